Background: an optimization exercise with open tools, aiming at small area. Do not read the settings as production practice. RTL that was checked went through simulation tests only; none was proved equivalent to the original. Order is by start time. A run may have started before the one above it ended, and the first run may already hold edits. Some runs may be left out. An edit can pass the tests and still lose a function that they never use. Only the layout flow was run in runs 3 and 4; the RTL was not checked for function there. Power and IR drop assume default switching activity.

[flow/run.sh]
#!/bin/bash
# synth_recipe.tcl (not shown) runs the flow's synth.tcl, then flattens the netlist and writes it again
# the make line also repeats each setting of config.mk as NAME=value (left out here)
make -C /OpenROAD-flow-scripts/flow DESIGN_CONFIG=/design/flow/config.mk WORK_HOME=/design/flow/orfs CLKGATE_MAP_FILE= SYNTH_SCRIPT=/design/flow/synth_recipe.tcl finish
[flow/config.mk]
export PLATFORM = sky130hd
export DESIGN_NAME = dcc_packet_core
export DESIGN_NICKNAME = dcc_packet_core
export VERILOG_FILES = /design/flow/design.v
export SDC_FILE = /design/flow/constraint.sdc
export NUM_CORES = 4
export LEC_CHECK = 0
export CAP_MARGIN = 20
export CORE_MARGIN = 2
export CORE_UTILIZATION = 40
export SLEW_MARGIN = 20
[flow/constraint.sdc]
create_clock -name core_clock -period 10.0 [get_ports {clk}]
set_input_delay 2.0000 -clock core_clock [delete_from_list [all_inputs] [get_ports {clk}]]
set_output_delay 2.0000 -clock core_clock [all_outputs]
set_load 0.01 [all_outputs]
[flow/design.v]
module dcc_encoder (
    input  wire [39:0] payload,    
    input  wire [2:0]  k,          
    output wire [47:0] bytes,      
    output reg  [55:0] frame,
    output reg  [5:0]  bit_count
);
    reg [7:0] q [0:5];
    reg [7:0] csum;
    reg [5:0] stop_pos;
    integer i;
    always @* begin
        csum = 8'h00;
        for (i = 0; i < 5; i = i + 1) begin
            if (i < k)
                q[i] = payload[39 - 8*i -: 8];
            else
                q[i] = 8'h00;
            csum = csum ^ q[i];
        end
        q[5] = 8'h00;
        for (i = 2; i <= 5; i = i + 1)
            if (i == k)
                q[i] = csum;
        frame = {1'b0, q[0], 1'b0, q[1], 1'b0, q[2],
                 1'b0, q[3], 1'b0, q[4], 1'b0, q[5], 2'b00};
        stop_pos  = 6'd9 * ({3'd0, k} + 6'd1);
        frame[6'd55 - stop_pos] = 1'b1;
        bit_count = stop_pos + 6'd1;
    end
    assign bytes = {q[0], q[1], q[2], q[3], q[4], q[5]};
endmodule
module dcc_cmd_decode #(
    parameter N = 12
) (
    input  wire [207:0] cmd_word,
    input  wire         acc_rev,       
    output reg          do_load,       
    output reg          do_rsp,        
    output reg  [1:0]   rsp_kind,      
    output reg  [3:0]   slot,          
    output reg  [39:0]  payload,       
    output reg  [2:0]   k,             
    output reg  [7:0]   rep,           
    output reg  [6:0]   rsp_speed,
    output reg          rsp_dir
);
    localparam OP_THROTTLE  = 8'h01;
    localparam OP_FUNCTION  = 8'h02;
    localparam OP_ACCESSORY = 8'h03;
    localparam OP_RAW       = 8'h04;
    localparam OP_MAIN_CVB  = 8'h08;
    localparam OP_MAIN_CVBT = 8'h09;
    localparam OP_PRINT_LAST= 8'h0A;
    localparam OP_PRINT_CAP = 8'h0B;
    localparam [1:0] RSP_THROTTLE = 2'd0;
    localparam [1:0] RSP_INVALID  = 2'd1;
    localparam [1:0] RSP_LAST     = 2'd2;
    localparam [1:0] RSP_CAP      = 2'd3;
    wire [7:0] opcode = cmd_word[7:0];
    wire [3:0] argc   = cmd_word[11:8];
    wire [3:0] rsv    = cmd_word[15:12];
    wire signed [31:0] a0 = cmd_word[47:16];
    wire signed [31:0] a1 = cmd_word[79:48];
    wire signed [31:0] a2 = cmd_word[111:80];
    wire signed [31:0] a3 = cmd_word[143:112];
    wire signed [31:0] a4 = cmd_word[175:144];
    wire signed [31:0] a5 = cmd_word[207:176];
    function in_range;
        input signed [31:0] v;
        input signed [31:0] lo;
        input signed [31:0] hi;
        begin
            in_range = (v >= lo) && (v <= hi);
        end
    endfunction
    function [15:0] cab_bytes;
        input [31:0] cab;
        begin
            if (cab <= 32'd127)
                cab_bytes = {cab[7:0], 8'h00};
            else
                cab_bytes = {cab[15:8] | 8'hC0, cab[7:0]};
        end
    endfunction
    function cab_two;
        input [31:0] cab;
        begin
            cab_two = (cab > 32'd127);
        end
    endfunction
    function [39:0] with_cab;
        input [31:0] cab;
        input [23:0] rest;
        reg   [15:0] cb;
        begin
            cb = cab_bytes(cab);
            if (cab_two(cab))
                with_cab = {cb, rest};
            else
                with_cab = {cb[15:8], rest, 8'h00};
        end
    endfunction
    reg [7:0]  b0, b1, b2;
    reg [7:0]  speed_code;
    reg [6:0]  speed_rep;
    reg [9:0]  cv_a;
    reg [2:0]  bitn;
    reg        bitv;
    reg [2:0]  nbytes;
    reg        bytes_ok;
    always @* begin
        do_load   = 1'b0;
        do_rsp    = 1'b0;
        rsp_kind  = RSP_THROTTLE;
        slot      = 4'd0;
        payload   = 40'd0;
        k         = 3'd2;
        rep       = 8'd0;
        rsp_speed = 7'd0;
        rsp_dir   = 1'b0;
        b0 = 8'd0; b1 = 8'd0; b2 = 8'd0;
        speed_code = 8'd0;
        speed_rep  = 7'd0;
        cv_a = 10'd0;
        bitn = 3'd0;
        bitv = 1'b0;
        nbytes = 3'd0;
        bytes_ok = 1'b0;
        if (rsv == 4'd0) begin
            case (opcode)
            OP_THROTTLE: begin
                if (argc == 4'd4 && in_range(a0, 1, N) && in_range(a1, 0, 10239)
                    && in_range(a3, 0, 1)) begin
                    if (a2 < 0) begin
                        speed_code = 8'd1;
                        speed_rep  = 7'd0;
                    end else if (a2 == 0) begin
                        speed_code = 8'd0;
                        speed_rep  = 7'd0;
                    end else if (a2 >= 126) begin
                        speed_code = 8'd127;
                        speed_rep  = 7'd126;
                    end else begin
                        speed_code = a2[7:0] + 8'd1;
                        speed_rep  = a2[6:0];
                    end
                    b0 = 8'h3F;
                    b1 = speed_code | {a3[0], 7'd0};
                    payload   = with_cab(a1, {b0, b1, 8'h00});
                    k         = cab_two(a1) ? 3'd4 : 3'd3;
                    slot      = a0[3:0];
                    rep       = 8'd0;
                    do_load   = 1'b1;
                    do_rsp    = 1'b1;
                    rsp_kind  = RSP_THROTTLE;
                    rsp_speed = speed_rep;
                    rsp_dir   = a3[0];
                end
            end
            OP_FUNCTION: begin
                if (argc == 4'd2 && in_range(a0, 0, 10239) && in_range(a1, 0, 255)) begin
                    b0 = (a1[7:0] | 8'h80) & 8'hBF;
                    payload = with_cab(a0, {b0, 16'h0000});
                    k       = cab_two(a0) ? 3'd3 : 3'd2;
                    rep     = 8'd4;
                    do_load = 1'b1;
                end else if (argc == 4'd3 && in_range(a0, 0, 10239) && in_range(a1, 0, 255)
                             && in_range(a2, 0, 255)) begin
                    b0 = (a1[7:0] | 8'hDE) & 8'hDF;
                    b1 = a2[7:0];
                    payload = with_cab(a0, {b0, b1, 8'h00});
                    k       = cab_two(a0) ? 3'd4 : 3'd3;
                    rep     = 8'd4;
                    do_load = 1'b1;
                end
            end
            OP_ACCESSORY: begin
                if (argc == 4'd3 && in_range(a0, 0, 511) && in_range(a1, 0, 3)
                    && in_range(a2, 0, 1)) begin
                    b0 = {2'b10, a0[5:0]};
                    b1 = {1'b0, a0[8:6], 1'b0, a1[1:0], a2[0] ^ acc_rev} ^ 8'hF8;
                    payload = {b0, b1, 24'd0};
                    k       = 3'd2;
                    rep     = 8'd4;
                    do_load = 1'b1;
                end
            end
            OP_RAW: begin
                if (argc < 4'd3 || argc > 4'd6) begin
                    do_rsp   = 1'b1;
                    rsp_kind = RSP_INVALID;
                end else begin
                    nbytes   = argc[2:0] - 3'd1;
                    bytes_ok = in_range(a1, 0, 255) && in_range(a2, 0, 255)
                               && (nbytes < 3'd3 || in_range(a3, 0, 255))
                               && (nbytes < 3'd4 || in_range(a4, 0, 255))
                               && (nbytes < 3'd5 || in_range(a5, 0, 255));
                    if (!bytes_ok) begin
                        do_rsp   = 1'b1;
                        rsp_kind = RSP_INVALID;
                    end else if (in_range(a0, 0, N)) begin
                        payload = {a1[7:0], a2[7:0],
                                   (nbytes >= 3'd3) ? a3[7:0] : 8'h00,
                                   (nbytes >= 3'd4) ? a4[7:0] : 8'h00,
                                   (nbytes >= 3'd5) ? a5[7:0] : 8'h00};
                        k       = nbytes;
                        slot    = a0[3:0];
                        rep     = 8'd0;
                        do_load = 1'b1;
                    end
                end
            end
            OP_MAIN_CVB: begin
                if (argc == 4'd3 && in_range(a0, 0, 10239) && in_range(a1, 1, 1024)
                    && in_range(a2, 0, 255)) begin
                    cv_a = a1[9:0] - 10'd1;
                    b0 = 8'hEC + {6'd0, cv_a[9:8]};
                    b1 = cv_a[7:0];
                    b2 = a2[7:0];
                    payload = with_cab(a0, {b0, b1, b2});
                    k       = cab_two(a0) ? 3'd5 : 3'd4;
                    rep     = 8'd4;
                    do_load = 1'b1;
                end
            end
            OP_MAIN_CVBT: begin
                if (argc == 4'd4 && in_range(a0, 0, 10239) && in_range(a1, 1, 1024)) begin
                    cv_a = a1[9:0] - 10'd1;
                    if (a2 < 0)       bitn = 3'd0;
                    else if (a2 > 7)  bitn = 3'd7;
                    else              bitn = a2[2:0];
                    if (a3 < 0)       bitv = 1'b0;
                    else if (a3 > 1)  bitv = 1'b1;
                    else              bitv = a3[0];
                    b0 = 8'hE8 + {6'd0, cv_a[9:8]};
                    b1 = cv_a[7:0];
                    b2 = {4'hF, bitv, bitn};
                    payload = with_cab(a0, {b0, b1, b2});
                    k       = cab_two(a0) ? 3'd5 : 3'd4;
                    rep     = 8'd4;
                    do_load = 1'b1;
                end
            end
            OP_PRINT_LAST: begin
                if (argc == 4'd0) begin
                    do_rsp   = 1'b1;
                    rsp_kind = RSP_LAST;
                end
            end
            OP_PRINT_CAP: begin
                if (argc == 4'd0) begin
                    do_rsp   = 1'b1;
                    rsp_kind = RSP_CAP;
                end
            end
            default: ;   
            endcase
        end
    end
endmodule
module dcc_packet_core (
    input  wire         clk,
    input  wire         rst,           
    input  wire         cmd_valid,
    output wire         cmd_ready,
    input  wire [207:0] cmd_word,
    input  wire         cfg_we,
    input  wire         cfg_acc_rev,
    input  wire         pkt_done,      
    output wire [55:0]  tx_frame,      
    output wire [5:0]   tx_len,        
    output wire [3:0]   tx_slot,       
    output reg          rsp_valid,
    output reg  [1:0]   rsp_kind,      
    output reg  [3:0]   rsp_slot,
    output reg  [6:0]   rsp_speed,
    output reg          rsp_dir,
    output reg  [2:0]   rsp_len,
    output reg  [47:0]  rsp_bytes,
    output reg  [7:0]   rsp_rep
);
    localparam N = 12;
    localparam [3:0] CUR_IDLE = 4'd15;
    localparam [55:0] IDLE_FRAME = 56'h7F_80_1F_F0_00_00_00;
    localparam [5:0]  IDLE_LEN   = 6'd28;
    localparam [1:0] RSP_LAST     = 2'd2;
    localparam [1:0] RSP_CAP      = 2'd3;
    localparam S_IDLE = 1'b0;
    localparam S_EXEC = 1'b1;
    integer i;
    reg acc_rev;
    wire        dec_load, dec_rsp;
    wire [1:0]  dec_kind;
    wire [3:0]  dec_slot;
    wire [39:0] dec_payload;
    wire [2:0]  dec_k;
    wire [7:0]  dec_rep;
    wire [6:0]  dec_speed;
    wire        dec_dir;
    dcc_cmd_decode #(.N(N)) u_dec (
        .cmd_word (cmd_word),
        .acc_rev  (acc_rev),
        .do_load  (dec_load),
        .do_rsp   (dec_rsp),
        .rsp_kind (dec_kind),
        .slot     (dec_slot),
        .payload  (dec_payload),
        .k        (dec_k),
        .rep      (dec_rep),
        .rsp_speed(dec_speed),
        .rsp_dir  (dec_dir)
    );
    reg         state;
    reg         c_load, c_rsp;
    reg  [1:0]  c_kind;
    reg  [3:0]  c_slot;
    reg  [39:0] c_payload;
    reg  [2:0]  c_k;
    reg  [7:0]  c_rep;
    reg  [6:0]  c_speed;
    reg         c_dir;
    assign cmd_ready = (state == S_IDLE);
    wire accept = cmd_valid && cmd_ready;
    wire [47:0] enc_bytes;
    wire [55:0] enc_frame;
    wire [5:0]  enc_bits;
    dcc_encoder u_enc (
        .payload  (c_payload),
        .k        (c_k),
        .bytes    (enc_bytes),
        .frame    (enc_frame),
        .bit_count(enc_bits)
    );
    reg [55:0] slot_buf  [0:N];    
    reg [5:0]  slot_bits [0:N];
    reg [3:0]  map       [1:N];    
    reg [3:0]  recycle_reg;        
    reg [3:0]  max_loaded;
    reg        next_valid;
    reg [3:0]  next_slot;
    reg [7:0]  next_repeat;
    reg [3:0]  cur;
    reg [3:0]  rot;
    reg [7:0]  repeat_left;
    reg [55:0] latched_buf;
    reg [5:0]  latched_bits;
    reg        last_valid;
    reg [3:0]  last_slot;
    reg [2:0]  last_len;
    reg [47:0] last_bytes;
    reg [7:0]  last_rep;
    assign tx_frame = latched_buf;
    assign tx_len   = latched_bits;
    assign tx_slot  = cur;
    wire [3:0] prev = (c_slot == 4'd0) ? 4'd0 : map[c_slot];
    reg  [3:0] cand;
    reg        in_place;
    reg  [3:0] new_recycle;
    always @* begin
        in_place    = 1'b0;
        new_recycle = recycle_reg;
        if (recycle_reg != 4'd0) begin
            cand        = recycle_reg;
            new_recycle = prev;
        end else if (max_loaded < N) begin
            cand        = max_loaded + 4'd1;
            new_recycle = prev;
        end else begin
            cand        = prev;
            in_place    = 1'b1;
        end
    end
    reg [3:0] rot_start;
    reg [3:0] rot_pick;
    reg       rot_found;
    always @* begin
        rot_start = ((rot >= 4'd1) && (rot < max_loaded)) ? rot + 4'd1 : 4'd1;
        rot_found = 1'b0;
        rot_pick  = 4'd0;
        for (i = N; i >= 1; i = i - 1)
            if (i >= rot_start && i <= max_loaded && !slot_buf[i][0]) begin
                rot_found = 1'b1;
                rot_pick  = i[3:0];
            end
        if (!rot_found)
            for (i = N; i >= 1; i = i - 1)
                if (i < rot_start && i <= max_loaded && !slot_buf[i][0]) begin
                    rot_found = 1'b1;
                    rot_pick  = i[3:0];
                end
    end
    wire exec_load = (state == S_EXEC) && c_load && !next_valid;
    wire exec_done = (state == S_EXEC) && (!c_load || !next_valid);
    always @(posedge clk) begin
        if (rst) begin
            state       <= S_IDLE;
            acc_rev     <= 1'b0;
            c_load      <= 1'b0;
            c_rsp       <= 1'b0;
            c_kind      <= 2'd0;
            c_slot      <= 4'd0;
            c_payload   <= 40'd0;
            c_k         <= 3'd2;
            c_rep       <= 8'd0;
            c_speed     <= 7'd0;
            c_dir       <= 1'b0;
            for (i = 0; i <= N; i = i + 1) begin
                slot_buf[i]  <= 56'd1;
                slot_bits[i] <= 6'd0;
            end
            for (i = 1; i <= N; i = i + 1)
                map[i] <= 4'd0;
            recycle_reg  <= 4'd0;
            max_loaded   <= 4'd0;
            next_valid   <= 1'b0;
            next_slot    <= 4'd0;
            next_repeat  <= 8'd0;
            cur          <= CUR_IDLE;
            rot          <= 4'd0;
            repeat_left  <= 8'd0;
            latched_buf  <= IDLE_FRAME;
            latched_bits <= IDLE_LEN;
            last_valid   <= 1'b0;
            last_slot    <= 4'd0;
            last_len     <= 3'd0;
            last_bytes   <= 48'd0;
            last_rep     <= 8'd0;
            rsp_valid    <= 1'b0;
            rsp_kind     <= 2'd0;
            rsp_slot     <= 4'd0;
            rsp_speed    <= 7'd0;
            rsp_dir      <= 1'b0;
            rsp_len      <= 3'd0;
            rsp_bytes    <= 48'd0;
            rsp_rep      <= 8'd0;
        end else begin
            rsp_valid <= 1'b0;
            if (cfg_we && state == S_IDLE)
                acc_rev <= cfg_acc_rev;
            if (accept) begin
                state     <= S_EXEC;
                c_load    <= dec_load;
                c_rsp     <= dec_rsp;
                c_kind    <= dec_kind;
                c_slot    <= dec_slot;
                c_payload <= dec_payload;
                c_k       <= dec_k;
                c_rep     <= dec_rep;
                c_speed   <= dec_speed;
                c_dir     <= dec_dir;
            end
            if (exec_load) begin
                if (c_slot == 4'd0) begin
                    slot_buf[0]  <= enc_frame;
                    slot_bits[0] <= enc_bits;
                    next_slot    <= 4'd0;
                end else begin
                    slot_buf[cand]  <= enc_frame;
                    slot_bits[cand] <= enc_bits;
                    map[c_slot]     <= cand;
                    next_slot       <= cand;
                    recycle_reg     <= new_recycle;
                    if (!in_place && prev != 4'd0)
                        slot_buf[prev][0] <= 1'b1;
                    if (cand > max_loaded)
                        max_loaded <= cand;
                end
                next_valid  <= 1'b1;
                next_repeat <= c_rep;
                last_valid  <= 1'b1;
                last_slot   <= c_slot;
                last_len    <= c_k + 3'd1;
                last_bytes  <= enc_bytes;
                last_rep    <= c_rep;
            end
            if (exec_done) begin
                state <= S_IDLE;
                if (c_rsp && !(c_kind == RSP_LAST && !last_valid)) begin
                    rsp_valid <= 1'b1;
                    rsp_kind  <= c_kind;
                    rsp_slot  <= (c_kind == RSP_CAP) ? N[3:0]
                               : (c_kind == RSP_LAST) ? last_slot : c_slot;
                    rsp_speed <= c_speed;
                    rsp_dir   <= c_dir;
                    rsp_len   <= last_len;
                    rsp_bytes <= last_bytes;
                    rsp_rep   <= last_rep;
                end
            end
            if (pkt_done) begin
                if (cur == 4'd0 && repeat_left != 8'd0) begin
                    repeat_left <= repeat_left - 8'd1;
                end else if (next_valid) begin
                    latched_buf  <= slot_buf[next_slot];
                    latched_bits <= slot_bits[next_slot];
                    cur          <= next_slot;
                    if (next_slot == 4'd0) begin
                        repeat_left <= next_repeat;
                    end else begin
                        repeat_left <= 8'd0;
                        rot         <= next_slot;
                    end
                    next_valid <= 1'b0;
                end else if (rot_found) begin
                    latched_buf  <= slot_buf[rot_pick];
                    latched_bits <= slot_bits[rot_pick];
                    cur          <= rot_pick;
                    rot          <= rot_pick;
                end else begin
                    latched_buf  <= IDLE_FRAME;
                    latched_bits <= IDLE_LEN;
                    cur          <= CUR_IDLE;
                end
            end
        end
    end
endmodule
==> flow_metrics.env, run 1 <==
export IMPL_status="no timing/DRC/antenna violations"
export IMPL_place_congestion=0.938
export IMPL_ys_types=94
export IMPL_routed_wl_mm=246
export IMPL_final_cell_mix="nor2_1 (1079), edfxtp_1 (1040), nand2_1 (961)"
export IMPL_seq_area_sq_mm=0.0373
export IMPL_wl_per_cell_microns=29.1
export IMPL_worst_pin_slew_ns=1.20
export IMPL_fillCellCount=15100
export IMPL_clk_latency_ns=0.82
export IMPL_cts_setup_buffers=0
export IMPL_rows=149
export IMPL_numCtsBuffers=148
export IMPL_switching_power_mw=2.76
export IMPL_crit_type="register to register"
export IMPL_multiInputGateArea_sq_mm=0.0269
export IMPL_arrival_ns=7.01
export IMPL_synth_mux_area_share_pct=12.4
export IMPL_synth_compound_area_share_pct=9.39
export IMPL_worst_path_stages=15
export IMPL_final_common_cell="nor2_1"
export IMPL_placed_area_sq_mm=0.0718
export IMPL_avgSynthCellArea_sq_um=11.0
export IMPL_worstRegToRegCells=15
export IMPL_antenna_left=0
export IMPL_crit_path_cell_trace="inv_1, ha_1, nor2b_1, nor2_1, o31ai_1, and4bb_1, or3b_4, nor3_2, a32o_1, buf_4, nor2b_4, buf_4, nand3_1, nand4_1, o211ai_1"
export IMPL_hp_start="c_speed[4]$_SDFFE_PP0P_"
export IMPL_die_h_microns=411
export IMPL_gr_total_overflow=0
export IMPL_hold_path_end="rsp_speed[4]$_SDFFE_PP0P_"
export IMPL_r2r_end="latched_buf[39]$_SDFFE_PP0P_"
export IMPL_syn_area_sq_mm=0.0663
export IMPL_p_clk_share_pct=45.3
export IMPL_via_count=52900
export IMPL_fin_hold_ws_ns=0.448
export IMPL_max_slew_margin_rel_pct=19.9
export IMPL_dr_pass1_iters=9
export IMPL_dieArea_sq_mm=0.169
export IMPL_synth_edff_count=1040
export IMPL_synth_seq_cells=1341
export IMPL_area_growth_pct=15.8
export IMPL_largest_reg_flops=896
export IMPL_fp_coreArea_sq_mm=0.165
export IMPL_power_total_mw=12.3
export IMPL_nNetsFinal=6392
export IMPL_period_share_pct=63.6
export IMPL_cts_root_buffer="clkbuf_16"
export IMPL_synth_yosys_warnings=4
export IMPL_grt_pass1_vias=51400
export IMPL_rsz0062_at_grt="no"
export IMPL_io_pins=355
export IMPL_die_w_microns=411
export IMPL_drc=0
export IMPL_antenna_found_initial=6
export IMPL_setup_viol=0
export IMPL_start_kind="register"
export IMPL_synth_top_cell_by_area="edfxtp_1"
export IMPL_async_reset_ff_share_pct=0
export IMPL_crit_family="simple AND/OR/NAND/NOR gates"
export IMPL_crit_top_cell="buf_4"
export IMPL_io_buffers=347
export IMPL_initial_core_util_pct=40.2
export IMPL_timing_critical_path_buf_inv=3
export IMPL_grt_pass1_wl_mm=353
export IMPL_holdPathStages=2
export IMPL_power_density_mw_per_mm2=160
export IMPL_synth_comb_area_leader="simple AND/OR/NAND/NOR gates"
export IMPL_design_area_sq_mm=0.0767
export IMPL_crit_slowest_cell="buf_4"
export IMPL_swShare_pct=22.4
export IMPL_clock_sinks=1341
export IMPL_slowest_delay_ns=0.94
export IMPL_fin_ws_ns=3.64
export IMPL_critPathMaxFanout=45
export IMPL_cts_resized=0
export IMPL_synth_simple_area_share_pct=16.7
export IMPL_synth_area_leaders="edfxtp_1 (47%), mux4_2 (11%), dfxtp_1 (9.1%)"
export IMPL_yosys_area_share_adder_pct=0.623
export IMPL_p_comb_share_pct=3.9
export IMPL_cts_htree_levels=4
export IMPL_placed_cells=8183
export IMPL_final_util_pct=46.6
export IMPL_clock_skew_ns=0.0434
export IMPL_rr_startpoint="rot[0]$_SDFFE_PP0P_"
export IMPL_slew_violations=0
export IMPL_hold_buffers=0
export IMPL_cts_tree="done"
export IMPL_vias_per_cell=6.26
export IMPL_fin_crit_ns=6.36
export IMPL_drt_iter0_markers=7418
export IMPL_synth_cells=6034
export IMPL_top_register="slot_buf"
export IMPL_peakVddDrop_v=0.000176
export IMPL_place_ws_ns=3.36
export IMPL_fmax_mhz=157
export IMPL_synth_xor_area_share_pct=0.727
export IMPL_cp_end_kind="register"
export IMPL_hold_violations=0
export IMPL_critPathRequiredTime_ns=10.64
export IMPL_tns_ns=0
export IMPL_p_leak_nw=24.4
export IMPL_rrSetupSlack_ns=3.64
export IMPL_hold_class="register to register"
export IMPL_place_hpwl_mm=147
export IMPL_pwr_share_seq_pct=50.8
export IMPL_yosysSeqAreaShare_pct=56.2
export IMPL_synth_top_area_share_pct=47.1
export IMPL_grt_max_degree=143
export IMPL_clockBufferDepth=3
export IMPL_reg_top3="slot_buf (896), slot_bits (96), map (64)"
export IMPL_synth_top_flop_cell="edfxtp_1"
export IMPL_finalNonFillerCells=8460
export IMPL_grt_util_all_layers_pct=28.5
export IMPL_cap_violations=0
export IMPL_drive_gt1_share_pct=12.4
export IMPL_path_clk_slew_ns=0.06
export IMPL_cell_internal_pwr_mw=9.53
[per-layer routing]
metal / up-vias / GRT usage [%] / wire, microns
li1: 22400 / - / -
met1: 26200 / 37.7 / 92800
met2: 3695 / 44.8 / 113000
met3: 641 / 6.56 / 29800
met4: 0 / 12.4 / 11300
met5: - / 0 / 0
[synthesized netlist by cell type (21+ instances only)]
cell / n
xnor2_1: 39
o21ai_0: 126
a31oi_1: 37
ha_1: 33
buf_2: 71
a21oi_1: 244
a32oi_1: 66
o21ai_1: 31
buf_1: 44
nand2_1: 983
nor4_1: 60
nand3_1: 250
a211oi_1: 38
o211ai_1: 43
nor2_1: 1088
edfxtp_1: 1040
nand4_1: 76
and2_1: 45
o22a_1: 21
clkbuf_1: 373
mux4_2: 331
dfxtp_1: 301
a221oi_1: 26
nor3_1: 50
a22oi_1: 97
mux2i_1: 74
inv_1: 109
o22ai_1: 36
[area by class of cell]
class	count	share of cell area, %
repair buffers	468	5.86
well taps	2189	3.57
flip-flops and latches	1341	48.6
diodes	4	0.0130
inverters	113	0.553
clock inverters	80	1.11
clock buffers	192	5.27
multi-input cells	4073	35.1
[worst max-delay path by stage]
stage                                   start                            to  slack (ns)
after floorplan                      register     slot_bits[0][0]$_DFFE_PP_        3.65
after global placement           cmd_word[66]    c_payload[21]$_SDFFE_PP0P_        3.23
after detailed placement         cmd_word[66]    c_payload[12]$_SDFFE_PP0P_        3.36
after CTS                            register    slot_buf[11][44]$_DFFE_PP_        3.44
after global routing      rot[0]$_SDFFE_PP0P_  latched_buf[52]$_SDFFE_PP1P_        3.29
final                     rot[0]$_SDFFE_PP0P_  latched_buf[39]$_SDFFE_PP0P_        3.64
[power groups by stage]
stage	logic (mW)	clock network (mW)	registers (mW)
floorplan	0.233	0	6.32
global placement	0.468	0	6.34
detailed placement	0.470	0	6.35
CTS	0.471	5.61	6.23
global route	0.496	5.82	6.25
finish	0.477	5.57	6.24
[logic make-up after synthesis]
family	count (synthesis)
multiplexers	409
adder cells (fa/ha/maj)	33
AND/OR/NAND/NOR	2645
other	1
XOR/XNOR	55
AO/OA/AOI/OAI	920
flip-flops	1341
buffers and inverters	630
[worst reg2reg max path: stages, from the launching register on]
cell and delay [ns]:
dfxtp_1 0.61, inv_1 0.19, ha_1 0.52, nor2b_1 0.44, nor2_1 0.07, o31ai_1 0.38, and4bb_1 0.38, or3b_4 0.44
nor3_2 0.18, a32o_1 0.20, buf_4 0.46, nor2b_4 0.74, buf_4 0.94, nand3_1 0.37, nand4_1 0.19, o211ai_1 0.10
==> run 2, diff against run 1 <==
==> flow/design.v (replaced) <==
module dcc_encoder (
    input  wire [39:0] payload,    
    input  wire [1:0]  kc,         
    output wire [47:0] bytes,      
    output wire [55:0] frame,
    output wire [5:0]  bit_count
);
    wire [7:0] p0 = payload[39:32];
    wire [7:0] p1 = payload[31:24];
    wire [7:0] p2 = payload[23:16];
    wire [7:0] p3 = payload[15:8];
    wire [7:0] p4 = payload[7:0];
    wire [7:0] cs = p0 ^ p1 ^ p2 ^ p3 ^ p4;
    wire [7:0] q2 = p2 | ((kc == 2'd0) ? cs : 8'h00);
    wire [7:0] q3 = p3 | ((kc == 2'd1) ? cs : 8'h00);
    wire [7:0] q4 = p4 | ((kc == 2'd2) ? cs : 8'h00);
    wire [7:0] q5 =      ((kc == 2'd3) ? cs : 8'h00);
    assign bytes = {p0, p1, q2, q3, q4, q5};
    assign frame = {1'b0, p0, 1'b0, p1, 1'b0, q2, kc == 2'd0, q3, kc == 2'd1, q4,
                    kc == 2'd2, q5, kc == 2'd3, 1'b0};
    assign bit_count = (kc == 2'd0) ? 6'd28 : (kc == 2'd1) ? 6'd37 : (kc == 2'd2) ? 6'd46 : 6'd55;
endmodule
module dcc_cmd_decode (
    input  wire [207:0] cmd_word,
    input  wire         acc_rev,       
    output reg          do_load,       
    output reg          do_rsp,        
    output reg  [1:0]   rsp_kind,      
    output reg  [3:0]   slot,          
    output reg  [39:0]  payload,
    output reg  [1:0]   kc,            
    output reg          rep4,          
    output reg          thr            
);
    wire [7:0]  opcode = cmd_word[7:0];
    wire [3:0]  argc   = cmd_word[11:8];
    wire        rsv_ok = (cmd_word[15:12] == 4'd0);
    wire [31:0] a0 = cmd_word[47:16];
    wire [31:0] a1 = cmd_word[79:48];
    wire [31:0] a2 = cmd_word[111:80];
    wire [31:0] a3 = cmd_word[143:112];
    wire [31:0] a4 = cmd_word[175:144];
    wire [31:0] a5 = cmd_word[207:176];
    function z;
        input [31:0] x;
        input integer n;
        integer j;
        begin
            z = 1'b1;
            for (j = 0; j < 32; j = j + 1)
                if (j >= n && x[j]) z = 1'b0;
        end
    endfunction
    function cab_ok;
        input [31:0] x;
        begin
            cab_ok = z(x, 14) && !(x[13] && (x[12] || x[11]));
        end
    endfunction
    function cv_ok;
        input [31:0] x;
        begin
            cv_ok = (z(x, 10) && (x[9:0] != 10'd0)) || (x == 32'd1024);
        end
    endfunction
    wire is_thr  = (opcode == 8'h01);
    wire [31:0] cab = is_thr ? a1 : a0;
    wire        two = (cab[13:7] != 7'd0);       
    wire        cabv = cab_ok(cab);
    wire [9:0]  cv_a = a1[9:0] - 10'd1;
    wire        sp_neg  = a2[31];
    wire        sp_big  = !a2[31] && (!z(a2, 7) || (a2[6:0] >= 7'd126));
    wire [6:0]  sp_inc  = a2[6:0] + 7'd1;
    wire [6:0]  sp_code = sp_neg ? 7'd1 : sp_big ? 7'd127 : (a2[6:0] == 7'd0) ? 7'd0 : sp_inc;
    wire [2:0]  bitn = a2[31] ? 3'd0 : !z(a2, 3) ? 3'd7 : a2[2:0];
    wire        bitv = !a3[31] && (a3[30:0] != 31'd0);
    reg  [23:0] rest;    
    reg         cabcmd;
    always @* begin
        do_load  = 1'b0;
        do_rsp   = 1'b0;
        rsp_kind = 2'd1;
        slot     = 4'd0;
        kc       = 2'd0;
        rep4     = 1'b0;
        thr      = 1'b0;
        rest     = 24'd0;
        cabcmd   = 1'b1;
        payload  = 40'd0;
        if (rsv_ok) begin
            case (opcode)
            8'h01: begin
                rest = {8'h3F, a3[0], sp_code, 8'h00};
                kc   = two ? 2'd2 : 2'd1;
                slot = a0[3:0];
                if (argc == 4'd4 && z(a0, 4) && a0[3:0] != 4'd0 && a0[3:0] <= 4'd12
                    && cabv && z(a3, 1)) begin
                    do_load = 1'b1;
                    thr     = 1'b1;
                end
            end
            8'h02: begin
                rep4 = 1'b1;
                if (argc == 4'd2) begin
                    rest = {2'b10, a1[5:0], 16'h0000};
                    kc   = two ? 2'd1 : 2'd0;
                    if (cabv && z(a1, 8)) do_load = 1'b1;
                end else begin
                    rest = {7'b1101111, a1[0], a2[7:0], 8'h00};
                    kc   = two ? 2'd2 : 2'd1;
                    if (argc == 4'd3 && cabv && z(a1, 8) && z(a2, 8)) do_load = 1'b1;
                end
            end
            8'h03: begin
                cabcmd = 1'b0;
                rep4   = 1'b1;
                payload = {2'b10, a0[5:0], 1'b1, ~a0[8:6], 1'b1, a1[1:0], a2[0] ^ acc_rev, 24'd0};
                if (argc == 4'd3 && z(a0, 9) && z(a1, 2) && z(a2, 1)) do_load = 1'b1;
            end
            8'h04: begin
                cabcmd = 1'b0;
                kc     = argc[1:0] - 2'd3;
                slot   = a0[3:0];
                payload = {a1[7:0], a2[7:0],
                           (argc >= 4'd4) ? a3[7:0] : 8'h00,
                           (argc >= 4'd5) ? a4[7:0] : 8'h00,
                           (argc >= 4'd6) ? a5[7:0] : 8'h00};
                if (argc < 4'd3 || argc > 4'd6)
                    do_rsp = 1'b1;
                else if (!(z(a1, 8) && z(a2, 8) && (argc < 4'd4 || z(a3, 8))
                           && (argc < 4'd5 || z(a4, 8)) && (argc < 4'd6 || z(a5, 8))))
                    do_rsp = 1'b1;
                else if (z(a0, 4) && a0[3:0] <= 4'd12)
                    do_load = 1'b1;
            end
            8'h08: begin
                rep4 = 1'b1;
                rest = {6'b111011, cv_a[9:8], cv_a[7:0], a2[7:0]};
                kc   = two ? 2'd3 : 2'd2;
                if (argc == 4'd3 && cabv && cv_ok(a1) && z(a2, 8)) do_load = 1'b1;
            end
            8'h09: begin
                rep4 = 1'b1;
                rest = {6'b111010, cv_a[9:8], cv_a[7:0], 4'hF, bitv, bitn};
                kc   = two ? 2'd3 : 2'd2;
                if (argc == 4'd4 && cabv && cv_ok(a1)) do_load = 1'b1;
            end
            8'h0A: begin
                rsp_kind = 2'd2;
                if (argc == 4'd0) do_rsp = 1'b1;
            end
            8'h0B: begin
                rsp_kind = 2'd3;
                if (argc == 4'd0) do_rsp = 1'b1;
            end
            default: ;
            endcase
        end
        if (cabcmd)
            payload = two ? {2'b11, cab[13:8], cab[7:0], rest}
                          : {cab[7:0], rest, 8'h00};
    end
endmodule
module dcc_packet_core (
    input  wire         clk,
    input  wire         rst,           
    input  wire         cmd_valid,
    output wire         cmd_ready,
    input  wire [207:0] cmd_word,
    input  wire         cfg_we,
    input  wire         cfg_acc_rev,
    input  wire         pkt_done,      
    output wire [55:0]  tx_frame,      
    output wire [5:0]   tx_len,        
    output wire [3:0]   tx_slot,       
    output reg          rsp_valid,
    output reg  [1:0]   rsp_kind,      
    output wire [3:0]   rsp_slot,
    output wire [6:0]   rsp_speed,
    output wire         rsp_dir,
    output wire [2:0]   rsp_len,
    output wire [47:0]  rsp_bytes,
    output wire [7:0]   rsp_rep
);
    localparam NS = 13;                
    localparam EW = 47;                
    localparam [41:0] IDLE_PK = {8'hFF, 32'h0, 2'd0};    
    reg acc_rev;
    wire        dec_load, dec_rsp, dec_rep4, dec_thr;
    wire [1:0]  dec_kind, dec_kc;
    wire [3:0]  dec_slot;
    wire [39:0] dec_payload;
    dcc_cmd_decode u_dec (
        .cmd_word (cmd_word),
        .acc_rev  (acc_rev),
        .do_load  (dec_load),
        .do_rsp   (dec_rsp),
        .rsp_kind (dec_kind),
        .slot     (dec_slot),
        .payload  (dec_payload),
        .kc       (dec_kc),
        .rep4     (dec_rep4),
        .thr      (dec_thr)
    );
    reg  [39:0] c_pay;
    reg  [1:0]  c_kc;
    reg  [3:0]  c_slot;
    reg         c_rep4;
    reg         c_thr;
    reg         waiting;               
    reg         last_valid;
    reg  [EW*NS-1:0] ring;
    reg  [3:0]  h;                     
    reg  [3:0]  recycle_reg;           
    reg  [3:0]  max_loaded;
    reg         next_valid;
    reg  [3:0]  next_slot;
    reg         next_rep4;
    reg         cj_run;
    reg  [3:0]  cj_cnt;
    reg         cj_inplace;
    reg  [3:0]  cur;
    reg  [3:0]  rot;
    reg  [2:0]  repeat_left;
    reg  [41:0] latch;                 
    reg         eg_wait;               
    reg         eg_run;
    reg         eg_scan;               
    reg  [3:0]  eg_cnt;
    reg  [4:0]  best;
    assign cmd_ready = !waiting && !cj_run;
    wire accept = cmd_valid && cmd_ready;
    wire [47:0] tx_bytes_unused;
    dcc_encoder u_tx (
        .payload  (latch[41:2]),
        .kc       (latch[1:0]),
        .bytes    (tx_bytes_unused),
        .frame    (tx_frame),
        .bit_count(tx_len)
    );
    assign tx_slot = cur;
    wire [55:0] rsp_frame_unused;
    wire [5:0]  rsp_bits_unused;
    dcc_encoder u_rsp (
        .payload  (c_pay),
        .kc       (c_kc),
        .bytes    (rsp_bytes),
        .frame    (rsp_frame_unused),
        .bit_count(rsp_bits_unused)
    );
    wire [7:0] sp_byte = c_kc[0] ? c_pay[23:16] : c_pay[15:8];
    assign rsp_dir   = sp_byte[7];
    assign rsp_speed = (sp_byte[6:1] == 6'd0) ? 7'd0 : sp_byte[6:0] - 7'd1;
    assign rsp_slot  = (rsp_kind == 2'd3) ? 4'd12 : c_slot;
    assign rsp_len   = {1'b0, c_kc} + 3'd3;
    assign rsp_rep   = {5'd0, c_rep4, 2'd0};
    wire [EW-1:0] hd     = ring[EW*NS-1 -: EW];
    wire          hd_v   = hd[0];
    wire [3:0]    hd_own = hd[4:1];
    wire [41:0]   hd_pk  = hd[46:5];
    wire rel = waiting && !next_valid;
    wire one_shot = (c_slot == 4'd0);
    wire match_prev = hd_v && (hd_own == c_slot);
    wire cj_write   = cj_run && (cj_inplace ? match_prev : (h == next_slot));
    wire cj_inval   = cj_run && !cj_inplace && match_prev;
    wire [EW-1:0] wr_entry = cj_write ? {c_pay, c_kc, c_slot, !one_shot}
                                      : {hd[46:1], hd_v && !cj_inval};
    wire [4:0] key    = {h <= rot, h};
    wire       eg_hit = eg_run && (eg_scan ? (hd_v && key < best) : (h == cur));
    wire eg_event = (pkt_done && !cj_run) || (eg_wait && !cj_run);
    wire [3:0] rotc = (cur != 4'd0 && cur != 4'd15) ? cur : rot;
    wire r1 = (cur == 4'd0) && (repeat_left != 3'd0);
    wire r2 = !r1 && next_valid;
    wire r3 = !r1 && !next_valid && (max_loaded != 4'd0);
    wire r4 = !r1 && !next_valid && (max_loaded == 4'd0);
    always @(posedge clk) begin
        ring <= {ring[EW*(NS-1)-1:0], wr_entry};
        if (rst) begin : clr
            integer i;
            for (i = 0; i < NS; i = i + 1)
                ring[EW*i] <= 1'b0;
        end
        if (rst) begin
            h           <= 4'd0;
            acc_rev     <= 1'b0;
            waiting     <= 1'b0;
            last_valid  <= 1'b0;
            recycle_reg <= 4'd0;
            max_loaded  <= 4'd0;
            next_valid  <= 1'b0;
            cj_run      <= 1'b0;
            cur         <= 4'd15;
            rot         <= 4'd0;
            repeat_left <= 3'd0;
            latch       <= IDLE_PK;
            eg_wait     <= 1'b0;
            eg_run      <= 1'b0;
            rsp_valid   <= 1'b0;
        end else begin
            h <= (h == 4'd12) ? 4'd0 : h + 4'd1;
            rsp_valid <= 1'b0;
            if (cfg_we && cmd_ready)
                acc_rev <= cfg_acc_rev;
            if (accept) begin
                if (dec_load) begin
                    waiting <= 1'b1;
                    c_pay   <= dec_payload;
                    c_kc    <= dec_kc;
                    c_slot  <= dec_slot;
                    c_rep4  <= dec_rep4;
                    c_thr   <= dec_thr;
                end
                if (dec_rsp && !(dec_kind == 2'd2 && !last_valid)) begin
                    rsp_valid <= 1'b1;
                    rsp_kind  <= dec_kind;
                end
            end
            if (rel) begin
                waiting    <= 1'b0;
                last_valid <= 1'b1;
                next_valid <= 1'b1;
                next_rep4  <= c_rep4;
                cj_run     <= 1'b1;
                cj_cnt     <= 4'd0;
                cj_inplace <= 1'b0;
                if (one_shot) begin
                    next_slot <= 4'd0;
                end else if (recycle_reg != 4'd0) begin
                    next_slot   <= recycle_reg;
                    recycle_reg <= 4'd0;
                end else if (max_loaded != 4'd12) begin
                    next_slot  <= max_loaded + 4'd1;
                    max_loaded <= max_loaded + 4'd1;
                end else begin
                    cj_inplace <= 1'b1;
                end
                if (c_thr) begin
                    rsp_valid <= 1'b1;
                    rsp_kind  <= 2'd0;
                end
            end
            if (cj_run) begin
                cj_cnt <= cj_cnt + 4'd1;
                if (cj_cnt == 4'd12)
                    cj_run <= 1'b0;
                if (cj_inval)
                    recycle_reg <= h;
                if (cj_inplace && cj_write)
                    next_slot <= h;
            end
            if (pkt_done && cj_run)
                eg_wait <= 1'b1;
            if (eg_event) begin
                eg_wait <= 1'b0;
                if (r1) begin
                    repeat_left <= repeat_left - 3'd1;
                end else begin
                    rot <= rotc;
                    if (r2) begin
                        cur         <= next_slot;
                        repeat_left <= (next_slot == 4'd0 && next_rep4) ? 3'd4 : 3'd0;
                        next_valid  <= 1'b0;
                        eg_run      <= 1'b1;
                        eg_scan     <= 1'b0;
                        eg_cnt      <= 4'd0;
                    end else if (r3) begin
                        if (!(rotc < max_loaded))
                            rot <= 4'd0;
                        eg_run  <= 1'b1;
                        eg_scan <= 1'b1;
                        eg_cnt  <= 4'd0;
                        best    <= 5'h1F;
                    end else begin
                        cur   <= 4'd15;
                        latch <= IDLE_PK;
                    end
                end
            end
            if (eg_run) begin
                eg_cnt <= eg_cnt + 4'd1;
                if (eg_cnt == 4'd12)
                    eg_run <= 1'b0;
                if (eg_hit) begin
                    latch <= hd_pk;
                    if (eg_scan) begin
                        cur  <= h;
                        best <= key;
                    end
                end
            end
        end
    end
endmodule
==> flow_metrics.env, run 2 <==
export IMPL_rsz0062_at_grt="no"
export IMPL_rows=88
export IMPL_synth_cells=1973
export IMPL_arrival_ns=3.31
export IMPL_crit_slowest_cell="edfxtp_1"
export IMPL_grt_max_degree=54
export IMPL_place_hpwl_mm=46.6
export IMPL_drive_gt1_share_pct=8.32
export IMPL_start_kind="register"
export IMPL_tns_ns=0
export IMPL_synth_compound_area_share_pct=8.08
export IMPL_cell_internal_pwr_mw=4.73
export IMPL_avgSynthCellArea_sq_um=11.9
export IMPL_critPathRequiredTime_ns=8.00
export IMPL_via_count=15300
export IMPL_place_ws_ns=4.23
export IMPL_slowest_delay_ns=0.70
export IMPL_fin_crit_ns=5.31
export IMPL_routed_wl_mm=63.5
export IMPL_top_register="ring"
export IMPL_fillCellCount=5112
export IMPL_hold_buffers=0
export IMPL_power_density_mw_per_mm2=200
export IMPL_initial_core_util_pct=40.7
export IMPL_fmax_mhz=188
export IMPL_cap_violations=0
export IMPL_async_reset_ff_share_pct=0
export IMPL_status="no timing/DRC/antenna violations"
export IMPL_hold_violations=0
export IMPL_reg_top3="ring (611), latch (42), c_pay (40)"
export IMPL_wl_met3_mm=3.89
export IMPL_grt_util_all_layers_pct=21.0
export IMPL_antenna_left=0
export IMPL_period_share_pct=53.1
export IMPL_cts_setup_buffers=0
export IMPL_dr_pass1_iters=5
export IMPL_area_growth_pct=26.9
export IMPL_top_layer="met4"
export IMPL_synth_xor_area_share_pct=3.76
export IMPL_cts_resized=0
export IMPL_io_buffers=342
export IMPL_largest_reg_flops=611
export IMPL_final_cell_mix="dfxtp_1 (684), clkdlybuf4s50_1 (341), nand2_1 (167)"
export IMPL_cp_end_kind="output port"
export IMPL_numCtsBuffers=72
export IMPL_hp_start="ring[327]$_DFF_P_"
export IMPL_yosysSeqAreaShare_pct=67.1
export IMPL_die_h_microns=247
export IMPL_setup_viol=0
export IMPL_swShare_pct=20.7
export IMPL_synth_top_area_share_pct=58.1
export IMPL_crit_type="register to output port"
export IMPL_final_common_cell="dfxtp_1"
export IMPL_seq_area_sq_mm=0.0158
export IMPL_grt_pass1_wl_mm=94.4
export IMPL_pwr_share_seq_pct=51.2
export IMPL_die_w_microns=247
export IMPL_ys_types=68
export IMPL_synth_top_cell_by_area="dfxtp_1"
export IMPL_slew_violations=0
export IMPL_cts_root_buffer="clkbuf_16"
export IMPL_wl_met2_mm=28.6
export IMPL_syn_area_sq_mm=0.0236
export IMPL_place_congestion=0.907
export IMPL_critPathMaxFanout=16
export IMPL_synth_simple_area_share_pct=10.8
export IMPL_switching_power_mw=1.24
export IMPL_synth_mux_area_share_pct=4.51
export IMPL_drc=0
export IMPL_max_slew_margin_rel_pct=32.9
export IMPL_path_clk_slew_ns=0.06
export IMPL_worst_pin_slew_ns=0.997
export IMPL_io_pins=355
export IMPL_crit_start="c_kc[0]$_SDFFCE_PN0P_"
export IMPL_fp_coreArea_sq_mm=0.0579
export IMPL_antenna_found_initial=3
export IMPL_synth_edff_count=70
export IMPL_cts_htree_levels=3
export IMPL_fin_ws_ns=4.69
export IMPL_synth_top_flop_cell="dfxtp_1"
export IMPL_synth_seq_cells=754
export IMPL_synth_most_common_cell="dfxtp_1"
export IMPL_grt_pass1_vias=15300
export IMPL_hold_class="register to register"
export IMPL_p_leak_nw=11.6
export IMPL_synth_area_leaders="dfxtp_1 (58%), edfxtp_1 (8.9%), xnor2_1 (3.1%)"
export IMPL_crit_family="buffers and inverters"
export IMPL_gr_total_overflow=0
export IMPL_timing_critical_path_buf_inv=2
export IMPL_rr_startpoint="h[0]$_SDFF_PP0_"
export IMPL_drt_iter0_markers=1063
export IMPL_clk_latency_ns=0.61
export IMPL_p_clk_share_pct=45.6
export IMPL_synth_cells_most_frequent="dfxtp_1 (684), nand2_1 (168), nor2_1 (109)"
export IMPL_multiInputGateArea_sq_mm=0.00701
export IMPL_drt_met1_wl_mm=28.6
export IMPL_vias_per_cell=4.92
export IMPL_cts_tree="done"
export IMPL_yosys_area_share_adder_pct=2.23
export IMPL_wl_per_cell_microns=20.4
export IMPL_crit_path_cell_trace="inv_1, ha_1, a21o_1, clkdlybuf4s50_1"
export IMPL_peakVddDrop_v=0.000116
export IMPL_nNetsFinal=2544
export IMPL_final_util_pct=51.6
export IMPL_clock_sinks=754
export IMPL_clock_skew_ns=0.0176
export IMPL_p_comb_share_pct=3.1
export IMPL_dieArea_sq_mm=0.0608
export IMPL_synth_comb_area_leader="simple AND/OR/NAND/NOR gates"
export IMPL_synth_yosys_warnings=2
export IMPL_clockBufferDepth=3
run 2: changes by cell type after synthesis, sizes merged, moves of 66 or more:
| cell | change |
|---|---|
| a21oi | -163 |
| a22oi | -85 |
| a32oi | -66 |
| buf | -72 |
| clkbuf | -322 |
| dfxtp | +383 |
| edfxtp | -970 |
| inv | -67 |
| mux4 | -331 |
| nand2 | -815 |
| nand3 | -222 |
| nor2 | -982 |
| o21ai | -96 |
run 2: worst register-to-register path: cells and delay by family (launching register included):
kind / cells / cell delay (ns)
buffers and inverters: 3 / 1.07
flip-flops: 1 / 0.57
AO/OA/AOI/OAI: 5 / 0.54
adder cells (fa/ha/maj): 2 / 0.42
AND/OR/NAND/NOR: 3 / 0.41
multiplexers: 1 / 0.31
run 2: final cells by class:
type,instances,share of cell area (%)
Clock inverter,30,1.21
Multi-Input combinational cell,1062,23.5
Tap cell,765,3.20
Timing Repair Buffer,354,11.7
Clock buffer,100,6.93
Sequential cell,754,52.9
Antenna cell,3,0.0251
Inverter,44,0.553
run 2: power by group through the flow:
stage	Sequential [mW]	Combinational, mW	Clock, mW
finish	3.05	0.187	2.72
global route	3.05	0.200	2.91
CTS	3.05	0.186	2.79
detailed placement	3.12	0.186	0
global placement	3.12	0.184	0
floorplan	3.12	0.0648	0
run 2: cell families after synthesis:
kind of cell / after synthesis
multiplexers: 100
AND/OR/NAND/NOR: 515
flip-flops: 754
adder cells (fa/ha/maj): 42
XOR/XNOR: 101
AO/OA/AOI/OAI: 292
other: 2
buffers and inverters: 167
run 2: layer usage:
layer | track usage [%] | vias up
li1 | - | 7329
met1 | 27.7 | 7304
met2 | 33.2 | 572
met3 | 4.16 | 113
met4 | 9.62 | 0
met5 | 0 | -
run 2: path summary, 6_finish.rpt:
kind	cells after the start	slack, ns	end
worst max-delay path	4	4.69	rsp_bytes[28]
worst min-delay path	0	0.32	ring[374]$_DFF_P_
worst max register to register	14	6.62	latch[26]$_SDFF_PP0_
worst min register to register	0	0.32	ring[374]$_DFF_P_
run 2: stage by stage:
stage                     cell area, sq um  std cells  hold WS, ns  power (mW)
final                                29900       3112        0.317        5.96
after global routing                 29900       3109        0.323        6.16
after CTS                            29900       3109        0.317        6.03
after detailed placement             27400       2979        0.312        3.31
after global placement               27400       2979        0.310        3.31
after floorplan                      23600       1983        0.310        3.18
==> run 3, diff against run 2 <==
--- a/flow/design.v
+++ b/flow/design.v
@@ -183,7 +183,7 @@
     output wire [7:0]   rsp_rep
 );
     localparam NS = 13;                
-    localparam EW = 47;                
+    localparam EW = 46;                
     localparam [41:0] IDLE_PK = {8'hFF, 32'h0, 2'd0};    
     reg acc_rev;
     wire        dec_load, dec_rsp, dec_rep4, dec_thr;
@@ -219,6 +219,7 @@
     reg         cj_run;
     reg  [3:0]  cj_cnt;
     reg         cj_inplace;
+    reg         cj_clear;              
     reg  [3:0]  cur;
     reg  [3:0]  rot;
     reg  [2:0]  repeat_left;
@@ -227,7 +228,6 @@
     reg         eg_run;
     reg         eg_scan;               
     reg  [3:0]  eg_cnt;
-    reg  [4:0]  best;
     assign cmd_ready = !waiting && !cj_run;
     wire accept = cmd_valid && cmd_ready;
     wire [47:0] tx_bytes_unused;
@@ -255,18 +255,20 @@
     assign rsp_len   = {1'b0, c_kc} + 3'd3;
     assign rsp_rep   = {5'd0, c_rep4, 2'd0};
     wire [EW-1:0] hd     = ring[EW*NS-1 -: EW];
-    wire          hd_v   = hd[0];
-    wire [3:0]    hd_own = hd[4:1];
-    wire [41:0]   hd_pk  = hd[46:5];
+    wire [3:0]    hd_own = hd[3:0];
+    wire          hd_v   = (hd_own != 4'd0);
+    wire [41:0]   hd_pk  = hd[45:4];
     wire rel = waiting && !next_valid;
     wire one_shot = (c_slot == 4'd0);
     wire match_prev = hd_v && (hd_own == c_slot);
-    wire cj_write   = cj_run && (cj_inplace ? match_prev : (h == next_slot));
-    wire cj_inval   = cj_run && !cj_inplace && match_prev;
-    wire [EW-1:0] wr_entry = cj_write ? {c_pay, c_kc, c_slot, !one_shot}
-                                      : {hd[46:1], hd_v && !cj_inval};
-    wire [4:0] key    = {h <= rot, h};
-    wire       eg_hit = eg_run && (eg_scan ? (hd_v && key < best) : (h == cur));
+    wire cj_write   = cj_run && !cj_clear && (cj_inplace ? match_prev : (h == next_slot));
+    wire cj_inval   = cj_run && (cj_clear || (!cj_inplace && match_prev));
+    wire [EW-1:0] wr_entry = cj_write ? {c_pay, c_kc, c_slot}
+                                      : {hd[45:4], cj_inval ? 4'd0 : hd_own};
+    wire [4:0] key     = {h <= rot, h};
+    wire [4:0] cur_key = {cur <= rot, cur};
+    wire       eg_hit  = eg_run && (eg_scan ? (hd_v && (cur == 4'd15 || key < cur_key))
+                                            : (h == cur));
     wire eg_event = (pkt_done && !cj_run) || (eg_wait && !cj_run);
     wire [3:0] rotc = (cur != 4'd0 && cur != 4'd15) ? cur : rot;
     wire r1 = (cur == 4'd0) && (repeat_left != 3'd0);
@@ -275,11 +277,6 @@
     wire r4 = !r1 && !next_valid && (max_loaded == 4'd0);
     always @(posedge clk) begin
         ring <= {ring[EW*(NS-1)-1:0], wr_entry};
-        if (rst) begin : clr
-            integer i;
-            for (i = 0; i < NS; i = i + 1)
-                ring[EW*i] <= 1'b0;
-        end
         if (rst) begin
             h           <= 4'd0;
             acc_rev     <= 1'b0;
@@ -288,7 +285,9 @@
             recycle_reg <= 4'd0;
             max_loaded  <= 4'd0;
             next_valid  <= 1'b0;
-            cj_run      <= 1'b0;
+            cj_run      <= 1'b1;
+            cj_cnt      <= 4'd0;
+            cj_clear    <= 1'b1;
             cur         <= 4'd15;
             rot         <= 4'd0;
             repeat_left <= 3'd0;
@@ -323,6 +322,7 @@
                 cj_run     <= 1'b1;
                 cj_cnt     <= 4'd0;
                 cj_inplace <= 1'b0;
+                cj_clear   <= 1'b0;
                 if (one_shot) begin
                     next_slot <= 4'd0;
                 end else if (recycle_reg != 4'd0) begin
@@ -343,7 +343,7 @@
                 cj_cnt <= cj_cnt + 4'd1;
                 if (cj_cnt == 4'd12)
                     cj_run <= 1'b0;
-                if (cj_inval)
+                if (cj_inval && !cj_clear)
                     recycle_reg <= h;
                 if (cj_inplace && cj_write)
                     next_slot <= h;
@@ -369,7 +369,7 @@
                         eg_run  <= 1'b1;
                         eg_scan <= 1'b1;
                         eg_cnt  <= 4'd0;
-                        best    <= 5'h1F;
+                        cur     <= 4'd15;
                     end else begin
                         cur   <= 4'd15;
                         latch <= IDLE_PK;
@@ -382,10 +382,8 @@
                     eg_run <= 1'b0;
                 if (eg_hit) begin
                     latch <= hd_pk;
-                    if (eg_scan) begin
-                        cur  <= h;
-                        best <= key;
-                    end
+                    if (eg_scan)
+                        cur <= h;
                 end
             end
         end
==> flow/flow/run.sh (new file) <==
#!/bin/bash
# Standard ORFS layout (standard.sh), with two changes:
#  - each port gets a sky130_fd_sc_hd__buf_1 buffer (the default picks a larger cell);
#  - clock tree synthesis uses small clock buffers and inserts no dummy loads.
set -euo pipefail
cd "$(dirname "$0")/.."
export BUFFER_PORTS_ARGS="-buffer_cell sky130_fd_sc_hd__buf_1"
export CTS_ARGS="-sink_clustering_enable -repair_clock_nets -dont_use_dummy_load -buf_list {sky130_fd_sc_hd__clkbuf_4 sky130_fd_sc_hd__clkbuf_8}"
bash standard.sh > flow_standard.log 2>&1
==> flow/standard.sh (new file) <==
#!/bin/bash
# synth_recipe.tcl (not shown) runs the flow's synth.tcl, then flattens the netlist and writes it again
# the make line also repeats each setting of config.mk as NAME=value (left out here)
make -C /OpenROAD-flow-scripts/flow DESIGN_CONFIG=/design/flow/config.mk WORK_HOME=/design/flow/orfs CLKGATE_MAP_FILE= SYNTH_SCRIPT=/design/flow/synth_recipe.tcl "${@:-finish}"
removed: flow/run.sh
==> flow_metrics.env, run 3 <==
export IMPL_status="no timing/DRC/antenna violations"
export IMPL_fin_ws_ns=4.85
export IMPL_synth_cells_most_frequent="dfxtp_1 (676), nand2_1 (150), nor2_1 (97)"
export IMPL_dieArea_sq_mm=0.0601
export IMPL_synth_area_leaders="dfxtp_1 (58%), edfxtp_1 (7.9%), xnor2_1 (2.9%)"
export IMPL_wl_per_cell_microns=20.0
export IMPL_initial_core_util_pct=40.4
export IMPL_grt_max_degree=50
export IMPL_placed_area_sq_mm=0.0251
export IMPL_fin_crit_ns=5.15
export IMPL_reg_top3="ring (598), latch (42), c_pay (40)"
export IMPL_setup_viol=0
export IMPL_cts_setup_buffers=0
export IMPL_crit_slowest_cell="edfxtp_1"
export IMPL_yosysSeqAreaShare_pct=66.0
export IMPL_grt_pass1_wl_mm=92.5
export IMPL_synth_top_flop_cell="dfxtp_1"
export IMPL_fp_coreArea_sq_mm=0.0576
export IMPL_slowest_delay_ns=1.07
export IMPL_die_w_microns=245
export IMPL_power_total_mw=4.96
export IMPL_synth_most_common_cell="dfxtp_1"
export IMPL_timing_critical_path_buf_inv=2
export IMPL_hold_violations=0
export IMPL_synth_yosys_warnings=2
export IMPL_finalNonFillerCells=3066
export IMPL_largest_reg_flops=598
export IMPL_rsz0062_at_grt="no"
export IMPL_io_pins=355
export IMPL_place_ws_ns=4.30
export IMPL_ys_types=82
export IMPL_peakVddDrop_v=0.0000971
export IMPL_async_reset_ff_share_pct=0
export IMPL_grt_pass1_vias=15500
export IMPL_die_h_microns=245
export IMPL_clock_sinks=737
export IMPL_vias_per_cell=5.02
export IMPL_grt_util_all_layers_pct=20.4
export IMPL_cts_root_buffer="clkbuf_8"
export IMPL_clockBufferDepth=3
export IMPL_worst_pin_slew_ns=1.11
export IMPL_max_slew_margin_rel_pct=25.8
export IMPL_cp_end_kind="output port"
export IMPL_final_common_cell="dfxtp_1"
export IMPL_synth_top_area_share_pct=58.1
export IMPL_slew_violations=0
export IMPL_placed_cells=2960
export IMPL_synth_cells=1946
export IMPL_via_count=15400
export IMPL_start_kind="register"
export IMPL_crit_family="flip-flops"
export IMPL_clock_skew_ns=0.107
export IMPL_critPathRequiredTime_ns=8.00
export IMPL_cap_violations=0
export IMPL_power_density_mw_per_mm2=187
export IMPL_routed_wl_mm=61.4
export IMPL_crit_type="register to output port"
export IMPL_clk_latency_ns=0.68
export IMPL_path_clk_slew_ns=0.06
export IMPL_hold_class="register to register"
export IMPL_top_register="ring"
export IMPL_drive_gt1_share_pct=8.61
export IMPL_place_congestion=0.903
export IMPL_design_area_sq_mm=0.0265
export IMPL_arrival_ns=3.15
export IMPL_final_cell_mix="dfxtp_1 (676), buf_1 (341), nand2_1 (150)"
export IMPL_fmax_mhz=194
export IMPL_io_buffers=342
export IMPL_dr_pass1_iters=7
export IMPL_final_util_pct=46.0
export IMPL_drc=0
export IMPL_synth_seq_cells=737
export IMPL_period_share_pct=51.5
export IMPL_tns_ns=0
export IMPL_cts_tree="done"
export IMPL_crit_path_cell_trace="inv_1, o31ai_1, o2111a_1, nor2_1, buf_1"
export IMPL_numCtsBuffers=104
export IMPL_synth_top_cell_by_area="dfxtp_1"
export IMPL_critPathMaxFanout=16
export IMPL_fillCellCount=5356
export IMPL_avgSynthCellArea_sq_um=12.0
export IMPL_cts_htree_levels=3
export IMPL_p_leak_nw=9.88
export IMPL_area_growth_pct=13.9
export IMPL_place_hpwl_mm=45.7
export IMPL_syn_area_sq_mm=0.0233
export IMPL_cts_resized=0
export IMPL_antenna_found_initial=4
export IMPL_fin_hold_ws_ns=0.268
export IMPL_drt_iter0_markers=847
export IMPL_nNetsFinal=2563
export IMPL_gr_total_overflow=0
export IMPL_rows=88
export IMPL_hold_buffers=0
export IMPL_synth_edff_count=61
export IMPL_antenna_left=0
run 3: changes by cell type in the layout (fill, tap and decap cells not counted), sizes merged, moves of 8 or more:
| cell | previous run | this run |
|---|---|---|
| and2 | 40 | 30 |
| o21ai | 62 | 51 |
| clkdlybuf4s50 | 341 | 0 |
| mux2i | 54 | 63 |
| buf | 13 | 356 |
| nand2 | 168 | 151 |
| inv | 50 | 42 |
| dfxtp | 684 | 676 |
| edfxtp | 70 | 61 |
| clkinv | 20 | 1 |
| nand3 | 30 | 42 |
| nor2 | 109 | 97 |
run 3: worst paths after layout:
check | start | endpoint | slack (ns) | cells after the start
min reg2reg | ring[229]$_DFF_P_ | ring[275]$_DFF_P_ | 0.27 | 0
max reg2reg | cur[1]$_SDFF_PP1_ | latch[4]$_SDFF_PP0_ | 6.91 | 11
min | ring[229]$_DFF_P_ | ring[275]$_DFF_P_ | 0.27 | 0
max | c_kc[0]$_SDFFCE_PN0P_ | rsp_speed[5] | 4.85 | 5
run 3: worst register-to-register path, cell delays in order, from the launching register on:
cell and delay (ns):
dfxtp_1 0.58, ha_1 0.32, nor2b_1 0.13, o21ai_0 0.14
nand2b_1 0.07, a21oi_1 0.17, a41oi_1 0.07, ha_1 0.29
a21oi_1 0.22, a21bo_2 0.17, buf_4 0.58, mux2i_1 0.32
run 3: cells by family after synthesis:
group / after synthesis / share of synthesized area [%]
other: 2 / 0.0323
xor gates and xnor gates: 97 / 3.65
DFF: 737 / 66.0
muxes: 109 / 4.99
and+or+nand+nor: 509 / 11.1
buffers and inverters: 161 / 3.43
adders and majority gates: 48 / 2.58
AOI/OAI and AO/OA: 283 / 8.19
run 3: cell type report:
cell class | instances | area (sq um) | area share (%)
clock buffers | 104 | 1430 | 5.40
repair buffers | 357 | 1400 | 5.27
well taps | 765 | 957 | 3.61
multi-input cells | 1058 | 7190 | 27.1
flip-flops and latches | 737 | 15400 | 58.0
diodes | 2 | 5.00 | 0.0189
inverters | 43 | 164 | 0.618
run 3: report_power, final:
| part | internal (mW) | switching [mW] |
|---|---|---|
| Clock | 0.913 | 0.931 |
| Combinational | 0.0462 | 0.0847 |
| Sequential | 2.98 | 0.00568 |
| Total | 3.94 | 1.02 |
run 3: per-layer routing:
layer  global-route usage, %  up-vias  routed length [microns]
met4                    7.69        0                     1680
met2                    33.7      542                    28900
met1                    26.6     7439                    27500
met3                    3.72       96                     3270
met5                       0        -                        0
li1                        -     7324                        -
==> run 4, diff against run 3 <==
==> flow/run.sh (new file) <==
#!/bin/bash
# synth_recipe.tcl (not shown) runs the flow's synth.tcl, then flattens the netlist and writes it again
# the make line also repeats each setting of config.mk as NAME=value (left out here)
make -C /OpenROAD-flow-scripts/flow DESIGN_CONFIG=/design/flow/config.mk WORK_HOME=/design/flow/orfs CLKGATE_MAP_FILE= SYNTH_SCRIPT=/design/flow/synth_recipe.tcl finish
--- a/flow/config.mk
+++ b/flow/config.mk
@@ -8,4 +8,5 @@
 export CAP_MARGIN = 20
 export CORE_MARGIN = 2
 export CORE_UTILIZATION = 40
+export CTS_BUF_LIST = sky130_fd_sc_hd__clkbuf_4 sky130_fd_sc_hd__clkbuf_8
 export SLEW_MARGIN = 20
removed: flow/flow/run.sh
removed: flow/standard.sh
==> flow_metrics.env, run 4 <==
export IMPL_status="no timing/DRC/antenna violations"
export IMPL_synth_top_flop_cell="dfxtp_1"
export IMPL_final_cell_mix="dfxtp_1 (676), clkdlybuf4s50_1 (341), nand2_1 (150)"
export IMPL_io_pins=355
export IMPL_ys_types=82
export IMPL_grt_max_degree=50
export IMPL_hold_path_end="ring[130]$_DFF_P_"
export IMPL_peakVddDrop_v=0.000114
export IMPL_hold_class="register to register"
export IMPL_fin_crit_ns=5.76
export IMPL_via_count=15600
export IMPL_r2r_end="latch[13]$_SDFF_PP0_"
export IMPL_io_buffers=342
export IMPL_cts_resized=0
export IMPL_synth_cells_most_frequent="dfxtp_1 (676), nand2_1 (150), nor2_1 (97)"
export IMPL_drc=0
export IMPL_synth_seq_cells=737
export IMPL_antenna_found_initial=7
export IMPL_crit_slowest_cell="clkdlybuf4s50_1"
export IMPL_rsz0062_at_grt="no"
export IMPL_area_growth_pct=28.2
export IMPL_synth_cells=1946
export IMPL_crit_family="buffers and inverters"
export IMPL_switching_power_mw=1.26
export IMPL_drive_gt1_share_pct=12.4
export IMPL_path_clk_slew_ns=0.07
export IMPL_top_layer="met4"
export IMPL_crit_path_cell_trace="clkdlybuf4s50_1, nand4b_1, a21oi_1, nor2_1, nor3_1, a21boi_4, buf_4"
export IMPL_rrSetupSlack_ns=6.84
export IMPL_final_util_pct=51.8
export IMPL_grt_pass1_wl_mm=95.1
export IMPL_max_slew_margin_rel_pct=25.4
export IMPL_worst_path_stages=7
export IMPL_p_comb_share_pct=3.1
export IMPL_place_hpwl_mm=46.4
export IMPL_gr_total_overflow=0
export IMPL_rr_startpoint="cur[1]$_SDFF_PP1_"
export IMPL_top_register="ring"
export IMPL_pwr_share_seq_pct=50.0
export IMPL_hp_start="ring[84]$_DFF_P_"
export IMPL_hold_violations=0
export IMPL_timing_critical_path_buf_inv=2
export IMPL_async_reset_ff_share_pct=0
export IMPL_die_h_microns=245
export IMPL_synth_edff_count=61
export IMPL_wl_met2_mm=29.8
export IMPL_dieArea_sq_mm=0.0601
export IMPL_fp_coreArea_sq_mm=0.0576
export IMPL_critPathMaxFanout=48
export IMPL_initial_core_util_pct=40.4
export IMPL_slowest_delay_ns=1.09
export IMPL_clockBufferDepth=3
export IMPL_period_share_pct=57.6
export IMPL_tns_ns=0
export IMPL_p_clk_share_pct=46.9
export IMPL_cts_htree_levels=3
export IMPL_clock_skew_ns=0.0489
export IMPL_drt_met1_wl_mm=27.7
export IMPL_wl_per_cell_microns=20.0
export IMPL_antenna_left=0
export IMPL_clock_sinks=737
export IMPL_avgSynthCellArea_sq_um=12.0
export IMPL_place_congestion=0.888
export IMPL_nNetsFinal=2565
export IMPL_routed_wl_mm=63.1
export IMPL_synth_top_cell_by_area="dfxtp_1"
export IMPL_clk_latency_ns=0.72
export IMPL_reg_top3="ring (598), latch (42), c_pay (40)"
export IMPL_yosysSeqAreaShare_pct=66.0
export IMPL_power_density_mw_per_mm2=200
export IMPL_cap_violations=0
export IMPL_synth_yosys_warnings=2
export IMPL_grt_util_all_layers_pct=20.9
export IMPL_drt_iter0_markers=981
export IMPL_rows=88
export IMPL_p_leak_nw=11.5
export IMPL_cts_setup_buffers=0
export IMPL_fmax_mhz=174
export IMPL_worstRegToRegCells=11
export IMPL_slew_violations=0
export IMPL_crit_type="input pin to register"
export IMPL_synth_top_area_share_pct=58.1
export IMPL_wl_met3_mm=3.99
export IMPL_arrival_ns=6.09
export IMPL_holdPathStages=0
export IMPL_hold_buffers=0
export IMPL_start_kind="input pin"
export IMPL_synth_most_common_cell="dfxtp_1"
export IMPL_numCtsBuffers=110
export IMPL_die_w_microns=245
export IMPL_final_common_cell="dfxtp_1"
export IMPL_cp_end_kind="register"
export IMPL_syn_area_sq_mm=0.0233
export IMPL_multiInputGateArea_sq_mm=0.00719
export IMPL_setup_viol=0
export IMPL_cts_root_buffer="clkbuf_8"
export IMPL_synth_area_leaders="dfxtp_1 (58%), edfxtp_1 (7.9%), xnor2_1 (2.9%)"
export IMPL_largest_reg_flops=598
export IMPL_grt_pass1_vias=15700
export IMPL_seq_area_sq_mm=0.0154
export IMPL_fillCellCount=5044
export IMPL_critPathRequiredTime_ns=10.33
export IMPL_dr_pass1_iters=6
export IMPL_cell_internal_pwr_mw=4.71
export IMPL_swShare_pct=21.1
export IMPL_vias_per_cell=4.92
export IMPL_worst_pin_slew_ns=1.12
export IMPL_cts_tree="done"
## run 4: cell counts after synthesis
Identical to the previous run, type by type.
## run 4: cell families after synthesis
logic type | Yosys count | share of synthesized area (%)
AO/OA/AOI/OAI | 283 | 8.19
other | 2 | 0.0323
adder cells (fa/ha/maj) | 48 | 2.58
AND/OR/NAND/NOR | 509 | 11.1
flip-flops | 737 | 66.0
buffers and inverters | 161 | 3.43
XOR/XNOR | 97 | 3.65
multiplexers | 109 | 4.99
## run 4: per-stage QoR
step	cell area (sq um)	total power, mW	cells	setup WS, ns	hold WS, ns
global route	29900	6.18	3164	4.12	0.310
CTS	29900	6.04	3163	4.25	0.289
floorplan	23300	3.11	1956	3.50	0.310
finish	29900	5.97	3164	4.24	0.297
global placement	27200	3.23	2956	3.79	0.310
detailed placement	27200	3.23	2956	3.70	0.312
## run 4: worst max path at each step
stage	start	to	slack, ns
floorplan	cmd_word[48]	c_kc[0]$_SDFFCE_PN0P_	3.50
global placement	cmd_word[0]	c_pay[12]$_DFFE_PP_	3.79
detailed placement	cmd_word[0]	c_pay[8]$_DFFE_PP_	3.70
CTS	c_kc[0]$_SDFFCE_PN0P_	rsp_speed[6]	4.25
global route	cmd_word[0]	c_pay[16]$_DFFE_PP_	4.12
finish	cmd_word[0]	c_pay[29]$_DFFE_PP_	4.24
## run 4: per-layer routing
layer / track usage (%) / vias up
met3: 4.13 / 103
li1: - / 7429
met1: 27.6 / 7482
met5: 0 / -
met4: 7.19 / 0
met2: 34.3 / 556
## run 4: layout make-up
cell class              instances  area share [%]
clock inverters                31            1.45
clock buffers                 176            7.51
repair buffers                353            11.7
flip-flops and latches        737            51.5
multi-input cells            1058            24.1
well taps                     765            3.21
inverters                      43           0.549
diodes                          1         0.00838
## run 4: worst reg2reg max path, stage by stage (launching register included)
cell and delay [ns]:
dfxtp_1 0.57, ha_1 0.32, nor2b_1 0.13, o21ai_0 0.13, nand2b_1 0.08, a21oi_1 0.16, a41oi_1 0.07, ha_1 0.30
a21oi_1 0.24, a21bo_2 0.18, buf_4 0.58, mux2i_1 0.33
## run 4: power groups by stage
stage,Clock [mW],Combinational [mW],Sequential (mW)
after floorplan,0,0.0633,3.04
after CTS,2.87,0.185,2.98
after detailed placement,0,0.184,3.05
final,2.80,0.186,2.98
after global routing,3.00,0.198,2.98
after global placement,0,0.183,3.05
==> run 5, diff against run 4 <==
--- a/flow/design.v
+++ b/flow/design.v
@@ -23,143 +23,100 @@
 module dcc_cmd_decode (
     input  wire [207:0] cmd_word,
     input  wire         acc_rev,       
-    output reg          do_load,       
-    output reg          do_rsp,        
-    output reg  [1:0]   rsp_kind,      
-    output reg  [3:0]   slot,          
-    output reg  [39:0]  payload,
-    output reg  [1:0]   kc,            
-    output reg          rep4,          
-    output reg          thr            
+    output wire         do_load,       
+    output wire         do_rsp,        
+    output wire [1:0]   rsp_kind,      
+    output wire [3:0]   slot,          
+    output wire [39:0]  payload,
+    output wire [1:0]   kc,            
+    output wire         rep4,          
+    output wire         thr            
 );
-    wire [7:0]  opcode = cmd_word[7:0];
-    wire [3:0]  argc   = cmd_word[11:8];
-    wire        rsv_ok = (cmd_word[15:12] == 4'd0);
+    wire [7:0]  op   = cmd_word[7:0];
+    wire [3:0]  argc = cmd_word[11:8];
     wire [31:0] a0 = cmd_word[47:16];
     wire [31:0] a1 = cmd_word[79:48];
     wire [31:0] a2 = cmd_word[111:80];
     wire [31:0] a3 = cmd_word[143:112];
     wire [31:0] a4 = cmd_word[175:144];
     wire [31:0] a5 = cmd_word[207:176];
-    function z;
-        input [31:0] x;
-        input integer n;
-        integer j;
-        begin
-            z = 1'b1;
-            for (j = 0; j < 32; j = j + 1)
-                if (j >= n && x[j]) z = 1'b0;
-        end
-    endfunction
-    function cab_ok;
-        input [31:0] x;
-        begin
-            cab_ok = z(x, 14) && !(x[13] && (x[12] || x[11]));
-        end
-    endfunction
-    function cv_ok;
-        input [31:0] x;
-        begin
-            cv_ok = (z(x, 10) && (x[9:0] != 10'd0)) || (x == 32'd1024);
-        end
-    endfunction
-    wire is_thr  = (opcode == 8'h01);
-    wire [31:0] cab = is_thr ? a1 : a0;
-    wire        two = (cab[13:7] != 7'd0);       
-    wire        cabv = cab_ok(cab);
+    wire a0_h14 = (a0[31:14] == 18'd0);
+    wire a0_h9  = a0_h14 && (a0[13:9] == 5'd0);
+    wire a0_h4  = a0_h9  && (a0[8:4] == 5'd0);
+    wire a1_h14 = (a1[31:14] == 18'd0);
+    wire a1_h10 = a1_h14 && (a1[13:10] == 4'd0);
+    wire a1_h8  = a1_h10 && (a1[9:8] == 2'd0);
+    wire a1_h2  = a1_h8  && (a1[7:2] == 6'd0);
+    wire a2_h8  = (a2[31:8] == 24'd0);
+    wire a2_h7  = a2_h8 && !a2[7];
+    wire a2_h3  = a2_h7 && (a2[6:3] == 4'd0);
+    wire a2_h1  = a2_h3 && (a2[2:1] == 2'd0);
+    wire a3_h8  = (a3[31:8] == 24'd0);
+    wire a3_h1  = a3_h8 && (a3[7:1] == 7'd0);
+    wire a4_h8  = (a4[31:8] == 24'd0);
+    wire a5_h8  = (a5[31:8] == 24'd0);
+    wire a0_cab = a0_h14 && !(a0[13] && (a0[12] || a0[11]));        
+    wire a1_cab = a1_h14 && !(a1[13] && (a1[12] || a1[11]));
+    wire a0_slot = a0_h4 && !(a0[3] && a0[2] && (a0[1] || a0[0]));  
+    wire a1_cv  = (a1_h10 && (a1[9:0] != 10'd0))
+                  || (a1_h14 && a1[13:0] == 14'd1024);               
+    wire base = (cmd_word[15:12] == 4'd0) && (op[7:4] == 4'd0);
+    wire op1 = base && (op[3:0] == 4'h1);
+    wire op2 = base && (op[3:0] == 4'h2);
+    wire op3 = base && (op[3:0] == 4'h3);
+    wire op4 = base && (op[3:0] == 4'h4);
+    wire op8 = base && (op[3:0] == 4'h8);
+    wire op9 = base && (op[3:0] == 4'h9);
+    wire opA = base && (op[3:0] == 4'hA);
+    wire opB = base && (op[3:0] == 4'hB);
+    wire raw_argc = (argc >= 4'd3) && (argc <= 4'd6);
+    wire raw_bytes = a1_h8 && a2_h8 && (argc < 4'd4 || a3_h8)
+                     && (argc < 4'd5 || a4_h8) && (argc < 4'd6 || a5_h8);
+    assign do_load =
+          (op1 && argc == 4'd4 && a0_slot && a0[3:0] != 4'd0 && a1_cab && a3_h1)
+       || (op2 && argc == 4'd2 && a0_cab && a1_h8)
+       || (op2 && argc == 4'd3 && a0_cab && a1_h8 && a2_h8)
+       || (op3 && argc == 4'd3 && a0_h9 && a1_h2 && a2_h1)
+       || (op4 && raw_argc && raw_bytes && a0_slot)
+       || (op8 && argc == 4'd3 && a0_cab && a1_cv && a2_h8)
+       || (op9 && argc == 4'd4 && a0_cab && a1_cv);
+    assign do_rsp = (op4 && !(raw_argc && raw_bytes))
+                    || ((opA || opB) && argc == 4'd0);
+    assign rsp_kind = {op[3], !op[3] || op[0]};
+    wire is_raw = op[2];
+    wire is_acc = op[1] && op[0];
+    wire is_thr = !op[3] && !op[1] && op[0] && !op[2];
+    wire is_fn  = !op[3] && op[1];
+    wire is_cvb = op[3] && !op[0];
+    wire long_fn = argc[0];            
+    assign thr  = is_thr;
+    assign rep4 = !(is_thr || is_raw);
+    assign slot = (is_thr || is_raw) ? a0[3:0] : 4'd0;
+    wire [13:0] cab = is_thr ? a1[13:0] : a0[13:0];
+    wire        two = (cab[13:7] != 7'd0);
     wire [9:0]  cv_a = a1[9:0] - 10'd1;
-    wire        sp_neg  = a2[31];
-    wire        sp_big  = !a2[31] && (!z(a2, 7) || (a2[6:0] >= 7'd126));
-    wire [6:0]  sp_inc  = a2[6:0] + 7'd1;
-    wire [6:0]  sp_code = sp_neg ? 7'd1 : sp_big ? 7'd127 : (a2[6:0] == 7'd0) ? 7'd0 : sp_inc;
-    wire [2:0]  bitn = a2[31] ? 3'd0 : !z(a2, 3) ? 3'd7 : a2[2:0];
+    wire        sp_big  = !a2[31] && (!a2_h7 || (a2[6:0] >= 7'd126));
+    wire [6:0]  sp_code = a2[31] ? 7'd1 : sp_big ? 7'd127 : (a2[6:0] == 7'd0) ? 7'd0 : a2[6:0] + 7'd1;
+    wire [2:0]  bitn = a2[31] ? 3'd0 : !a2_h3 ? 3'd7 : a2[2:0];
     wire        bitv = !a3[31] && (a3[30:0] != 31'd0);
-    reg  [23:0] rest;    
-    reg         cabcmd;
-    always @* begin
-        do_load  = 1'b0;
-        do_rsp   = 1'b0;
-        rsp_kind = 2'd1;
-        slot     = 4'd0;
-        kc       = 2'd0;
-        rep4     = 1'b0;
-        thr      = 1'b0;
-        rest     = 24'd0;
-        cabcmd   = 1'b1;
-        payload  = 40'd0;
-        if (rsv_ok) begin
-            case (opcode)
-            8'h01: begin
-                rest = {8'h3F, a3[0], sp_code, 8'h00};
-                kc   = two ? 2'd2 : 2'd1;
-                slot = a0[3:0];
-                if (argc == 4'd4 && z(a0, 4) && a0[3:0] != 4'd0 && a0[3:0] <= 4'd12
-                    && cabv && z(a3, 1)) begin
-                    do_load = 1'b1;
-                    thr     = 1'b1;
-                end
-            end
-            8'h02: begin
-                rep4 = 1'b1;
-                if (argc == 4'd2) begin
-                    rest = {2'b10, a1[5:0], 16'h0000};
-                    kc   = two ? 2'd1 : 2'd0;
-                    if (cabv && z(a1, 8)) do_load = 1'b1;
-                end else begin
-                    rest = {7'b1101111, a1[0], a2[7:0], 8'h00};
-                    kc   = two ? 2'd2 : 2'd1;
-                    if (argc == 4'd3 && cabv && z(a1, 8) && z(a2, 8)) do_load = 1'b1;
-                end
-            end
-            8'h03: begin
-                cabcmd = 1'b0;
-                rep4   = 1'b1;
-                payload = {2'b10, a0[5:0], 1'b1, ~a0[8:6], 1'b1, a1[1:0], a2[0] ^ acc_rev, 24'd0};
-                if (argc == 4'd3 && z(a0, 9) && z(a1, 2) && z(a2, 1)) do_load = 1'b1;
-            end
-            8'h04: begin
-                cabcmd = 1'b0;
-                kc     = argc[1:0] - 2'd3;
-                slot   = a0[3:0];
-                payload = {a1[7:0], a2[7:0],
-                           (argc >= 4'd4) ? a3[7:0] : 8'h00,
-                           (argc >= 4'd5) ? a4[7:0] : 8'h00,
-                           (argc >= 4'd6) ? a5[7:0] : 8'h00};
-                if (argc < 4'd3 || argc > 4'd6)
-                    do_rsp = 1'b1;
-                else if (!(z(a1, 8) && z(a2, 8) && (argc < 4'd4 || z(a3, 8))
-                           && (argc < 4'd5 || z(a4, 8)) && (argc < 4'd6 || z(a5, 8))))
-                    do_rsp = 1'b1;
-                else if (z(a0, 4) && a0[3:0] <= 4'd12)
-                    do_load = 1'b1;
-            end
-            8'h08: begin
-                rep4 = 1'b1;
-                rest = {6'b111011, cv_a[9:8], cv_a[7:0], a2[7:0]};
-                kc   = two ? 2'd3 : 2'd2;
-                if (argc == 4'd3 && cabv && cv_ok(a1) && z(a2, 8)) do_load = 1'b1;
-            end
-            8'h09: begin
-                rep4 = 1'b1;
-                rest = {6'b111010, cv_a[9:8], cv_a[7:0], 4'hF, bitv, bitn};
-                kc   = two ? 2'd3 : 2'd2;
-                if (argc == 4'd4 && cabv && cv_ok(a1)) do_load = 1'b1;
-            end
-            8'h0A: begin
-                rsp_kind = 2'd2;
-                if (argc == 4'd0) do_rsp = 1'b1;
-            end
-            8'h0B: begin
-                rsp_kind = 2'd3;
-                if (argc == 4'd0) do_rsp = 1'b1;
-            end
-            default: ;
-            endcase
-        end
-        if (cabcmd)
-            payload = two ? {2'b11, cab[13:8], cab[7:0], rest}
-                          : {cab[7:0], rest, 8'h00};
-    end
+    wire [7:0] r0 = is_thr ? 8'h3F
+                  : is_fn  ? (long_fn ? {7'b1101111, a1[0]} : {2'b10, a1[5:0]})
+                  : {5'b11101, !op[0], cv_a[9:8]};
+    wire [7:0] r1 = is_thr ? {a3[0], sp_code}
+                  : is_fn  ? (long_fn ? a2[7:0] : 8'h00)
+                  : cv_a[7:0];
+    wire [7:0] r2 = (is_thr || is_fn) ? 8'h00
+                  : is_cvb ? a2[7:0] : {4'hF, bitv, bitn};
+    wire [39:0] cab_pay = two ? {2'b11, cab[13:8], cab[7:0], r0, r1, r2}
+                              : {cab[7:0], r0, r1, r2, 8'h00};
+    wire [39:0] acc_pay = {2'b10, a0[5:0], 1'b1, ~a0[8:6], 1'b1, a1[1:0], a2[0] ^ acc_rev, 24'd0};
+    wire [39:0] raw_pay = {a1[7:0], a2[7:0],
+                           (argc[2:0] >= 3'd4) ? a3[7:0] : 8'h00,
+                           (argc[2:0] >= 3'd5) ? a4[7:0] : 8'h00,
+                           (argc[2:0] == 3'd6) ? a5[7:0] : 8'h00};
+    assign payload = is_raw ? raw_pay : is_acc ? acc_pay : cab_pay;
+    wire [1:0] cab_kc = (is_thr || (is_fn && long_fn)) ? 2'd1 : is_fn ? 2'd0 : 2'd2;
+    assign kc = is_raw ? argc[1:0] - 2'd3 : is_acc ? 2'd0 : cab_kc + {1'b0, two};
 endmodule
 module dcc_packet_core (
     input  wire         clk,
==> flow/flow/run.sh (new file) <==
#!/bin/bash
# Standard ORFS layout (standard.sh), with two changes:
#  - each port gets a sky130_fd_sc_hd__buf_1 buffer (the default picks a larger cell);
#  - clock tree synthesis uses clkbuf_8 leaf clusters of up to 16 registers and
#    inserts no dummy loads.
set -euo pipefail
cd "$(dirname "$0")/.."
export BUFFER_PORTS_ARGS="-buffer_cell sky130_fd_sc_hd__buf_1"
export CTS_ARGS="-sink_clustering_enable -repair_clock_nets -dont_use_dummy_load -buf_list sky130_fd_sc_hd__clkbuf_8 -sink_clustering_size 16 -sink_clustering_max_diameter 60"
bash standard.sh > flow_standard.log 2>&1
==> flow/standard.sh (new file) <==
#!/bin/bash
# synth_recipe.tcl (not shown) runs the flow's synth.tcl, then flattens the netlist and writes it again
# the make line also repeats each setting of config.mk as NAME=value (left out here)
make -C /OpenROAD-flow-scripts/flow DESIGN_CONFIG=/design/flow/config.mk WORK_HOME=/design/flow/orfs CLKGATE_MAP_FILE= SYNTH_SCRIPT=/design/flow/synth_recipe.tcl "${@:-finish}"
--- a/flow/config.mk
+++ b/flow/config.mk
@@ -8,5 +8,4 @@
 export CAP_MARGIN = 20
 export CORE_MARGIN = 2
 export CORE_UTILIZATION = 40
-export CTS_BUF_LIST = sky130_fd_sc_hd__clkbuf_4 sky130_fd_sc_hd__clkbuf_8
 export SLEW_MARGIN = 20
removed: flow/run.sh
==> flow_metrics.env, run 5 <==
export IMPL_fp_coreArea_sq_mm=0.0565
export IMPL_final_cell_mix="dfxtp_1 (676), buf_1 (341), nand2_1 (165)"
export IMPL_grt_max_degree=52
export IMPL_synth_most_common_cell="dfxtp_1"
export IMPL_synth_simple_area_share_pct=10.7
export IMPL_wl_per_cell_microns=21.4
export IMPL_grt_util_all_layers_pct=21.3
export IMPL_dr_pass1_iters=6
export IMPL_fin_crit_ns=4.92
export IMPL_synth_comb_area_leader="simple AND/OR/NAND/NOR gates"
export IMPL_worstRegToRegCells=12
export IMPL_syn_area_sq_mm=0.0229
export IMPL_dieArea_sq_mm=0.0592
export IMPL_synth_area_leaders="dfxtp_1 (59%), edfxtp_1 (8.0%), xnor2_1 (3.2%)"
export IMPL_p_leak_nw=9.49
export IMPL_setup_viol=0
export IMPL_synth_compound_area_share_pct=8.09
export IMPL_synth_cells=1924
export IMPL_grt_pass1_vias=14700
export IMPL_worst_path_stages=8
export IMPL_reg_top3="ring (598), latch (42), c_pay (40)"
export IMPL_area_growth_pct=11.2
export IMPL_crit_slowest_cell="nor4_1"
export IMPL_io_pins=355
export IMPL_rrSetupSlack_ns=6.71
export IMPL_power_density_mw_per_mm2=177
export IMPL_slew_violations=0
export IMPL_nNetsFinal=2495
export IMPL_cts_tree="done"
export IMPL_top_register="ring"
export IMPL_vias_per_cell=5.00
export IMPL_via_count=15000
export IMPL_synth_top_flop_cell="dfxtp_1"
export IMPL_cp_end_kind="register"
export IMPL_hold_buffers=0
export IMPL_peakVddDrop_v=0.000112
export IMPL_antenna_found_initial=11
export IMPL_clock_sinks=737
export IMPL_critPathMaxFanout=48
export IMPL_period_share_pct=49.2
export IMPL_cts_setup_buffers=0
export IMPL_drive_gt1_share_pct=6.00
export IMPL_gr_total_overflow=0
export IMPL_path_clk_slew_ns=0.10
export IMPL_cap_violations=0
export IMPL_synth_yosys_warnings=1
export IMPL_hold_violations=0
export IMPL_drc=0
export IMPL_cts_root_buffer="clkbuf_8"
export IMPL_synth_seq_cells=737
export IMPL_crit_path_cell_trace="buf_1, nor4_1, nand4_1, o32ai_1, nor4bb_1, o21ai_0, a211oi_4, buf_4"
export IMPL_synth_mux_area_share_pct=4.51
export IMPL_ys_types=78
export IMPL_numCtsBuffers=57
export IMPL_yosysSeqAreaShare_pct=67.0
export IMPL_worst_pin_slew_ns=1.01
export IMPL_holdPathStages=0
export IMPL_clockBufferDepth=3
export IMPL_crit_family="simple AND/OR/NAND/NOR gates"
export IMPL_clk_latency_ns=0.69
export IMPL_start_kind="input pin"
export IMPL_crit_type="input pin to register"
export IMPL_tns_ns=0
export IMPL_synth_top_area_share_pct=59.0
export IMPL_synth_top_cell_by_area="dfxtp_1"
export IMPL_largest_reg_flops=598
export IMPL_cts_htree_levels=2
export IMPL_rsz0062_at_grt="no"
export IMPL_fin_ws_ns=5.08
export IMPL_io_buffers=342
export IMPL_grt_pass1_wl_mm=93.6
export IMPL_avgSynthCellArea_sq_um=11.9
export IMPL_clock_skew_ns=0.112
export IMPL_drt_iter0_markers=999
export IMPL_fmax_mhz=203
export IMPL_synth_xor_area_share_pct=3.67
export IMPL_synth_cells_most_frequent="dfxtp_1 (676), nand2_1 (165), nor2_1 (118)"
export IMPL_arrival_ns=5.12
export IMPL_antenna_left=0
export IMPL_status="no timing/DRC/antenna violations"
export IMPL_synth_edff_count=61
export IMPL_routed_wl_mm=64.0
export IMPL_die_w_microns=243
export IMPL_initial_core_util_pct=40.6
export IMPL_place_congestion=0.938
export IMPL_place_hpwl_mm=49.3
export IMPL_hold_class="register to register"
export IMPL_async_reset_ff_share_pct=0
export IMPL_place_ws_ns=4.51
export IMPL_final_common_cell="dfxtp_1"
export IMPL_yosys_area_share_adder_pct=2.46
export IMPL_timing_critical_path_buf_inv=2
export IMPL_die_h_microns=243
export IMPL_rows=87
export IMPL_critPathRequiredTime_ns=10.20
export IMPL_cts_resized=0
export IMPL_slowest_delay_ns=0.80
export IMPL_max_slew_margin_rel_pct=32.3
## run 5: cell count changes in the layout (fill, tap and decap cells not counted), sizes merged, moves of 22 or more
cell,before,now
clkdlybuf4s50,341,0
buf,12,354
nor2,97,119
clkbuf,176,58
## run 5: area by class of cell
class                           count  area, sq um
Multi-Input combinational cell   1040         6820
Fill cell                        5288        31000
Antenna cell                        4         10.0
Sequential cell                   737        15400
Clock buffer                       57          785
Tap cell                          756          946
Timing Repair Buffer              355         1380
Inverter                           45          169
## run 5: metrics by stage
stage	util (%)	hold slack [ns]	cells	instance area (sq um)	total power, mW
global route	45.1	0.253	2992	25500	4.70
CTS	45.1	0.253	2990	25500	4.58
finish	45.1	0.260	2994	25500	4.52
global placement	43.7	0.310	2933	24700	3.23
detailed placement	43.7	0.312	2933	24700	3.23
floorplan	-	0.310	1934	23000	3.14
## run 5: layer usage
layer	wire [microns]	global-route usage (%)	vias to the layer above
li1	-	-	7087
met1	27400	27.0	7205
met2	30800	36.6	544
met3	3420	3.48	125
met4	2340	7.81	10
met5	62	0	-
## run 5: cells by family (layout without fill, tap and decap cells)
kind of cell,count (synthesis),in the layout
buffers and inverters,157,457
other,2,16
AO/OA/AOI/OAI,284,284
AND/OR/NAND/NOR,505,505
adder cells (fa/ha/maj),45,45
flip-flops,737,737
multiplexers,98,98
XOR/XNOR,96,96
## run 5: final timing paths
| check | startpoint | to |
|---|---|---|
| setup / recovery | cmd_word[142] | c_pay[27]$_DFFE_PP_ |
| hold / removal | ring[194]$_DFF_P_ | ring[240]$_DFF_P_ |
| setup reg to reg | cur[0]$_SDFF_PP1_ | latch[31]$_SDFF_PP0_ |
| hold reg to reg | ring[194]$_DFF_P_ | ring[240]$_DFF_P_ |
## run 5: power by group
part | internal [mW] | switching, mW
clock network | 0.508 | 0.844
logic | 0.0584 | 0.120
registers | 2.98 | 0.00716
total | 3.54 | 0.972
==> run 6, diff against run 5 <==
--- a/flow/config.mk
+++ b/flow/config.mk
@@ -7,5 +7,6 @@
 export LEC_CHECK = 0
 export CAP_MARGIN = 20
 export CORE_MARGIN = 2
-export CORE_UTILIZATION = 40
+export CORE_UTILIZATION = 60
+export PLACE_DENSITY = 0.7
 export SLEW_MARGIN = 20
==> flow_metrics.env, run 6 <==
export IMPL_antenna_found_initial=6
export IMPL_cp_end_kind="register"
export IMPL_clock_skew_ns=0.0716
export IMPL_synth_comb_area_leader="simple AND/OR/NAND/NOR gates"
export IMPL_fp_coreArea_sq_mm=0.0377
export IMPL_cap_violations=0
export IMPL_via_count=14900
export IMPL_reg_top3="ring (598), latch (42), c_pay (40)"
export IMPL_wl_per_cell_microns=21.5
export IMPL_fillCellCount=2858
export IMPL_timing_critical_path_buf_inv=2
export IMPL_period_share_pct=48.9
export IMPL_antenna_left=0
export IMPL_synth_edff_count=61
export IMPL_dieArea_sq_mm=0.0398
export IMPL_slew_violations=0
export IMPL_synth_compound_area_share_pct=8.09
export IMPL_start_kind="input pin"
export IMPL_hold_violations=0
export IMPL_yosys_area_share_adder_pct=2.46
export IMPL_top_register="ring"
export IMPL_peakVddDrop_v=0.0000958
export IMPL_drc=0
export IMPL_arrival_ns=5.31
export IMPL_synth_area_leaders="dfxtp_1 (59%), edfxtp_1 (8.0%), xnor2_1 (3.2%)"
export IMPL_p_leak_nw=9.47
export IMPL_die_h_microns=199
export IMPL_largest_reg_flops=598
export IMPL_slowest_delay_ns=0.70
export IMPL_nNetsFinal=2492
export IMPL_synth_yosys_warnings=1
export IMPL_cts_tree="done"
export IMPL_avgSynthCellArea_sq_um=11.9
export IMPL_power_density_mw_per_mm2=178
export IMPL_max_slew_margin_rel_pct=35.2
export IMPL_fin_crit_ns=4.89
export IMPL_routed_wl_mm=59.0
export IMPL_status="no timing/DRC/antenna violations"
export IMPL_ys_types=78
export IMPL_crit_slowest_cell="or4b_4"
export IMPL_hold_buffers=0
export IMPL_synth_simple_area_share_pct=10.7
export IMPL_crit_top_cell="or4b_4"
export IMPL_place_ws_ns=4.63
export IMPL_vias_per_cell=5.42
export IMPL_place_hpwl_mm=44.8
export IMPL_synth_cells=1924
export IMPL_synth_top_flop_cell="dfxtp_1"
export IMPL_clock_sinks=737
export IMPL_synth_mux_area_share_pct=4.51
export IMPL_setup_viol=0
export IMPL_synth_most_common_cell="dfxtp_1"
export IMPL_critPathMaxFanout=25
export IMPL_io_buffers=342
export IMPL_worst_pin_slew_ns=0.969
export IMPL_final_common_cell="dfxtp_1"
export IMPL_clockBufferDepth=3
export IMPL_synth_top_area_share_pct=59.0
export IMPL_path_clk_slew_ns=0.10
export IMPL_synth_top_cell_by_area="dfxtp_1"
export IMPL_drt_iter0_markers=1233
export IMPL_initial_core_util_pct=60.8
export IMPL_cts_root_buffer="clkbuf_8"
export IMPL_async_reset_ff_share_pct=0
export IMPL_synth_cells_most_frequent="dfxtp_1 (676), nand2_1 (165), nor2_1 (118)"
export IMPL_clk_latency_ns=0.64
export IMPL_numCtsBuffers=55
export IMPL_cts_setup_buffers=0
export IMPL_crit_type="input pin to register"
export IMPL_synth_seq_cells=737
export IMPL_power_total_mw=4.48
export IMPL_critPathRequiredTime_ns=10.42
export IMPL_hold_class="register to register"
export IMPL_dr_pass1_iters=6
export IMPL_syn_area_sq_mm=0.0229
export IMPL_grt_pass1_vias=14400
export IMPL_final_util_pct=66.7
export IMPL_synth_xor_area_share_pct=3.67
export IMPL_fin_ws_ns=5.11
export IMPL_die_w_microns=199
export IMPL_grt_max_degree=52
export IMPL_fmax_mhz=205
export IMPL_cts_htree_levels=2
export IMPL_cts_resized=0
export IMPL_drive_gt1_share_pct=5.87
export IMPL_rows=71
export IMPL_place_congestion=0.944
export IMPL_crit_path_cell_trace="buf_1, or4b_4, inv_2, or4b_4, a21boi_4, nand2_1, o31ai_1"
export IMPL_area_growth_pct=9.69
export IMPL_yosysSeqAreaShare_pct=67.0
export IMPL_io_pins=355
export IMPL_grt_pass1_wl_mm=85.3
export IMPL_rsz0062_at_grt="no"
export IMPL_final_cell_mix="dfxtp_1 (676), buf_1 (341), nand2_1 (165)"
export IMPL_tns_ns=0
export IMPL_grt_util_all_layers_pct=29.3
export IMPL_crit_family="simple AND/OR/NAND/NOR gates"
export IMPL_gr_total_overflow=0
run 6: cell families (layout without fill, tap and decap cells):
kind of cell	Yosys count	after routing
flops	737	737
mux	98	98
simple gates	505	505
xor+xnor	96	96
other cells	2	18
fa+ha+maj	45	45
compound gates	284	284
buf+inv	157	454
run 6: worst register-to-register path, stage by stage, from the launching register on:
cell and delay [ns]:
dfxtp_1 0.67, inv_1 0.27, ha_1 0.26, nor2b_1 0.10, o21ai_0 0.07, nand2b_1 0.07
a21oi_1 0.06, a41oi_1 0.20, ha_1 0.26, a21oi_1 0.20, a21bo_2 0.16, buf_4 0.59
mux2i_1 0.38
run 6: layout make-up:
type / count / area, sq um / share of cell area (%)
antenna: 6 / 15.0 / 0.0597
tap: 511 / 639 / 2.54
timing repair buffer: 354 / 1380 / 5.47
inverter: 45 / 169 / 0.672
sequential: 737 / 15400 / 61.1
multi-input combinational: 1040 / 6820 / 27.1
clock buffer: 55 / 757 / 3.01
run 6: path summary, 6_finish.rpt:
check / startpoint / end / slack [ns] / depth (start not counted)
worst max-delay path: cmd_word[0] / c_pay[3]$_DFFE_PP_ / 5.11 / 7
worst min-delay path: ring[223]$_DFF_P_ / ring[269]$_DFF_P_ / 0.27 / 0
worst max register to register: cur[0]$_SDFF_PP1_ / latch[27]$_SDFF_PP0_ / 6.59 / 12
worst min register to register: ring[223]$_DFF_P_ / ring[269]$_DFF_P_ / 0.27 / 0
run 6: per-layer routing:
metal / GRT usage, % / vias up / wire length (microns)
met2: 51.8 / 563 / 29800
li1: - / 7084 / -
met1: 35.7 / 7130 / 23800
met3: 4.03 / 118 / 2990
met5: 0 / - / 0
met4: 13.1 / 0 / 2390
run 6: where the power goes:
part | total, mW | internal, mW | switching, mW
registers | 2.98 | 2.98 | 0.00670
logic | 0.170 | 0.0581 | 0.112
clock network | 1.32 | 0.491 | 0.832
run 6: stage by stage:
| stage | std cells | hold slack [ns] | instance area, sq um |
|---|---|---|---|
| 2_1_floorplan | 1934 | 0.310 | 23000 |
| 4_1_cts | 2742 | 0.279 | 25100 |
| 5_1_grt | 2747 | 0.285 | 25100 |
| 3_3_place_gp | 2687 | 0.310 | 24400 |
| 6_report | 2748 | 0.274 | 25100 |
| 3_5_place_dp | 2687 | 0.312 | 24400 |
==> run 7, diff against run 6 <==
--- a/flow/design.v
+++ b/flow/design.v
@@ -29,8 +29,7 @@
     output wire [3:0]   slot,          
     output wire [39:0]  payload,
     output wire [1:0]   kc,            
-    output wire         rep4,          
-    output wire         thr            
+    output wire         not_raw        
 );
     wire [7:0]  op   = cmd_word[7:0];
     wire [3:0]  argc = cmd_word[11:8];
@@ -89,8 +88,7 @@
     wire is_fn  = !op[3] && op[1];
     wire is_cvb = op[3] && !op[0];
     wire long_fn = argc[0];            
-    assign thr  = is_thr;
-    assign rep4 = !(is_thr || is_raw);
+    assign not_raw = !is_raw;
     assign slot = (is_thr || is_raw) ? a0[3:0] : 4'd0;
     wire [13:0] cab = is_thr ? a1[13:0] : a0[13:0];
     wire        two = (cab[13:7] != 7'd0);
@@ -143,7 +141,7 @@
     localparam EW = 46;                
     localparam [41:0] IDLE_PK = {8'hFF, 32'h0, 2'd0};    
     reg acc_rev;
-    wire        dec_load, dec_rsp, dec_rep4, dec_thr;
+    wire        dec_load, dec_rsp, dec_cab;
     wire [1:0]  dec_kind, dec_kc;
     wire [3:0]  dec_slot;
     wire [39:0] dec_payload;
@@ -156,14 +154,12 @@
         .slot     (dec_slot),
         .payload  (dec_payload),
         .kc       (dec_kc),
-        .rep4     (dec_rep4),
-        .thr      (dec_thr)
+        .not_raw  (dec_cab)
     );
     reg  [39:0] c_pay;
     reg  [1:0]  c_kc;
     reg  [3:0]  c_slot;
-    reg         c_rep4;
-    reg         c_thr;
+    reg         c_cab;                 
     reg         waiting;               
     reg         last_valid;
     reg  [EW*NS-1:0] ring;
@@ -210,7 +206,7 @@
     assign rsp_speed = (sp_byte[6:1] == 6'd0) ? 7'd0 : sp_byte[6:0] - 7'd1;
     assign rsp_slot  = (rsp_kind == 2'd3) ? 4'd12 : c_slot;
     assign rsp_len   = {1'b0, c_kc} + 3'd3;
-    assign rsp_rep   = {5'd0, c_rep4, 2'd0};
+    assign rsp_rep   = {5'd0, c_cab && (c_slot == 4'd0), 2'd0};
     wire [EW-1:0] hd     = ring[EW*NS-1 -: EW];
     wire [3:0]    hd_own = hd[3:0];
     wire          hd_v   = (hd_own != 4'd0);
@@ -263,8 +259,7 @@
                     c_pay   <= dec_payload;
                     c_kc    <= dec_kc;
                     c_slot  <= dec_slot;
-                    c_rep4  <= dec_rep4;
-                    c_thr   <= dec_thr;
+                    c_cab   <= dec_cab;
                 end
                 if (dec_rsp && !(dec_kind == 2'd2 && !last_valid)) begin
                     rsp_valid <= 1'b1;
@@ -275,7 +270,7 @@
                 waiting    <= 1'b0;
                 last_valid <= 1'b1;
                 next_valid <= 1'b1;
-                next_rep4  <= c_rep4;
+                next_rep4  <= c_cab && one_shot;
                 cj_run     <= 1'b1;
                 cj_cnt     <= 4'd0;
                 cj_inplace <= 1'b0;
@@ -291,7 +286,7 @@
                 end else begin
                     cj_inplace <= 1'b1;
                 end
-                if (c_thr) begin
+                if (c_cab && !one_shot) begin
                     rsp_valid <= 1'b1;
                     rsp_kind  <= 2'd0;
                 end
==> flow/flow/run.sh (replaced) <==
#!/bin/bash
# Standard ORFS layout (standard.sh), with these changes:
#  - synthesis maps the combinational logic with an area-oriented ABC script
#    (flow/synth_area.tcl wraps the standard synth_recipe.tcl);
#  - each port gets a sky130_fd_sc_hd__buf_1 buffer (the default picks a larger cell);
#  - clock tree synthesis uses small leaf clusters of one buffer size and
#    inserts no dummy loads.
set -euo pipefail
cd "$(dirname "$0")/.."
export FLOW_WORK="$PWD"
export FLOW_ABC_SCRIPT="$PWD/flow/abc_area.script"
export BUFFER_PORTS_ARGS="-buffer_cell sky130_fd_sc_hd__buf_1"
export CTS_ARGS="-sink_clustering_enable -repair_clock_nets -dont_use_dummy_load -buf_list sky130_fd_sc_hd__clkbuf_8 -sink_clustering_size 16 -sink_clustering_max_diameter 60"
sed "s#SYNTH_SCRIPT=[^ ]*synth_recipe.tcl#SYNTH_SCRIPT=$PWD/flow/synth_area.tcl#" standard.sh > standard_area.sh
grep -q "synth_area.tcl" standard_area.sh
bash standard_area.sh > flow_standard.log 2>&1
==> flow/flow/abc_area.script (new file) <==
strash; dch -f; map -a; mfs2; strash; dch -f; map -a; topo
==> flow/flow/synth_area.tcl (new file) <==
# Standard synthesis (synth_recipe.tcl, unchanged), except that the ABC call that maps
# the combinational logic to cells uses the area-oriented script in abc_area.script.
# Registers are not touched by ABC, so they keep the standard synthesis's cells and names.
proc abc {args} {
  set i [lsearch -exact $args -script]
  if {$i >= 0} {
    set args [lreplace $args $i [expr {$i + 1}] -script $::env(FLOW_ABC_SCRIPT)]
  }
  set j [lsearch -exact $args -D]
  if {$j >= 0} {
    set args [lreplace $args $j [expr {$j + 1}]]
  }
  yosys abc {*}$args
}
source $::env(FLOW_WORK)/synth_recipe.tcl
==> flow_metrics.env, run 7 <==
export IMPL_avgSynthCellArea_sq_um=11.1
export IMPL_cts_tree="done"
export IMPL_cts_root_buffer="clkbuf_8"
export IMPL_synth_top_area_share_pct=61.2
export IMPL_crit_top_cell="clkinv_1"
export IMPL_cp_end_kind="register"
export IMPL_async_reset_ff_share_pct=0
export IMPL_setup_viol=0
export IMPL_io_pins=355
export IMPL_grt_pass1_vias=15000
export IMPL_place_ws_ns=3.94
export IMPL_io_buffers=342
export IMPL_hold_buffers=0
export IMPL_numCtsBuffers=54
export IMPL_synth_most_common_cell="dfxtp_1"
export IMPL_rsz0062_at_grt="no"
export IMPL_reg_top3="ring (598), latch (42), c_pay (40)"
export IMPL_dieArea_sq_mm=0.0384
export IMPL_ys_types=43
export IMPL_status="no timing/DRC/antenna violations"
export IMPL_fmax_mhz=187
export IMPL_rrSetupSlack_ns=6.41
export IMPL_power_total_mw=4.47
export IMPL_synth_top_cell_by_area="dfxtp_1"
export IMPL_design_area_sq_mm=0.0245
export IMPL_initial_core_util_pct=60.6
export IMPL_drc=0
export IMPL_synth_xor_area_share_pct=2.97
export IMPL_start_kind="input pin"
export IMPL_critPathRequiredTime_ns=10.33
export IMPL_r2r_end="latch[30]$_SDFF_PP0_"
export IMPL_critPathMaxFanout=36
export IMPL_crit_family="buffers and inverters"
export IMPL_cts_setup_buffers=0
export IMPL_place_congestion=0.937
export IMPL_grt_max_degree=71
export IMPL_routed_wl_mm=57.8
export IMPL_final_common_cell="dfxtp_1"
export IMPL_crit_start="cmd_word[0]"
export IMPL_rows=70
export IMPL_clockBufferDepth=3
export IMPL_worst_pin_slew_ns=0.905
export IMPL_via_count=15200
export IMPL_arrival_ns=5.67
export IMPL_fin_crit_ns=5.34
export IMPL_synth_simple_area_share_pct=10.7
export IMPL_vias_per_cell=5.38
export IMPL_slew_violations=0
export IMPL_die_h_microns=196
export IMPL_nNetsFinal=2623
export IMPL_fp_coreArea_sq_mm=0.0364
export IMPL_area_growth_pct=11.0
export IMPL_final_cell_mix="dfxtp_1 (676), buf_1 (341), nand2_1 (251)"
export IMPL_max_slew_margin_rel_pct=39.1
export IMPL_crit_slowest_cell="or4_2"
export IMPL_placed_area_sq_mm=0.0238
export IMPL_p_leak_nw=9.20
export IMPL_antenna_left=0
export IMPL_synth_seq_cells=736
export IMPL_clock_skew_ns=0.0964
export IMPL_cts_resized=0
export IMPL_synth_comb_area_leader="simple AND/OR/NAND/NOR gates"
export IMPL_fin_ws_ns=4.66
export IMPL_synth_mux_area_share_pct=0.0453
export IMPL_synth_cells_most_frequent="dfxtp_1 (676), nand2_1 (251), clkinv_1 (170)"
export IMPL_grt_pass1_wl_mm=86.3
export IMPL_synth_area_leaders="dfxtp_1 (61%), edfxtp_1 (8.2%), nand2_1 (4.3%)"
export IMPL_synth_compound_area_share_pct=9.92
export IMPL_tns_ns=0
export IMPL_synth_edff_count=60
export IMPL_fillCellCount=2791
export IMPL_largest_reg_flops=598
export IMPL_antenna_found_initial=1
export IMPL_multiInputGateArea_sq_mm=0.00586
export IMPL_worst_path_stages=18
export IMPL_yosys_area_share_adder_pct=2.55
export IMPL_syn_area_sq_mm=0.0221
export IMPL_drive_gt1_share_pct=3.56
export IMPL_rr_startpoint="cj_run$_SDFF_PP1_"
export IMPL_timing_critical_path_buf_inv=8
export IMPL_wl_per_cell_microns=20.4
export IMPL_period_share_pct=53.4
export IMPL_dr_pass1_iters=5
export IMPL_fin_hold_ws_ns=0.283
export IMPL_crit_type="input pin to register"
export IMPL_clock_sinks=736
export IMPL_hold_class="register to register"
export IMPL_cts_htree_levels=2
export IMPL_peakVddDrop_v=0.000164
export IMPL_top_register="ring"
export IMPL_place_hpwl_mm=43.8
export IMPL_grt_util_all_layers_pct=30.0
export IMPL_clk_latency_ns=0.67
export IMPL_hold_violations=0
export IMPL_cap_violations=0
export IMPL_synth_top_flop_cell="dfxtp_1"
export IMPL_synth_cells=1990
export IMPL_gr_total_overflow=0
export IMPL_cp_endpoint="c_kc[0]$_DFFE_PP_"
export IMPL_slowest_delay_ns=0.54
export IMPL_path_clk_slew_ns=0.09
export IMPL_seq_area_sq_mm=0.0153
export IMPL_worstRegToRegCells=8
export IMPL_power_density_mw_per_mm2=182
export IMPL_hp_start="ring[92]$_DFF_P_"
export IMPL_yosysSeqAreaShare_pct=69.4
export IMPL_synth_yosys_warnings=1
export IMPL_drt_iter0_markers=988
export IMPL_crit_path_cell_trace="buf_1, clkinv_1, nor3_1, clkinv_1, nor2_2, buf_4, clkinv_1, nand2_1, nand2_1, or4_2, nor2_1, buf_4, nor2_1, buf_4, clkinv_1, nand2_1, o21ai_0, o21ai_0"
export IMPL_die_w_microns=196
==> run 7: changes by cell type after synthesis, sizes merged, moves of 47 or more <==
cell    previous run  this run
mux2i             55         1
nand2            165       251
clkinv             1       170
xnor2             83        19
nand3             28        75
a21o              52         0
o21ai             63       128
==> run 7: how the worst min path moves through the flow <==
stage | slack (ns) | to | cells after the start
CTS | 0.28 | ring[320]$_DFF_P_ | 0
global placement | 0.31 | ring[212]$_DFF_P_ | 0
floorplan | 0.31 | ring[100]$_DFF_P_ | 0
global route | 0.28 | ring[87]$_DFF_P_ | 0
finish | 0.28 | ring[138]$_DFF_P_ | 0
detailed placement | 0.31 | ring[460]$_DFF_P_ | 0
==> run 7: metal layers <==
layer  track usage (%)  vias up  share of wire [%]
li1                  -     7350                  -
met1              37.8     7214                 42
met2              52.4      576                 49
met3              4.95      102                5.7
met4              10.4        0                3.2
met5                 0        -                  0
==> run 7: layout make-up <==
type,instances,share of cell area (%)
sequential,736,62.5
inverter,170,2.61
multi-input combinational,1050,23.9
timing repair buffer,352,5.55
tap,468,2.39
antenna,1,0.0102
clock buffer,54,3.03
==> run 7: logic make-up after synthesis <==
group           count (synthesis)
compound gates                371
xor+xnor                       75
mux                             1
fa+ha+maj                      45
flops                         736
other cells                     2
simple gates                  546
buf+inv                       214
==> run 7: worst reg2reg max path: stages, from the launching register on <==
cell,delay (ns)
dfxtp_1,0.42
a21oi_1,0.45
clkinv_1,0.26
nor2_1,0.29
clkinv_1,0.26
nor2_1,0.72
clkinv_2,0.73
nand3_1,0.29
a21oi_1,0.09
==> run 7: report_power, final <==
group          switching (mW)  internal (mW)
Combinational           0.118         0.0579
Clock                   0.831          0.483
Sequential            0.00819           2.97
Total                   0.958           3.51
==> run 7: metrics by stage <==
| stage | util [%] | std cells |
|---|---|---|
| floorplan | - | 2000 |
| global placement | 65.3 | 2776 |
| detailed placement | 65.3 | 2776 |
| CTS | 67.3 | 2830 |
| global route | 67.3 | 2831 |
| finish | 67.3 | 2831 |
==> run 8, diff against run 7 <==
--- a/flow/flow/run.sh
+++ b/flow/flow/run.sh
@@ -10,7 +10,7 @@
 export FLOW_WORK="$PWD"
 export FLOW_ABC_SCRIPT="$PWD/flow/abc_area.script"
 export BUFFER_PORTS_ARGS="-buffer_cell sky130_fd_sc_hd__buf_1"
-export CTS_ARGS="-sink_clustering_enable -repair_clock_nets -dont_use_dummy_load -buf_list sky130_fd_sc_hd__clkbuf_8 -sink_clustering_size 16 -sink_clustering_max_diameter 60"
+export CTS_ARGS="-sink_clustering_enable -repair_clock_nets -dont_use_dummy_load -buf_list sky130_fd_sc_hd__clkbuf_4 -sink_clustering_size 10 -sink_clustering_max_diameter 40"
 sed "s#SYNTH_SCRIPT=[^ ]*synth_recipe.tcl#SYNTH_SCRIPT=$PWD/flow/synth_area.tcl#" standard.sh > standard_area.sh
 grep -q "synth_area.tcl" standard_area.sh
 bash standard_area.sh > flow_standard.log 2>&1
==> flow/flow/abc_area.script (replaced) <==
strash; &get -n; &dch -f; &nf -a; &put; mfs2; strash; dch -f; map -a; topo
==> flow_metrics.env, run 8 <==
export IMPL_synth_top_flop_cell="dfxtp_1"
export IMPL_cts_tree="done"
export IMPL_area_growth_pct=10.7
export IMPL_async_reset_ff_share_pct=0
export IMPL_worst_path_stages=9
export IMPL_slew_violations=0
export IMPL_fp_coreArea_sq_mm=0.0364
export IMPL_grt_pass1_vias=15300
export IMPL_crit_slowest_cell="edfxtp_1"
export IMPL_synth_cells=1968
export IMPL_synth_seq_cells=736
export IMPL_hold_class="register to register"
export IMPL_reg_top3="ring (598), latch (42), c_pay (40)"
export IMPL_status="no timing/DRC/antenna violations"
export IMPL_peakVddDrop_v=0.0000936
export IMPL_fin_crit_ns=5.14
export IMPL_synth_most_common_cell="dfxtp_1"
export IMPL_placed_area_sq_mm=0.0238
export IMPL_crit_type="register to output port"
export IMPL_max_slew_margin_rel_pct=31.0
export IMPL_antenna_found_initial=4
export IMPL_synth_yosys_warnings=1
export IMPL_synth_top_area_share_pct=61.2
export IMPL_dr_pass1_iters=7
export IMPL_cts_htree_levels=3
export IMPL_routed_wl_mm=57.2
export IMPL_yosysSeqAreaShare_pct=69.4
export IMPL_p_clk_share_pct=28.2
export IMPL_cap_violations=0
export IMPL_crit_path_cell_trace="o21ai_0, clkinv_1, nor2_1, clkinv_1, nor2_1, nand3b_1, nor2_1, a21oi_1, buf_1"
export IMPL_grt_pass1_wl_mm=85.1
export IMPL_synth_edff_count=60
export IMPL_synth_cells_most_frequent="dfxtp_1 (676), o21ai_0 (189), nand2_1 (187)"
export IMPL_dieArea_sq_mm=0.0384
export IMPL_critPathRequiredTime_ns=8.00
export IMPL_power_density_mw_per_mm2=180
export IMPL_path_clk_slew_ns=0.10
export IMPL_grt_util_all_layers_pct=29.7
export IMPL_numCtsBuffers=89
export IMPL_rows=70
export IMPL_tns_ns=0
export IMPL_worstRegToRegCells=17
export IMPL_die_h_microns=196
export IMPL_gr_total_overflow=0
export IMPL_hold_buffers=0
export IMPL_switching_power_uw=965
export IMPL_cts_setup_buffers=0
export IMPL_timing_critical_path_buf_inv=3
export IMPL_final_cell_mix="dfxtp_1 (676), buf_1 (342), o21ai_0 (189)"
export IMPL_placed_cells=2754
export IMPL_via_count=15300
export IMPL_arrival_ns=3.14
export IMPL_io_buffers=342
export IMPL_pwr_share_seq_pct=67.6
export IMPL_holdPathStages=0
export IMPL_place_hpwl_mm=43.9
export IMPL_p_comb_share_pct=4.1
export IMPL_initial_core_util_pct=60.6
export IMPL_top_register="ring"
export IMPL_vias_per_cell=5.39
export IMPL_wl_per_cell_microns=20.1
export IMPL_avgSynthCellArea_sq_um=11.2
export IMPL_cts_root_buffer="clkbuf_4"
export IMPL_clk_latency_ns=0.81
export IMPL_ys_types=43
export IMPL_syn_area_sq_mm=0.0221
export IMPL_rr_startpoint="h[0]$_SDFF_PP0_"
export IMPL_final_common_cell="dfxtp_1"
export IMPL_antenna_left=0
export IMPL_final_util_pct=67.1
export IMPL_worst_pin_slew_ns=1.03
export IMPL_clock_skew_ns=0.122
export IMPL_setup_viol=0
export IMPL_crit_top_cell="nor2_1"
export IMPL_nNetsFinal=2637
export IMPL_io_pins=355
export IMPL_clock_sinks=736
export IMPL_drive_gt1_share_pct=5.56
export IMPL_cp_end_kind="output port"
export IMPL_place_congestion=0.973
export IMPL_crit_start="c_kc[0]$_DFFE_PP_"
export IMPL_drt_iter0_markers=904
export IMPL_period_share_pct=51.4
export IMPL_cell_internal_pwr_mw=3.44
export IMPL_slowest_delay_ns=0.67
export IMPL_clockBufferDepth=3
export IMPL_start_kind="register"
export IMPL_p_leak_nw=9.11
export IMPL_design_area_sq_mm=0.0245
export IMPL_rsz0062_at_grt="no"
export IMPL_crit_family="simple AND/OR/NAND/NOR gates"
export IMPL_finalNonFillerCells=2847
export IMPL_swShare_pct=21.9
export IMPL_hp_start="ring[322]$_DFF_P_"
export IMPL_largest_reg_flops=598
export IMPL_grt_max_degree=78
export IMPL_drc=0
export IMPL_synth_top_cell_by_area="dfxtp_1"
export IMPL_synth_area_leaders="dfxtp_1 (61%), edfxtp_1 (8.2%), o21ai_0 (4.3%)"
export IMPL_hold_violations=0
export IMPL_cts_resized=0
export IMPL_critPathMaxFanout=19
export IMPL_die_w_microns=196
export IMPL_fmax_mhz=194
[run 8: cell types whose count changed after synthesis, moves of 14 or more]
cell / delta
nand2_1: -64
o21ai_0: +61
nand3_1: -29
o21bai_1: -16
mux2_2: +15
xnor2_1: +14
[run 8: through the flow]
step                      worst slack, ns  hold WS (ns)  total power [mW]
after floorplan                      3.02         0.310              3.14
after global placement               4.07         0.310              3.23
after detailed placement             3.97         0.312              3.23
after CTS                            4.74         0.261              4.44
after global routing                 4.54         0.276              4.58
final                                4.86         0.276              4.41
[run 8: cell type report]
cell class / instances / area [sq um]
repair buffers: 353 / 1380
multi-input cells: 1018 / 5810
diodes: 3 / 7.51
well taps: 468 / 586
flip-flops and latches: 736 / 15300
fillers: 2811 / 12000
clock buffers: 89 / 668
inverters: 180 / 676
[run 8: final timing paths]
| check | endpoint | slack (ns) |
|---|---|---|
| hold reg to reg | ring[368]$_DFF_P_ | 0.28 |
| setup reg to reg | latch[38]$_SDFF_PP1_ | 6.16 |
| hold / removal | ring[368]$_DFF_P_ | 0.28 |
| setup / recovery | rsp_speed[4] | 4.86 |
[run 8: metal layers]
| metal | vias to the layer above | routed length [microns] | GRT usage, % |
|---|---|---|---|
| met5 | - | 17 | 0 |
| met4 | 2 | 2780 | 14.7 |
| met3 | 148 | 2900 | 5.00 |
| met2 | 580 | 28200 | 51.5 |
| met1 | 7218 | 23300 | 35.9 |
| li1 | 7384 | - | - |
[run 8: kinds of logic after synthesis]
| family | synth area share [%] |
|---|---|
| DFF | 69.4 |
| and+or+nand+nor | 9.20 |
| AOI/OAI and AO/OA | 10.3 |
| buffers and inverters | 4.55 |
| xor gates and xnor gates | 3.13 |
| adders and majority gates | 2.55 |
| muxes | 0.855 |
| other | 0.0340 |
[run 8: worst register-to-register path, delay by kind of cell, from the launching register on]
family	cells	cell delay, ns
fa+ha+maj	2	0.61
compound gates	5	0.63
buf+inv	3	1.33
simple gates	7	0.63
flops	1	0.47
[run 8: power groups by stage]
stage / Combinational [mW] / Sequential [mW] / Clock, mW
after floorplan: 0.0897 / 3.05 / 0
after global placement: 0.178 / 3.05 / 0
after detailed placement: 0.179 / 3.05 / 0
after CTS: 0.180 / 2.98 / 1.28
after global routing: 0.199 / 2.98 / 1.39
final: 0.183 / 2.98 / 1.24
==> run 9, diff against run 8 <==
==> flow/flow/abc_area.script (replaced) <==
strash; &get -n; &deepsyn -T 60; &put; dch -f; amap; mfs2; strash; dch -f; amap; topo
==> flow_metrics.env, run 9 <==
export IMPL_status="no timing/DRC/antenna violations"
export IMPL_synth_top_cell_by_area="dfxtp_1"
export IMPL_synth_edff_count=60
export IMPL_p_leak_nw=8.78
export IMPL_clock_sinks=736
export IMPL_numCtsBuffers=88
export IMPL_crit_family="buffers and inverters"
export IMPL_initial_core_util_pct=60.7
export IMPL_hold_violations=0
export IMPL_peakVddDrop_v=0.000162
export IMPL_rows=69
export IMPL_worst_path_stages=17
export IMPL_tns_ns=0
export IMPL_drt_iter0_markers=975
export IMPL_synth_top_flop_cell="dfxtp_1"
export IMPL_cp_end_kind="register"
export IMPL_clock_skew_ns=0.0942
export IMPL_final_util_pct=67.3
export IMPL_start_kind="input pin"
export IMPL_antenna_left=0
export IMPL_worstRegToRegCells=19
export IMPL_fin_crit_ns=6.96
export IMPL_crit_slowest_cell="nor2_1"
export IMPL_dieArea_sq_mm=0.0374
export IMPL_period_share_pct=69.6
export IMPL_synth_yosys_warnings=1
export IMPL_final_common_cell="dfxtp_1"
export IMPL_drc=0
export IMPL_dr_pass1_iters=6
export IMPL_arrival_ns=7.41
export IMPL_synth_top_area_share_pct=62.9
export IMPL_hold_path_end="ring[553]$_DFF_P_"
export IMPL_cts_htree_levels=3
export IMPL_hp_start="ring[507]$_DFF_P_"
export IMPL_synth_area_leaders="dfxtp_1 (63%), edfxtp_1 (8.4%), clkinv_1 (4.1%)"
export IMPL_rrSetupSlack_ns=6.45
export IMPL_hold_class="register to register"
export IMPL_crit_start="cmd_word[2]"
export IMPL_synth_seq_cells=736
export IMPL_wl_per_cell_microns=21.3
export IMPL_async_reset_ff_share_pct=0
export IMPL_clockBufferDepth=3
export IMPL_power_density_mw_per_mm2=184
export IMPL_fmax_mhz=144
export IMPL_fp_coreArea_sq_mm=0.0355
export IMPL_synth_cells=1855
export IMPL_timing_critical_path_buf_inv=8
export IMPL_grt_pass1_vias=14700
export IMPL_place_ws_ns=2.53
export IMPL_reg_top3="ring (598), latch (42), c_pay (40)"
export IMPL_place_hpwl_mm=43.9
export IMPL_worst_pin_slew_ns=0.882
export IMPL_grt_pass1_wl_mm=85.4
export IMPL_nNetsFinal=2521
export IMPL_r2r_end="cur[2]$_SDFF_PP1_"
export IMPL_io_buffers=342
export IMPL_area_growth_pct=10.9
export IMPL_top_register="ring"
export IMPL_hold_buffers=0
export IMPL_final_cell_mix="dfxtp_1 (676), buf_1 (342), clkinv_1 (234)"
export IMPL_antenna_found_initial=6
export IMPL_rr_startpoint="h[0]$_SDFF_PP0_"
export IMPL_cts_setup_buffers=0
export IMPL_largest_reg_flops=598
export IMPL_yosysSeqAreaShare_pct=71.2
export IMPL_ys_types=49
export IMPL_cts_resized=0
export IMPL_routed_wl_mm=58.1
export IMPL_crit_type="input pin to register"
export IMPL_path_clk_slew_ns=0.09
export IMPL_holdPathStages=0
export IMPL_placed_area_sq_mm=0.0232
export IMPL_drive_gt1_share_pct=4.42
export IMPL_io_pins=355
export IMPL_critPathMaxFanout=20
export IMPL_place_congestion=0.997
export IMPL_slowest_delay_ns=0.74
export IMPL_clk_latency_ns=0.77
export IMPL_max_slew_margin_rel_pct=41.0
export IMPL_grt_max_degree=58
export IMPL_design_area_sq_mm=0.0239
export IMPL_setup_viol=0
export IMPL_power_total_mw=4.39
export IMPL_crit_top_cell="clkinv_1"
export IMPL_slew_violations=0
export IMPL_vias_per_cell=5.51
export IMPL_die_w_microns=193
export IMPL_synth_most_common_cell="dfxtp_1"
export IMPL_cts_tree="done"
export IMPL_die_h_microns=193
export IMPL_via_count=15000
export IMPL_crit_path_cell_trace="buf_1, buf_4, clkinv_1, nand2_1, clkinv_1, nand3_1, nor2_1, nor2_1, clkinv_1, nor2_1, clkinv_1, nor2_1, clkinv_1, nor2_1, clkinv_1, o22ai_1, a2111oi_0"
export IMPL_rsz0062_at_grt="no"
export IMPL_syn_area_sq_mm=0.0215
export IMPL_gr_total_overflow=0
export IMPL_avgSynthCellArea_sq_um=11.6
export IMPL_synth_cells_most_frequent="dfxtp_1 (676), clkinv_1 (234), nor2_1 (161)"
export IMPL_critPathRequiredTime_ns=10.45
export IMPL_cts_root_buffer="clkbuf_4"
export IMPL_cap_violations=0
export IMPL_fin_ws_ns=3.04
export IMPL_grt_util_all_layers_pct=30.4
==> run 9: cell count changes after synthesis, sizes merged, moves of 33 or more <==
cell	before	now
xnor2	33	0
o22ai	7	135
o21ai	189	108
a21oi	106	50
clkinv	180	234
nand2	187	71
==> run 9: where the power goes <==
group / switching (mW) / internal [mW] / total (mW)
Clock: 0.841 / 0.405 / 1.25
Combinational: 0.114 / 0.0539 / 0.168
Sequential: 0.00522 / 2.97 / 2.98
Total: 0.961 / 3.43 / 4.39
==> run 9: metal layers <==
metal,part of all wire [%],GRT usage (%)
met4,4.6,14.5
met1,42,39.4
met5,0,0
met2,47,50.1
met3,6.0,4.95
==> run 9: cell type report <==
cell class | count | area, sq um
timing repair buffer | 351 | 1350
antenna | 6 | 15.0
inverter | 234 | 878
sequential | 736 | 15300
multi-input combinational | 851 | 5050
clock buffer | 88 | 661
fill | 2683 | 11600
tap | 461 | 577
==> run 9: kinds of logic (layout without fill, tap and decap cells) <==
kind of cell / count (synthesis) / count (layout) / share of synthesized area (%)
AO/OA/AOI/OAI: 406 / 406 / 12.0
other: 2 / 18 / 0.0349
XOR/XNOR: 19 / 19 / 0.773
flip-flops: 736 / 736 / 71.2
adder cells (fa/ha/maj): 45 / 45 / 2.61
buffers and inverters: 278 / 673 / 5.61
AND/OR/NAND/NOR: 369 / 369 / 7.78
==> run 9: how the worst max path moves through the flow <==
stage                           to  slack [ns]
2_1_floorplan     ring[38]$_DFF_P_        4.39
3_3_place_gp   c_pay[26]$_DFFE_PP_        2.60
3_5_place_dp   c_pay[26]$_DFFE_PP_        2.53
4_1_cts        c_pay[26]$_DFFE_PP_        3.31
5_1_grt        c_pay[26]$_DFFE_PP_        2.67
6_report       c_pay[26]$_DFFE_PP_        3.04
==> run 9: worst reg2reg max path: cells and delay by family (launching register included) <==
kind                     cells  cell delay (ns)
buffers and inverters        3             0.50
adder cells (fa/ha/maj)      2             0.61
AND/OR/NAND/NOR              9             1.24
flip-flops                   1             0.41
AO/OA/AOI/OAI                5             0.64
==> run 9: through the flow <==
step | instances | hold slack (ns)
global placement | 2633 | 0.309
detailed placement | 2633 | 0.312
global route | 2727 | 0.238
finish | 2727 | 0.257
floorplan | 1865 | 0.310
CTS | 2721 | 0.250
==> run 10, diff against run 9 <==
--- a/flow/design.v
+++ b/flow/design.v
@@ -192,15 +192,12 @@
         .bit_count(tx_len)
     );
     assign tx_slot = cur;
-    wire [55:0] rsp_frame_unused;
-    wire [5:0]  rsp_bits_unused;
-    dcc_encoder u_rsp (
-        .payload  (c_pay),
-        .kc       (c_kc),
-        .bytes    (rsp_bytes),
-        .frame    (rsp_frame_unused),
-        .bit_count(rsp_bits_unused)
-    );
+    wire [7:0] rsp_cs = c_pay[39:32] ^ c_pay[31:24] ^ c_pay[23:16] ^ c_pay[15:8] ^ c_pay[7:0];
+    assign rsp_bytes = {c_pay[39:24],
+                        c_pay[23:16] | ((c_kc == 2'd0) ? rsp_cs : 8'h00),
+                        c_pay[15:8]  | (!c_kc[1] ? rsp_cs : 8'h00),
+                        c_pay[7:0]   | ((c_kc != 2'd3) ? rsp_cs : 8'h00),
+                        rsp_cs};
     wire [7:0] sp_byte = c_kc[0] ? c_pay[23:16] : c_pay[15:8];
     assign rsp_dir   = sp_byte[7];
     assign rsp_speed = (sp_byte[6:1] == 6'd0) ? 7'd0 : sp_byte[6:0] - 7'd1;
==> flow_metrics.env, run 10 <==
export IMPL_fmax_mhz=161
export IMPL_clockBufferDepth=3
export IMPL_async_reset_ff_share_pct=0
export IMPL_max_slew_margin_rel_pct=30.5
export IMPL_area_growth_pct=11.1
export IMPL_via_count=15200
export IMPL_dieArea_sq_mm=0.0373
export IMPL_wl_met3_mm=3.47
export IMPL_fp_coreArea_sq_mm=0.0354
export IMPL_syn_area_sq_mm=0.0215
export IMPL_wl_per_cell_microns=21.2
export IMPL_cell_internal_pwr_mw=3.45
export IMPL_ys_types=49
export IMPL_worst_pin_slew_ns=1.04
export IMPL_peakVddDrop_v=0.000148
export IMPL_dr_pass1_iters=7
export IMPL_synth_yosys_warnings=1
export IMPL_drive_gt1_share_pct=4.54
export IMPL_routed_wl_mm=58.0
export IMPL_synth_cells=1860
export IMPL_place_hpwl_mm=44.0
export IMPL_rows=69
export IMPL_critPathRequiredTime_ns=10.55
export IMPL_io_pins=355
export IMPL_arrival_ns=6.75
export IMPL_p_leak_nw=8.77
export IMPL_rsz0062_at_grt="no"
export IMPL_synth_top_flop_cell="dfxtp_1"
export IMPL_gr_total_overflow=0
export IMPL_drt_iter0_markers=1012
export IMPL_grt_max_degree=49
export IMPL_slew_violations=0
export IMPL_cts_setup_buffers=0
export IMPL_cp_end_kind="register"
export IMPL_synth_cells_most_frequent="dfxtp_1 (676), clkinv_1 (247), nor2_1 (170)"
export IMPL_path_clk_slew_ns=0.10
export IMPL_cts_root_buffer="clkbuf_4"
export IMPL_initial_core_util_pct=60.6
export IMPL_reg_top3="ring (598), latch (42), c_pay (40)"
export IMPL_p_comb_share_pct=3.8
export IMPL_start_kind="input pin"
export IMPL_cts_tree="done"
export IMPL_antenna_found_initial=3
export IMPL_clock_skew_ns=0.113
export IMPL_die_h_microns=193
export IMPL_synth_top_area_share_pct=63.1
export IMPL_grt_pass1_wl_mm=83.1
export IMPL_setup_viol=0
export IMPL_tns_ns=0
export IMPL_status="no timing/DRC/antenna violations"
export IMPL_synth_most_common_cell="dfxtp_1"
export IMPL_p_clk_share_pct=28.6
export IMPL_antenna_left=0
export IMPL_hold_class="register to register"
export IMPL_drc=0
export IMPL_numCtsBuffers=91
export IMPL_synth_area_leaders="dfxtp_1 (63%), edfxtp_1 (8.4%), clkinv_1 (4.3%)"
export IMPL_synth_seq_cells=736
export IMPL_crit_type="input pin to register"
export IMPL_grt_util_all_layers_pct=30.5
export IMPL_final_cell_mix="dfxtp_1 (676), buf_1 (342), clkinv_1 (247)"
export IMPL_final_util_pct=67.3
export IMPL_final_common_cell="dfxtp_1"
export IMPL_synth_edff_count=60
export IMPL_period_share_pct=62.0
export IMPL_clock_sinks=736
export IMPL_clk_latency_ns=0.79
export IMPL_cap_violations=0
export IMPL_power_density_mw_per_mm2=185
export IMPL_grt_pass1_vias=14600
export IMPL_cts_htree_levels=3
export IMPL_synth_top_cell_by_area="dfxtp_1"
export IMPL_io_buffers=342
export IMPL_largest_reg_flops=598
export IMPL_drt_met1_wl_mm=23.4
export IMPL_wl_met2_mm=28.6
export IMPL_vias_per_cell=5.55
export IMPL_switching_power_uw=953
export IMPL_top_layer="met4"
export IMPL_fin_crit_ns=6.20
export IMPL_hold_violations=0
export IMPL_top_register="ring"
export IMPL_avgSynthCellArea_sq_um=11.5
export IMPL_cts_resized=0
export IMPL_die_w_microns=193
export IMPL_pwr_share_seq_pct=67.7
export IMPL_yosysSeqAreaShare_pct=71.5
export IMPL_rrSetupSlack_ns=5.75
export IMPL_swShare_pct=21.7
export IMPL_nNetsFinal=2526
export IMPL_critPathMaxFanout=16
export IMPL_place_congestion=0.980
export IMPL_hold_buffers=0
==> run 10: cell types whose count changed after synthesis, sizes merged, moves of 4 or more <==
cell     change
nor3         -5
xor2        -12
o22ai       +10
o21bai       -4
o21ai       -15
nor2         +9
o22a         -7
a2111oi      -4
clkinv      +13
nand3       -12
a21oi       +17
==> run 10: critical path: stages <==
cell and delay, ns:
buf_1 0.57, nor2_1 0.16, nand2_1 0.41, clkinv_1 0.40
nand2_1 0.36, clkinv_1 0.17, nor2_1 0.82, clkinv_1 0.43
nor2_1 0.51, clkinv_1 0.53, o221ai_1 0.37
==> run 10: per-layer routing <==
layer / vias to the layer above / GRT usage, %
li1: 7185 / -
met1: 7130 / 36.8
met2: 672 / 53.2
met3: 174 / 5.63
met4: 0 / 14.2
met5: - / 0
==> run 10: cells by family after synthesis <==
family | after synthesis | synth area share (%)
other | 2 | 0.0350
DFF | 736 | 71.5
AOI/OAI and AO/OA | 409 | 11.9
and+or+nand+nor | 372 | 7.91
adders and majority gates | 43 | 2.51
buffers and inverters | 291 | 5.86
xor gates and xnor gates | 7 | 0.286
==> run 10: final timing paths <==
| path | start | to | cells after the start |
|---|---|---|---|
| setup / recovery | cmd_word[2] | c_pay[17]$_DFFE_PP_ | 11 |
| setup reg to reg | ring[552]$_DFF_P_ | ring[42]$_DFF_P_ | 9 |
| hold reg to reg | ring[145]$_DFF_P_ | ring[191]$_DFF_P_ | 0 |
| hold / removal | ring[145]$_DFF_P_ | ring[191]$_DFF_P_ | 0 |
==> run 10: power by group through the flow <==
stage	sequential [mW]	combinational, mW	clock [mW]
finish	2.98	0.166	1.26
global route	2.98	0.180	1.40
CTS	2.98	0.163	1.29
detailed placement	3.05	0.162	0
global placement	3.05	0.162	0
floorplan	3.04	0.0789	0
==> run 10: through the flow <==
stage | power, mW | setup WS, ns | hold WS [ns] | std cells | instance area [sq um]
final | 4.40 | 3.80 | 0.277 | 2733 | 23800
after global routing | 4.56 | 3.60 | 0.255 | 2733 | 23800
after CTS | 4.43 | 3.98 | 0.270 | 2728 | 23800
after detailed placement | 3.21 | 3.21 | 0.312 | 2637 | 23100
after global placement | 3.21 | 3.36 | 0.310 | 2637 | 23100
after floorplan | 3.12 | 1.25 | 0.310 | 1870 | 21500
==> run 10: final cells by class <==
class / count / area [sq um]
Multi-Input combinational cell: 843 / 4960
Tap cell: 461 / 577
Inverter: 247 / 927
Antenna cell: 5 / 12.5
Timing Repair Buffer: 350 / 1340
Sequential cell: 736 / 15300
Fill cell: 2664 / 11600
Clock buffer: 91 / 683
==> run 11, diff against run 10 <==
--- a/flow/design.v
+++ b/flow/design.v
@@ -202,7 +202,7 @@
     assign rsp_dir   = sp_byte[7];
     assign rsp_speed = (sp_byte[6:1] == 6'd0) ? 7'd0 : sp_byte[6:0] - 7'd1;
     assign rsp_slot  = (rsp_kind == 2'd3) ? 4'd12 : c_slot;
-    assign rsp_len   = {1'b0, c_kc} + 3'd3;
+    assign rsp_len   = {c_kc != 2'd0, c_kc[1] ~^ c_kc[0], !c_kc[0]};    
     assign rsp_rep   = {5'd0, c_cab && (c_slot == 4'd0), 2'd0};
     wire [EW-1:0] hd     = ring[EW*NS-1 -: EW];
     wire [3:0]    hd_own = hd[3:0];
@@ -215,10 +215,19 @@
     wire cj_inval   = cj_run && (cj_clear || (!cj_inplace && match_prev));
     wire [EW-1:0] wr_entry = cj_write ? {c_pay, c_kc, c_slot}
                                       : {hd[45:4], cj_inval ? 4'd0 : hd_own};
-    wire [4:0] key     = {h <= rot, h};
-    wire [4:0] cur_key = {cur <= rot, cur};
-    wire       eg_hit  = eg_run && (eg_scan ? (hd_v && (cur == 4'd15 || key < cur_key))
-                                            : (h == cur));
+    function lt4;
+        input [3:0] a, b;
+        begin
+            lt4 = (!a[3] && b[3]) || ((a[3] ~^ b[3]) &&
+                  ((!a[2] && b[2]) || ((a[2] ~^ b[2]) &&
+                  ((!a[1] && b[1]) || ((a[1] ~^ b[1]) && (!a[0] && b[0]))))));
+        end
+    endfunction
+    wire       h_late   = !lt4(rot, h);        
+    wire       cur_late = !lt4(rot, cur);
+    wire       h_first  = (!h_late && cur_late) || ((h_late == cur_late) && lt4(h, cur));
+    wire       eg_hit   = eg_run && (eg_scan ? (hd_v && (cur == 4'd15 || h_first))
+                                             : (h == cur));
     wire eg_event = (pkt_done && !cj_run) || (eg_wait && !cj_run);
     wire [3:0] rotc = (cur != 4'd0 && cur != 4'd15) ? cur : rot;
     wire r1 = (cur == 4'd0) && (repeat_left != 3'd0);
@@ -313,7 +322,7 @@
                         eg_scan     <= 1'b0;
                         eg_cnt      <= 4'd0;
                     end else if (r3) begin
-                        if (!(rotc < max_loaded))
+                        if (!lt4(rotc, max_loaded))
                             rot <= 4'd0;
                         eg_run  <= 1'b1;
                         eg_scan <= 1'b1;
--- a/flow/flow/run.sh
+++ b/flow/flow/run.sh
@@ -1,6 +1,7 @@
 #!/bin/bash
 # Standard ORFS layout (standard.sh), with these changes:
-#  - synthesis maps the combinational logic with an area-oriented ABC script
+#  - synthesis maps the combinational logic with an area-oriented ABC script,
+#    without mapping adders to adder cells first
 #    (flow/synth_area.tcl wraps the standard synth_recipe.tcl);
 #  - each port gets a sky130_fd_sc_hd__buf_1 buffer (the default picks a larger cell);
 #  - clock tree synthesis uses small leaf clusters of one buffer size and
==> flow/flow/synth_area.tcl (replaced) <==
# Standard synthesis (synth_recipe.tcl, unchanged), except that
#  - the ABC call that maps the combinational logic to cells uses the area-oriented
#    script in abc_area.script;
#  - adders are not mapped to half/full adder cells before ABC (no ADDER_MAP_FILE),
#    so ABC maps all of the combinational logic.
# Registers are not touched by either, so they keep the standard synthesis's cells and names.
set ::env(ADDER_MAP_FILE) ""
proc abc {args} {
  set i [lsearch -exact $args -script]
  if {$i >= 0} {
    set args [lreplace $args $i [expr {$i + 1}] -script $::env(FLOW_ABC_SCRIPT)]
  }
  set j [lsearch -exact $args -D]
  if {$j >= 0} {
    set args [lreplace $args $j [expr {$j + 1}]]
  }
  yosys abc {*}$args
}
source $::env(FLOW_WORK)/synth_recipe.tcl
==> flow_metrics.env, run 11 <==
export IMPL_tns_ns=0
export IMPL_cts_setup_buffers=0
export IMPL_crit_type="input pin to register"
export IMPL_cts_root_buffer="clkbuf_4"
export IMPL_status="no timing/DRC/antenna violations"
export IMPL_vias_per_cell=5.58
export IMPL_largest_reg_flops=598
export IMPL_clock_sinks=736
export IMPL_wl_per_cell_microns=21.5
export IMPL_antenna_found_initial=10
export IMPL_fin_hold_ws_ns=0.302
export IMPL_cts_resized=0
export IMPL_reg_top3="ring (598), latch (42), c_pay (40)"
export IMPL_gr_total_overflow=0
export IMPL_drt_iter0_markers=1242
export IMPL_cp_end_kind="register"
export IMPL_fillCellCount=2612
export IMPL_area_growth_pct=11.2
export IMPL_avgSynthCellArea_sq_um=11.5
export IMPL_synth_cells_most_frequent="dfxtp_1 (676), clkinv_1 (236), nor2_1 (175)"
export IMPL_synth_most_common_cell="dfxtp_1"
export IMPL_dieArea_sq_mm=0.0364
export IMPL_critPathMaxFanout=24
export IMPL_rsz0062_at_grt="no"
export IMPL_die_h_microns=191
export IMPL_synth_area_leaders="dfxtp_1 (65%), edfxtp_1 (8.6%), o22ai_1 (4.3%)"
export IMPL_synth_top_area_share_pct=64.6
export IMPL_synth_top_flop_cell="dfxtp_1"
export IMPL_gr_usage_met2_pct=54.0
export IMPL_crit_path_cell_trace="buf_1, clkinv_1, nor2_1, clkinv_1, nor2_1, buf_4, clkinv_1, nand2_1, nand2_1, nor2_1, clkinv_1, nor2_1, clkinv_1, nor2_1, o32ai_1"
export IMPL_hold_class="register to register"
export IMPL_clock_skew_ns=0.0693
export IMPL_cts_tree="done"
export IMPL_synth_edff_count=60
export IMPL_start_kind="input pin"
export IMPL_routed_wl_mm=58.0
export IMPL_die_w_microns=191
export IMPL_rows=68
export IMPL_via_count=15000
export IMPL_synth_seq_cells=736
export IMPL_worst_pin_slew_ns=0.923
export IMPL_hold_buffers=0
export IMPL_crit_slowest_cell="nor2_1"
export IMPL_ys_types=47
export IMPL_slowest_delay_ns=0.89
export IMPL_setup_viol=0
export IMPL_place_congestion=0.974
export IMPL_timing_critical_path_buf_inv=7
export IMPL_arrival_ns=6.25
export IMPL_grt_util_all_layers_pct=31.7
export IMPL_power_density_mw_per_mm2=188
export IMPL_final_common_cell="dfxtp_1"
export IMPL_numCtsBuffers=87
export IMPL_grt_busiest_layer="met2"
export IMPL_crit_family="buffers and inverters"
export IMPL_period_share_pct=58.0
export IMPL_dr_pass1_iters=5
export IMPL_place_hpwl_mm=43.6
export IMPL_seq_area_sq_mm=0.0153
export IMPL_final_cell_mix="dfxtp_1 (676), buf_1 (342), clkinv_1 (236)"
export IMPL_critPathRequiredTime_ns=10.45
export IMPL_top_register="ring"
export IMPL_drive_gt1_share_pct=4.54
export IMPL_fin_crit_ns=5.80
export IMPL_multiInputGateArea_sq_mm=0.00447
export IMPL_globalRouteMet1Util_pct=39.1
export IMPL_yosysSeqAreaShare_pct=73.2
export IMPL_io_buffers=342
export IMPL_path_clk_slew_ns=0.10
export IMPL_antenna_left=0
export IMPL_grt_pass1_wl_mm=84.8
export IMPL_clockBufferDepth=3
export IMPL_synth_cells=1823
export IMPL_clk_latency_ns=0.77
export IMPL_slew_violations=0
export IMPL_fp_coreArea_sq_mm=0.0345
export IMPL_grt_max_degree=49
export IMPL_drc=0
export IMPL_cts_htree_levels=3
export IMPL_power_total_mw=4.38
export IMPL_grt_met3_usage_pct=5.47
export IMPL_io_pins=355
export IMPL_hold_violations=0
export IMPL_fmax_mhz=172
export IMPL_cap_violations=0
export IMPL_async_reset_ff_share_pct=0
export IMPL_synth_top_cell_by_area="dfxtp_1"
export IMPL_synth_yosys_warnings=1
export IMPL_initial_core_util_pct=60.8
export IMPL_p_leak_nw=8.37
export IMPL_nNetsFinal=2442
export IMPL_grt_pass1_vias=14700
export IMPL_peakVddDrop_v=0.000126
export IMPL_syn_area_sq_mm=0.0209
export IMPL_max_slew_margin_rel_pct=38.3
[run 11: cell count changes in the layout (fill, tap and decap cells not counted), sizes merged, moves of 6 or more]
cell / previous run / this run
ha: 43 / 0
nor3: 24 / 36
clkinv: 247 / 236
nand4: 6 / 17
a221oi: 6 / 15
o21ai: 93 / 102
a21oi: 67 / 59
diode: 5 / 11
nand2: 72 / 66
nand3: 15 / 21
[run 11: cell families after synthesis]
group | after synthesis | share of synthesized area, %
compound gates | 411 | 12.3
flops | 736 | 73.2
buf+inv | 282 | 5.84
simple gates | 388 | 8.42
xor+xnor | 4 | 0.167
other cells | 2 | 0.0359
[run 11: where the power goes]
part / switching (mW) / leakage (nW) / internal (mW) / total, mW
combinational: 0.108 / 1.99 / 0.0507 / 0.158
sequential: 0.00484 / 5.98 / 2.97 / 2.98
clock: 0.839 / 0.400 / 0.401 / 1.24
total: 0.951 / 8.37 / 3.42 / 4.38
[run 11: metal layers]
metal | share of wire [%] | vias to the layer above
li1 | - | 7078
met5 | 0 | -
met4 | 4.4 | 0
met1 | 40 | 7119
met2 | 49 | 706
met3 | 6.3 | 129
[run 11: final timing paths]
path	start	to	slack, ns	depth (start not counted)
worst max-delay path	cmd_word[0]	c_pay[29]$_DFFE_PP_	4.20	15
worst min-delay path	ring[156]$_DFF_P_	ring[202]$_DFF_P_	0.30	0
worst max register to register	c_slot[1]$_SDFFCE_PN0P_	ring[29]$_DFF_P_	5.81	9
worst min register to register	ring[156]$_DFF_P_	ring[202]$_DFF_P_	0.30	0
[run 11: layout make-up]
class | instances | area share [%]
Antenna cell | 11 | 0.118
Multi-Input combinational cell | 815 | 19.2
Inverter | 236 | 3.80
Timing Repair Buffer | 352 | 5.83
Sequential cell | 736 | 65.8
Clock buffer | 87 | 2.80
Tap cell | 455 | 2.44
[run 11: per-stage QoR]
step / util, % / std cells / area (sq um) / setup slack (ns)
after global routing: 67.6 / 2692 / 23300 / 3.92
after floorplan: - / 1833 / 21000 / 1.30
after detailed placement: 65.6 / 2594 / 22600 / 3.57
after CTS: 67.5 / 2681 / 23300 / 4.35
final: 67.6 / 2692 / 23300 / 4.20
after global placement: 65.6 / 2594 / 22600 / 3.61
[run 11: worst reg2reg max path, stage by stage, from the launching register on]
cell and delay, ns:
edfxtp_1 0.42, nor4_1 0.81, nor4_1 0.21, nand4_1 0.21, clkinv_1 0.22, a21oi_4 0.16, buf_4 0.46, clkinv_1 0.75
buf_4 0.49, o22ai_1 0.34
==> run 12, diff against run 11 <==
==> flow/flow/abc_area.script (replaced) <==
strash; &get -n; &deepsyn -T 240; &put; dch -f; amap; mfs2; strash; dch -f; amap; topo
==> flow_metrics.env, run 12 <==
export IMPL_status="no timing/DRC/antenna violations"
export IMPL_clk_latency_ns=0.79
export IMPL_cp_end_kind="output port"
export IMPL_antenna_left=0
export IMPL_final_common_cell="dfxtp_1"
export IMPL_drc=0
export IMPL_arrival_ns=3.76
export IMPL_synth_top_area_share_pct=64.9
export IMPL_hold_violations=0
export IMPL_die_w_microns=190
export IMPL_synth_most_common_cell="dfxtp_1"
export IMPL_synth_cells_most_frequent="dfxtp_1 (676), clkinv_1 (230), nor2_1 (173)"
export IMPL_die_h_microns=190
export IMPL_path_clk_slew_ns=0.11
export IMPL_rsz0062_at_grt="no"
export IMPL_start_kind="register"
export IMPL_fillCellCount=2564
export IMPL_peakVddDrop_v=0.000174
export IMPL_yosys_area_share_adder_pct=0
export IMPL_synth_edff_count=60
export IMPL_ys_types=48
export IMPL_cts_resized=0
export IMPL_syn_area_sq_mm=0.0208
export IMPL_synth_area_leaders="dfxtp_1 (65%), edfxtp_1 (8.6%), clkinv_1 (4.1%)"
export IMPL_synth_yosys_warnings=1
export IMPL_place_congestion=0.923
export IMPL_multiInputGateArea_sq_mm=0.00439
export IMPL_vias_per_cell=5.56
export IMPL_worst_pin_slew_ns=0.927
export IMPL_p_leak_nw=8.37
export IMPL_yosysSeqAreaShare_pct=73.6
export IMPL_antenna_found_initial=4
export IMPL_tns_ns=0
export IMPL_synth_compound_area_share_pct=12.5
export IMPL_synth_comb_area_leader="compound AO/OA/AOI/OAI gates"
export IMPL_critPathRequiredTime_ns=8.00
export IMPL_hold_class="register to register"
export IMPL_reg_top3="ring (598), latch (42), c_pay (40)"
export IMPL_numCtsBuffers=89
export IMPL_cts_root_buffer="clkbuf_4"
export IMPL_cts_htree_levels=3
export IMPL_fin_crit_ns=5.76
export IMPL_hold_buffers=0
export IMPL_clockBufferDepth=3
export IMPL_power_density_mw_per_mm2=189
export IMPL_fmax_mhz=174
export IMPL_period_share_pct=57.6
export IMPL_clock_skew_ns=0.101
export IMPL_gr_total_overflow=0
export IMPL_cts_tree="done"
export IMPL_synth_top_flop_cell="dfxtp_1"
export IMPL_drt_iter0_markers=1307
export IMPL_synth_seq_cells=736
export IMPL_critPathMaxFanout=13
export IMPL_io_pins=355
export IMPL_synth_xor_area_share_pct=0.378
export IMPL_fp_coreArea_sq_mm=0.0344
export IMPL_synth_simple_area_share_pct=7.79
export IMPL_rows=68
export IMPL_cts_setup_buffers=0
export IMPL_clock_sinks=736
export IMPL_async_reset_ff_share_pct=0
export IMPL_area_growth_pct=11.2
export IMPL_via_count=14800
export IMPL_grt_pass1_wl_mm=85.4
export IMPL_power_total_mw=4.38
export IMPL_slew_violations=0
export IMPL_routed_wl_mm=58.0
export IMPL_synth_cells=1792
export IMPL_io_buffers=342
export IMPL_initial_core_util_pct=60.6
export IMPL_crit_type="register to output port"
export IMPL_grt_util_all_layers_pct=32.0
export IMPL_top_register="ring"
export IMPL_setup_viol=0
export IMPL_synth_mux_area_share_pct=0
export IMPL_max_slew_margin_rel_pct=38.0
export IMPL_wl_per_cell_microns=21.9
export IMPL_nNetsFinal=2412
export IMPL_final_util_pct=67.4
export IMPL_synth_top_cell_by_area="dfxtp_1"
export IMPL_cap_violations=0
export IMPL_largest_reg_flops=598
export IMPL_grt_pass1_vias=14600
export IMPL_dr_pass1_iters=6
export IMPL_drive_gt1_share_pct=4.64
export IMPL_grt_max_degree=49
export IMPL_avgSynthCellArea_sq_um=11.6
export IMPL_dieArea_sq_mm=0.0362
export IMPL_seq_area_sq_mm=0.0153
export IMPL_place_hpwl_mm=43.5
export IMPL_final_cell_mix="dfxtp_1 (676), buf_1 (342), clkinv_1 (230)"
-- run 12: changes by cell type after synthesis, moves of 5 or more --
cell	previous run	this run
o221ai_1	17	24
nand4_1	17	6
nor3_1	36	27
o22ai_1	144	138
nand2_1	66	61
nand3_1	21	9
xor2_1	4	9
clkinv_1	236	230
-- run 12: report_power, final --
part | internal, mW | switching, mW | leakage, nW
clock network | 0.409 | 0.845 | 0.409
registers | 2.97 | 0.00408 | 5.98
logic | 0.0467 | 0.101 | 1.98
-- run 12: path summary, 6_finish.rpt --
check	start	end	slack (ns)	depth (start not counted)
worst min register to register	ring[513]$_DFF_P_	ring[559]$_DFF_P_	0.28	0
worst max register to register	h[1]$_SDFF_PP0_	latch[36]$_SDFF_PP1_	5.59	14
worst min-delay path	ring[513]$_DFF_P_	ring[559]$_DFF_P_	0.28	0
worst max-delay path	c_kc[0]$_DFFE_PP_	rsp_speed[4]	4.24	9
-- run 12: layout make-up --
class / instances / area share [%]
multi-input cells: 790 / 18.9
well taps: 455 / 2.46
clock buffers: 89 / 2.88
diodes: 4 / 0.0432
flip-flops and latches: 736 / 66.1
repair buffers: 351 / 5.83
inverters: 230 / 3.72
-- run 12: logic make-up (layout without fill, tap and decap cells) --
kind of cell / after synthesis / count (layout)
buffers and inverters: 276 / 670
flip-flops: 736 / 736
AO/OA/AOI/OAI: 411 / 411
other: 2 / 16
AND/OR/NAND/NOR: 358 / 358
XOR/XNOR: 9 / 9
-- run 12: layer usage --
layer	GRT usage [%]	share of wire [%]	up-vias	wire length, microns
met5	0	0	-	0
met4	13.9	4.0	0	2350
met3	5.94	6.5	139	3780
met2	52.5	47	678	27500
met1	41.6	42	6984	24400
li1	-	-	6949	-
-- run 12: critical path, cell delays in order, from the launching register on --
cell	delay [ns]
edfxtp_1	0.64
clkinv_1	0.56
o22ai_1	0.64
nor2b_1	0.24
nand2_1	0.12
or2_0	0.29
nor2_1	0.15
a21oi_1	0.06
nor2_1	0.14
buf_1	0.23
-- run 12: metrics by stage --
stage	area [sq um]	worst slack (ns)	cells	hold slack, ns
after floorplan	20900	0.978	1802	0.310
after global placement	22500	3.89	2562	0.309
after detailed placement	22500	3.75	2562	0.312
after CTS	23200	4.27	2651	0.272
after global routing	23200	4.11	2655	0.263
final	23200	4.24	2655	0.280
==> run 13, diff against run 12 <==
--- a/flow/design.v
+++ b/flow/design.v
@@ -185,8 +185,8 @@
     wire accept = cmd_valid && cmd_ready;
     wire [47:0] tx_bytes_unused;
     dcc_encoder u_tx (
-        .payload  (latch[41:2]),
-        .kc       (latch[1:0]),
+        .payload  (~latch[41:2]),
+        .kc       (~latch[1:0]),
         .bytes    (tx_bytes_unused),
         .frame    (tx_frame),
         .bit_count(tx_len)
@@ -204,7 +204,7 @@
     assign rsp_slot  = (rsp_kind == 2'd3) ? 4'd12 : c_slot;
     assign rsp_len   = {c_kc != 2'd0, c_kc[1] ~^ c_kc[0], !c_kc[0]};    
     assign rsp_rep   = {5'd0, c_cab && (c_slot == 4'd0), 2'd0};
-    wire [EW-1:0] hd     = ring[EW*NS-1 -: EW];
+    wire [EW-1:0] hd     = ~ring[EW*NS-1 -: EW];
     wire [3:0]    hd_own = hd[3:0];
     wire          hd_v   = (hd_own != 4'd0);
     wire [41:0]   hd_pk  = hd[45:4];
@@ -235,7 +235,7 @@
     wire r3 = !r1 && !next_valid && (max_loaded != 4'd0);
     wire r4 = !r1 && !next_valid && (max_loaded == 4'd0);
     always @(posedge clk) begin
-        ring <= {ring[EW*(NS-1)-1:0], wr_entry};
+        ring <= {ring[EW*(NS-1)-1:0], ~wr_entry};
         if (rst) begin
             h           <= 4'd0;
             acc_rev     <= 1'b0;
@@ -250,7 +250,7 @@
             cur         <= 4'd15;
             rot         <= 4'd0;
             repeat_left <= 3'd0;
-            latch       <= IDLE_PK;
+            latch       <= ~IDLE_PK;
             eg_wait     <= 1'b0;
             eg_run      <= 1'b0;
             rsp_valid   <= 1'b0;
@@ -330,7 +330,7 @@
                         cur     <= 4'd15;
                     end else begin
                         cur   <= 4'd15;
-                        latch <= IDLE_PK;
+                        latch <= ~IDLE_PK;
                     end
                 end
             end
@@ -339,7 +339,7 @@
                 if (eg_cnt == 4'd12)
                     eg_run <= 1'b0;
                 if (eg_hit) begin
-                    latch <= hd_pk;
+                    latch <= ~hd_pk;
                     if (eg_scan)
                         cur <= h;
                 end
==> flow_metrics.env, run 13 <==
export IMPL_crit_start="cmd_word[2]"
export IMPL_rows=67
export IMPL_grt_pass1_wl_mm=85.7
export IMPL_synth_top_area_share_pct=65.4
export IMPL_cp_endpoint="c_pay[9]$_DFFE_PP_"
export IMPL_holdPathStages=0
export IMPL_path_clk_slew_ns=0.10
export IMPL_drc=0
export IMPL_cts_root_buffer="clkbuf_4"
export IMPL_hp_start="ring[130]$_DFF_P_"
export IMPL_cts_setup_buffers=0
export IMPL_seq_area_sq_mm=0.0153
export IMPL_rsz0062_at_grt="no"
export IMPL_worst_pin_slew_ns=1.04
export IMPL_max_slew_margin_rel_pct=30.5
export IMPL_die_h_microns=190
export IMPL_grt_max_degree=70
export IMPL_fin_crit_ns=5.56
export IMPL_design_area_sq_mm=0.0231
export IMPL_p_leak_nw=8.44
export IMPL_gr_total_overflow=0
export IMPL_cap_violations=0
export IMPL_arrival_ns=6.10
export IMPL_nNetsFinal=2406
export IMPL_reg_top3="ring (598), latch (42), c_pay (40)"
export IMPL_die_w_microns=190
export IMPL_place_hpwl_mm=44.3
export IMPL_rr_startpoint="c_slot[2]$_SDFFCE_PN0P_"
export IMPL_synth_cells=1771
export IMPL_hold_class="register to register"
export IMPL_status="no timing/DRC/antenna violations"
export IMPL_cp_end_kind="register"
export IMPL_synth_top_flop_cell="dfxtp_1"
export IMPL_clock_skew_ns=0.0854
export IMPL_clk_latency_ns=0.78
export IMPL_dieArea_sq_mm=0.0360
export IMPL_io_pins=355
export IMPL_synth_most_common_cell="dfxtp_1"
export IMPL_place_congestion=0.978
export IMPL_top_register="ring"
export IMPL_area_growth_pct=11.8
export IMPL_critPathRequiredTime_ns=10.54
export IMPL_start_kind="input pin"
export IMPL_synth_seq_cells=736
export IMPL_final_cell_mix="dfxtp_1 (676), buf_1 (342), nor2_1 (214)"
export IMPL_async_reset_ff_share_pct=0
export IMPL_cts_htree_levels=3
export IMPL_peakVddDrop_v=0.000133
export IMPL_slew_violations=0
export IMPL_setup_viol=0
export IMPL_crit_type="input pin to register"
export IMPL_multiInputGateArea_sq_mm=0.00461
export IMPL_yosysSeqAreaShare_pct=74.1
export IMPL_antenna_found_initial=5
export IMPL_crit_slowest_cell="nor2_1"
export IMPL_final_common_cell="dfxtp_1"
export IMPL_via_count=15000
export IMPL_vias_per_cell=5.68
export IMPL_tns_ns=0
export IMPL_cts_tree="done"
export IMPL_power_density_mw_per_mm2=192
export IMPL_r2r_end="ring[9]$_DFF_P_"
export IMPL_synth_edff_count=60
export IMPL_routed_wl_mm=58.5
export IMPL_antenna_left=0
export IMPL_cts_resized=0
export IMPL_fp_coreArea_sq_mm=0.0337
export IMPL_grt_util_all_layers_pct=32.2
export IMPL_slowest_delay_ns=0.46
export IMPL_synth_simple_area_share_pct=9.10
export IMPL_critPathMaxFanout=26
export IMPL_dr_pass1_iters=6
export IMPL_synth_xor_area_share_pct=0
export IMPL_period_share_pct=55.6
export IMPL_grt_pass1_vias=15100
export IMPL_synth_mux_area_share_pct=0
export IMPL_avgSynthCellArea_sq_um=11.7
export IMPL_fmax_mhz=180
export IMPL_fillCellCount=2453
export IMPL_drive_gt1_share_pct=4.57
export IMPL_synth_top_cell_by_area="dfxtp_1"
export IMPL_largest_reg_flops=598
export IMPL_hold_buffers=0
export IMPL_placed_area_sq_mm=0.0225
export IMPL_yosys_area_share_adder_pct=0
export IMPL_ys_types=47
export IMPL_rrSetupSlack_ns=6.23
export IMPL_hold_violations=0
export IMPL_drt_iter0_markers=1198
export IMPL_wl_per_cell_microns=22.1
export IMPL_synth_comb_area_leader="compound AO/OA/AOI/OAI gates"
export IMPL_clockBufferDepth=3
export IMPL_crit_path_cell_trace="buf_1, buf_4, clkinv_1, o21ai_0, buf_4, nor2_1, clkinv_1, nor2_1, nor2_1, buf_4, clkinv_1, nor2_1, clkinv_1, nor2_1, clkinv_1, o221ai_1"
export IMPL_synth_area_leaders="dfxtp_1 (65%), edfxtp_1 (8.7%), nor2_1 (3.9%)"
export IMPL_numCtsBuffers=87
export IMPL_initial_core_util_pct=61.4
export IMPL_syn_area_sq_mm=0.0207
export IMPL_io_buffers=342
export IMPL_worstRegToRegCells=11
export IMPL_synth_cells_most_frequent="dfxtp_1 (676), nor2_1 (214), clkinv_1 (162)"
export IMPL_synth_compound_area_share_pct=12.7
export IMPL_synth_yosys_warnings=1
export IMPL_clock_sinks=736
run 13: changes by cell type in the layout (fill, tap and decap cells not counted), sizes merged, moves of 9 or more:
| cell | previous run | this run |
|---|---|---|
| o22ai | 138 | 78 |
| o22a | 9 | 37 |
| nor3 | 27 | 36 |
| xor2 | 9 | 0 |
| clkinv | 230 | 161 |
| o21bai | 1 | 10 |
| a31oi | 6 | 18 |
| nor2 | 173 | 214 |
| a21oi | 59 | 100 |
| nand3 | 9 | 26 |
run 13: cell families after synthesis:
family	Yosys count
flip-flops	736
other	2
AND/OR/NAND/NOR	421
AO/OA/AOI/OAI	421
buffers and inverters	191
run 13: worst min path at each step:
stage / to / slack, ns
2_1_floorplan: ring[100]$_DFF_P_ / 0.31
3_3_place_gp: ring[56]$_DFF_P_ / 0.31
3_5_place_dp: ring[172]$_DFF_P_ / 0.31
4_1_cts: ring[582]$_DFF_P_ / 0.29
5_1_grt: ring[176]$_DFF_P_ / 0.30
6_report: ring[176]$_DFF_P_ / 0.29
run 13: final cells by class:
cell class	instances	area share [%]
Sequential cell	736	66.3
Inverter	162	2.63
Multi-Input combinational cell	854	19.9
Clock buffer	87	2.82
Antenna cell	6	0.0649
Timing Repair Buffer	351	5.84
Tap cell	448	2.42
run 13: metrics by stage:
| step | worst slack, ns | util [%] | total power, mW | hold WS [ns] | std cells |
|---|---|---|---|---|---|
| after global placement | 3.88 | 66.7 | 3.26 | 0.310 | 2551 |
| after CTS | 4.68 | 68.6 | 4.46 | 0.289 | 2638 |
| after global routing | 4.18 | 68.6 | 4.60 | 0.297 | 2643 |
| final | 4.44 | 68.6 | 4.43 | 0.292 | 2644 |
| after detailed placement | 3.90 | 66.7 | 3.26 | 0.312 | 2551 |
| after floorplan | 1.86 | - | 3.16 | 0.310 | 1781 |
run 13: critical path: cells and delay by family:
family,cells,cell delay (ns)
AO/OA/AOI/OAI,2,0.57
buffers and inverters,9,2.46
AND/OR/NAND/NOR,5,1.05
run 13: per-layer routing:
metal	part of all wire (%)	vias to the layer above	GRT usage, %
met3	6.1	181	4.91
met5	0	-	0
met1	39	7088	38.4
met4	5.4	0	18.0
li1	-	6984	-
met2	49	763	56.1
run 13: where the power goes:
group	leakage [nW]	switching [mW]	internal (mW)	total, mW
Sequential	5.97	0.0159	2.98	2.99
Clock	0.400	0.833	0.401	1.23
Combinational	2.07	0.139	0.0648	0.204
==> run 14, diff against run 13 <==
--- a/flow/design.v
+++ b/flow/design.v
@@ -170,7 +170,7 @@
     reg  [3:0]  next_slot;
     reg         next_rep4;
     reg         cj_run;
-    reg  [3:0]  cj_cnt;
+    reg  [3:0]  cj_cnt;                
     reg         cj_inplace;
     reg         cj_clear;              
     reg  [3:0]  cur;
@@ -180,7 +180,7 @@
     reg         eg_wait;               
     reg         eg_run;
     reg         eg_scan;               
-    reg  [3:0]  eg_cnt;
+    reg  [3:0]  eg_cnt;                
     assign cmd_ready = !waiting && !cj_run;
     wire accept = cmd_valid && cmd_ready;
     wire [47:0] tx_bytes_unused;
@@ -245,7 +245,7 @@
             max_loaded  <= 4'd0;
             next_valid  <= 1'b0;
             cj_run      <= 1'b1;
-            cj_cnt      <= 4'd0;
+            cj_cnt      <= 4'b0001;
             cj_clear    <= 1'b1;
             cur         <= 4'd15;
             rot         <= 4'd0;
@@ -278,7 +278,7 @@
                 next_valid <= 1'b1;
                 next_rep4  <= c_cab && one_shot;
                 cj_run     <= 1'b1;
-                cj_cnt     <= 4'd0;
+                cj_cnt     <= 4'b0001;
                 cj_inplace <= 1'b0;
                 cj_clear   <= 1'b0;
                 if (one_shot) begin
@@ -298,8 +298,8 @@
                 end
             end
             if (cj_run) begin
-                cj_cnt <= cj_cnt + 4'd1;
-                if (cj_cnt == 4'd12)
+                cj_cnt <= {cj_cnt[2:0], cj_cnt[3] ^ cj_cnt[2]};
+                if (cj_cnt == 4'b1110)
                     cj_run <= 1'b0;
                 if (cj_inval && !cj_clear)
                     recycle_reg <= h;
@@ -320,13 +320,13 @@
                         next_valid  <= 1'b0;
                         eg_run      <= 1'b1;
                         eg_scan     <= 1'b0;
-                        eg_cnt      <= 4'd0;
+                        eg_cnt      <= 4'b0001;
                     end else if (r3) begin
                         if (!lt4(rotc, max_loaded))
                             rot <= 4'd0;
                         eg_run  <= 1'b1;
                         eg_scan <= 1'b1;
-                        eg_cnt  <= 4'd0;
+                        eg_cnt  <= 4'b0001;
                         cur     <= 4'd15;
                     end else begin
                         cur   <= 4'd15;
@@ -335,8 +335,8 @@
                 end
             end
             if (eg_run) begin
-                eg_cnt <= eg_cnt + 4'd1;
-                if (eg_cnt == 4'd12)
+                eg_cnt <= {eg_cnt[2:0], eg_cnt[3] ^ eg_cnt[2]};
+                if (eg_cnt == 4'b1110)
                     eg_run <= 1'b0;
                 if (eg_hit) begin
                     latch <= ~hd_pk;
==> flow/flow/abc_area.script (replaced) <==
strash; &get -n; &deepsyn -T 480; &put; dch -f; amap; mfs2; strash; dch -f; amap; topo
==> flow_metrics.env, run 14 <==
export IMPL_cts_root_buffer="clkbuf_4"
export IMPL_nNetsFinal=2403
export IMPL_status="no timing/DRC/antenna violations"
export IMPL_multiInputGateArea_sq_mm=0.00458
export IMPL_synth_area_leaders="dfxtp_1 (65%), edfxtp_1 (8.7%), nor2_1 (3.6%)"
export IMPL_antenna_left=0
export IMPL_final_cell_mix="dfxtp_1 (676), buf_1 (342), nor2_1 (199)"
export IMPL_slowest_delay_ns=0.84
export IMPL_async_reset_ff_share_pct=0
export IMPL_wl_per_cell_microns=22.1
export IMPL_hold_class="register to register"
export IMPL_crit_path_cell_trace="clkinv_1, nor2b_1, o21ai_0, buf_1"
export IMPL_worst_pin_slew_ns=0.954
export IMPL_initial_core_util_pct=60.3
export IMPL_crit_type="register to output port"
export IMPL_clock_sinks=736
export IMPL_rows=68
export IMPL_p_leak_nw=8.45
export IMPL_synth_top_cell_by_area="dfxtp_1"
export IMPL_syn_area_sq_mm=0.0207
export IMPL_numCtsBuffers=92
export IMPL_synth_most_common_cell="dfxtp_1"
export IMPL_antenna_found_initial=4
export IMPL_dieArea_sq_mm=0.0360
export IMPL_grt_max_degree=54
export IMPL_cts_tree="done"
export IMPL_fin_crit_ns=5.20
export IMPL_routed_wl_mm=58.6
export IMPL_wl_met2_mm=28.6
export IMPL_setup_viol=0
export IMPL_final_common_cell="dfxtp_1"
export IMPL_max_slew_margin_rel_pct=36.3
export IMPL_critPathRequiredTime_ns=8.00
export IMPL_synth_top_area_share_pct=65.4
export IMPL_place_ws_ns=4.40
export IMPL_area_growth_pct=12.2
export IMPL_slew_violations=0
export IMPL_hold_violations=0
export IMPL_rsz0062_at_grt="no"
export IMPL_power_density_mw_per_mm2=190
export IMPL_dr_pass1_iters=6
export IMPL_io_pins=355
export IMPL_tns_ns=0
export IMPL_hold_buffers=0
export IMPL_grt_pass1_vias=14800
export IMPL_synth_edff_count=60
export IMPL_ys_types=50
export IMPL_drc=0
export IMPL_top_layer="met5"
export IMPL_crit_slowest_cell="nor2b_1"
export IMPL_critPathMaxFanout=12
export IMPL_synth_seq_cells=736
export IMPL_grt_util_all_layers_pct=32.7
export IMPL_top_register="ring"
export IMPL_period_share_pct=52.0
export IMPL_gr_total_overflow=0
export IMPL_start_kind="register"
export IMPL_clk_latency_ns=0.80
export IMPL_synth_yosys_warnings=1
export IMPL_die_w_microns=190
export IMPL_place_hpwl_mm=43.4
export IMPL_fmax_mhz=192
export IMPL_fillCellCount=2583
export IMPL_synth_cells_most_frequent="dfxtp_1 (676), nor2_1 (199), clkinv_1 (169)"
export IMPL_clockBufferDepth=3
export IMPL_grt_pass1_wl_mm=86.3
export IMPL_peakVddDrop_v=0.000151
export IMPL_arrival_ns=3.20
export IMPL_fp_coreArea_sq_mm=0.0343
export IMPL_place_congestion=0.947
export IMPL_path_clk_slew_ns=0.09
export IMPL_yosysSeqAreaShare_pct=74.1
export IMPL_wl_met3_mm=3.52
export IMPL_cp_end_kind="output port"
export IMPL_clock_skew_ns=0.0927
export IMPL_cts_resized=0
export IMPL_largest_reg_flops=598
export IMPL_avgSynthCellArea_sq_um=11.8
export IMPL_die_h_microns=190
export IMPL_synth_cells=1758
export IMPL_cts_htree_levels=3
export IMPL_fin_ws_ns=4.80
export IMPL_fin_hold_ws_ns=0.282
export IMPL_cap_violations=0
export IMPL_cts_setup_buffers=0
export IMPL_drt_met1_wl_mm=23.0
export IMPL_drt_iter0_markers=1079
export IMPL_vias_per_cell=5.59
export IMPL_drive_gt1_share_pct=5.03
export IMPL_reg_top3="ring (598), latch (42), c_pay (40)"
export IMPL_io_buffers=342
export IMPL_seq_area_sq_mm=0.0153
export IMPL_synth_top_flop_cell="dfxtp_1"
export IMPL_via_count=14800
-- run 14: layer usage --
metal  vias up  GRT usage, %
li1       6947             -
met1      6987          38.8
met2       692          55.2
met3       176          5.85
met4         2          20.8
met5         -             0
-- run 14: worst max-delay path, delay by kind of cell, from the launching register on --
| family | cells | cell delay [ns] |
|---|---|---|
| AOI/OAI and AO/OA | 1 | 0.23 |
| buffers and inverters | 2 | 0.61 |
| DFF | 1 | 0.74 |
| and+or+nand+nor | 1 | 0.84 |
-- run 14: worst paths after layout --
| check | from | endpoint | slack, ns | cells after the start |
|---|---|---|---|---|
| worst max-delay path | c_kc[0]$_DFFE_PP_ | rsp_bytes[9] | 4.80 | 4 |
| worst min-delay path | ring[259]$_DFF_P_ | ring[305]$_DFF_P_ | 0.28 | 0 |
| worst min register to register | ring[259]$_DFF_P_ | ring[305]$_DFF_P_ | 0.28 | 0 |
| worst max register to register | c_slot[2]$_SDFFCE_PN0P_ | ring[28]$_DFF_P_ | 6.53 | 12 |
-- run 14: power breakdown --
group	switching, mW	internal (mW)	total [mW]
logic	0.101	0.0485	0.149
clock network	0.870	0.423	1.29
registers	0.00470	2.97	2.98
total	0.975	3.44	4.42
-- run 14: per-stage QoR --
| step | power [mW] | cells | cell area [sq um] | utilization (%) |
|---|---|---|---|---|
| final | 4.42 | 2647 | 23200 | 67.7 |
| after global routing | 4.58 | 2645 | 23200 | 67.7 |
| after CTS | 4.45 | 2642 | 23200 | 67.7 |
| after detailed placement | 3.19 | 2550 | 22500 | 65.6 |
| after global placement | 3.19 | 2550 | 22500 | 65.6 |
| after floorplan | 3.11 | 1768 | 20700 | - |
-- run 14: logic make-up (layout without fill, tap and decap cells) --
| family | Yosys count | count (layout) | share of synthesized area (%) |
|---|---|---|---|
| compound gates | 419 | 419 | 12.9 |
| flops | 736 | 736 | 74.1 |
| other cells | 2 | 17 | 0.0363 |
| xor+xnor | 6 | 6 | 0.254 |
| buf+inv | 198 | 617 | 4.10 |
| simple gates | 397 | 397 | 8.63 |
-- run 14: cell type report --
| type | count | share of cell area (%) |
|---|---|---|
| Antenna cell | 5 | 0.0539 |
| Timing Repair Buffer | 356 | 5.98 |
| Inverter | 169 | 2.73 |
| Clock buffer | 92 | 2.98 |
| Multi-Input combinational cell | 834 | 19.7 |
| Sequential cell | 736 | 66.1 |
| Tap cell | 455 | 2.45 |
==> run 15, diff against run 14 <==
==> flow/design.v: back to that of run 13 <==
--- a/flow/flow/run.sh
+++ b/flow/flow/run.sh
@@ -11,7 +11,7 @@
 export FLOW_WORK="$PWD"
 export FLOW_ABC_SCRIPT="$PWD/flow/abc_area.script"
 export BUFFER_PORTS_ARGS="-buffer_cell sky130_fd_sc_hd__buf_1"
-export CTS_ARGS="-sink_clustering_enable -repair_clock_nets -dont_use_dummy_load -buf_list sky130_fd_sc_hd__clkbuf_4 -sink_clustering_size 10 -sink_clustering_max_diameter 40"
+export CTS_ARGS="-sink_clustering_enable -repair_clock_nets -dont_use_dummy_load -buf_list sky130_fd_sc_hd__clkbuf_4 -sink_clustering_size 12 -sink_clustering_max_diameter 45"
 sed "s#SYNTH_SCRIPT=[^ ]*synth_recipe.tcl#SYNTH_SCRIPT=$PWD/flow/synth_area.tcl#" standard.sh > standard_area.sh
 grep -q "synth_area.tcl" standard_area.sh
 bash standard_area.sh > flow_standard.log 2>&1
==> flow/flow/abc_area.script (replaced) <==
strash; &get -n; &deepsyn -T 240; &put; dch -f; amap; mfs2; strash; dch -f; amap; topo
==> flow_metrics.env, run 15 <==
export IMPL_period_share_pct=55.7
export IMPL_synth_most_common_cell="dfxtp_1"
export IMPL_synth_cells_most_frequent="dfxtp_1 (676), nor2_1 (214), clkinv_1 (162)"
export IMPL_final_util_pct=68.3
export IMPL_crit_type="input pin to register"
export IMPL_cp_end_kind="register"
export IMPL_power_total_mw=4.36
export IMPL_antenna_left=0
export IMPL_synth_yosys_warnings=1
export IMPL_slew_violations=0
export IMPL_io_buffers=342
export IMPL_avgSynthCellArea_sq_um=11.7
export IMPL_rsz0062_at_grt="no"
export IMPL_cts_root_buffer="clkbuf_4"
export IMPL_hold_buffers=0
export IMPL_fp_coreArea_sq_mm=0.0337
export IMPL_arrival_ns=6.09
export IMPL_grt_util_all_layers_pct=31.9
export IMPL_gr_total_overflow=0
export IMPL_synth_seq_cells=736
export IMPL_crit_start="cmd_word[2]"
export IMPL_syn_area_sq_mm=0.0207
export IMPL_antenna_found_initial=5
export IMPL_clock_skew_ns=0.130
export IMPL_die_h_microns=190
export IMPL_async_reset_ff_share_pct=0
export IMPL_reg_top3="ring (598), latch (42), c_pay (40)"
export IMPL_synth_cells=1771
export IMPL_place_congestion=0.978
export IMPL_p_leak_nw=8.38
export IMPL_path_clk_slew_ns=0.12
export IMPL_clock_sinks=736
export IMPL_cts_htree_levels=3
export IMPL_top_register="ring"
export IMPL_tns_ns=0
export IMPL_final_common_cell="dfxtp_1"
export IMPL_ys_types=47
export IMPL_yosysSeqAreaShare_pct=74.1
export IMPL_cts_tree="done"
export IMPL_power_density_mw_per_mm2=189
export IMPL_numCtsBuffers=74
export IMPL_io_pins=355
export IMPL_setup_viol=0
export IMPL_cts_setup_buffers=0
export IMPL_dr_pass1_iters=5
export IMPL_vias_per_cell=5.67
export IMPL_wl_per_cell_microns=22.2
export IMPL_max_slew_margin_rel_pct=32.4
export IMPL_clockBufferDepth=3
export IMPL_cap_violations=0
export IMPL_via_count=14900
export IMPL_drive_gt1_share_pct=4.00
export IMPL_fin_crit_ns=5.57
export IMPL_synth_edff_count=60
export IMPL_die_w_microns=190
export IMPL_routed_wl_mm=58.5
export IMPL_status="no timing/DRC/antenna violations"
export IMPL_hp_start="ring[479]$_DFF_P_"
export IMPL_synth_top_area_share_pct=65.4
export IMPL_synth_top_flop_cell="dfxtp_1"
export IMPL_largest_reg_flops=598
export IMPL_hold_violations=0
export IMPL_worst_pin_slew_ns=1.01
export IMPL_nNetsFinal=2393
export IMPL_cts_resized=0
export IMPL_drc=0
export IMPL_rows=67
export IMPL_hold_class="register to register"
export IMPL_synth_area_leaders="dfxtp_1 (65%), edfxtp_1 (8.7%), nor2_1 (3.9%)"
export IMPL_area_growth_pct=11.4
export IMPL_peakVddDrop_v=0.000125
export IMPL_final_cell_mix="dfxtp_1 (676), buf_1 (342), nor2_1 (214)"
export IMPL_place_hpwl_mm=44.3
export IMPL_clk_latency_ns=0.76
export IMPL_rr_startpoint="c_slot[2]$_SDFFCE_PN0P_"
export IMPL_critPathMaxFanout=26
export IMPL_fmax_mhz=180
export IMPL_grt_pass1_wl_mm=85.2
export IMPL_initial_core_util_pct=61.4
export IMPL_synth_top_cell_by_area="dfxtp_1"
export IMPL_drt_iter0_markers=1081
export IMPL_critPathRequiredTime_ns=10.52
export IMPL_grt_max_degree=70
export IMPL_dieArea_sq_mm=0.0360
export IMPL_start_kind="input pin"
export IMPL_grt_pass1_vias=14900
==> run 15: cell count changes in the layout (fill, tap and decap cells not counted), sizes merged, moves of 8 or more <==
cell / change
nand4: -11
nor4: +9
nor2: +15
clkbuf: -18
nand3: +12
clkinv: -8
==> run 15: worst max-delay path, cell delays in order <==
cell and delay, ns:
buf_1 0.08, buf_4 0.29, clkinv_1 0.36, o21ai_0 0.27
buf_4 0.23, nor2_1 0.09, clkinv_1 0.09, nor2_1 0.10
nor2_1 0.13, buf_4 0.29, clkinv_1 0.39, nor2_1 0.46
clkinv_1 0.44, nor2_1 0.26, clkinv_1 0.28, nor2_1 0.17
a31oi_1 0.05, o221ai_1 0.09
==> run 15: path summary, 6_finish.rpt <==
kind,end,slack (ns),depth (start not counted)
worst max-delay path,c_pay[19]$_DFFE_PP_,4.43,18
worst max register to register,ring[19]$_DFF_P_,6.20,12
worst min-delay path,ring[525]$_DFF_P_,0.25,0
worst min register to register,ring[525]$_DFF_P_,0.25,0
==> run 15: power breakdown <==
group | internal, mW | switching, mW | leakage (nW)
clock | 0.344 | 0.821 | 0.340
sequential | 2.98 | 0.0153 | 5.97
combinational | 0.0648 | 0.139 | 2.07
total | 3.39 | 0.975 | 8.38
==> run 15: kinds of logic (layout without fill, tap and decap cells) <==
group	after synthesis	in the layout	share of synthesized area [%]
other	2	18	0.0363
buffers and inverters	191	587	3.97
AOI/OAI and AO/OA	421	421	12.7
and+or+nand+nor	421	421	9.10
DFF	736	736	74.1
==> run 15: final cells by class <==
class	count	area [sq um]
Tap cell	448	561
Antenna cell	6	15.0
Multi-Input combinational cell	854	4610
Sequential cell	736	15300
Inverter	162	608
Clock buffer	74	556
Timing Repair Buffer	351	1350
Fill cell	2452	10700
==> run 15: metal layers <==
layer / track usage, % / routed length (microns) / vias up
li1: - / - / 6949
met1: 38.1 / 22900 / 7048
met2: 56.2 / 29000 / 738
met3: 4.45 / 3380 / 186
met4: 17.2 / 3200 / 0
met5: 0 / 0 / -
==> run 15: metrics by stage <==
stage          worst slack (ns)  instance area (sq um)  std cells  hold WS, ns
2_1_floorplan              1.86                  20700       1781        0.310
3_3_place_gp               3.88                  22500       2551        0.310
3_5_place_dp               3.90                  22500       2551        0.312
4_1_cts                    4.62                  23000       2625        0.255
5_1_grt                    4.13                  23000       2631        0.252
6_report                   4.43                  23000       2631        0.248
==> run 16, diff against run 15 <==
--- a/flow/flow/run.sh
+++ b/flow/flow/run.sh
@@ -11,7 +11,7 @@
 export FLOW_WORK="$PWD"
 export FLOW_ABC_SCRIPT="$PWD/flow/abc_area.script"
 export BUFFER_PORTS_ARGS="-buffer_cell sky130_fd_sc_hd__buf_1"
-export CTS_ARGS="-sink_clustering_enable -repair_clock_nets -dont_use_dummy_load -buf_list sky130_fd_sc_hd__clkbuf_4 -sink_clustering_size 12 -sink_clustering_max_diameter 45"
+export CTS_ARGS="-sink_clustering_enable -repair_clock_nets -dont_use_dummy_load -buf_list sky130_fd_sc_hd__clkbuf_4 -sink_clustering_size 11 -sink_clustering_max_diameter 45"
 sed "s#SYNTH_SCRIPT=[^ ]*synth_recipe.tcl#SYNTH_SCRIPT=$PWD/flow/synth_area.tcl#" standard.sh > standard_area.sh
 grep -q "synth_area.tcl" standard_area.sh
 bash standard_area.sh > flow_standard.log 2>&1
==> flow_metrics.env, run 16 <==
export IMPL_path_clk_slew_ns=0.11
export IMPL_synth_area_leaders="dfxtp_1 (66%), edfxtp_1 (8.7%), nor2_1 (3.9%)"
export IMPL_largest_reg_flops=598
export IMPL_antenna_left=0
export IMPL_max_slew_margin_rel_pct=28.3
export IMPL_gr_total_overflow=0
export IMPL_fmax_mhz=172
export IMPL_ys_types=48
export IMPL_fin_crit_ns=5.80
export IMPL_cp_end_kind="register"
export IMPL_status="no timing/DRC/antenna violations"
export IMPL_hp_start="ring[40]$_DFF_P_"
export IMPL_power_total_mw=4.39
export IMPL_yosysSeqAreaShare_pct=74.2
export IMPL_grt_pass1_wl_mm=87.0
export IMPL_design_area_sq_mm=0.0230
export IMPL_cts_tree="done"
export IMPL_numCtsBuffers=79
export IMPL_cts_root_buffer="clkbuf_4"
export IMPL_routed_wl_mm=59.7
export IMPL_fin_hold_ws_ns=0.300
export IMPL_die_w_microns=190
export IMPL_dr_pass1_iters=6
export IMPL_synth_edff_count=60
export IMPL_place_congestion=0.978
export IMPL_tns_ns=0
export IMPL_worstRegToRegCells=14
export IMPL_synth_top_area_share_pct=65.5
export IMPL_holdPathStages=0
export IMPL_fp_coreArea_sq_mm=0.0337
export IMPL_cts_htree_levels=3
export IMPL_grt_util_all_layers_pct=32.9
export IMPL_peakVddDrop_v=0.000152
export IMPL_clock_sinks=736
export IMPL_reg_top3="ring (598), latch (42), c_pay (40)"
export IMPL_clk_latency_ns=0.77
export IMPL_synth_most_common_cell="dfxtp_1"
export IMPL_io_pins=355
export IMPL_synth_yosys_warnings=1
export IMPL_arrival_ns=6.40
export IMPL_setup_viol=0
export IMPL_wl_per_cell_microns=22.7
export IMPL_slew_violations=0
export IMPL_crit_type="input pin to register"
export IMPL_via_count=14800
export IMPL_syn_area_sq_mm=0.0207
export IMPL_cap_violations=0
export IMPL_finalNonFillerCells=2624
export IMPL_rr_startpoint="h[3]$_SDFF_PP0_"
export IMPL_hold_class="register to register"
export IMPL_async_reset_ff_share_pct=0
export IMPL_synth_top_cell_by_area="dfxtp_1"
export IMPL_synth_cells_most_frequent="dfxtp_1 (676), nor2_1 (215), clkinv_1 (160)"
export IMPL_crit_start="cmd_word[2]"
export IMPL_hold_violations=0
export IMPL_clockBufferDepth=3
export IMPL_p_leak_nw=8.34
export IMPL_drc=0
export IMPL_cts_setup_buffers=0
export IMPL_rsz0062_at_grt="no"
export IMPL_place_hpwl_mm=44.8
export IMPL_die_h_microns=190
export IMPL_vias_per_cell=5.63
export IMPL_nNetsFinal=2383
export IMPL_power_density_mw_per_mm2=191
export IMPL_cts_resized=0
export IMPL_area_growth_pct=11.5
export IMPL_grt_pass1_vias=14800
export IMPL_critPathMaxFanout=28
export IMPL_grt_max_degree=81
export IMPL_placed_cells=2536
export IMPL_synth_cells=1757
export IMPL_synth_seq_cells=736
export IMPL_drive_gt1_share_pct=4.25
export IMPL_synth_top_flop_cell="dfxtp_1"
export IMPL_period_share_pct=58.0
export IMPL_final_cell_mix="dfxtp_1 (676), buf_1 (342), nor2_1 (214)"
export IMPL_critPathRequiredTime_ns=10.60
export IMPL_io_buffers=342
export IMPL_worst_pin_slew_ns=1.07
export IMPL_dieArea_sq_mm=0.0359
export IMPL_avgSynthCellArea_sq_um=11.8
export IMPL_placed_area_sq_mm=0.0224
export IMPL_final_common_cell="dfxtp_1"
export IMPL_rows=67
export IMPL_clock_skew_ns=0.0989
export IMPL_start_kind="input pin"
export IMPL_top_register="ring"
export IMPL_antenna_found_initial=11
export IMPL_drt_iter0_markers=1298
export IMPL_initial_core_util_pct=61.3
export IMPL_hold_buffers=0
[run 16: cell count changes after synthesis, sizes merged, moves of 4 or more]
cell    before  now
o21ai      109   94
o21a         4   11
nand3       26   20
o22ai       78   84
a31oi       18   13
a211oi       4    8
a221oi      11    7
nand2       63   59
nor4        42   38
[run 16: final cells by class]
cell class	instances	area [sq um]
Antenna cell	9	22.5
Clock buffer	79	593
Fill cell	2445	10700
Inverter	160	601
Multi-Input combinational cell	842	4590
Sequential cell	736	15300
Tap cell	448	561
Timing Repair Buffer	350	1340
[run 16: report_power, final]
| group | leakage [nW] | total [mW] | switching [mW] | internal (mW) |
|---|---|---|---|---|
| combinational | 2.00 | 0.199 | 0.135 | 0.0644 |
| clock | 0.364 | 1.20 | 0.833 | 0.366 |
| sequential | 5.97 | 2.99 | 0.0136 | 2.98 |
| total | 8.34 | 4.39 | 0.981 | 3.41 |
[run 16: cell families after synthesis]
| family | synth area share (%) |
|---|---|
| AND/OR/NAND/NOR | 9.11 |
| flip-flops | 74.2 |
| buffers and inverters | 3.94 |
| other | 0.0364 |
| XOR/XNOR | 0.127 |
| AO/OA/AOI/OAI | 12.5 |
[run 16: final timing paths]
kind / slack, ns / endpoint
max reg2reg: 5.87 / latch[37]$_SDFF_PP0_
max: 4.20 / c_pay[19]$_DFFE_PP_
min reg2reg: 0.30 / ring[86]$_DFF_P_
min: 0.30 / ring[86]$_DFF_P_
[run 16: per-stage QoR]
stage          worst slack, ns  util [%]
2_1_floorplan            0.367         -
3_3_place_gp              3.67      66.5
3_5_place_dp              3.61      66.5
4_1_cts                   4.42      68.3
5_1_grt                   3.89      68.3
6_report                  4.20      68.4
[run 16: routing by layer]
layer / GRT usage (%) / vias to the layer above / wire [microns]
met4: 13.4 / 4 / 2270
met5: 0 / - / 18
met1: 41.2 / 6983 / 23900
met2: 56.6 / 725 / 29100
li1: - / 6898 / -
met3: 6.12 / 163 / 4310
[run 16: worst max-delay path: stages]
cell,delay (ns)
buf_1,0.45
clkinv_1,0.63
o21ai_0,0.29
nor2_1,0.19
o21ai_0,0.17
clkinv_1,0.16
nor2_2,0.12
buf_4,0.31
clkinv_1,0.30
nor2_1,0.33
clkinv_1,0.49
nor2_1,0.31
clkinv_1,0.31
nor2_1,0.18
a21oi_1,0.06
o221ai_1,0.09

[afterwards: timing with drivers on the ports]
How much do the figures lean on ideal ports? The routed layouts below were timed once more, with nothing changed but the port constraints. Step 1, drivers: a clkbuf_16 drives clk and a buf_2 each remaining input, both assumed. Step 2 also shifts input and output timing later by t, the mid clock arrival at the registers, as if the neighbouring blocks saw the same clock. Three values: ideal, step 1, step 2; two values: the first two.
run	shift t [ns]	setup slack, ns	worst hold slack (ns)	slew at the worst register clock pin (ns)	pins driven straight from the clock port
run 1	0.873	3.635 / 3.635 / 3.189	0.448 / 0.448 / 0.448	0.07 / 0.07	1
run 2	0.652	4.687 / 4.631 / 4.270	0.317 / 0.317 / 0.317	0.07 / 0.07	1
run 3	0.695	4.852 / 4.788 / 4.254	0.268 / 0.268 / 0.268	0.07 / 0.07	1
run 4	0.754	4.244 / 4.241 / 3.503	0.297 / 0.297 / 0.297	0.07 / 0.07	1
run 5	0.683	5.080 / 5.114 / 4.430	0.260 / 0.260 / 0.260	0.10 / 0.10	1
run 6	0.660	5.113 / 5.083 / 4.423	0.274 / 0.274 / 0.274	0.10 / 0.10	1
run 7	0.677	4.658 / 4.596 / 3.919	0.283 / 0.283 / 0.283	0.10 / 0.10	1
run 8	0.791	4.859 / 4.809 / 4.236	0.276 / 0.276 / 0.276	0.11 / 0.11	1
run 9	0.776	3.037 / 3.062 / 2.286	0.257 / 0.257 / 0.257	0.11 / 0.11	1
run 10	0.786	3.802 / 3.824 / 3.038	0.277 / 0.277 / 0.277	0.10 / 0.10	1
run 11	0.793	4.203 / 4.156 / 3.362	0.302 / 0.302 / 0.302	0.11 / 0.11	1
run 12	0.786	4.242 / 4.190 / 3.636	0.280 / 0.280 / 0.280	0.11 / 0.11	1
run 13	0.797	4.441 / 4.468 / 3.671	0.292 / 0.292 / 0.292	0.11 / 0.11	1
run 14	0.802	4.797 / 4.746 / 4.297	0.282 / 0.282 / 0.282	0.11 / 0.11	1
run 15	0.750	4.429 / 4.454 / 3.703	0.248 / 0.248 / 0.248	0.12 / 0.12	1
run 16	0.772	4.197 / 4.221 / 3.449	0.300 / 0.300 / 0.300	0.12 / 0.12	1
After both steps setup and hold are still met in every run listed. The setup slack of run 11, which loses most, moves by -0.047 ns with the drivers and by -0.841 ns with both steps.
